What follows belongs to an exercise in optimizing a design on an open flow for small area, a short achievable clock period and few clock cycles per item; a production flow would make more cautious choices. RTL that was checked went through simulation tests only; none was proved equivalent to the original. Order is by start time. A run may have started before the one above it ended, and the first run may already hold edits. The series may have gaps, and a smaller design here may also do less where the tests do not look. The RTL of run 8 was laid out without a check of its function. Power figures rest on the tool's default switching activity, not on a simulated workload.

### design/flow/constraint.sdc
create_clock -name core_clock -period 8.0 [get_ports {clk}]
set_input_delay 1.6000 -clock core_clock [delete_from_list [all_inputs] [get_ports {clk}]]
set_output_delay 1.6000 -clock core_clock [all_outputs]
set_load 0.01 [all_outputs]
### design/flow/run.sh
#!/bin/bash
# synth_recipe.tcl (not shown) runs the flow's synth.tcl, then flattens the netlist and writes it again
# the make line also repeats each setting of config.mk as NAME=value (left out here)
make -C /OpenROAD-flow-scripts/flow DESIGN_CONFIG=/design/flow/config.mk WORK_HOME=/design/flow/orfs CLKGATE_MAP_FILE= SYNTH_SCRIPT=/design/flow/synth_recipe.tcl finish
### design/flow/design.v
module se05x_tx_frame (
    input  wire        clk,
    input  wire        rst,             
    input  wire        msg_valid,
    output wire        msg_ready,
    input  wire [31:0] msg_data,
    output reg         out_valid,
    input  wire        out_ready,
    output reg  [31:0] out_data,
    output reg         out_last
);
    localparam [7:0] NAD_H2C = 8'h5A;
    localparam [2:0] S_IDLE = 3'd0,     
                     S_HDR  = 3'd1,     
                     S_DATA = 3'd2,     
                     S_CRLO = 3'd3,
                     S_CRHI = 3'd4;
    function [15:0] crc_byte;
        input [15:0] c;
        input [7:0]  b;
        integer k;
        reg [15:0] x;
        begin
            x = c ^ {8'h00, b};
            for (k = 0; k < 8; k = k + 1)
                x = x[0] ? ((x >> 1) ^ 16'h8408) : (x >> 1);
            crc_byte = x;
        end
    endfunction
    reg [2:0]  state;
    reg [1:0]  hpos;         
    reg [15:0] remaining;    
    reg [7:0]  dleft;        
    reg        tx_seq;
    reg [15:0] crc;
    reg [31:0] ibuf;
    reg [2:0]  ileft;
    reg [31:0] obuf;
    reg [1:0]  olane;
    wire [7:0] clen = (remaining > 16'd254) ? 8'd254 : remaining[7:0];
    wire       more = (remaining > 16'd254);
    wire [15:0] crc_x = crc ^ 16'hFFFF;
    reg  [7:0] ebyte;
    reg        ehave;        
    reg        elast;        
    always @(*) begin
        ebyte = 8'h00;
        ehave = 1'b0;
        elast = 1'b0;
        case (state)
            S_HDR: begin
                ehave = 1'b1;
                case (hpos)
                    2'd0:    ebyte = NAD_H2C;
                    2'd1:    ebyte = {1'b0, tx_seq, more, 5'b00000};
                    default: ebyte = clen;
                endcase
            end
            S_DATA: begin
                ehave = (ileft != 3'd0);
                ebyte = ibuf[7:0];
            end
            S_CRLO: begin
                ehave = 1'b1;
                ebyte = crc_x[7:0];
            end
            S_CRHI: begin
                ehave = 1'b1;
                ebyte = crc_x[15:8];
                elast = 1'b1;
            end
            default: ;
        endcase
    end
    wire completes = elast || (olane == 2'd3);
    wire out_free  = !out_valid || out_ready;
    wire emit      = ehave && (!completes || out_free);
    assign msg_ready = (state == S_IDLE) || (state == S_DATA && ileft == 3'd0);
    wire [31:0] obuf_next = obuf | ({24'h0, ebyte} << {olane, 3'b000});
    always @(posedge clk) begin
        if (rst) begin
            state     <= S_IDLE;
            ileft     <= 3'd0;
            olane     <= 2'd0;
            obuf      <= 32'h0;
            out_valid <= 1'b0;
            tx_seq    <= 1'b0;
        end else begin
            if (out_valid && out_ready)
                out_valid <= 1'b0;
            if (msg_valid && msg_ready) begin
                if (state == S_IDLE) begin
                    remaining <= msg_data[15:0];
                    hpos      <= 2'd0;
                    crc       <= 16'hFFFF;
                    state     <= S_HDR;
                end else begin
                    ibuf  <= msg_data;
                    ileft <= 3'd4;
                end
            end
            if (emit) begin
                if (completes) begin
                    out_data  <= obuf_next;
                    out_last  <= elast;
                    out_valid <= 1'b1;
                    obuf      <= 32'h0;
                    olane     <= 2'd0;
                end else begin
                    obuf  <= obuf_next;
                    olane <= olane + 2'd1;
                end
                if (state != S_CRLO && state != S_CRHI)
                    crc <= crc_byte(crc, ebyte);
                case (state)
                    S_HDR: begin
                        hpos <= hpos + 2'd1;
                        if (hpos == 2'd2) begin
                            dleft <= clen;
                            state <= (clen == 8'd0) ? S_CRLO : S_DATA;
                        end
                    end
                    S_DATA: begin
                        ibuf      <= ibuf >> 8;
                        remaining <= remaining - 16'd1;
                        dleft     <= dleft - 8'd1;
                        ileft     <= (remaining == 16'd1) ? 3'd0 : ileft - 3'd1;
                        if (dleft == 8'd1)
                            state <= S_CRLO;
                    end
                    S_CRLO: state <= S_CRHI;
                    S_CRHI: begin
                        tx_seq <= ~tx_seq;
                        hpos   <= 2'd0;
                        crc    <= 16'hFFFF;
                        state  <= (remaining == 16'd0) ? S_IDLE : S_HDR;
                    end
                    default: ;
                endcase
            end
        end
    end
endmodule
### design/flow/config.mk
export PLATFORM = sky130hd
export DESIGN_NAME = se05x_tx_frame
export DESIGN_NICKNAME = se05x_tx_frame
export VERILOG_FILES = /design/flow/design.v
export SDC_FILE = /design/flow/constraint.sdc
export NUM_CORES = 4
export LEC_CHECK = 0
export CAP_MARGIN = 20
export CORE_MARGIN = 2
export CORE_UTILIZATION = 40
export SLEW_MARGIN = 20
==> run_results.csv, run 1 <==
group,metric,value,unit
detailed_routing,firstDrtPassIters,5,
finish,multi_input_area,0.003321,mm^2
synth,yosysUniqueCellTypes,62,
power_and_ir_drop,pwr-share-comb,35.2,%
power_and_ir_drop,p_sw_share,38.34,%
timing,worstMarginPinSlew,1018,ps
worst_setup_path,startpoint_type,"primary input",
power_and_ir_drop,intPower,1.854,mW
cts,clockRootBuffer,"clkbuf_16",
cts,htree_num_levels,4,
power_and_ir_drop,p_leak,3.383,nW
global_routing,globalRouteTotalUtil,20.01,%
timing,period_share,54.13,%
cts,clk_pin_slew,70,ps
detailed_routing,dr.first_iter.drc_count,573,
worst_setup_path,slowest_delay,550,ps
detailed_routing,drc_errors,0,
timing,rsz0062_at_grt,"no",
cts,post_cts_buffers,0,
synth,synth_area_leaders,"edfxtp_1, dfxtp_1, nor2_1",
worst_hold_path,min_delay_path_depth,2,
die,row_count,50,
timing,drv_slew,0,
worst_hold_path,hp-class,"reg -> reg",
timing,min_period,4331,ps
global_routing,grt_overflow,0,
worst_setup_path,critPathCaptureType,"flop",
finish,diodes,0,
timing,fin_skew,13.24,ps
synth,synth-edff-count,107,
finish,drive_above_1_share,8.722,%
finish,ff_latch_area,0.004054,mm^2
timing,relSlewSlack,31.90,%
global_routing,antenna_found_initial,0,
worst_setup_path,path_depth,8,
power_and_ir_drop,power_switching,1.152,mW
synth,ys.flop_type,"edfxtp_1",
job,maxCapViolCount,0,
synth,synth.avg_cell_area,9.818,um^2
finish,stdcell_area,0.009112,mm^2
synth,synth_area_leader_cell,"edfxtp_1",
cts,post_cts_resize_count,0,
worst_setup_path,crit_start,"out_ready",
power_and_ir_drop,ir_drop,0.0002226,V
placed_design,io_buffers,70,
worst_setup_path,reg2regPathDepth,8,
timing,clock.fmax,230.9,MHz
placed_design,post-place-ws,3126,ps
detailed_routing,num_vias,6212,
synth,synthArstFlopShare,0,%
die,boundaryPins,71,
cts,clk_path_buf_depth,2,
placed_design,post-dp-hpwl,13030,um
synth,syn_area,0.007677,mm^2
synth,synth_fp_nets,830,
worst_setup_path,worstReg2RegStart,"state[2]$_SDFF_PP0_",
die,die-area,0.02032,mm^2
outcome,outcome,"complete, no violations",
cts,cts_inserted_buffers,17,
power_and_ir_drop,sequentialPowerShare,38.1,%
worst_setup_path,crit_required,8190,ps
worst_setup_path,critPathBufInv,2,
worst_setup_path,r2r-end,"remaining[15]$_DFFE_PN_",
global_routing,grt_pass1_wl,31790,um
worst_setup_path,cp_slowest_cell,"buf_4",
worst_setup_path,crit_end,"remaining[15]$_DFFE_PN_",
synth,ys_ff_latch,149,
synth,ys_warn_count,1,
timing,finalHoldViolCount,0,
cts,clock_latency,440,ps
power_and_ir_drop,clockPowerShare,26.8,%
cts,tritoncts,"done",
detailed_routing,wl_per_cell,18.45,um
worst_setup_path,cp_max_fo,71,
timing,setup_tns,0,ps
die,start_util,40.91,%
synth,synth.top_cell.area_share,41.85,%
timing,setup_ws,3669,ps
detailed_routing,wl,19760,um
die,die_y,142.5,um
finish,fill_cells,1749,
placed_design,gp_congestion,0.8665,
die,die_w,142.5,um
worst_setup_path,path_cells,"clkdlybuf4s50_1 -> nor2b_1 -> o21ai_1 -> nand3_2 -> buf_4 -> nand2_1 -> o21a_1 -> o221a_2",
detailed_routing,ant_nets,0,
global_routing,grt_pass1_vias,5913,
timing,setup_violations,0,
power_and_ir_drop,power-per-cell-area,329.9,mW/mm^2
cts,cts.sinks,149,
global_routing,grt_max_degree,72,
placed_design,dpl_cell_area,0.008503,mm^2
die,core-area,0.01877,mm^2
synth,synthCells,782,
cts,hold_buffers,0,
worst_setup_path,critPathKind,"in -> reg",
synth,synth_seq_area_share,52.80,%
finish,fin_nets,872,
synth,post-synth-top-count-cell,"nor2_1",
worst_setup_path,r2r_setup_slack,4160,ps
synth,synthTopCellsByCount,"nor2_1, edfxtp_1, nand2_1, a21oi_1, dfxtp_1",
finish,syn_to_final_growth,18.69,%
detailed_routing,viasPerCell,5.800,
worst_setup_path,crit_family,"simple AND/OR/NAND/NOR gates",
worst_setup_path,crit_arrival,4520,ps
-- layer usage --
layer | routed length (um) | GRT usage (%) | up-vias
met4 | 339 | 6.618 | 0
met3 | 970 | 4.307 | 27
li1 | - | - | 2946
met5 | 0 | 0 | -
met1 | 9089 | 27.60 | 3054
met2 | 9356 | 31.43 | 185
-- final cells by class --
class / instances / share of cell area, %
flip-flops and latches: 149 / 44.49
multi-input cells: 554 / 36.44
repair buffers: 76 / 8.183
clock buffers: 17 / 4.668
well taps: 234 / 3.213
clock inverters: 15 / 1.936
inverters: 26 / 1.071
-- through the flow --
| step | hold WS [ps] | instances | utilization [%] | total power, mW |
|---|---|---|---|---|
| 2_1_floorplan | 458.5 | 782 | - | 1.918 |
| 3_3_place_gp | 480.2 | 1039 | 45.30 | 2.179 |
| 3_5_place_dp | 485.8 | 1039 | 45.31 | 2.197 |
| 4_1_cts | 509.4 | 1071 | 48.51 | 3.005 |
| 5_1_grt | 531.7 | 1071 | 48.55 | 3.169 |
| 6_report | 506.4 | 1071 | 48.55 | 3.006 |
-- worst min-delay path: cells and delay by family (launching register included) --
family           cells  cell delay [ps]
flip-flops           1              330
AND/OR/NAND/NOR      1               80
AO/OA/AOI/OAI        1               60
-- kinds of logic after synthesis --
logic type      synth area share [%]
compound gates                 19.02
buf+inv                        4.253
mux                            1.059
flops                          52.80
simple gates                   17.01
xor+xnor                       3.895
fa+ha+maj                      1.956
-- sequential cells by signal, summed over array words and instances (netlist names) --
name,cells
ibuf,32
obuf,32
out_data,32
crc,16
remaining,16
dleft,8
ileft,3
state,3
hpos,2
olane,2
out_last,1
out_valid,1
tx_seq,1
-- cell usage in the layout (no fill, tap or decap), drive strengths merged, types with 20 or more instances in the layout --
cell type | netlist | routed
a21o | 25 | 25
a21oi | 48 | 48
a22oi | 34 | 34
a31oi | 33 | 33
clkdlybuf4s50 | 0 | 70
dfxtp | 42 | 42
edfxtp | 107 | 107
inv | 26 | 35
nand2 | 95 | 95
nor2 | 112 | 112
nor3 | 20 | 20
o21ai | 28 | 28
-- power groups by stage --
stage,combinational (mW),sequential [mW],clock [mW]
after global routing,1.16,1.16,0.848
after detailed placement,1.04,1.15,0
after CTS,1.05,1.14,0.816
after floorplan,0.818,1.10,0
after global placement,1.03,1.15,0
final,1.06,1.14,0.804
-- worst min path at each step --
stage / from / slack, ps / endpoint
finish: obuf[27]$_SDFFE_PP0P_ / 510 / obuf[27]$_SDFFE_PP0P_
detailed placement: obuf[28]$_SDFFE_PP0P_ / 490 / obuf[28]$_SDFFE_PP0P_
global route: obuf[10]$_SDFFE_PP0P_ / 530 / out_data[10]$_DFFE_PP_
CTS: obuf[28]$_SDFFE_PP0P_ / 510 / obuf[28]$_SDFFE_PP0P_
global placement: obuf[28]$_SDFFE_PP0P_ / 480 / obuf[28]$_SDFFE_PP0P_
floorplan: tx_seq$_SDFFE_PP0P_ / 460 / tx_seq$_SDFFE_PP0P_
Testbench counts, summed over its fixed seeds: cycles 224,247, messages 960.
==> run 2: changes to the inputs <==
==> design/flow/design.v (replaced) <==
module se05x_tx_frame (
    input  wire        clk,
    input  wire        rst,             
    input  wire        msg_valid,
    output wire        msg_ready,
    input  wire [31:0] msg_data,
    output reg         out_valid,
    input  wire        out_ready,
    output reg  [31:0] out_data,
    output reg         out_last
);
    localparam [7:0] NAD_H2C = 8'h5A;
    function [15:0] f8;
        input [15:0] c;
        input [7:0]  b;
        reg   [7:0]  x;
        begin
            x  = c[7:0] ^ b;
            x  = x ^ {x[3:0], 4'b0000};
            f8 = {8'h00, c[15:8]} ^ {x, 8'h00} ^ {5'b00000, x, 3'b000} ^ {12'h000, x[7:4]};
        end
    endfunction
    reg        busy;         
    reg        hdr;          
    reg        tailhi;       
    reg        odd;          
    reg        tx_seq;       
    reg [15:0] rem;          
    reg [5:0]  q;            
    reg [1:0]  r;
    reg [15:0] crc;
    reg [23:0] lb;           
    wire out_free = !out_valid || out_ready;
    wire       more  = (rem[15:8] != 8'h00) || (rem[7:0] == 8'hFF);
    wire [7:0] clen  = more ? 8'd254 : rem[7:0];
    wire       rem0  = (rem == 16'h0000);
    wire       qnz   = (q != 6'd0);
    wire [7:0] nb0 = msg_data[7:0];
    wire [7:0] nb1 = msg_data[15:8];
    wire [7:0] nb2 = msg_data[23:16];
    wire [31:0] dw = odd ? {nb2, nb1, nb0, lb[23:16]}
                         : {nb0, lb[23:16], lb[15:8], lb[7:0]};
    wire [31:0] hw = {(odd ? lb[15:8] : nb0), clen, {1'b0, tx_seq, more, 5'b00000}, NAD_H2C};
    wire [31:0] w  = hdr ? hw : dw;
    wire need_word = busy && !tailhi &&
                     (hdr ? (!odd && !rem0) : (qnz || (odd && r[1])));
    wire       tp = !tailhi && (hdr ? rem0 : !qnz);
    wire [1:0] kk = hdr ? 2'd3 : r;
    wire       fend   = tailhi || (!hdr && !qnz && r != 2'd3);    
    wire       msgend = fend && rem0;
    wire [15:0] c1 = f8(crc, w[7:0]);
    wire [15:0] c2 = f8(c1,  w[15:8]);
    wire [15:0] c3 = f8(c2,  w[23:16]);
    wire [15:0] c4 = f8(c3,  w[31:24]);
    reg  [15:0] cf;
    always @(*) begin
        case (kk)
            2'd0:    cf = crc;
            2'd1:    cf = c1;
            2'd2:    cf = c2;
            default: cf = c3;
        endcase
    end
    wire [7:0] tlo = ~cf[7:0];
    wire [7:0] thi = ~cf[15:8];
    reg [31:0] ow;
    always @(*) begin
        if (tailhi)
            ow = {24'h000000, ~crc[15:8]};
        else if (!tp)
            ow = w;
        else
            case (kk)
                2'd0:    ow = {16'h0000, thi, tlo};
                2'd1:    ow = {8'h00, thi, tlo, w[7:0]};
                2'd2:    ow = {thi, tlo, w[15:0]};
                default: ow = {tlo, w[23:0]};
            endcase
    end
    wire go       = busy && out_free && (!need_word || msg_valid);
    wire take_len = !busy || (out_free && msgend && !need_word);
    assign msg_ready = take_len || (out_free && need_word);
    always @(posedge clk) begin
        if (rst) begin
            busy      <= 1'b0;
            hdr       <= 1'b1;
            tailhi    <= 1'b0;
            odd       <= 1'b0;
            tx_seq    <= 1'b0;
            crc       <= 16'hFFFF;
            out_valid <= 1'b0;
        end else begin
            if (out_valid && out_ready)
                out_valid <= 1'b0;
            if (msg_valid && busy && need_word && out_free)
                lb <= msg_data[31:8];
            if (go) begin
                out_valid <= 1'b1;
                out_data  <= ow;
                out_last  <= fend;
                if (fend) begin
                    tailhi <= 1'b0;
                    hdr    <= 1'b1;
                    odd    <= ~odd;
                    tx_seq <= ~tx_seq;
                    crc    <= 16'hFFFF;
                    if (rem0)
                        busy <= 1'b0;
                end else if (hdr) begin
                    hdr <= 1'b0;
                    rem <= rem - {8'h00, clen};
                    q   <= clen[7:2] - {5'b00000, (clen[1:0] == 2'd0)};
                    r   <= clen[1:0] - 2'd1;
                    if (rem0) begin
                        tailhi <= 1'b1;
                        crc    <= c3;
                    end else
                        crc    <= c4;
                end else if (qnz) begin
                    q   <= q - 6'd1;
                    crc <= c4;
                end else begin
                    tailhi <= 1'b1;
                    crc    <= c3;
                end
            end
            if (msg_valid && take_len) begin
                busy <= 1'b1;
                hdr  <= 1'b1;
                odd  <= 1'b0;
                rem  <= msg_data[15:0];
            end
        end
    end
endmodule
==> run 2 against run 1 <==
Against the previous run: hold slack better by 50 ps; non-clock buffer count rose by 7; global-route usage up 4.6 points; synthesized area shrank 3.9%; synthesized cell count fell by 3.1%; first-iteration DRC count grew 3.8%; routed wire length increased by 21%.
==> run_results.csv, run 2 <==
group,metric,value,unit
outcome,outcome,"complete, no violations",
detailed_routing,firstDrtPassIters,5,
timing,drv_slew,0,
cts,cts_inserted_buffers,9,
synth,synthTopCellsByCount,"nor2_1, edfxtp_1, nand2_1, xnor2_1, o21ai_0",
finish,diodes,0,
global_routing,grt_max_degree,48,
finish,syn_to_final_growth,16.01,%
finish,largest_registers,"out_data: 32 flops, lb: 24 flops",
synth,synthCells,758,
timing,finalHoldViolCount,0,
global_routing,antenna_found_initial,0,
worst_setup_path,crit_required,8260,ps
timing,setup_violations,0,
die,boundaryPins,71,
cts,clockRootBuffer,"clkbuf_16",
finish,final_common_cell,"nor2_1",
global_routing,grt_pass1_wl,36220,um
synth,synth_seq_area_share,38.94,%
die,start_util,40.93,%
synth,post-synth-top-count-cell,"nor2_1",
finish,fill_cells,1699,
cts,hold_buffers,0,
die,die_y,139.8,um
cts,clock_latency,370,ps
timing,min_period,5472,ps
detailed_routing,dr.first_iter.drc_count,595,
detailed_routing,drc_errors,0,
cts,clk_path_buf_depth,2,
job,maxCapViolCount,0,
die,row_count,49,
synth,ys_ff_latch,103,
worst_setup_path,startpoint_type,"primary input",
worst_setup_path,critPathKind,"in -> reg",
timing,rsz0062_at_grt,"no",
synth,synthArstFlopShare,0,%
global_routing,globalRouteTotalUtil,24.59,%
worst_setup_path,crit_arrival,5730,ps
die,core-area,0.01802,mm^2
synth,synth_area_leaders,"edfxtp_1, xnor2_1, dfxtp_1",
detailed_routing,wl,23880,um
synth,synth.top_cell.area_share,32.97,%
die,die-area,0.01955,mm^2
timing,worstMarginPinSlew,982.1,ps
cts,clk_pin_slew,70,ps
cts,cts.sinks,103,
cts,tritoncts,"done",
cts,post_cts_resize_count,0,
finish,final_cell_mix,"nor2_1, edfxtp_1, clkdlybuf4s50_1, nand2_1, xnor2_1",
synth,yosysUniqueCellTypes,65,
detailed_routing,num_vias,6140,
worst_hold_path,hp-class,"reg -> reg",
finish,fin_nets,844,
finish,drive_above_1_share,7.683,%
synth,synth-edff-count,81,
placed_design,post-dp-hpwl,18110,um
synth,synth_area_leader_cell,"edfxtp_1",
worst_setup_path,critPathCaptureType,"flop",
synth,synth_fp_nets,800,
timing,fin_skew,11.90,ps
synth,syn_area,0.007377,mm^2
detailed_routing,wl_per_cell,23.05,um
finish,largest_reg_flops,32,
timing,relSlewSlack,33.98,%
timing,clock.fmax,182.7,MHz
detailed_routing,viasPerCell,5.927,
global_routing,grt_overflow,0,
synth,ys.flop_type,"edfxtp_1",
detailed_routing,ant_nets,0,
synth,ys_warn_count,1,
worst_setup_path,cp_max_fo,5,
synth,synth.avg_cell_area,9.732,um^2
cts,htree_num_levels,3,
cts,post_cts_buffers,0,
placed_design,gp_congestion,0.9885,
global_routing,grt_pass1_vias,5809,
timing,setup_tns,0,ps
die,die_w,139.8,um
placed_design,io_buffers,70,
timing,period_share,68.40,%
finish,largest-register,"out_data",
-- run 2: changes by cell type after synthesis, moves of 25 or more --
cell / delta
a22oi_1: -33
xnor2_1: +49
o21ai_0: +27
xor2_1: +25
edfxtp_1: -26
nand2_1: -25
-- run 2: worst paths after layout --
path / start / slack (ps) / end / cells after the start
min reg2reg: tx_seq$_SDFFE_PP0P_ / 560 / tx_seq$_SDFFE_PP0P_ / 2
max reg2reg: odd$_SDFFE_PP0P_ / 2930 / crc[8]$_SDFFE_PP1P_ / 12
min: tx_seq$_SDFFE_PP0P_ / 560 / tx_seq$_SDFFE_PP0P_ / 2
max: msg_data[0] / 2530 / crc[10]$_SDFFE_PP1P_ / 12
-- run 2: area by class of cell --
class | instances | area (um^2) | area share (%)
Clock buffer | 9 | 225.2 | 2.632
Clock inverter | 7 | 66.31 | 0.7749
Inverter | 13 | 48.80 | 0.5702
Multi-Input combinational cell | 592 | 4258 | 49.75
Sequential cell | 103 | 2875 | 33.60
Tap cell | 229 | 286.5 | 3.348
Timing Repair Buffer | 83 | 798.3 | 9.327
-- run 2: critical path, stage by stage --
cell and delay (ps):
clkdlybuf4s50_1 470, mux2i_1 390, nor2_1 100, xnor2_1 280, xnor3_1 500, xnor2_1 260
xnor3_2 350, xnor3_2 500, xnor3_2 500, xnor3_1 420, xor2_1 170, o22a_1 180
-- run 2: cell families after synthesis --
| group | synth area share, % |
|---|---|
| fa+ha+maj | 1.018 |
| buf+inv | 3.629 |
| other cells | 0.05083 |
| flops | 38.94 |
| xor+xnor | 20.25 |
| mux | 4.562 |
| compound gates | 16.66 |
| simple gates | 14.89 |
-- run 2: routing by layer --
metal	track usage, %	vias to the layer above	wire length [um]
met5	0	-	0
met4	8.842	0	656
met3	3.613	33	1591
met2	37.38	250	10700
met1	35.74	3025	10930
li1	-	2832	-
-- run 2: stage by stage --
stage	instances	hold WS [ps]	area, um^2	setup WS [ps]	utilization (%)
after floorplan	758	485.0	7377	3046	-
after global placement	1020	513.3	8262	2286	45.84
after detailed placement	1020	542.2	8267	2190	45.86
after CTS	1036	560.4	8558	2559	47.48
after global routing	1036	595.7	8558	2399	47.48
final	1036	556.6	8558	2528	47.48
Testbench counts for the RTL of run 2, summed over its fixed seeds: cycles 45,447, messages 960.
Power of run 2 is not shown: default switching activity piles up to over one toggle a cycle in this logic, so the estimate is an artifact.
==> run 3: changes to the inputs <==
--- a/design/flow/config.mk
+++ b/design/flow/config.mk
@@ -9,3 +9,4 @@
 export CORE_MARGIN = 2
 export CORE_UTILIZATION = 40
+export SETUP_SLACK_MARGIN = 4.5
 export SLEW_MARGIN = 20
==> run 3 against run 2 <==
Against the previous run: via count up 15%; clock-buffer cell count unchanged; routed wire length up 18%; first-iteration DRC count up 3.4%; final cell count up 14%; largest cell class unchanged; hold slack worse by 29 ps; critical path type is now reg -> out; critical path depth down 2.
==> run_results.csv, run 3 <==
group,metric,value,unit
outcome,outcome,"complete, no violations",
timing,relSlewSlack,17.61,%
synth,synth_fp_nets,800,
synth,synth.top_cell.area_share,32.97,%
finish,largest_reg_flops,32,
worst_setup_path,worst_path_most_repeated_cell,"nor2_2",
placed_design,gp_congestion,1.010,
finish,drive_above_1_share,35.65,%
worst_setup_path,startpoint_type,"flop",
synth,synth_seq_area_share,38.94,%
finish,final_cell_mix,"buf_4, edfxtp_1, nor2_1, nand2_1, clkdlybuf4s50_1",
cts,cts_inserted_buffers,9,
worst_setup_path,crit_required,6400,ps
placed_design,dpl_cell_area,0.008397,mm^2
cts,clk_path_buf_depth,2,
finish,largest-register,"out_data",
synth,ys.flop_type,"edfxtp_1",
detailed_routing,ant_nets,0,
job,maxCapViolCount,0,
timing,finalHoldViolCount,0,
die,boundaryPins,71,
finish,stdcell_area,0.01090,mm^2
global_routing,grt_overflow,0,
synth,post-synth-top-count-cell,"nor2_1",
synth,yosysUniqueCellTypes,65,
worst_setup_path,critPathKind,"reg -> out",
cts,clock_latency,370,ps
finish,final_common_cell,"buf_4",
timing,setup_tns,0,ps
timing,worstMarginPinSlew,1223,ps
global_routing,antenna_found_initial,0,
global_routing,grt_max_degree,49,
placed_design,post-dp-hpwl,18430,um
synth,ys_warn_count,1,
die,die-area,0.01955,mm^2
cts,clockRootBuffer,"clkbuf_16",
worst_setup_path,critPathBufInv,1,
finish,largest_registers,"out_data: 32 flops, lb: 24 flops",
worst_hold_path,hp-class,"reg -> reg",
timing,clock.fmax,233.3,MHz
synth,syn_area,0.007377,mm^2
synth,synth_area_leader_cell,"edfxtp_1",
finish,fin_nets,988,
worst_setup_path,path_depth,10,
synth,synthTopCellsByCount,"nor2_1, edfxtp_1, nand2_1, xnor2_1, o21ai_0",
worst_setup_path,crit_family,"simple AND/OR/NAND/NOR gates",
worst_setup_path,cp_slowest_cell,"or4_4",
die,die_w,139.8,um
global_routing,grt_pass1_wl,40510,um
timing,rsz0062_at_grt,"yes",
timing,drv_slew,0,
detailed_routing,wl,28160,um
die,die_y,139.8,um
timing,period_share,53.59,%
detailed_routing,drc_errors,0,
cts,cts.sinks,103,
synth,synth.avg_cell_area,9.732,um^2
die,core-area,0.01802,mm^2
worst_setup_path,slowest_delay,580,ps
worst_setup_path,crit_arrival,2690,ps
die,row_count,49,
detailed_routing,firstDrtPassIters,5,
cts,tritoncts,"done",
detailed_routing,num_vias,7067,
worst_setup_path,critPathCaptureType,"primary output",
timing,setup_violations,0,
worst_setup_path,cp_max_fo,2,
global_routing,grt_pass1_vias,6556,
die,start_util,40.93,%
worst_setup_path,reg2regPathDepth,18,
synth,synthArstFlopShare,0,%
detailed_routing,viasPerCell,5.989,
detailed_routing,dr.first_iter.drc_count,615,
timing,fin_skew,10.85,ps
synth,ys_ff_latch,103,
placed_design,io_buffers,70,
timing,min_period,4287,ps
synth,synth_area_leaders,"edfxtp_1, xnor2_1, dfxtp_1",
synth,synth-edff-count,81,
cts,clk_pin_slew,80,ps
synth,synthCells,758,
cts,htree_num_levels,3,
global_routing,globalRouteTotalUtil,27.67,%
worst_hold_path,min_delay_path_depth,2,
worst_setup_path,path_cells,"or4_4 -> or2_4 -> nor2_4 -> and4b_2 -> nor3_4 -> nor2_2 -> nor2_2 -> a21oi_2 -> o21ai_2 -> buf_2",
finish,diodes,0,
detailed_routing,wl_per_cell,23.86,um
finish,syn_to_final_growth,47.71,%
[run 3: cell type report]
| type | count | area, um^2 |
|---|---|---|
| Timing Repair Buffer | 226 | 2100 |
| Sequential cell | 103 | 2880 |
| Clock buffer | 9 | 225.2 |
| Clock inverter | 7 | 72.57 |
| Inverter | 13 | 48.80 |
| Tap cell | 229 | 286.5 |
| Fill cell | 1464 | 7128 |
| Multi-Input combinational cell | 593 | 5284 |
[run 3: kinds of logic after synthesis]
logic type      synth area share [%]
other cells                  0.05083
buf+inv                        3.629
flops                          38.94
mux                            4.562
compound gates                 16.66
fa+ha+maj                      1.018
xor+xnor                       20.25
simple gates                   14.89
[run 3: path summary, 6_finish.rpt]
path                  startpoint  slack (ps)                    endpoint
max             rem[8]$_DFFE_PP_        3710                   msg_ready
min reg2reg  tx_seq$_SDFFE_PP0P_         530         tx_seq$_SDFFE_PP0P_
max reg2reg     odd$_SDFFE_PP0P_        3910  out_data[27]$_SDFFCE_PP0P_
min          tx_seq$_SDFFE_PP0P_         530         tx_seq$_SDFFE_PP0P_
[run 3: repair_timing]
action | 4_1_cts | 5_1_grt
pin swaps | 69 | 63
setup buffers | 75 | 67
gates resized for setup | 156 | 94
setup endpoints to repair | 121 | 88
hold buffers | 0 | 0
cloned | 2 | 1
[run 3: per-stage QoR]
step	hold WS (ps)	std cells	utilization [%]	worst slack [ps]
floorplan	485.0	758	-	3792
global placement	504.0	1019	46.58	2855
detailed placement	510.9	1019	46.58	2735
CTS	534.0	1112	54.94	3720
global route	599.1	1180	60.45	3676
finish	528.0	1180	60.45	3713
[run 3: layer usage]
layer	GRT usage, %	share of wire, %	up-vias
li1	-	-	3118
met1	38.98	41	3430
met2	40.85	44	442
met3	5.575	9.5	77
met4	13.26	5.1	0
met5	0	0	-
[run 3: worst min-delay path, cell delays in order (launching register included)]
cell,delay (ps)
dfxtp_1,350
xnor2_1,80
nor2_1,70
Power of run 3 is left out for the same reason.
==> run 4: changes to the inputs <==
==> design/flow/design.v (replaced) <==
module se05x_tx_frame (
    input  wire        clk,
    input  wire        rst,             
    input  wire        msg_valid,
    output wire        msg_ready,
    input  wire [31:0] msg_data,
    output reg         out_valid,
    input  wire        out_ready,
    output reg  [31:0] out_data,
    output reg         out_last
);
    localparam [7:0] NAD_H2C = 8'h5A;
    function [15:0] f8;
        input [15:0] c;
        input [7:0]  b;
        reg   [7:0]  x;
        begin
            x  = c[7:0] ^ b;
            x  = x ^ {x[3:0], 4'b0000};
            f8 = {8'h00, c[15:8]} ^ {x, 8'h00} ^ {5'b00000, x, 3'b000} ^ {12'h000, x[7:4]};
        end
    endfunction
    localparam [15:0] CRC_NAD = f8(16'hFFFF, NAD_H2C);
    reg        busy;         
    reg        k_hdr;        
    reg        k_full;       
    reg        k_trl;        
    reg        k_tail;       
    reg        odd;          
    reg        tx_seq;       
    reg [15:0] rem;          
    reg        more;         
    reg        rz;           
    reg [5:0]  q;            
    reg [1:0]  r;            
    reg [15:0] crc;
    reg [7:0]  hb0, hb1, hb2, hb3, hb4;    
    reg        nw;           
    reg        rl;           
    wire out_free = !out_valid || out_ready;
    wire [7:0] clen = more ? 8'd254 : rem[7:0];
    wire [7:0] pcb  = {1'b0, tx_seq, more, 5'b00000};
    wire [7:0] nb0 = msg_data[7:0];
    wire [7:0] w0 = k_hdr ? NAD_H2C : hb0;
    wire [7:0] w1 = k_hdr ? pcb     : hb1;
    wire [7:0] w2 = k_hdr ? clen    : hb2;
    wire [7:0] w3 = !odd  ? nb0 : k_hdr ? hb1 : hb3;
    wire [15:0] c1 = k_hdr ? CRC_NAD : f8(crc, w0);
    wire [15:0] c2 = f8(c1, w1);
    wire [15:0] c3 = f8(c2, w2);
    wire [15:0] c4 = f8(c3, w3);
    reg [31:0] ow;
    always @(*) begin
        if (k_tail)
            ow = {24'h000000, ~crc[15:8]};
        else if (k_hdr)
            ow = {(rz ? ~c3[7:0] : w3), w2, w1, w0};
        else if (k_full)
            ow = {w3, w2, w1, w0};
        else
            case (r)
                2'd0:    ow = {16'h0000, ~crc[15:8], ~crc[7:0]};
                2'd1:    ow = {8'h00, ~c1[15:8], ~c1[7:0], w0};
                2'd2:    ow = {~c2[15:8], ~c2[7:0], w1, w0};
                default: ow = {~c3[7:0], w2, w1, w0};
            endcase
    end
    wire fend = k_tail || (k_trl && r != 2'd3);      
    wire go       = busy && out_free && (!nw || msg_valid);
    wire take_len = !busy || (out_free && rl);
    assign msg_ready = !busy || (out_free && (nw || rl));
    reg        busy_n, k_hdr_n, k_full_n, k_trl_n, k_tail_n, odd_n, rz_n, nw_n;
    reg [1:0]  r_n;
    reg [5:0]  q_n;
    always @(*) begin
        busy_n = busy; k_hdr_n = k_hdr; k_full_n = k_full; k_trl_n = k_trl;
        k_tail_n = k_tail; odd_n = odd; rz_n = rz; r_n = r; q_n = q;
        nw_n = nw;
        if (go) begin
            if (fend) begin
                {k_hdr_n, k_full_n, k_trl_n, k_tail_n} = 4'b1000;
                odd_n = ~odd;
                if (rz) busy_n = 1'b0;
                nw_n = odd ? 1'b1 : (more || rem[7:2] != 6'd0 || rem[1:0] == 2'd3);
            end else if (k_hdr) begin
                rz_n = !more;
                r_n  = clen[1:0] - 2'd1;
                q_n  = (clen - 8'd1) >> 2;
                if (rz)
                    {k_hdr_n, k_full_n, k_trl_n, k_tail_n} = 4'b0001;
                else if (clen > 8'd4)
                    {k_hdr_n, k_full_n, k_trl_n, k_tail_n} = 4'b0100;
                else
                    {k_hdr_n, k_full_n, k_trl_n, k_tail_n} = 4'b0010;
                nw_n = odd ? (clen > 8'd6) : (clen > 8'd4);
            end else if (k_full) begin
                q_n = q - 6'd1;
                if (q == 6'd1)
                    {k_hdr_n, k_full_n, k_trl_n, k_tail_n} = 4'b0010;
                nw_n = (q != 6'd1) && (!odd || q != 6'd2 || r[1]);
            end else begin
                {k_hdr_n, k_full_n, k_trl_n, k_tail_n} = 4'b0001;
                nw_n = 1'b0;
            end
        end
        if (msg_valid && take_len) begin
            busy_n = 1'b1;
            {k_hdr_n, k_full_n, k_trl_n, k_tail_n} = 4'b1000;
            odd_n = 1'b0;
            rz_n  = (msg_data[15:0] == 16'h0000);
            nw_n  = !rz_n;
        end
    end
    always @(posedge clk) begin
        if (rst) begin
            busy      <= 1'b0;
            out_valid <= 1'b0;
            tx_seq    <= 1'b0;
        end else begin
            busy <= busy_n;
            if (out_valid && out_ready)
                out_valid <= 1'b0;
            if (go) begin
                out_valid <= 1'b1;
                if (fend)
                    tx_seq <= ~tx_seq;
            end
        end
        k_hdr  <= k_hdr_n;
        k_full <= k_full_n;
        k_trl  <= k_trl_n;
        k_tail <= k_tail_n;
        odd    <= odd_n;
        rz     <= rz_n;
        r      <= r_n;
        q      <= q_n;
        nw     <= nw_n;
        rl     <= rz_n && !nw_n && (k_tail_n || (k_trl_n && r_n != 2'd3));
        if (go) begin
            out_data <= ow;
            out_last <= fend;
            crc      <= ((k_hdr && rz) || k_trl) ? c3 : c4;
            if (k_hdr) begin
                rem  <= rem - 16'd254;
                more <= (rem > 16'd508);
            end
            if (!odd) begin
                if (nw) begin
                    hb0 <= msg_data[15:8];
                    hb1 <= msg_data[23:16];
                    hb2 <= msg_data[31:24];
                end
            end else begin
                hb0 <= k_hdr ? hb2 : hb4;
                if (nw) begin
                    hb1 <= msg_data[7:0];
                    hb2 <= msg_data[15:8];
                    hb3 <= msg_data[23:16];
                    hb4 <= msg_data[31:24];
                end
            end
        end
        if (msg_valid && take_len) begin
            rem  <= msg_data[15:0];
            more <= (msg_data[15:0] > 16'd254);
        end
    end
endmodule
--- a/design/flow/config.mk
+++ b/design/flow/config.mk
@@ -9,4 +9,3 @@
 export CORE_MARGIN = 2
 export CORE_UTILIZATION = 40
-export SETUP_SLACK_MARGIN = 4.5
 export SLEW_MARGIN = 20
==> run 4 against run 3 <==
Against the previous run: register-to-register slack got worse by 240 ps; routed wire length decreased by 14%; largest cell class unchanged; still clean; global-route usage decreased by 5.3 points.
==> run_results.csv, run 4 <==
group,metric,value,unit
cts,tritoncts,"done",
global_routing,grt_max_degree,56,
synth,ys_ff_latch,125,
detailed_routing,wl_per_cell,20.80,um
finish,diodes,0,
synth,ys_warn_count,1,
timing,min_period,4498,ps
synth,synth_compound_area_share,13.33,%
power_and_ir_drop,ir_drop,0.0001780,V
die,die_w,148.9,um
job,maxCapViolCount,0,
cts,cts.sinks,125,
cts,clockRootBuffer,"clkbuf_16",
finish,final_cell_mix,"edfxtp_1, nor2_1, xnor2_1, a21oi_1, nand2_1",
cts,htree_num_levels,4,
synth,synth_adder_area_share,0.8943,%
synth,synth.avg_cell_area,10.17,um^2
global_routing,grt_pass1_vias,6208,
synth,post-synth-top-count-cell,"edfxtp_1",
synth,synthCells,825,
finish,largest-register,"out_data",
synth,synth_seq_area_share,43.17,%
worst_setup_path,startpoint_type,"primary input",
synth,syn_area,0.008394,mm^2
die,die_y,148.9,um
timing,setup_violations,0,
worst_setup_path,r2r_setup_slack,3670,ps
finish,largest_reg_flops,32,
die,boundaryPins,71,
cts,post_cts_buffers,0,
worst_hold_path,hp-class,"reg -> reg",
timing,clock.fmax,222.3,MHz
synth,synth_comb_area_leader,"XOR/XNOR gates",
timing,setup_tns,0,ps
synth,synth_area_leader_cell,"edfxtp_1",
synth,synth_mux_area_share,5.634,%
worst_setup_path,crit_arrival,2900,ps
global_routing,globalRouteTotalUtil,22.40,%
global_routing,grt_pass1_wl,36610,um
detailed_routing,drc_errors,0,
synth,synth_xor_xnor_area_share,21.00,%
detailed_routing,num_vias,6381,
synth,synth_area_leaders,"edfxtp_1, xnor2_1, xor2_1",
synth,synth.top_cell.area_share,40.07,%
finish,multi_input_area,0.004552,mm^2
finish,largest_registers,"out_data: 32 flops, crc: 16 flops, rem: 16 flops",
worst_setup_path,critPathKind,"in -> out",
outcome,outcome,"complete, no violations",
power_and_ir_drop,p_leak,3.568,nW
synth,synth-edff-count,112,
timing,relSlewSlack,26.57,%
detailed_routing,firstDrtPassIters,5,
timing,finalHoldViolCount,0,
synth,synthTopCellsByCount,"edfxtp_1, nor2_1, xnor2_1, a21oi_1, nand2_1",
worst_setup_path,cp_max_fo,4,
cts,clk_pin_slew,60,ps
placed_design,io_buffers,70,
finish,syn_to_final_growth,18.12,%
finish,fin_util,48.54,%
finish,ff_latch_area,0.003628,mm^2
die,core-area,0.02043,mm^2
global_routing,grt_overflow,0,
detailed_routing,viasPerCell,5.506,
cts,clock_latency,440,ps
timing,rsz0062_at_grt,"no",
worst_setup_path,critPathCaptureType,"primary output",
timing,drv_slew,0,
synth,synthArstFlopShare,0,%
global_routing,antenna_found_initial,0,
placed_design,dpl_cell_area,0.009331,mm^2
detailed_routing,ant_nets,0,
cts,post_cts_resize_count,0,
placed_design,post-dp-hpwl,17760,um
synth,yosysUniqueCellTypes,64,
finish,stdcell_area,0.009916,mm^2
cts,cts_inserted_buffers,17,
timing,fin_skew,12.88,ps
timing,setup_ws,3502,ps
placed_design,gp_congestion,0.8853,
synth,synth_fp_nets,867,
synth,synth-simple-area-share,13.34,%
cts,clk_path_buf_depth,2,
finish,fin_nets,918,
timing,worstMarginPinSlew,1090,ps
synth,ys.flop_type,"edfxtp_1",
placed_design,post-place-ws,3454,ps
cts,hold_buffers,0,
die,die-area,0.02216,mm^2
die,row_count,52,
worst_setup_path,crit_required,6400,ps
finish,fill_cells,1954,
detailed_routing,wl,24110,um
power_and_ir_drop,power-per-cell-area,422.3,mW/mm^2
detailed_routing,dr.first_iter.drc_count,524,
finish,final_common_cell,"edfxtp_1",
die,start_util,41.09,%
finish,drive_above_1_share,10.12,%
timing,period_share,56.23,%
run 4: cell count changes in the layout (fill, tap and decap cells not counted), sizes merged, moves of 9 or more:
cell and change:
a211oi -9, a21oi +37, buf -153, clkdlybuf4s50 +12
dfxtp -9, edfxtp +31, mux2 +15, xnor2 +21
xor2 +21
run 4: worst max-delay path: stages:
cell	delay [ps]
clkdlybuf4s50_1	440
nand2b_1	160
o21ai_0	100
nand2_1	70
clkdlybuf4s50_1	530
run 4: worst paths after layout:
kind,from,to,cells past startpoint
worst max register to register,k_hdr$_SDFFE_PP1P_,out_data[26]$_SDFFCE_PP0P_,10
worst min register to register,busy$_SDFFE_PP0P_,out_valid$_SDFFE_PP0P_,2
worst max-delay path,out_ready,msg_ready,5
worst min-delay path,busy$_SDFFE_PP0P_,out_valid$_SDFFE_PP0P_,2
run 4: kinds of logic (layout without fill, tap and decap cells):
kind of cell | after synthesis | after routing
compound gates | 188 | 188
xor+xnor | 161 | 161
fa+ha+maj | 6 | 6
buf+inv | 58 | 122
flops | 125 | 125
mux | 44 | 44
simple gates | 243 | 243
run 4: layout make-up:
cell class | count | area share (%)
timing repair buffer | 80 | 7.823
tap | 270 | 3.407
clock inverter | 14 | 1.565
sequential | 125 | 36.59
clock buffer | 18 | 4.328
multi-input combinational | 642 | 45.91
inverter | 10 | 0.3785
run 4: through the flow:
step / total power, mW / hold WS, ps / std cells
6_report: 4.187 / 549.1 / 1159
2_1_floorplan: 2.873 / 494.0 / 825
5_1_grt: 4.411 / 569.0 / 1159
3_3_place_gp: 3.390 / 531.4 / 1127
4_1_cts: 4.184 / 549.3 / 1159
3_5_place_dp: 3.401 / 538.5 / 1127
run 4: where the power goes:
part	leakage (nW)	internal, mW	total, mW	switching [mW]
combinational	2.15	1.15	2.38	1.23
clock	0.285	0.464	0.778	0.313
sequential	1.13	0.898	1.03	0.135
total	3.57	2.51	4.19	1.67
run 4: layer usage:
layer | up-vias | part of all wire (%) | GRT usage [%]
li1 | 3045 | - | -
met1 | 3079 | 45 | 31.02
met2 | 228 | 47 | 35.53
met3 | 29 | 6.2 | 3.884
met4 | 0 | 2.3 | 7.952
met5 | - | 0 | 0
Testbench counts for the RTL of run 4, summed over its fixed seeds: cycles 45,408, messages 960.
==> run 5: changes to the inputs <==
==> design/flow/flow/run.sh (new file) <==
#!/bin/bash
# The standard layout, with plain buffers (instead of the delay buffers
# buffer_ports picks by default) on the input and output ports.
set -euo pipefail
export BUFFER_PORTS_ARGS="-buffer_cell sky130_fd_sc_hd__buf_1"
bash standard.sh > standard.log 2>&1
==> design/flow/standard.sh (new file) <==
#!/bin/bash
# synth_recipe.tcl (not shown) runs the flow's synth.tcl, then flattens the netlist and writes it again
# the make line also repeats each setting of config.mk as NAME=value (left out here)
make -C /OpenROAD-flow-scripts/flow DESIGN_CONFIG=/design/flow/config.mk WORK_HOME=/design/flow/orfs CLKGATE_MAP_FILE= SYNTH_SCRIPT=/design/flow/synth_recipe.tcl "${@:-finish}"
removed: design/flow/run.sh
==> run 5 against run 4 <==
Against the previous run: clock skew is 4.8 ps lower; register-to-register slack improved by 120 ps; via count increased by 1.1%; critical path type is now reg -> reg; critical path depth increased by 6; non-clock buffer count unchanged; global-route usage fell by 0.14 points; final area down 4.1%; clock power up 5.8%; largest power group unchanged; fmax increased by 6.8%; core utilization is 2.0 points lower; clock-buffer cell count is 1 lower.
==> run_results.csv, run 5 <==
group,metric,value,unit
worst_setup_path,path_depth,11,
detailed_routing,viasPerCell,5.564,
timing,setup_violations,0,
timing,setup_tns,0,ps
worst_setup_path,critPathKind,"reg -> reg",
die,row_count,52,
timing,min_period,4213,ps
cts,clk_pin_slew,60,ps
placed_design,io_buffers,70,
cts,htree_num_levels,4,
synth,synth_area_leaders,"edfxtp_1, xnor2_1, xor2_1",
synth,synth.avg_cell_area,10.17,um^2
synth,synth_fp_nets,867,
global_routing,grt_pass1_vias,6066,
power_and_ir_drop,clockPowerShare,19.5,%
power_and_ir_drop,p_sw_share,39.84,%
timing,fin_skew,8.073,ps
global_routing,globalRouteTotalUtil,22.26,%
cts,hold_buffers,0,
synth,syn_area,0.008394,mm^2
detailed_routing,dr.first_iter.drc_count,615,
worst_setup_path,startpoint_type,"flop",
power_and_ir_drop,intPower,2.534,mW
cts,cts.sinks,125,
finish,final_cell_mix,"edfxtp_1, nor2_1, xnor2_1, a21oi_1, nand2_1",
synth,synth-edff-count,112,
power_and_ir_drop,ir_drop,0.0001944,V
cts,cts_inserted_buffers,17,
timing,period_share,52.66,%
global_routing,grt_pass1_wl,36390,um
worst_setup_path,slowest_delay,620,ps
cts,clock_latency,430,ps
placed_design,dpl_cell_area,0.008894,mm^2
die,boundaryPins,71,
worst_setup_path,cp_slowest_cell,"buf_4",
worst_setup_path,r2r-end,"crc[8]$_DFFE_PP_",
worst_setup_path,r2r_setup_slack,3790,ps
power_and_ir_drop,p_leak,3.383,nW
die,core-area,0.02043,mm^2
global_routing,grt_max_degree,62,
timing,clock.fmax,237.4,MHz
worst_setup_path,reg2regPathDepth,11,
power_and_ir_drop,power-per-cell-area,442.8,mW/mm^2
synth,synth_area_leader_cell,"edfxtp_1",
timing,drv_slew,0,
cts,post_cts_buffers,0,
worst_setup_path,worst_path_most_repeated_cell,"xnor2_1",
synth,synthCells,825,
finish,diodes,0,
power_and_ir_drop,power_switching,1.678,mW
detailed_routing,firstDrtPassIters,5,
power_and_ir_drop,sequentialPowerShare,24.5,%
finish,largest_registers,"out_data: 32 flops, crc: 16 flops, rem: 16 flops",
global_routing,grt_overflow,0,
die,die-area,0.02216,mm^2
power_and_ir_drop,pwr-share-comb,56.0,%
worst_setup_path,crit_end,"crc[8]$_DFFE_PP_",
finish,largest_reg_flops,32,
synth,ys_warn_count,1,
timing,relSlewSlack,28.39,%
synth,synth_seq_area_share,43.17,%
die,start_util,41.09,%
timing,finalHoldViolCount,0,
finish,stdcell_area,0.009513,mm^2
cts,tritoncts,"done",
cts,clockRootBuffer,"clkbuf_16",
worst_setup_path,crit_required,8170,ps
worst_hold_path,hp-class,"reg -> reg",
synth,ys.flop_type,"edfxtp_1",
finish,final_common_cell,"edfxtp_1",
timing,hold_slack,551.7,ps
finish,fin_nets,918,
worst_setup_path,crit_arrival,4380,ps
detailed_routing,num_vias,6449,
synth,post-synth-top-count-cell,"edfxtp_1",
outcome,outcome,"complete, no violations",
cts,post_cts_resize_count,0,
detailed_routing,ant_nets,0,
die,die_y,148.9,um
finish,drive_above_1_share,10.01,%
synth,synthTopCellsByCount,"edfxtp_1, nor2_1, xnor2_1, a21oi_1, nand2_1",
worst_setup_path,crit_start,"k_hdr$_SDFFE_PP1P_",
worst_setup_path,worstReg2RegStart,"k_hdr$_SDFFE_PP1P_",
timing,rsz0062_at_grt,"no",
worst_setup_path,critPathCaptureType,"flop",
synth,synth.top_cell.area_share,40.07,%
synth,synthArstFlopShare,0,%
worst_setup_path,crit_family,"XOR/XNOR gates",
job,maxCapViolCount,0,
worst_setup_path,cp_max_fo,61,
detailed_routing,drc_errors,0,
detailed_routing,wl_per_cell,20.76,um
die,die_w,148.9,um
finish,fin_util,46.56,%
worst_setup_path,path_cells,"buf_4 -> nor2b_1 -> xnor2_1 -> xor3_2 -> xnor2_1 -> o21ai_2 -> xnor2_2 -> xor3_1 -> xnor2_1 -> xnor2_1 -> a21oi_1",
placed_design,post-dp-hpwl,17760,um
synth,yosysUniqueCellTypes,64,
finish,largest-register,"out_data",
worst_setup_path,critPathBufInv,1,
timing,worstMarginPinSlew,1063,ps
finish,syn_to_final_growth,13.33,%
detailed_routing,wl,24060,um
global_routing,antenna_found_initial,0,
synth,ys_ff_latch,125,
placed_design,gp_congestion,0.9224,
cts,clk_path_buf_depth,2,
-- run 5: cell count changes in the layout (fill, tap and decap cells not counted), sizes merged, moves of 2 or more --
cell / before / now
buf: 10 / 80
clkinv: 5 / 8
bufinv: 2 / 4
inv: 16 / 10
clkinvlp: 1 / 3
clkdlybuf4s50: 70 / 0
-- run 5: per-stage QoR --
step	std cells	total power, mW	setup WS [ps]
6_report	1159	4.212	3787
5_1_grt	1159	4.443	3575
4_1_cts	1159	4.205	3835
3_5_place_dp	1127	3.380	3817
3_3_place_gp	1127	3.358	3923
2_1_floorplan	825	2.873	3899
-- run 5: worst min-delay path by stage --
stage,endpoint,slack (ps),startpoint,depth (start not counted)
final,out_valid$_SDFFE_PP0P_,550,out_valid$_SDFFE_PP0P_,2
after global routing,out_valid$_SDFFE_PP0P_,610,out_valid$_SDFFE_PP0P_,2
after CTS,out_valid$_SDFFE_PP0P_,560,out_valid$_SDFFE_PP0P_,2
after detailed placement,out_valid$_SDFFE_PP0P_,540,out_valid$_SDFFE_PP0P_,2
after global placement,out_valid$_SDFFE_PP0P_,540,out_valid$_SDFFE_PP0P_,2
after floorplan,busy$_SDFFE_PP0P_,490,busy$_SDFFE_PP0P_,2
-- run 5: worst reg2reg max path: stages (launching register included) --
cell	delay, ps
dfxtp_4	600
buf_4	630
nor2b_1	130
xnor2_1	440
xor3_2	530
xnor2_1	220
o21ai_2	100
xnor2_2	330
xor3_1	470
xnor2_1	280
xnor2_1	150
a21oi_1	80
-- run 5: kinds of logic (layout without fill, tap and decap cells) --
group,Yosys count,in the layout,synth area share (%)
AOI/OAI and AO/OA,188,188,13.33
xor gates and xnor gates,161,161,21.00
adders and majority gates,6,6,0.8943
buffers and inverters,58,122,2.638
DFF,125,125,43.17
muxes,44,44,5.634
and+or+nand+nor,243,243,13.34
-- run 5: routing by layer --
layer | vias to the layer above | GRT usage [%] | routed length [um] | share of wire [%]
met5 | - | 0 | 0 | 0
met4 | 0 | 7.238 | 474 | 2.0
met3 | 32 | 2.936 | 1497 | 6.2
met2 | 267 | 34.75 | 11090 | 46
met1 | 3100 | 32.18 | 11000 | 46
li1 | 3050 | - | - | -
-- run 5: final cells by class --
| class | count | area (um^2) |
|---|---|---|
| Clock buffer | 17 | 425.4 |
| Clock inverter | 15 | 193.9 |
| Fill cell | 1964 | 10920 |
| Inverter | 10 | 37.54 |
| Multi-Input combinational cell | 642 | 4552 |
| Sequential cell | 125 | 3628 |
| Tap cell | 270 | 337.8 |
| Timing Repair Buffer | 80 | 337.8 |
-- run 5: power groups by stage --
stage / clock (mW) / combinational [mW] / sequential (mW)
after floorplan: 0 / 1.90 / 0.976
after global placement: 0 / 2.32 / 1.04
after detailed placement: 0 / 2.34 / 1.04
after CTS: 0.830 / 2.35 / 1.03
after global routing: 0.864 / 2.54 / 1.04
final: 0.823 / 2.36 / 1.03
==> run 6: changes to the inputs <==
--- a/design/flow/design.v
+++ b/design/flow/design.v
@@ -46,7 +46,8 @@
     wire [7:0] w2 = k_hdr ? clen    : hb2;
     wire [7:0] w3 = !odd  ? nb0 : k_hdr ? hb1 : hb3;
-    wire [15:0] c1 = k_hdr ? CRC_NAD : f8(crc, w0);
-    wire [15:0] c2 = f8(c1, w1);
-    wire [15:0] c3 = f8(c2, w2);
+    wire [15:0] c1  = f8(crc, hb0);
+    wire [15:0] c2  = f8(c1, hb1);
+    wire [15:0] ch3 = f8(f8(CRC_NAD, pcb), clen);
+    wire [15:0] c3  = k_hdr ? ch3 : f8(c2, hb2);
     wire [15:0] c4 = f8(c3, w3);
     reg [31:0] ow;
@@ -70,5 +71,5 @@
     wire take_len = !busy || (out_free && rl);
     assign msg_ready = !busy || (out_free && (nw || rl));
-    reg        busy_n, k_hdr_n, k_full_n, k_trl_n, k_tail_n, odd_n, rz_n, nw_n;
+    reg        busy_n, k_hdr_n, k_full_n, k_trl_n, k_tail_n, odd_n, rz_n, nw_n, rl_n;
     reg [1:0]  r_n;
     reg [5:0]  q_n;
@@ -76,5 +77,5 @@
         busy_n = busy; k_hdr_n = k_hdr; k_full_n = k_full; k_trl_n = k_trl;
         k_tail_n = k_tail; odd_n = odd; rz_n = rz; r_n = r; q_n = q;
-        nw_n = nw;
+        nw_n = nw; rl_n = rl;
         if (go) begin
             if (fend) begin
@@ -103,4 +104,5 @@
                 nw_n = 1'b0;
             end
+            rl_n = rz_n && !nw_n && (k_tail_n || (k_trl_n && r_n != 2'd3));
         end
         if (msg_valid && take_len) begin
@@ -110,4 +112,5 @@
             rz_n  = (msg_data[15:0] == 16'h0000);
             nw_n  = !rz_n;
+            rl_n  = 1'b0;
         end
     end
@@ -136,5 +139,5 @@
         q      <= q_n;
         nw     <= nw_n;
-        rl     <= rz_n && !nw_n && (k_tail_n || (k_trl_n && r_n != 2'd3));
+        rl     <= rl_n;
         if (go) begin
             out_data <= ow;
==> run 6 against run 5 <==
Against the previous run: clock power rose by 0.6%; critical path depth decreased by 1; clock skew grew 3.6 ps; synthesized area down 0.98%; power rose by 11%; non-clock buffer count decreased by 1; core utilization decreased by 0.21 points; fmax rose by 10%; synthesized cell count fell by 3.0%; routed wire length shrank 0.77%; final area is 1.1% lower; critical path type unchanged; critical endpoint is now crc[9]$_DFFE_PP_.
==> run_results.csv, run 6 <==
group,metric,value,unit
power_and_ir_drop,intPower,2.766,mW
finish,fin_nets,890,
job,maxCapViolCount,0,
finish,diodes,0,
placed_design,gp_congestion,0.9209,
worst_setup_path,r2r_setup_slack,4180,ps
cts,clock_latency,430,ps
global_routing,antenna_found_initial,0,
power_and_ir_drop,p_leak,3.402,nW
power_and_ir_drop,sequentialPowerShare,20.5,%
timing,hold_slack,523.0,ps
worst_setup_path,r2r-end,"crc[9]$_DFFE_PP_",
worst_setup_path,crit_required,8150,ps
timing,relSlewSlack,31.37,%
detailed_routing,ant_nets,0,
placed_design,io_buffers,70,
finish,syn_to_final_growth,13.20,%
worst_hold_path,min-delay-start,"k_tail$_SDFFE_PP0P_",
synth,post-synth-top-count-cell,"edfxtp_1",
cts,htree_num_levels,4,
placed_design,place_inst,1100,
timing,setup_ws,4176,ps
finish,largest_reg_flops,32,
finish,largest-register,"out_data",
worst_setup_path,reg2regPathDepth,10,
finish,fin_util,46.35,%
die,core-area,0.02030,mm^2
global_routing,globalRouteTotalUtil,22.36,%
power_and_ir_drop,ir_drop,0.0002986,V
die,row_count,52,
cts,post_cts_buffers,0,
timing,rsz0062_at_grt,"no",
cts,cts_inserted_buffers,17,
cts,hold_buffers,0,
timing,setup_violations,0,
outcome,outcome,"complete, no violations",
detailed_routing,drc_errors,0,
cts,clockRootBuffer,"clkbuf_16",
synth,synth_fp_nets,841,
worst_setup_path,cp_max_fo,6,
synth,syn_area,0.008312,mm^2
finish,largest_registers,"out_data: 32 flops, crc: 16 flops, rem: 16 flops",
detailed_routing,wl_per_cell,21.09,um
placed_design,post-place-ws,4182,ps
finish,final_cell_mix,"edfxtp_1, nand2_1, xnor2_1, nor2_1, buf_1",
synth,synthCells,800,
cts,cts.sinks,125,
cts,tritoncts,"done",
synth,yosysUniqueCellTypes,49,
cts,clk_pin_slew,60,ps
worst_hold_path,hp-class,"reg -> reg",
synth,synth_area_leader_cell,"edfxtp_1",
worst_setup_path,critPathKind,"reg -> reg",
power_and_ir_drop,clockPowerShare,17.7,%
die,start_util,40.95,%
timing,min_period,3824,ps
synth,synth_area_leaders,"edfxtp_1, xnor2_1, xor2_1",
die,die_w,148.2,um
timing,drv_slew,0,
synth,synth-edff-count,116,
timing,worstMarginPinSlew,1029,ps
die,die-area,0.02195,mm^2
synth,synthArstFlopShare,0,%
finish,drive_above_1_share,10.44,%
synth,synth.top_cell.area_share,41.91,%
detailed_routing,viasPerCell,5.613,
synth,synthTopCellsByCount,"edfxtp_1, nand2_1, xnor2_1, nor2_1, a21oi_1",
synth,ys_ff_latch,125,
synth,synth_seq_area_share,44.08,%
finish,stdcell_area,0.009409,mm^2
worst_setup_path,startpoint_type,"flop",
finish,final_common_cell,"edfxtp_1",
die,die_y,148.2,um
timing,finalHoldViolCount,0,
synth,synth.avg_cell_area,10.39,um^2
detailed_routing,num_vias,6354,
power_and_ir_drop,power_switching,1.923,mW
timing,period_share,47.80,%
synth,ys_warn_count,1,
global_routing,grt_overflow,0,
detailed_routing,dr.first_iter.drc_count,566,
global_routing,grt_pass1_wl,36670,um
die,boundaryPins,71,
cts,post_cts_resize_count,0,
power_and_ir_drop,p_sw_share,41.01,%
power_and_ir_drop,finalPower,4.689,mW
worst_hold_path,hold_end,"k_tail$_SDFFE_PP0P_",
placed_design,post-dp-hpwl,17780,um
detailed_routing,firstDrtPassIters,5,
global_routing,grt_pass1_vias,6091,
finish,final_cells,1132,
power_and_ir_drop,pwr-share-comb,61.9,%
cts,clk_path_buf_depth,2,
worst_setup_path,critPathCaptureType,"flop",
timing,setup_tns,0,ps
placed_design,dpl_cell_area,0.008785,mm^2
worst_hold_path,min_delay_path_depth,2,
timing,fin_skew,11.71,ps
worst_setup_path,crit_arrival,3980,ps
worst_setup_path,path_cells,"xnor2_1 -> xnor3_2 -> xnor2_4 -> xor2_2 -> xnor3_1 -> mux2_4 -> xnor2_4 -> xor2_2 -> xnor2_1 -> mux2i_1",
worst_setup_path,cp_slowest_cell,"edfxtp_1",
detailed_routing,wl,23880,um
power_and_ir_drop,power-per-cell-area,498.4,mW/mm^2
worst_setup_path,slowest_delay,500,ps
synth,ys.flop_type,"edfxtp_1",
global_routing,grt_max_degree,56,
worst_setup_path,worstReg2RegStart,"hb0[2]$_DFFE_PP_",
timing,clock.fmax,261.5,MHz
[run 6: power groups by stage]
stage | registers (mW) | clock network [mW] | logic, mW
global route | 0.967 | 0.867 | 3.09
global placement | 0.970 | 0 | 2.87
finish | 0.959 | 0.828 | 2.90
floorplan | 0.925 | 0 | 2.32
CTS | 0.957 | 0.838 | 2.88
detailed placement | 0.969 | 0 | 2.85
[run 6: worst max-delay path: cells and delay by family (launching register included)]
family / cells / cell delay, ps
xor+xnor: 8 / 2610
flops: 1 / 500
mux: 2 / 440
[run 6: worst max-delay path by stage]
stage	start	endpoint	slack [ps]
floorplan	msg_valid	hb3[0]$_DFFE_PP_	3890
detailed placement	msg_valid	q[5]$_DFFE_PP_	4180
global placement	msg_data[3]	crc[3]$_DFFE_PP_	4170
CTS	hb0[2]$_DFFE_PP_	crc[9]$_DFFE_PP_	4200
global route	hb0[2]$_DFFE_PP_	crc[9]$_DFFE_PP_	4020
finish	hb0[2]$_DFFE_PP_	crc[9]$_DFFE_PP_	4180
[run 6: area by class of cell]
cell class                      instances  area (um^2)
Fill cell                            1975        10890
Multi-Input combinational cell        613         4402
Sequential cell                       125         3666
Clock buffer                           17        425.4
Tap cell                              270        337.8
Timing Repair Buffer                   79        330.3
Clock inverter                         15        198.9
Inverter                               13        48.80
[run 6: kinds of logic after synthesis]
| logic type | count (synthesis) | synth area share [%] |
|---|---|---|
| simple gates | 226 | 11.79 |
| buf+inv | 62 | 3.011 |
| mux | 44 | 5.690 |
| flops | 125 | 44.08 |
| xor+xnor | 167 | 22.53 |
| compound gates | 171 | 12.15 |
| fa+ha+maj | 5 | 0.7527 |
[run 6: per-layer routing]
layer	global-route usage (%)	wire length (um)	vias to the layer above
met4	9.714	816	0
met2	34.03	10850	257
met1	30.94	10590	3108
met5	0	0	-
li1	-	-	2941
met3	4.785	1616	48
Testbench counts for the RTL of run 6, summed over its fixed seeds: cycles 45,408, messages 960.
==> run 7: changes to the inputs <==
--- a/design/flow/config.mk
+++ b/design/flow/config.mk
@@ -6,6 +6,7 @@
 export NUM_CORES = 4
 export LEC_CHECK = 0
-export CAP_MARGIN = 20
+export CAP_MARGIN = 10
 export CORE_MARGIN = 2
-export CORE_UTILIZATION = 40
-export SLEW_MARGIN = 20
+export CORE_UTILIZATION = 60
+export CTS_BUF_LIST = sky130_fd_sc_hd__clkbuf_4 sky130_fd_sc_hd__clkbuf_8
+export SLEW_MARGIN = 10
==> run 7 against run 6 <==
Against the previous run: register-to-register slack got worse by 210 ps; setup slack got worse by 210 ps; critical path type unchanged; synthesized area stayed put; combinational power is 2% lower; critical path depth unchanged; fmax fell by 5.2%; hold slack improved by 12 ps; still clean; global-route usage rose by 10 points; sequential cell count did not move; sequential power barely moved; sequential share of layout area up 1.6 points; clock skew is 3.7 ps higher.
==> run_results.csv, run 7 <==
group,metric,value,unit
synth,ys_warn_count,1,
synth,synth.top_cell.area_share,41.91,%
global_routing,grt_max_degree,56,
timing,drv_slew,0,
timing,finalHoldViolCount,0,
detailed_routing,firstDrtPassIters,6,
die,core-area,0.01372,mm^2
finish,fin_nets,888,
worst_setup_path,cp_max_fo,6,
worst_setup_path,path_cells,"xnor2_1 -> xnor3_2 -> xnor2_2 -> xnor2_2 -> xnor3_1 -> mux2_4 -> xnor2_4 -> xor2_1 -> xnor2_1 -> mux2i_1",
cts,clock_latency,450,ps
power_and_ir_drop,p_leak,3.279,nW
die,start_util,60.58,%
synth,ys_ff_latch,125,
worst_setup_path,slowest_delay,610,ps
cts,cts_inserted_buffers,17,
synth,synthTopCellsByCount,"edfxtp_1, nand2_1, xnor2_1, nor2_1, a21oi_1",
die,die_y,121.7,um
worst_setup_path,crit_start,"hb0[4]$_DFFE_PP_",
cts,cts.sinks,125,
die,die-area,0.01481,mm^2
synth,syn_area,0.008312,mm^2
timing,rsz0062_at_grt,"no",
synth,synthArstFlopShare,0,%
worst_setup_path,crit_family,"XOR/XNOR gates",
placed_design,gp_congestion,0.9487,
cts,clockRootBuffer,"clkbuf_8",
synth,post-synth-top-count-cell,"edfxtp_1",
timing,setup_violations,0,
power_and_ir_drop,power-per-cell-area,481.6,mW/mm^2
detailed_routing,drc_errors,0,
worst_setup_path,critPathBufInv,0,
detailed_routing,ant_nets,0,
timing,period_share,50.41,%
worst_hold_path,min-delay-start,"rl$_SDFFE_PP0P_",
detailed_routing,dr.first_iter.drc_count,667,
placed_design,post-dp-hpwl,17170,um
cts,clk_pin_slew,80,ps
worst_setup_path,critPathCaptureType,"flop",
placed_design,io_buffers,70,
detailed_routing,num_vias,6353,
cts,post_cts_resize_count,0,
finish,fill_cells,1151,
cts,clk_path_buf_depth,2,
synth,synth_area_leaders,"edfxtp_1, xnor2_1, xor2_1",
global_routing,grt_overflow,0,
global_routing,antenna_found_initial,0,
die,boundaryPins,71,
finish,largest-register,"out_data",
power_and_ir_drop,ir_drop,0.0002657,V
synth,ys.flop_type,"edfxtp_1",
synth,synth-edff-count,116,
cts,post_cts_buffers,0,
finish,final_common_cell,"edfxtp_1",
global_routing,grt_pass1_wl,34870,um
cts,hold_buffers,0,
finish,drive_above_1_share,9.907,%
cts,htree_num_levels,4,
job,maxCapViolCount,0,
detailed_routing,wl_per_cell,22.13,um
finish,syn_to_final_growth,8.611,%
finish,final_cell_mix,"edfxtp_1, nand2_1, xnor2_1, nor2_1, buf_1",
cts,tritoncts,"done",
worst_setup_path,crit_required,8140,ps
timing,setup_tns,0,ps
worst_setup_path,worstReg2RegStart,"hb0[4]$_DFFE_PP_",
worst_hold_path,hp-class,"reg -> reg",
worst_setup_path,crit_arrival,4170,ps
power_and_ir_drop,finalPower,4.347,mW
global_routing,grt_pass1_vias,5934,
worst_setup_path,cp_slowest_cell,"xnor2_1",
die,die_w,121.7,um
timing,fin_skew,15.39,ps
die,row_count,43,
worst_setup_path,critPathKind,"reg -> reg",
finish,largest_registers,"out_data: 32 flops, crc: 16 flops, rem: 16 flops",
global_routing,globalRouteTotalUtil,32.47,%
timing,min_period,4033,ps
synth,synth_area_leader_cell,"edfxtp_1",
timing,clock.fmax,248.0,MHz
synth,synth_seq_area_share,44.08,%
timing,worstMarginPinSlew,1154,ps
detailed_routing,viasPerCell,6.120,
worst_setup_path,startpoint_type,"flop",
timing,relSlewSlack,22.22,%
detailed_routing,wl,22970,um
finish,largest_reg_flops,32,
synth,synth_fp_nets,841,
finish,diodes,0,
synth,synthCells,800,
outcome,outcome,"complete, no violations",
synth,synth.avg_cell_area,10.39,um^2
synth,yosysUniqueCellTypes,49,
[run 7: changes by cell type in the layout (fill, tap and decap cells not counted), sizes merged]
cell	delta
inv	-7
clkinv	+4
buf	-2
clkbuf	+2
bufinv	-1
[run 7: power breakdown]
| part | internal [mW] | switching (mW) |
|---|---|---|
| clock network | 0.279 | 0.256 |
| registers | 0.862 | 0.0990 |
| logic | 1.40 | 1.45 |
| total | 2.54 | 1.81 |
[run 7: area by class of cell]
type | instances | area [um^2] | area share (%)
timing repair buffer | 77 | 315.3 | 3.493
multi-input combinational | 613 | 4402 | 48.76
clock buffer | 19 | 249.0 | 2.758
sequential | 125 | 3666 | 40.61
tap | 180 | 225.2 | 2.495
clock inverter | 11 | 121.4 | 1.344
inverter | 13 | 48.80 | 0.5405
[run 7: cell families (layout without fill, tap and decap cells)]
logic type	after synthesis	after routing	share of synthesized area, %
xor+xnor	167	167	22.53
fa+ha+maj	5	5	0.7527
flops	125	125	44.08
buf+inv	62	120	3.011
compound gates	171	171	12.15
simple gates	226	226	11.79
mux	44	44	5.690
[run 7: worst paths after layout]
kind	endpoint	slack (ps)	depth (start not counted)
hold reg to reg	rl$_SDFFE_PP0P_	540	2
hold / removal	rl$_SDFFE_PP0P_	540	2
setup reg to reg	crc[10]$_DFFE_PP_	3970	10
setup / recovery	crc[10]$_DFFE_PP_	3970	10
[run 7: routing by layer]
layer	part of all wire, %	vias to the layer above	global-route usage (%)	wire (um)
met5	0	-	0	0
met4	3.0	0	11.28	700
met3	8.5	50	7.116	1947
met2	46	332	50.07	10560
met1	43	3043	45.68	9771
li1	-	2928	-	-
[run 7: through the flow]
stage | area, um^2 | worst slack [ps] | hold slack [ps] | cells | util [%]
6_report | 9027 | 3967 | 535.2 | 1038 | 65.80
5_1_grt | 9027 | 3807 | 560.7 | 1038 | 65.80
4_1_cts | 9027 | 4023 | 522.6 | 1038 | 65.80
3_5_place_dp | 8657 | 3725 | 500.7 | 1008 | 63.10
3_3_place_gp | 8657 | 3835 | 517.6 | 1008 | 63.10
2_1_floorplan | 8312 | 3891 | 455.7 | 800 | -
[run 7: worst register-to-register path: cells and delay by family, from the launching register on]
kind	cells	cell delay (ps)
flip-flops	1	460
XOR/XNOR	8	2830
multiplexers	2	440
==> run 8: changes to the inputs <==
--- a/design/flow/design.v
+++ b/design/flow/design.v
@@ -38,4 +38,6 @@
     reg        nw;           
     reg        rl;           
+    reg        mr_a;         
+    reg        mr_b;
     wire out_free = !out_valid || out_ready;
     wire [7:0] clen = more ? 8'd254 : rem[7:0];
@@ -70,5 +72,5 @@
     wire go       = busy && out_free && (!nw || msg_valid);
     wire take_len = !busy || (out_free && rl);
-    assign msg_ready = !busy || (out_free && (nw || rl));
+    assign msg_ready = mr_a || (mr_b && out_ready);
     reg        busy_n, k_hdr_n, k_full_n, k_trl_n, k_tail_n, odd_n, rz_n, nw_n, rl_n;
     reg [1:0]  r_n;
@@ -140,4 +142,6 @@
         nw     <= nw_n;
         rl     <= rl_n;
+        mr_a   <= rst || !busy_n || ((nw_n || rl_n) && !(go || (out_valid && !out_ready)));
+        mr_b   <= nw_n || rl_n;
         if (go) begin
             out_data <= ow;
==> design/flow/config.mk (replaced) <==
export PLATFORM = sky130hd
export DESIGN_NAME = se05x_tx_frame
export DESIGN_NICKNAME = se05x_tx_frame
export VERILOG_FILES = /design/flow/design.v
export SDC_FILE = /design/flow/constraint.sdc
export NUM_CORES = 4
export LEC_CHECK = 0
export CAP_MARGIN = 20
export CORE_MARGIN = 2
export CORE_UTILIZATION = 40
export SETUP_SLACK_MARGIN = 4.3
export SLEW_MARGIN = 20
==> run 8 against run 7 <==
Against the previous run: final area increased by 3.6%; setup slack improved by 440 ps; hold slack got worse by 37 ps; first-iteration DRC count increased by 9.7%; clock-buffer cell count increased by 3; combinational power decreased by 54%; sequential cell count increased by 2; clock skew decreased by 4.2 ps; clock power increased by 48%; via count increased by 1.5%; critical path depth unchanged; global-route usage decreased by 10 points.
==> run_results.csv, run 8 <==
group,metric,value,unit
outcome,outcome,"complete, no violations",
die,core-area,0.02010,mm^2
power_and_ir_drop,sequentialPowerShare,29.6,%
synth,yosysUniqueCellTypes,49,
detailed_routing,wl_per_cell,20.92,um
finish,largest-register,"out_data",
detailed_routing,drc_errors,0,
synth,synth_xor_xnor_area_share,20.06,%
die,die_y,146.9,um
finish,stdcell_area,0.009356,mm^2
synth,synth-simple-area-share,12.75,%
detailed_routing,num_vias,6449,
die,start_util,40.62,%
synth,synth.top_cell.area_share,42.29,%
timing,rsz0062_at_grt,"yes",
worst_setup_path,crit_required,8170,ps
job,maxCapViolCount,0,
cts,clockRootBuffer,"clkbuf_16",
timing,relSlewSlack,34.34,%
finish,fin_nets,905,
global_routing,grt_pass1_vias,5704,
detailed_routing,firstDrtPassIters,5,
timing,worstMarginPinSlew,984.9,ps
worst_setup_path,crit_family,"XOR/XNOR gates",
die,row_count,52,
synth,synth_adder_area_share,0.7660,%
synth,synth_seq_area_share,45.23,%
synth,post-synth-top-count-cell,"edfxtp_1",
global_routing,grt_pass1_wl,35420,um
cts,clk_pin_slew,60,ps
worst_setup_path,critPathCaptureType,"flop",
worst_setup_path,critPathKind,"reg -> reg",
global_routing,grt_max_degree,52,
detailed_routing,viasPerCell,5.622,
placed_design,dpl_cell_area,0.008625,mm^2
die,die_w,146.9,um
timing,finalHoldViolCount,0,
timing,fin_skew,11.16,ps
power_and_ir_drop,clockPowerShare,26.3,%
timing,hold_slack,498.5,ps
worst_setup_path,slowest_delay,640,ps
synth,syn_area,0.008167,mm^2
power_and_ir_drop,intPower,1.892,mW
cts,htree_num_levels,4,
synth,synth_fp_nets,851,
timing,setup_violations,0,
cts,cts.sinks,127,
global_routing,grt_overflow,0,
finish,diodes,0,
finish,syn_to_final_growth,14.57,%
synth,ys_ff_latch,127,
synth,synth_compound_area_share,13.42,%
finish,drive_above_1_share,10.49,%
power_and_ir_drop,p_sw_share,37.00,%
cts,cts_inserted_buffers,17,
worst_setup_path,crit_arrival,3770,ps
placed_design,gp_congestion,0.9419,
finish,ff_latch_area,0.003696,mm^2
cts,clk_path_buf_depth,2,
detailed_routing,ant_nets,0,
worst_setup_path,cp_max_fo,6,
synth,synthArstFlopShare,0,%
synth,synth_mux_area_share,4.658,%
worst_setup_path,path_cells,"xor2_1 -> xnor3_1 -> xor2_2 -> xnor2_1 -> o21ai_0 -> xnor2_1 -> xnor2_1 -> xnor2_1 -> nor2_1 -> xnor2_1",
worst_setup_path,worst_path_most_repeated_cell,"xnor2_1",
timing,setup_tns,0,ps
finish,largest_reg_flops,32,
placed_design,post-dp-hpwl,17380,um
power_and_ir_drop,power-per-cell-area,320.9,mW/mm^2
timing,period_share,44.96,%
worst_setup_path,critPathBufInv,0,
worst_setup_path,cp_slowest_cell,"xnor3_1",
finish,multi_input_area,0.004279,mm^2
synth,synthCells,810,
finish,largest_registers,"out_data: 32 flops, crc: 16 flops, rem: 16 flops",
synth,synth_area_leader_cell,"edfxtp_1",
placed_design,post-place-ws,3826,ps
finish,final_common_cell,"edfxtp_1",
finish,fill_cells,1920,
finish,final_cell_mix,"edfxtp_1, nor2_1, xnor2_1, nand2_1, buf_1",
synth,synthTopCellsByCount,"edfxtp_1, nor2_1, xnor2_1, nand2_1, a21oi_1",
cts,clock_latency,430,ps
synth,ys.flop_type,"edfxtp_1",
worst_setup_path,startpoint_type,"flop",
timing,drv_slew,0,
synth,synth_comb_area_leader,"XOR/XNOR gates",
global_routing,antenna_found_initial,1,
die,boundaryPins,71,
synth,synth.avg_cell_area,10.08,um^2
global_routing,globalRouteTotalUtil,22.16,%
power_and_ir_drop,p_leak,3.367,nW
finish,fin_util,46.54,%
synth,synth_area_leaders,"edfxtp_1, xnor2_1, xor2_1",
synth,synth-edff-count,115,
power_and_ir_drop,pwr-share-comb,44.0,%
worst_hold_path,hp-class,"reg -> reg",
die,die-area,0.02158,mm^2
detailed_routing,dr.first_iter.drc_count,732,
synth,ys_warn_count,1,
power_and_ir_drop,power_switching,1.111,mW
timing,setup_ws,4403,ps
detailed_routing,wl,24000,um
power_and_ir_drop,ir_drop,0.0001996,V
cts,tritoncts,"done",
timing,clock.fmax,278.0,MHz
placed_design,io_buffers,70,
timing,min_period,3597,ps
[run 8: power by group through the flow]
stage / sequential (mW) / combinational (mW) / clock, mW
after floorplan: 0.857 / 1.04 / 0
after global placement: 0.898 / 1.25 / 0
after detailed placement: 0.898 / 1.26 / 0
after CTS: 0.886 / 1.29 / 0.802
after global routing: 0.895 / 1.42 / 0.827
final: 0.890 / 1.32 / 0.790
[run 8: tightest hold or removal path, delay by kind of cell, from the launching register on]
| kind | cells | cell delay, ps |
|---|---|---|
| and+or+nand+nor | 1 | 70 |
| AOI/OAI and AO/OA | 1 | 70 |
| DFF | 1 | 320 |
[run 8: per-layer routing]
metal	part of all wire [%]	track usage [%]
met2	45	33.66
met3	8.7	3.882
met1	44	32.37
met5	0.033	0
met4	2.2	6.893
[run 8: cell type report]
cell class,count,area share [%]
clock buffer,22,5.643
clock inverter,10,0.8826
inverter,16,0.7221
multi-input combinational,618,45.73
sequential,127,39.50
tap,270,3.611
timing repair buffer,83,3.851
timing repair inverter,1,0.05349
[run 8: metrics by stage]
stage | power (mW) | cells
CTS | 2.980 | 1142
floorplan | 1.900 | 810
detailed placement | 2.157 | 1107
finish | 3.003 | 1147
global placement | 2.145 | 1107
global route | 3.139 | 1147
[run 8: worst paths after layout]
check | startpoint | slack (ps) | end | depth (start not counted)
max reg2reg | crc[9]$_DFFE_PP_ | 4400 | crc[1]$_DFFE_PP_ | 10
max | crc[9]$_DFFE_PP_ | 4400 | crc[1]$_DFFE_PP_ | 10
min reg2reg | k_tail$_SDFFE_PP0P_ | 500 | k_tail$_SDFFE_PP0P_ | 2
min | k_tail$_SDFFE_PP0P_ | 500 | k_tail$_SDFFE_PP0P_ | 2
[run 8: logic make-up (layout without fill, tap and decap cells)]
group           count (synthesis)  count (layout)
xor+xnor                      154             154
buf+inv                        65             132
flops                         127             127
compound gates                185             185
simple gates                  238             238
mux                            36              36
fa+ha+maj                       5               5
[run 8: repair_timing]
item                       in CTS  in global routing
hold buffers                    0                  0
setup endpoints to repair      12                  9
gates resized for setup         4                  6
setup buffers                   3                  4
cloned                          0                  1
pin swaps                       1                  0
==> run 9: changes to the inputs <==
==> design/flow/design.v (replaced) <==
module se05x_tx_frame (
    input  wire        clk,
    input  wire        rst,             
    input  wire        msg_valid,
    output wire        msg_ready,
    input  wire [31:0] msg_data,
    output reg         out_valid,
    input  wire        out_ready,
    output reg  [31:0] out_data,
    output reg         out_last
);
    localparam [7:0] NAD_H2C = 8'h5A;
    function [15:0] f8;
        input [15:0] c;
        input [7:0]  b;
        reg   [7:0]  x;
        begin
            x  = c[7:0] ^ b;
            x  = x ^ {x[3:0], 4'b0000};
            f8 = {8'h00, c[15:8]} ^ {x, 8'h00} ^ {5'b00000, x, 3'b000} ^ {12'h000, x[7:4]};
        end
    endfunction
    localparam [15:0] CRC_NAD = f8(16'hFFFF, NAD_H2C);
    reg        busy;         
    reg        k_hdr;        
    reg        m_full;       
    reg        m_trl;        
    reg        m_tail;       
    reg        odd;          
    reg        tx_seq;       
    reg [15:0] rem;          
    reg        more;         
    reg        rz;           
    reg [5:0]  q;            
    reg [1:0]  r;            
    reg [15:0] crc;
    reg [7:0]  hb0, hb1, hb2, hb3, hb4;    
    reg        nw;           
    reg        rl;           
    reg        mr_a;         
    reg        mr_b;
    wire out_free = !out_valid || out_ready;
    wire [7:0] clen = more ? 8'd254 : rem[7:0];
    wire [15:0] mlen  = msg_data[15:0];
    wire        mmore = (mlen > 16'd254);
    wire [7:0]  mclen = mmore ? 8'd254 : mlen[7:0];
    wire [7:0] nb0 = msg_data[7:0];
    wire [7:0] w3  = odd ? hb3 : nb0;
    wire [15:0] c1 = f8(crc, hb0);
    wire [15:0] c2 = f8(c1, hb1);
    wire [15:0] c3 = f8(c2, hb2);
    wire [15:0] c4 = f8(c3, w3);
    reg [31:0] ow;
    always @(*) begin
        if (m_tail)
            ow = {24'h000000, ~crc[15:8]};
        else if (m_full)
            ow = {w3, hb2, hb1, hb0};
        else
            case (r)
                2'd0:    ow = {16'h0000, ~crc[15:8], ~crc[7:0]};
                2'd1:    ow = {8'h00, ~c1[15:8], ~c1[7:0], hb0};
                2'd2:    ow = {~c2[15:8], ~c2[7:0], hb1, hb0};
                default: ow = {~c3[7:0], hb2, hb1, hb0};
            endcase
    end
    wire fend = m_tail || (m_trl && r != 2'd3);      
    wire go       = busy && out_free && (!nw || msg_valid);
    wire take_len = !busy || (out_free && rl);
    assign msg_ready = mr_a || (mr_b && out_ready);
    wire seq_n = tx_seq ^ (go && fend);
    reg        busy_n, k_hdr_n, m_full_n, m_trl_n, m_tail_n, odd_n, rz_n, nw_n, rl_n;
    reg [1:0]  r_n;
    reg [5:0]  q_n;
    always @(*) begin
        busy_n = busy; k_hdr_n = k_hdr; m_full_n = m_full; m_trl_n = m_trl;
        m_tail_n = m_tail; odd_n = odd; rz_n = rz; r_n = r; q_n = q;
        nw_n = nw; rl_n = rl;
        if (go) begin
            k_hdr_n = 1'b0;
            if (fend) begin
                k_hdr_n = 1'b1;
                {m_full_n, m_trl_n, m_tail_n} = 3'b100;
                odd_n = ~odd;
                if (rz) busy_n = 1'b0;
                nw_n = odd ? 1'b1 : (more || rem[7:2] != 6'd0 || rem[1:0] == 2'd3);
            end else if (k_hdr) begin
                rz_n = !more;
                r_n  = hb2[1:0] - 2'd1;
                q_n  = (hb2 - 8'd1) >> 2;
                if (rz)
                    {m_full_n, m_trl_n, m_tail_n} = 3'b001;
                else if (hb2 > 8'd4)
                    {m_full_n, m_trl_n, m_tail_n} = 3'b100;
                else
                    {m_full_n, m_trl_n, m_tail_n} = 3'b010;
                nw_n = !rz && (odd ? (hb2 > 8'd6) : (hb2 > 8'd4));
            end else if (m_full) begin
                q_n = q - 6'd1;
                if (q == 6'd1)
                    {m_full_n, m_trl_n, m_tail_n} = 3'b010;
                nw_n = (q != 6'd1) && (!odd || q != 6'd2 || r[1]);
            end else begin
                {m_full_n, m_trl_n, m_tail_n} = 3'b001;
                nw_n = 1'b0;
            end
            rl_n = rz_n && !nw_n && (m_tail_n || (m_trl_n && r_n != 2'd3));
        end
        if (msg_valid && take_len) begin
            busy_n  = 1'b1;
            k_hdr_n = 1'b1;
            odd_n   = 1'b0;
            rz_n    = (mlen == 16'h0000);
            {m_full_n, m_trl_n, m_tail_n} = {!rz_n, rz_n, 1'b0};
            r_n     = 2'd3;
            nw_n    = !rz_n;
            rl_n    = 1'b0;
        end
    end
    always @(posedge clk) begin
        if (rst) begin
            busy      <= 1'b0;
            out_valid <= 1'b0;
            tx_seq    <= 1'b0;
        end else begin
            busy <= busy_n;
            if (out_valid && out_ready)
                out_valid <= 1'b0;
            if (go) begin
                out_valid <= 1'b1;
                if (fend)
                    tx_seq <= ~tx_seq;
            end
        end
        k_hdr  <= k_hdr_n;
        m_full <= m_full_n;
        m_trl  <= m_trl_n;
        m_tail <= m_tail_n;
        odd    <= odd_n;
        rz     <= rz_n;
        r      <= r_n;
        q      <= q_n;
        nw     <= nw_n;
        rl     <= rl_n;
        mr_a   <= rst || !busy_n || ((nw_n || rl_n) && !(go || (out_valid && !out_ready)));
        mr_b   <= nw_n || rl_n;
        if (go) begin
            out_data <= ow;
            out_last <= fend;
            if (fend)
                crc <= 16'hFFFF;
            else if (m_trl)
                crc <= c3;
            else
                crc <= c4;
            if (k_hdr) begin
                rem  <= rem - 16'd254;
                more <= (rem > 16'd508);
            end
            if (fend) begin
                hb0 <= NAD_H2C;
                hb1 <= {1'b0, ~tx_seq, more, 5'b00000};
                hb2 <= clen;
                if (!odd) begin
                    hb3 <= hb1;
                    hb4 <= hb2;
                end
            end else if (!odd) begin
                if (nw) begin
                    hb0 <= msg_data[15:8];
                    hb1 <= msg_data[23:16];
                    hb2 <= msg_data[31:24];
                end
            end else begin
                hb0 <= hb4;
                if (nw) begin
                    hb1 <= msg_data[7:0];
                    hb2 <= msg_data[15:8];
                    hb3 <= msg_data[23:16];
                    hb4 <= msg_data[31:24];
                end
            end
        end
        if (msg_valid && take_len) begin
            rem  <= mlen;
            more <= mmore;
            crc  <= 16'hFFFF;
            hb0  <= NAD_H2C;
            hb1  <= {1'b0, seq_n, mmore, 5'b00000};
            hb2  <= mclen;
        end
    end
endmodule
--- a/design/flow/config.mk
+++ b/design/flow/config.mk
@@ -9,4 +9,3 @@
 export CORE_MARGIN = 2
 export CORE_UTILIZATION = 40
-export SETUP_SLACK_MARGIN = 4.3
 export SLEW_MARGIN = 20
==> run 9 against run 8 <==
Against the previous run: synthesized area down 3.1%; still clean; synthesized cell count up 1.9%; clock-buffer cell count up 2; critical path depth down 1; via count down 2.7%; fmax down 3.3%; setup slack worse by 120 ps; critical path type unchanged; first-iteration DRC count down 33%; highest routed layer is now met4; critical endpoint is now crc[8]$_SDFFE_PP1P_; final cell count up 0.87%.
==> run_results.csv, run 9 <==
group,metric,value,unit
finish,fin_util,45.99,%
global_routing,antenna_found_initial,0,
timing,fin_skew,6.296,ps
timing,min_period,3718,ps
worst_setup_path,crit_required,8310,ps
outcome,outcome,"complete, no violations",
synth,synthTopCellsByCount,"nand2_1, xnor2_1, edfxtp_1, nor2_1, a21oi_1",
die,core-area,0.01946,mm^2
worst_setup_path,r2r-end,"crc[8]$_SDFFE_PP1P_",
synth,synth.avg_cell_area,9.593,um^2
job,maxCapViolCount,0,
cts,hold_buffers,0,
worst_setup_path,reg2regPathDepth,9,
global_routing,grt_overflow,0,
synth,synth_comb_area_leader,"XOR/XNOR gates",
finish,fill_cells,1901,
synth,ys_ff_latch,127,
synth,synth_mux_area_share,5.534,%
detailed_routing,ant_nets,0,
timing,period_share,46.48,%
placed_design,dpl_cell_area,0.008401,mm^2
timing,finalHoldViolCount,0,
worst_hold_path,hold_end,"rl$_DFF_P_",
timing,drv_slew,0,
synth,post-synth-top-count-cell,"nand2_1",
worst_setup_path,cp_max_fo,4,
detailed_routing,dr.first_iter.drc_count,487,
finish,syn_to_final_growth,13.11,%
finish,largest_registers,"out_data: 32 flops, crc: 16 flops, rem: 16 flops",
cts,tritoncts,"done",
finish,stdcell_area,0.008951,mm^2
finish,fin_nets,921,
worst_hold_path,hp-class,"reg -> reg",
cts,post_cts_buffers,0,
cts,post_cts_resize_count,0,
placed_design,post-place-ws,3840,ps
worst_setup_path,critPathKind,"reg -> reg",
cts,clock_latency,420,ps
worst_setup_path,worstReg2RegStart,"hb0[2]$_SDFFE_PP0P_",
cts,htree_num_levels,4,
synth,synth_seq_area_share,42.88,%
finish,drive_above_1_share,7.848,%
global_routing,globalRouteTotalUtil,22.65,%
cts,clockRootBuffer,"clkbuf_16",
global_routing,grt_max_degree,45,
worst_hold_path,min_delay_path_depth,2,
timing,setup_ws,4282,ps
placed_design,gp_congestion,0.9131,
synth,synth_area_leader_cell,"edfxtp_1",
global_routing,grt_pass1_wl,35250,um
detailed_routing,viasPerCell,5.425,
detailed_routing,num_vias,6277,
timing,setup_tns,0,ps
synth,synth.top_cell.area_share,32.25,%
timing,clock.fmax,268.9,MHz
timing,rsz0062_at_grt,"no",
detailed_routing,firstDrtPassIters,5,
cts,clk_pin_slew,50,ps
finish,largest_reg_flops,32,
worst_hold_path,min-delay-start,"rl$_DFF_P_",
synth,ys_warn_count,1,
synth,synth-simple-area-share,14.51,%
die,boundaryPins,71,
die,start_util,40.66,%
timing,setup_violations,0,
synth,syn_area,0.007914,mm^2
synth,synth_compound_area_share,13.66,%
detailed_routing,drc_errors,0,
synth,yosysUniqueCellTypes,58,
worst_setup_path,startpoint_type,"flop",
detailed_routing,wl_per_cell,19.47,um
timing,relSlewSlack,38.34,%
cts,cts.sinks,127,
finish,diodes,0,
synth,synthArstFlopShare,0,%
finish,largest-register,"out_data",
timing,worstMarginPinSlew,923.6,ps
die,die-area,0.02093,mm^2
finish,final_cell_mix,"nand2_1, xnor2_1, edfxtp_1, nor2_1, buf_1",
placed_design,io_buffers,70,
synth,synth_adder_area_share,0.9486,%
finish,final_common_cell,"nand2_1",
synth,synth-edff-count,85,
synth,synthCells,825,
placed_design,post-dp-hpwl,16580,um
cts,cts_inserted_buffers,17,
synth,synth_xor_xnor_area_share,19.53,%
synth,ys.flop_type,"edfxtp_1",
die,die_y,144.7,um
worst_setup_path,crit_arrival,4020,ps
global_routing,grt_pass1_vias,6049,
worst_setup_path,r2r_setup_slack,4280,ps
cts,clk_path_buf_depth,2,
synth,synth_area_leaders,"edfxtp_1, dfxtp_1, xnor2_1",
worst_setup_path,critPathCaptureType,"flop",
die,row_count,51,
detailed_routing,wl,22530,um
die,die_w,144.7,um
synth,synth_fp_nets,867,
[run 9: critical path, stage by stage, from the launching register on]
cell	delay, ps
dfxtp_1	450
xor2_1	310
xnor3_1	580
xnor2_1	580
xnor2_1	280
xnor2_1	200
xnor2_1	430
xor2_1	400
nor3_1	110
a211o_1	270
[run 9: metal layers]
metal  vias to the layer above  global-route usage (%)  wire, um  share of wire, %
li1                       3028                       -         -                 -
met1                      3000                   32.60     10500                47
met2                       219                   34.37     10130                45
met3                        30                   4.245      1419               6.3
met4                         0                   7.614       477               2.1
met5                         -                       0         0                 0
[run 9: logic make-up (layout without fill, tap and decap cells)]
logic type / Yosys count / after routing
AO/OA/AOI/OAI: 175 / 175
XOR/XNOR: 145 / 145
multiplexers: 43 / 43
flip-flops: 127 / 127
buffers and inverters: 57 / 124
AND/OR/NAND/NOR: 272 / 272
adder cells (fa/ha/maj): 6 / 6
[run 9: final cells by class]
class | count | area (um^2) | share of cell area [%]
clock buffer | 24 | 461.7 | 5.158
clock inverter | 8 | 88.84 | 0.9925
inverter | 14 | 52.55 | 0.5871
multi-input combinational | 641 | 4299 | 48.03
sequential | 127 | 3395 | 37.92
tap | 265 | 331.6 | 3.704
timing repair buffer | 78 | 322.8 | 3.606
[run 9: through the flow]
stage,hold WS (ps),instances
after floorplan,459.7,825
after CTS,503.7,1157
after global placement,501.7,1125
after detailed placement,495.9,1125
final,504.3,1157
after global routing,546.8,1157
[run 9: worst max-delay path by stage]
stage                   startpoint                  end  slack, ps  depth (start not counted)
6_report       hb0[2]$_SDFFE_PP0P_  crc[8]$_SDFFE_PP1P_       4280                          9
5_1_grt        hb0[2]$_SDFFE_PP0P_  crc[8]$_SDFFE_PP1P_       4040                          9
3_5_place_dp             msg_valid  hb1[4]$_SDFFE_PP0P_       3840                          9
4_1_cts                  msg_valid  hb1[4]$_SDFFE_PP0P_       4280                          9
3_3_place_gp             msg_valid  hb1[4]$_SDFFE_PP0P_       4000                          9
2_1_floorplan            msg_valid       more$_DFFE_PP_       3960                          6
Testbench counts for the RTL of run 9, summed over its fixed seeds: cycles 45,408, messages 960.
Power of run 9 is not shown: the default activity estimate is doubtful for this run.
==> run 10: changes to the inputs <==
==> design/flow/flow/run.sh (replaced) <==
#!/bin/bash
# The standard layout, with plain buffers (instead of the delay buffers
# buffer_ports picks by default) on the input and output ports, and a clock
# tree of smaller buffers without dummy loads.
set -euo pipefail
export BUFFER_PORTS_ARGS="-buffer_cell sky130_fd_sc_hd__buf_1"
export CTS_ARGS="-sink_clustering_enable -repair_clock_nets -dont_use_dummy_load -buf_list {sky130_fd_sc_hd__clkbuf_4 sky130_fd_sc_hd__clkbuf_8} -sink_clustering_size 30"
bash standard.sh > standard.log 2>&1
==> run 10 against run 9 <==
Against the previous run: still clean on timing, DRC and antenna; clock-buffer cell count shrank 7; global-route usage shrank 0.19 points; die area is the same; critical path depth is the same; synthesized area is the same; largest cell class unchanged.
==> run_results.csv, run 10 <==
group,metric,value,unit
cts,hold_buffers,0,
worst_setup_path,worstReg2RegStart,"hb0[2]$_SDFFE_PP0P_",
synth,synthCells,825,
global_routing,grt_overflow,0,
detailed_routing,dr.first_iter.drc_count,522,
worst_setup_path,r2r-end,"crc[8]$_SDFFE_PP1P_",
die,core-area,0.01946,mm^2
worst_hold_path,min-delay-start,"rl$_DFF_P_",
detailed_routing,wl,22520,um
timing,setup_tns,0,ps
worst_hold_path,hold_end,"rl$_DFF_P_",
job,maxCapViolCount,0,
outcome,outcome,"complete, no violations",
timing,fin_skew,20.10,ps
worst_setup_path,critPathCaptureType,"flop",
timing,setup_ws,4254,ps
cts,clockRootBuffer,"clkbuf_8",
global_routing,antenna_found_initial,0,
placed_design,gp_congestion,0.9131,
synth,synth.avg_cell_area,9.593,um^2
synth,yosysUniqueCellTypes,58,
synth,ys_ff_latch,127,
finish,largest_reg_flops,32,
cts,post_cts_resize_count,0,
timing,worstMarginPinSlew,915.9,ps
die,row_count,51,
timing,drv_slew,0,
finish,diodes,0,
timing,period_share,46.82,%
finish,drive_above_1_share,7.070,%
timing,clock.fmax,267.0,MHz
die,die_y,144.7,um
synth,synth_fp_nets,867,
synth,synth.top_cell.area_share,32.25,%
synth,synthTopCellsByCount,"nand2_1, xnor2_1, edfxtp_1, nor2_1, a21oi_1",
detailed_routing,num_vias,6257,
synth,synth_seq_area_share,42.88,%
detailed_routing,drc_errors,0,
worst_setup_path,cp_max_fo,4,
worst_setup_path,crit_arrival,4080,ps
detailed_routing,firstDrtPassIters,5,
timing,finalHoldViolCount,0,
cts,cts.sinks,127,
finish,fin_util,44.37,%
worst_hold_path,hp-class,"reg -> reg",
global_routing,globalRouteTotalUtil,22.47,%
synth,synth-edff-count,85,
finish,final_cell_mix,"nand2_1, xnor2_1, edfxtp_1, nor2_1, buf_1",
timing,min_period,3746,ps
placed_design,io_buffers,70,
detailed_routing,wl_per_cell,19.72,um
detailed_routing,ant_nets,0,
worst_hold_path,min_delay_path_depth,2,
synth,synth_area_leaders,"edfxtp_1, dfxtp_1, xnor2_1",
die,start_util,40.66,%
synth,syn_area,0.007914,mm^2
cts,post_cts_buffers,0,
cts,clk_path_buf_depth,2,
die,boundaryPins,71,
synth,ys_warn_count,1,
die,die-area,0.02093,mm^2
global_routing,grt_max_degree,45,
cts,clock_latency,450,ps
global_routing,grt_pass1_wl,35020,um
finish,fin_nets,921,
finish,syn_to_final_growth,9.107,%
placed_design,post-dp-hpwl,16580,um
die,die_w,144.7,um
worst_setup_path,crit_required,8330,ps
cts,tritoncts,"done",
global_routing,grt_pass1_vias,5947,
timing,setup_violations,0,
finish,final_common_cell,"nand2_1",
timing,rsz0062_at_grt,"no",
synth,synthArstFlopShare,0,%
cts,htree_num_levels,4,
worst_setup_path,reg2regPathDepth,9,
detailed_routing,viasPerCell,5.479,
worst_setup_path,startpoint_type,"flop",
synth,post-synth-top-count-cell,"nand2_1",
cts,clk_pin_slew,70,ps
finish,largest-register,"out_data",
finish,largest_registers,"out_data: 32 flops, crc: 16 flops, rem: 16 flops",
worst_setup_path,critPathKind,"reg -> reg",
worst_setup_path,r2r_setup_slack,4250,ps
timing,relSlewSlack,38.86,%
cts,cts_inserted_buffers,17,
synth,ys.flop_type,"edfxtp_1",
placed_design,post-place-ws,3840,ps
synth,synth_area_leader_cell,"edfxtp_1",
==> run 10: how the worst max path moves through the flow <==
stage                              startpoint                   to  slack [ps]  depth (start not counted)
after detailed placement            msg_valid  hb1[4]$_SDFFE_PP0P_        3840                          9
after CTS                           msg_valid  hb1[4]$_SDFFE_PP0P_        4280                          9
after global placement              msg_valid  hb1[4]$_SDFFE_PP0P_        4000                          9
after global routing      hb0[2]$_SDFFE_PP0P_  crc[8]$_SDFFE_PP1P_        4040                          9
final                     hb0[2]$_SDFFE_PP0P_  crc[8]$_SDFFE_PP1P_        4250                          9
after floorplan                     msg_valid       more$_DFFE_PP_        3960                          6
==> run 10: final cells by class <==
type / instances / area (um^2)
Timing Repair Buffer: 78 / 322.8
Multi-Input combinational cell: 641 / 4299
Tap cell: 265 / 331.6
Fill cell: 1934 / 10830
Inverter: 14 / 52.55
Sequential cell: 127 / 3395
Clock buffer: 17 / 234.0
==> run 10: per-stage QoR <==
stage,cell area [um^2],std cells,hold WS [ps]
global placement,8401,1125,501.7
floorplan,7914,825,459.7
CTS,8635,1142,505.6
detailed placement,8401,1125,495.9
finish,8635,1142,509.1
global route,8635,1142,548.8
==> run 10: metal layers <==
layer / part of all wire [%] / GRT usage [%] / vias up
met2: 45 / 34.30 / 212
met4: 2.2 / 6.490 / 0
li1: - / - / 3005
met1: 47 / 32.73 / 3008
met3: 6.0 / 3.982 / 32
met5: 0 / 0 / -
==> run 10: cells by family (layout without fill, tap and decap cells) <==
logic type	Yosys count	in the layout	share of synthesized area (%)
buffers and inverters	57	109	2.941
AND/OR/NAND/NOR	272	272	14.51
multiplexers	43	43	5.534
AO/OA/AOI/OAI	175	175	13.66
XOR/XNOR	145	145	19.53
adder cells (fa/ha/maj)	6	6	0.9486
flip-flops	127	127	42.88
==> run 10: worst max-delay path, cell delays in order (launching register included) <==
cell     delay [ps]
dfxtp_1         450
xor2_1          320
xnor3_1         580
xnor2_1         590
xnor2_1         290
xnor2_1         200
xnor2_1         430
xor2_1          400
nor3_1          110
a211o_1         270
Power of run 10 is left out: the tool's default activity adds up to more than one toggle a clock period on the data nets, which glitch-free logic cannot reach.
==> run 11: changes to the inputs <==
==> design/flow/flow/run.sh (replaced) <==
#!/bin/bash
# The standard layout, with plain buffers (instead of the delay buffers
# buffer_ports picks by default) on the input and output ports, and a clock
# tree of smaller buffers without dummy loads.
set -euo pipefail
export BUFFER_PORTS_ARGS="-buffer_cell sky130_fd_sc_hd__buf_1"
export CTS_ARGS="-sink_clustering_enable -repair_clock_nets -dont_use_dummy_load -buf_list {sky130_fd_sc_hd__clkbuf_4} -sink_clustering_size 30 -sink_clustering_max_diameter 100"
bash standard.sh > standard.log 2>&1
--- a/design/flow/config.mk
+++ b/design/flow/config.mk
@@ -9,3 +9,4 @@
 export CORE_MARGIN = 2
 export CORE_UTILIZATION = 40
+export SETUP_SLACK_MARGIN = 4.4
 export SLEW_MARGIN = 20
==> run 11 against run 10 <==
Against the previous run: highest routed layer unchanged; sequential share of layout area decreased by 0.40 points; global-route usage decreased by 0.41 points; core utilization increased by 0.46 points; setup slack improved by 190 ps; clock skew increased by 17 ps; fmax increased by 5.5%; critical path depth decreased by 6; still clean on timing, DRC and antenna; die area unchanged; register-to-register slack improved by 350 ps; critical path type is now in -> out; final cell count increased by 0.79%; via count increased by 0.19%; clock-buffer cell count unchanged.
==> run_results.csv, run 11 <==
group,metric,value,unit
outcome,outcome,"complete, no violations",
placed_design,io_buffers,70,
placed_design,dpl_cell_area,0.008401,mm^2
timing,clock.fmax,281.6,MHz
detailed_routing,firstDrtPassIters,5,
timing,min_period,3551,ps
synth,synth.top_cell.area_share,32.25,%
detailed_routing,num_vias,6269,
finish,drive_above_1_share,9.389,%
synth,synthArstFlopShare,0,%
die,core-area,0.01946,mm^2
detailed_routing,dr.first_iter.drc_count,487,
cts,clockRootBuffer,"clkbuf_4",
detailed_routing,wl_per_cell,19.32,um
worst_setup_path,crit_arrival,1950,ps
timing,relSlewSlack,41.13,%
detailed_routing,drc_errors,0,
synth,synth_seq_area_share,42.88,%
worst_setup_path,critPathBufInv,2,
finish,final_cell_mix,"nand2_1, edfxtp_1, xnor2_1, nor2_1, buf_1",
placed_design,gp_congestion,0.9165,
finish,multi_input_area,0.004433,mm^2
die,start_util,40.66,%
global_routing,antenna_found_initial,1,
worst_setup_path,worstReg2RegStart,"hb0[1]$_SDFFE_PP1P_",
worst_setup_path,cp_slowest_cell,"a21o_1",
worst_setup_path,critPathCaptureType,"primary output",
worst_setup_path,path_cells,"buf_1 -> a21o_1 -> buf_1",
synth,synth_fp_nets,867,
cts,clk_pin_slew,90,ps
job,maxCapViolCount,0,
worst_setup_path,r2r_setup_slack,4600,ps
synth,synthCells,825,
timing,setup_violations,0,
synth,ys_warn_count,1,
finish,largest_reg_flops,32,
synth,post-synth-top-count-cell,"nand2_1",
cts,hold_buffers,0,
finish,largest-register,"out_data",
worst_setup_path,crit_required,6400,ps
synth,syn_area,0.007914,mm^2
timing,drv_slew,0,
finish,stdcell_area,0.008723,mm^2
worst_hold_path,min_delay_path_depth,2,
global_routing,grt_max_degree,45,
timing,finalHoldViolCount,0,
synth,synth_area_leader_cell,"edfxtp_1",
synth,yosysUniqueCellTypes,58,
synth,ys.flop_type,"edfxtp_1",
finish,ff_latch_area,0.003395,mm^2
worst_hold_path,hp-class,"reg -> reg",
die,row_count,51,
detailed_routing,viasPerCell,5.447,
finish,fin_nets,928,
timing,fin_skew,36.94,ps
synth,synthTopCellsByCount,"nand2_1, xnor2_1, edfxtp_1, nor2_1, a21oi_1",
global_routing,grt_overflow,0,
detailed_routing,wl,22240,um
global_routing,grt_pass1_wl,34110,um
global_routing,globalRouteTotalUtil,22.05,%
worst_hold_path,hold_end,"tx_seq$_SDFFE_PP0P_",
timing,worstMarginPinSlew,883.0,ps
worst_setup_path,critPathKind,"in -> out",
worst_setup_path,reg2regPathDepth,9,
cts,cts.sinks,127,
placed_design,post-dp-hpwl,16320,um
timing,setup_tns,0,ps
synth,ys_ff_latch,127,
synth,synth-edff-count,85,
synth,synth_area_leaders,"edfxtp_1, dfxtp_1, xnor2_1",
synth,synth.avg_cell_area,9.593,um^2
cts,clk_path_buf_depth,2,
worst_setup_path,slowest_delay,150,ps
die,die-area,0.02093,mm^2
finish,syn_to_final_growth,10.23,%
finish,final_common_cell,"nand2_1",
worst_hold_path,min-delay-start,"tx_seq$_SDFFE_PP0P_",
timing,rsz0062_at_grt,"yes",
cts,htree_num_levels,4,
cts,cts_inserted_buffers,17,
finish,largest_registers,"out_data: 32 flops, crc: 16 flops, rem: 16 flops",
die,die_y,144.7,um
timing,period_share,44.39,%
worst_setup_path,r2r-end,"crc[7]$_SDFFE_PP1P_",
cts,tritoncts,"done",
die,boundaryPins,71,
detailed_routing,ant_nets,0,
global_routing,grt_pass1_vias,5871,
cts,clock_latency,560,ps
worst_setup_path,cp_max_fo,2,
finish,fill_cells,1921,
worst_setup_path,crit_family,"buffers and inverters",
worst_setup_path,startpoint_type,"primary input",
worst_setup_path,worst_path_most_repeated_cell,"buf_1",
die,die_w,144.7,um
[run 11: worst max-delay path by stage]
stage / start / endpoint / cells past startpoint
detailed placement: msg_valid / hb1[1]$_SDFFE_PP0P_ / 9
global placement: msg_valid / hb1[4]$_SDFFE_PP0P_ / 9
finish: out_ready / msg_ready / 3
floorplan: msg_valid / more$_DFFE_PP_ / 6
CTS: hb0[1]$_SDFFE_PP1P_ / crc[8]$_SDFFE_PP1P_ / 9
global route: hb0[1]$_SDFFE_PP1P_ / crc[7]$_SDFFE_PP1P_ / 9
[run 11: worst reg2reg max path, stage by stage (launching register included)]
cell and delay (ps):
dfxtp_1 530, xnor2_2 210, xnor3_2 510, xnor3_1 530, xnor2_1 440, xor2_2 260
xor2_2 310, xnor2_2 180, xnor2_1 100, a221oi_1 270
[run 11: cell type report]
type                       instances  share of cell area, %
antenna                            2                0.05737
tap                              265                  3.801
clock buffer                      17                  1.463
inverter                          14                 0.6024
timing repair buffer              85                  4.346
multi-input combinational        641                  50.82
sequential                       127                  38.91
[run 11: cells by family after synthesis]
group	share of synthesized area, %
flip-flops	42.88
AO/OA/AOI/OAI	13.66
adder cells (fa/ha/maj)	0.9486
AND/OR/NAND/NOR	14.51
multiplexers	5.534
buffers and inverters	2.941
XOR/XNOR	19.53
[run 11: metal layers]
metal	vias up	global-route usage, %	wire length [um]
li1	3015	-	-
met1	3004	31.43	10360
met2	214	33.50	9944
met3	36	4.080	1335
met4	0	8.176	597
met5	-	0	0
[run 11: repair_timing]
action	in CTS	in global routing
setup endpoints to repair	5	24
gates cloned	0	0
resized for setup	2	17
pin swaps	1	3
setup buffers	0	7
[run 11: stage by stage]
stage	hold slack, ps	util (%)	cells	setup WS [ps]
after CTS	512.3	43.90	1142	4386
after global routing	556.3	44.82	1151	4395
after detailed placement	496.9	43.16	1125	3861
after global placement	495.6	43.16	1125	3988
final	513.6	44.82	1151	4449
after floorplan	459.7	-	825	4531
Power of run 11 is left out for the same reason.
==> run 12: changes to the inputs <==
--- a/design/flow/config.mk
+++ b/design/flow/config.mk
@@ -6,7 +6,7 @@
 export NUM_CORES = 4
 export LEC_CHECK = 0
-export CAP_MARGIN = 20
+export CAP_MARGIN = 10
 export CORE_MARGIN = 2
-export CORE_UTILIZATION = 40
+export CORE_UTILIZATION = 65
 export SETUP_SLACK_MARGIN = 4.4
-export SLEW_MARGIN = 20
+export SLEW_MARGIN = 10
==> run 12 against run 11 <==
Against the previous run: critical path type unchanged; still clean; fmax is essentially flat; core utilization grew 27 points; clock-buffer cell count is the same; critical path depth is the same; highest routed layer unchanged; sequential cell count is the same; clock skew shrank 13 ps; setup slack gained 1.7 ps.
==> run_results.csv, run 12 <==
group,metric,value,unit
worst_hold_path,hold_end,"rl$_DFF_P_",
finish,final_common_cell,"nand2_1",
timing,rsz0062_at_grt,"no",
placed_design,io_buffers,70,
worst_setup_path,r2r_setup_slack,4550,ps
detailed_routing,wl,21130,um
synth,synth_seq_area_share,42.88,%
synth,synth_fp_nets,867,
worst_setup_path,startpoint_type,"primary input",
synth,synth_adder_area_share,0.9486,%
synth,syn_area,0.007914,mm^2
worst_setup_path,critPathCaptureType,"primary output",
synth,post-synth-top-count-cell,"nand2_1",
synth,synth_area_leader_cell,"edfxtp_1",
cts,clk_path_buf_depth,2,
timing,finalHoldViolCount,0,
finish,largest_reg_flops,32,
die,die_y,114.3,um
cts,clock_latency,560,ps
worst_setup_path,worstReg2RegStart,"hb0[0]$_SDFFE_PP0P_",
worst_hold_path,hp-class,"reg -> reg",
worst_setup_path,crit_arrival,1950,ps
finish,largest_registers,"out_data: 32 flops, crc: 16 flops, rem: 16 flops",
finish,final_cell_mix,"nand2_1, edfxtp_1, xnor2_1, nor2_1, buf_1",
detailed_routing,firstDrtPassIters,6,
finish,syn_to_final_growth,8.205,%
synth,synth_area_leaders,"edfxtp_1, dfxtp_1, xnor2_1",
worst_setup_path,r2r-end,"crc[3]$_SDFFE_PP1P_",
die,die-area,0.01307,mm^2
synth,ys_warn_count,1,
die,core-area,0.01196,mm^2
detailed_routing,viasPerCell,6.270,
global_routing,grt_max_degree,46,
global_routing,antenna_found_initial,0,
timing,clock.fmax,281.7,MHz
synth,synthTopCellsByCount,"nand2_1, xnor2_1, edfxtp_1, nor2_1, a21oi_1",
synth,synth-simple-area-share,14.51,%
detailed_routing,drc_errors,0,
cts,tritoncts,"done",
detailed_routing,num_vias,6446,
cts,clk_pin_slew,90,ps
global_routing,grt_overflow,0,
cts,hold_buffers,0,
die,start_util,66.16,%
die,boundaryPins,71,
finish,multi_input_area,0.004444,mm^2
cts,cts.sinks,127,
finish,fin_nets,925,
worst_hold_path,min-delay-start,"rl$_DFF_P_",
worst_setup_path,critPathKind,"in -> out",
worst_setup_path,crit_required,6400,ps
synth,synth.top_cell.area_share,32.25,%
finish,largest-register,"out_data",
timing,min_period,3549,ps
synth,synth_xor_xnor_area_share,19.53,%
synth,yosysUniqueCellTypes,58,
die,die_w,114.3,um
detailed_routing,dr.first_iter.drc_count,601,
outcome,outcome,"complete, no violations",
timing,period_share,44.37,%
synth,ys_ff_latch,127,
timing,worstMarginPinSlew,956.5,ps
worst_setup_path,reg2regPathDepth,9,
placed_design,gp_congestion,0.9864,
synth,synth.avg_cell_area,9.593,um^2
synth,synth_mux_area_share,5.534,%
die,row_count,40,
placed_design,post-dp-hpwl,15410,um
synth,synth_comb_area_leader,"XOR/XNOR gates",
timing,setup_tns,0,ps
synth,synth_compound_area_share,13.66,%
cts,htree_num_levels,4,
cts,cts_inserted_buffers,17,
detailed_routing,ant_nets,0,
global_routing,globalRouteTotalUtil,33.44,%
synth,synth-edff-count,85,
timing,setup_violations,0,
cts,clockRootBuffer,"clkbuf_4",
finish,drive_above_1_share,9.535,%
job,maxCapViolCount,0,
finish,diodes,0,
worst_setup_path,cp_max_fo,2,
global_routing,grt_pass1_vias,5987,
timing,relSlewSlack,36.15,%
synth,synthArstFlopShare,0,%
synth,ys.flop_type,"edfxtp_1",
synth,synthCells,825,
timing,fin_skew,23.87,ps
finish,ff_latch_area,0.003396,mm^2
global_routing,grt_pass1_wl,32740,um
worst_hold_path,min_delay_path_depth,2,
timing,drv_slew,0,
detailed_routing,wl_per_cell,20.56,um
finish,fill_cells,924,
==> run 12: cell counts after synthesis <==
Identical to the previous run, type by type.
==> run 12: layout make-up <==
type | instances | area share (%)
multi-input combinational | 641 | 51.90
tap | 147 | 2.148
clock buffer | 17 | 1.490
timing repair inverter | 2 | 0.1169
inverter | 14 | 0.7013
sequential | 127 | 39.66
timing repair buffer | 80 | 3.989
==> run 12: metal layers <==
layer	routed length (um)	vias up	track usage [%]
met3	2046	42	6.194
met5	0	-	0
met2	9603	360	51.03
met4	579	0	13.09
li1	-	3019	-
met1	8902	3025	47.63
==> run 12: kinds of logic after synthesis <==
logic type               count (synthesis)
AND/OR/NAND/NOR                        272
XOR/XNOR                               145
adder cells (fa/ha/maj)                  6
AO/OA/AOI/OAI                          175
multiplexers                            43
buffers and inverters                   57
flip-flops                             127
==> run 12: through the flow <==
stage / instances / utilization, % / hold slack [ps] / instance area [um^2] / setup WS, ps
6_report: 1028 / 71.59 / 520.5 / 8563 / 4451
4_1_cts: 1024 / 70.14 / 516.5 / 8389 / 4400
3_5_place_dp: 1004 / 68.74 / 502.4 / 8223 / 3800
2_1_floorplan: 825 / - / 459.7 / 7915 / 4531
3_3_place_gp: 1004 / 68.74 / 493.0 / 8223 / 3877
5_1_grt: 1028 / 71.59 / 553.9 / 8563 / 4402
==> run 12: how the worst max path moves through the flow <==
stage / startpoint / endpoint / slack (ps) / cells past startpoint
6_report: out_ready / msg_ready / 4450 / 3
5_1_grt: out_ready / hb1[6]$_DFFE_PP_ / 4400 / 9
4_1_cts: hb0[2]$_SDFFE_PP0P_ / crc[14]$_SDFFE_PP1P_ / 4400 / 9
3_5_place_dp: out_ready / hb2[0]$_DFFE_PP_ / 3800 / 9
3_3_place_gp: out_ready / hb2[2]$_DFFE_PP_ / 3880 / 9
2_1_floorplan: msg_valid / more$_DFFE_PP_ / 4530 / 6
==> run 12: critical path, stage by stage <==
cell and delay (ps):
buf_1 80, a21o_1 150, buf_1 120
==> run 12: timing repair <==
item,in CTS,in global routing
cloned,1,1
gates resized for setup,3,20
setup buffers,2,3
pin swaps,2,1
endpoints found under the setup margin,17,43
Power of run 12 is left out for the same reason.
==> run 13: changes to the inputs <==
--- a/design/flow/config.mk
+++ b/design/flow/config.mk
@@ -9,4 +9,4 @@
 export CORE_MARGIN = 2
 export CORE_UTILIZATION = 65
-export SETUP_SLACK_MARGIN = 4.4
+export SETUP_SLACK_MARGIN = 4.7
 export SLEW_MARGIN = 10
==> run 13 against run 12 <==
Against the previous run: hold slack got worse by 3.9 ps; final area increased by 2.8%; critical path depth unchanged; global-route usage increased by 0.85 points; core utilization increased by 2.0 points; critical path type unchanged; critical endpoint unchanged.
==> run_results.csv, run 13 <==
group,metric,value,unit
die,row_count,40,
timing,drv_slew,0,
worst_setup_path,r2r-end,"crc[8]$_SDFFE_PP1P_",
synth,synthTopCellsByCount,"nand2_1, xnor2_1, edfxtp_1, nor2_1, a21oi_1",
synth,synth.avg_cell_area,9.593,um^2
global_routing,antenna_found_initial,0,
detailed_routing,num_vias,6651,
detailed_routing,drc_errors,0,
worst_hold_path,min_delay_path_depth,2,
cts,tritoncts,"done",
finish,final_cells,1040,
finish,fin_nets,937,
worst_setup_path,r2r_setup_slack,4770,ps
synth,ys.flop_type,"edfxtp_1",
global_routing,use_met1,49.30,%
placed_design,post-dp-hpwl,15350,um
global_routing,grt_busiest_layer,"met2",
timing,fin_skew,31.33,ps
worst_setup_path,crit_arrival,1950,ps
global_routing,grt_util_met3,6.300,%
synth,synthCells,825,
synth,synthArstFlopShare,0,%
die,die_w,114.3,um
finish,stdcell_area,0.008801,mm^2
detailed_routing,wl,21740,um
timing,setup_violations,0,
timing,min_period,3546,ps
placed_design,place_inst,1005,
timing,worstMarginPinSlew,851.2,ps
finish,diodes,0,
cts,hold_buffers,0,
detailed_routing,dr.first_iter.drc_count,798,
timing,setup_tns,0,ps
job,maxCapViolCount,0,
worst_setup_path,reg2regPathDepth,10,
die,core-area,0.01196,mm^2
synth,synth_fp_nets,867,
synth,synth_area_leader_cell,"edfxtp_1",
worst_setup_path,cp_max_fo,2,
detailed_routing,firstDrtPassIters,6,
worst_hold_path,hp-class,"reg -> reg",
cts,clockRootBuffer,"clkbuf_4",
synth,ys_ff_latch,127,
synth,synth_seq_area_share,42.88,%
worst_setup_path,critPathCaptureType,"primary output",
cts,clock_latency,570,ps
worst_setup_path,crit_required,6400,ps
finish,syn_to_final_growth,11.21,%
placed_design,gp_congestion,0.9936,
synth,post-synth-top-count-cell,"nand2_1",
finish,final_cell_mix,"nand2_1, edfxtp_1, nor2_1, buf_1, xnor2_1",
synth,synth_area_leaders,"edfxtp_1, dfxtp_1, xnor2_1",
synth,syn_area,0.007914,mm^2
global_routing,grt_pass1_wl,33660,um
outcome,outcome,"complete, no violations",
global_routing,grt.met2_usage,52.94,%
worst_hold_path,hold_end,"rl$_DFF_P_",
global_routing,grt_pass1_vias,6102,
cts,htree_num_levels,4,
finish,drive_above_1_share,13.77,%
timing,clock.fmax,282.0,MHz
cts,clk_path_buf_depth,2,
die,die-area,0.01307,mm^2
placed_design,dpl_cell_area,0.008234,mm^2
finish,largest-register,"out_data",
detailed_routing,ant_nets,0,
finish,largest_registers,"out_data: 32 flops, crc: 16 flops, rem: 16 flops",
synth,synth-edff-count,85,
finish,fill_cells,893,
timing,finalHoldViolCount,0,
global_routing,grt_max_degree,46,
synth,ys_warn_count,1,
placed_design,io_buffers,70,
die,die_y,114.3,um
die,start_util,66.16,%
finish,largest_reg_flops,32,
finish,fin_util,73.58,%
detailed_routing,wl_per_cell,20.91,um
timing,period_share,44.32,%
global_routing,grt_overflow,0,
timing,rsz0062_at_grt,"yes",
die,boundaryPins,71,
finish,ff_latch_area,0.003406,mm^2
cts,clk_pin_slew,90,ps
finish,multi_input_area,0.004578,mm^2
finish,final_common_cell,"nand2_1",
worst_setup_path,critPathKind,"in -> out",
worst_hold_path,min-delay-start,"rl$_DFF_P_",
cts,cts.sinks,127,
synth,yosysUniqueCellTypes,58,
global_routing,globalRouteTotalUtil,34.29,%
worst_setup_path,worstReg2RegStart,"crc[0]$_SDFFE_PP1P_",
cts,cts_inserted_buffers,17,
timing,relSlewSlack,43.18,%
synth,synth.top_cell.area_share,32.25,%
worst_setup_path,startpoint_type,"primary input",
detailed_routing,viasPerCell,6.395,
[run 13: worst max-delay path: stages]
cell and delay [ps]:
buf_1 80, a21o_1 150, clkbuf_2 120
[run 13: routing by layer]
metal	vias up	routed length [um]
li1	3044	-
met1	3122	8844
met2	433	10040
met3	52	2222
met4	0	635
met5	-	0
[run 13: cell type report]
| type | count | area share [%] |
|---|---|---|
| well taps | 147 | 2.090 |
| flip-flops and latches | 127 | 38.70 |
| multi-input cells | 641 | 52.02 |
| clock buffers | 17 | 1.450 |
| inverters | 14 | 0.6397 |
| repair buffers | 92 | 4.962 |
| repair inverters | 2 | 0.1422 |
[run 13: cell families (layout without fill, tap and decap cells)]
| kind of cell | count (synthesis) | count (layout) | synth area share (%) |
|---|---|---|---|
| simple gates | 272 | 272 | 14.51 |
| compound gates | 175 | 175 | 13.66 |
| xor+xnor | 145 | 145 | 19.53 |
| flops | 127 | 127 | 42.88 |
| buf+inv | 57 | 125 | 2.941 |
| mux | 43 | 43 | 5.534 |
| fa+ha+maj | 6 | 6 | 0.9486 |
[run 13: what timing repair did]
action                     CTS  global route
cloned                       1             1
setup endpoints to repair   39            72
pin swaps                    5             9
setup buffers                3            13
gates resized for setup     28            28
hold endpoints to repair     0             0
[run 13: worst max-delay path by stage]
| stage | startpoint | end | slack (ps) | depth (start not counted) |
|---|---|---|---|---|
| after floorplan | out_ready | msg_ready | 4630 | 1 |
| after global placement | out_ready | hb2[2]$_DFFE_PP_ | 3890 | 9 |
| after detailed placement | out_ready | hb2[4]$_DFFE_PP_ | 3760 | 9 |
| after CTS | out_ready | msg_ready | 4450 | 3 |
| after global routing | out_ready | msg_ready | 4420 | 3 |
| final | out_ready | msg_ready | 4450 | 3 |
[run 13: per-stage QoR]
stage,setup slack [ps],hold slack (ps)
floorplan,4634,459.7
global placement,3892,491.9
detailed placement,3762,508.3
CTS,4454,521.6
global route,4421,538.1
finish,4454,516.6
Power of run 13 is left out for the same reason.
==> run 14: changes to the inputs <==
--- a/design/flow/config.mk
+++ b/design/flow/config.mk
@@ -6,7 +6,7 @@
 export NUM_CORES = 4
 export LEC_CHECK = 0
-export CAP_MARGIN = 10
+export CAP_MARGIN = 0
 export CORE_MARGIN = 2
 export CORE_UTILIZATION = 65
-export SETUP_SLACK_MARGIN = 4.7
-export SLEW_MARGIN = 10
+export SETUP_SLACK_MARGIN = 4.4
+export SLEW_MARGIN = 0
==> run 14 against run 13 <==
Against the previous run: fmax is 0.10% lower; sequential share of layout area is 0.96 points higher; via count is 3.1% lower; setup slack worse by 3.6 ps; register-to-register slack worse by 220 ps; critical path type unchanged; critical endpoint unchanged.
==> run_results.csv, run 14 <==
group,metric,value,unit
global_routing,grt_pass1_wl,32740,um
synth,synth.top_cell.area_share,32.25,%
finish,multi_input_area,0.004444,mm^2
timing,period_share,44.37,%
worst_setup_path,worstReg2RegStart,"hb0[0]$_SDFFE_PP0P_",
finish,syn_to_final_growth,8.205,%
worst_setup_path,reg2regPathDepth,9,
cts,clk_path_buf_depth,2,
placed_design,post-dp-hpwl,15410,um
die,row_count,40,
global_routing,grt_max_degree,46,
synth,synth_area_leader_cell,"edfxtp_1",
timing,relSlewSlack,36.15,%
worst_setup_path,critPathCaptureType,"primary output",
finish,largest_registers,"out_data: 32 flops, crc: 16 flops, rem: 16 flops",
worst_setup_path,r2r-end,"crc[3]$_SDFFE_PP1P_",
synth,yosysUniqueCellTypes,58,
detailed_routing,wl,21130,um
synth,synth.avg_cell_area,9.593,um^2
synth,post-synth-top-count-cell,"nand2_1",
die,boundaryPins,71,
synth,synth-edff-count,85,
die,core-area,0.01196,mm^2
job,maxCapViolCount,0,
die,die-area,0.01307,mm^2
synth,synthArstFlopShare,0,%
synth,syn_area,0.007914,mm^2
finish,drive_above_1_share,9.535,%
finish,final_common_cell,"nand2_1",
finish,largest-register,"out_data",
global_routing,grt_pass1_vias,5987,
worst_hold_path,hp-class,"reg -> reg",
worst_setup_path,cp_max_fo,2,
cts,clock_latency,560,ps
worst_hold_path,hold_end,"rl$_DFF_P_",
finish,ff_latch_area,0.003396,mm^2
detailed_routing,drc_errors,0,
outcome,outcome,"complete, no violations",
placed_design,gp_congestion,0.9864,
detailed_routing,ant_nets,0,
global_routing,globalRouteTotalUtil,33.44,%
timing,rsz0062_at_grt,"no",
finish,diodes,0,
timing,setup_tns,0,ps
cts,hold_buffers,0,
worst_hold_path,min_delay_path_depth,2,
finish,largest_reg_flops,32,
cts,htree_num_levels,4,
timing,clock.fmax,281.7,MHz
synth,synth_fp_nets,867,
global_routing,grt_overflow,0,
cts,clockRootBuffer,"clkbuf_4",
worst_setup_path,startpoint_type,"primary input",
cts,cts.sinks,127,
worst_setup_path,crit_required,6400,ps
detailed_routing,viasPerCell,6.270,
timing,setup_violations,0,
synth,ys_warn_count,1,
timing,fin_skew,23.87,ps
synth,synthTopCellsByCount,"nand2_1, xnor2_1, edfxtp_1, nor2_1, a21oi_1",
worst_setup_path,critPathKind,"in -> out",
synth,ys.flop_type,"edfxtp_1",
synth,ys_ff_latch,127,
worst_setup_path,crit_arrival,1950,ps
synth,synth_seq_area_share,42.88,%
finish,fill_cells,924,
die,die_y,114.3,um
timing,worstMarginPinSlew,956.5,ps
cts,cts_inserted_buffers,17,
timing,drv_slew,0,
placed_design,io_buffers,70,
die,die_w,114.3,um
worst_hold_path,min-delay-start,"rl$_DFF_P_",
detailed_routing,firstDrtPassIters,6,
timing,min_period,3549,ps
synth,synth_area_leaders,"edfxtp_1, dfxtp_1, xnor2_1",
cts,tritoncts,"done",
finish,fin_nets,925,
worst_setup_path,r2r_setup_slack,4550,ps
detailed_routing,dr.first_iter.drc_count,601,
finish,final_cell_mix,"nand2_1, edfxtp_1, xnor2_1, nor2_1, buf_1",
detailed_routing,wl_per_cell,20.56,um
global_routing,antenna_found_initial,0,
detailed_routing,num_vias,6446,
cts,clk_pin_slew,90,ps
die,start_util,66.16,%
timing,finalHoldViolCount,0,
synth,synthCells,825,
run 14: changes by cell type in the layout (fill, tap and decap cells not counted), moves of 5 or more:
cell,before,now
dfxtp_2,10,2
xor2_2,9,4
dfxtp_1,32,40
buf_4,21,9
xnor2_1,68,75
run 14: worst max-delay path, stage by stage:
cell and delay, ps:
buf_1 80, a21o_1 150, buf_1 120
run 14: metrics by stage:
| stage | cells | cell area [um^2] | util, % | worst slack (ps) | hold slack, ps |
|---|---|---|---|---|---|
| detailed placement | 1004 | 8223 | 68.74 | 3800 | 502.4 |
| finish | 1028 | 8563 | 71.59 | 4451 | 520.5 |
| global placement | 1004 | 8223 | 68.74 | 3877 | 493.0 |
| global route | 1028 | 8563 | 71.59 | 4402 | 553.9 |
| floorplan | 825 | 7915 | - | 4531 | 459.7 |
| CTS | 1024 | 8389 | 70.14 | 4400 | 516.5 |
run 14: timing repair:
action | 4_1_cts | 5_1_grt
gates resized for setup | 3 | 20
setup endpoints to repair | 17 | 43
pin swaps | 2 | 1
cloned | 1 | 1
setup buffers | 2 | 3
endpoints found under the hold margin | 0 | 0
run 14: cell type report:
class	count	area share, %
multi-input combinational	641	51.90
sequential	127	39.66
timing repair buffer	80	3.989
tap	147	2.148
clock buffer	17	1.490
inverter	14	0.7013
timing repair inverter	2	0.1169
run 14: cells by family after synthesis:
group / synth area share [%]
adders and majority gates: 0.9486
and+or+nand+nor: 14.51
DFF: 42.88
muxes: 5.534
AOI/OAI and AO/OA: 13.66
xor gates and xnor gates: 19.53
buffers and inverters: 2.941
run 14: metal layers:
| metal | routed length, um | global-route usage, % |
|---|---|---|
| met1 | 8902 | 47.63 |
| met2 | 9603 | 51.03 |
| met3 | 2046 | 6.194 |
| met4 | 579 | 13.09 |
| met5 | 0 | 0 |
run 14: worst max path at each step:
stage               slack (ps)  cells after the start                 from              endpoint
floorplan                 4530                      6            msg_valid        more$_DFFE_PP_
global placement          3880                      9            out_ready      hb2[2]$_DFFE_PP_
detailed placement        3800                      9            out_ready      hb2[0]$_DFFE_PP_
CTS                       4400                      9  hb0[2]$_SDFFE_PP0P_  crc[14]$_SDFFE_PP1P_
global route              4400                      9            out_ready      hb1[6]$_DFFE_PP_
finish                    4450                      3            out_ready             msg_ready
Power of run 14 is left out for the same reason.
==> run 15: changes to the inputs <==
--- a/design/flow/config.mk
+++ b/design/flow/config.mk
@@ -6,7 +6,9 @@
 export NUM_CORES = 4
 export LEC_CHECK = 0
-export CAP_MARGIN = 0
+export CAP_MARGIN = 10
 export CORE_MARGIN = 2
 export CORE_UTILIZATION = 65
+export GPL_ROUTABILITY_DRIVEN = 0
+export GPL_TIMING_DRIVEN = 0
 export SETUP_SLACK_MARGIN = 4.4
-export SLEW_MARGIN = 0
+export SLEW_MARGIN = 10
==> run 15 against run 14 <==
Against the previous run: die area unchanged; fmax rose by 0.20%; register-to-register slack lost 50 ps.
==> run_results.csv, run 15 <==
group,metric,value,unit
cts,cts.sinks,127,
global_routing,grt_pass1_wl,34470,um
timing,min_period,3542,ps
finish,largest-register,"out_data",
worst_hold_path,hp-class,"reg -> reg",
synth,ys_warn_count,1,
detailed_routing,wl,22160,um
finish,final_common_cell,"nand2_1",
global_routing,grt_overflow,0,
cts,cts_inserted_buffers,17,
synth,synth-simple-area-share,14.51,%
worst_setup_path,critPathKind,"in -> out",
timing,setup_tns,0,ps
timing,fin_skew,21.96,ps
timing,finalHoldViolCount,0,
synth,post-synth-top-count-cell,"nand2_1",
outcome,outcome,"complete, no violations",
cts,clk_pin_slew,90,ps
synth,synth.top_cell.area_share,32.25,%
timing,rsz0062_at_grt,"yes",
worst_setup_path,cp_max_fo,2,
synth,synth_area_leader_cell,"edfxtp_1",
detailed_routing,viasPerCell,6.394,
worst_setup_path,startpoint_type,"primary input",
die,die_w,114.3,um
synth,synthArstFlopShare,0,%
detailed_routing,firstDrtPassIters,6,
timing,setup_violations,0,
detailed_routing,num_vias,6797,
detailed_routing,ant_nets,0,
global_routing,antenna_found_initial,1,
synth,synth_compound_area_share,13.66,%
global_routing,grt_pass1_vias,6230,
placed_design,io_buffers,70,
finish,final_cells,1063,
worst_setup_path,critPathCaptureType,"primary output",
finish,ff_latch_area,0.003395,mm^2
synth,synth_xor_xnor_area_share,19.53,%
synth,synth.avg_cell_area,9.593,um^2
synth,synth_area_leaders,"edfxtp_1, dfxtp_1, xnor2_1",
synth,synthTopCellsByCount,"nand2_1, xnor2_1, edfxtp_1, nor2_1, a21oi_1",
cts,clockRootBuffer,"clkbuf_4",
timing,period_share,44.28,%
placed_design,place_inst,1043,
synth,syn_area,0.007914,mm^2
cts,clock_latency,560,ps
synth,synth_seq_area_share,42.88,%
synth,ys_ff_latch,127,
timing,hold_slack,504.7,ps
die,core-area,0.01196,mm^2
worst_setup_path,crit_arrival,1940,ps
die,row_count,40,
finish,drive_above_1_share,7.541,%
die,die-area,0.01307,mm^2
synth,synth_adder_area_share,0.9486,%
cts,clk_path_buf_depth,2,
timing,worstMarginPinSlew,924.6,ps
synth,synth_fp_nets,867,
cts,htree_num_levels,4,
synth,synth-edff-count,85,
synth,yosysUniqueCellTypes,58,
timing,clock.fmax,282.3,MHz
cts,tritoncts,"done",
finish,fill_cells,951,
finish,multi_input_area,0.004384,mm^2
die,die_y,114.3,um
die,start_util,66.16,%
timing,setup_ws,4458,ps
job,maxCapViolCount,0,
finish,largest_registers,"out_data: 32 flops, crc: 16 flops, rem: 16 flops",
finish,largest_reg_flops,32,
synth,synth_mux_area_share,5.534,%
placed_design,post-dp-hpwl,16630,um
finish,final_cell_mix,"nand2_1, edfxtp_1, xnor2_1, buf_1, nor2_1",
global_routing,grt_max_degree,43,
timing,drv_slew,0,
detailed_routing,wl_per_cell,20.84,um
cts,hold_buffers,0,
synth,synthCells,825,
detailed_routing,drc_errors,0,
detailed_routing,dr.first_iter.drc_count,869,
synth,ys.flop_type,"edfxtp_1",
worst_setup_path,crit_required,6400,ps
timing,relSlewSlack,38.36,%
finish,syn_to_final_growth,8.917,%
finish,fin_nets,959,
global_routing,globalRouteTotalUtil,35.33,%
synth,synth_comb_area_leader,"XOR/XNOR gates",
placed_design,post-place-ws,3836,ps
die,boundaryPins,71,
[run 15: cell type report]
| class | instances | share of cell area, % |
|---|---|---|
| Antenna cell | 1 | 0.02903 |
| Buffer | 43 | 2.134 |
| Clock buffer | 17 | 1.481 |
| Inverter | 14 | 0.6097 |
| Multi-Input combinational cell | 641 | 50.86 |
| Sequential cell | 127 | 39.38 |
| Tap cell | 147 | 2.134 |
| Timing Repair Buffer | 73 | 3.368 |
[run 15: cell families after synthesis]
| logic type | after synthesis |
|---|---|
| simple gates | 272 |
| compound gates | 175 |
| xor+xnor | 145 |
| flops | 127 |
| buf+inv | 57 |
| mux | 43 |
| fa+ha+maj | 6 |
[run 15: metal layers]
metal  share of wire (%)  global-route usage [%]  routed length (um)  vias up
li1                    -                       -                   -     3088
met1                  42                   50.56                9223     3182
met2                  44                   52.26                9707      459
met3                  11                   6.511                2401       68
met4                 3.7                   16.75                 823        0
met5                   0                       0                   0        -
[run 15: worst paths after layout]
kind                                     startpoint                   end  slack [ps]  depth (start not counted)
worst max register to register  hb0[3]$_SDFFE_PP1P_  crc[14]$_SDFFE_PP1P_        4500                          9
worst max-delay path                      out_ready             msg_ready        4460                          3
worst min-delay path                     rl$_DFF_P_            rl$_DFF_P_         500                          2
worst min register to register           rl$_DFF_P_            rl$_DFF_P_         500                          2
[run 15: critical path, stage by stage]
cell and delay (ps):
buf_1 80, a21o_1 150, clkbuf_2 120
[run 15: through the flow]
step	utilization [%]	area, um^2
6_report	72.06	8620
5_1_grt	72.06	8620
3_3_place_gp	69.91	8362
4_1_cts	71.29	8527
2_1_floorplan	-	7915
3_5_place_dp	70.03	8377
[run 15: timing repair]
item                       4_1_cts  5_1_grt
setup buffers                    1        1
pin swaps                        2        0
resized for setup                2       13
setup endpoints to repair        9       28
Power of run 15 is left out for the same reason.
==> run 16: changes to the inputs <==
--- a/design/flow/config.mk
+++ b/design/flow/config.mk
@@ -9,6 +9,5 @@
 export CORE_MARGIN = 2
 export CORE_UTILIZATION = 65
-export GPL_ROUTABILITY_DRIVEN = 0
-export GPL_TIMING_DRIVEN = 0
 export SETUP_SLACK_MARGIN = 4.4
 export SLEW_MARGIN = 10
+export TNS_END_PERCENT = 5
==> run 16 against run 15 <==
Against the previous run: fmax shrank 1.8%; setup slack lost 64 ps; synthesized area is the same; core utilization shrank 1.0 points; final area shrank 1.5%; sequential share of layout area grew 0.59 points.
==> run_results.csv, run 16 <==
group,metric,value,unit
cts,clock_latency,560,ps
detailed_routing,ant_nets,0,
cts,clockRootBuffer,"clkbuf_4",
synth,post-synth-top-count-cell,"nand2_1",
placed_design,io_buffers,70,
timing,fin_skew,27.95,ps
worst_setup_path,critPathCaptureType,"flop",
synth,yosysUniqueCellTypes,58,
synth,synth.top_cell.area_share,32.25,%
finish,largest_registers,"out_data: 32 flops, crc: 16 flops, rem: 16 flops",
cts,clk_path_buf_depth,2,
synth,syn_area,0.007914,mm^2
worst_setup_path,r2r_setup_slack,4390,ps
cts,cts.sinks,127,
synth,synthTopCellsByCount,"nand2_1, xnor2_1, edfxtp_1, nor2_1, a21oi_1",
global_routing,grt_max_degree,46,
worst_hold_path,hp-class,"reg -> reg",
synth,synth_seq_area_share,42.88,%
placed_design,post-dp-hpwl,15410,um
finish,final_cells,1024,
timing,setup_violations,0,
worst_setup_path,r2r-end,"crc[14]$_SDFFE_PP1P_",
placed_design,gp_congestion,0.9864,
global_routing,grt_pass1_vias,5952,
worst_setup_path,worstReg2RegStart,"hb0[3]$_SDFFE_PP1P_",
synth,synth_fp_nets,867,
synth,synthArstFlopShare,0,%
timing,relSlewSlack,35.84,%
global_routing,grt_overflow,0,
worst_setup_path,crit_end,"crc[14]$_SDFFE_PP1P_",
die,die_y,114.3,um
detailed_routing,wl_per_cell,20.37,um
die,die_w,114.3,um
finish,final_cell_mix,"nand2_1, edfxtp_1, xnor2_1, nor2_1, buf_1",
detailed_routing,wl,20860,um
die,start_util,66.16,%
placed_design,post-place-ws,3800,ps
cts,hold_buffers,0,
timing,period_share,45.08,%
timing,drv_slew,0,
synth,ys.flop_type,"edfxtp_1",
detailed_routing,viasPerCell,6.205,
synth,synth_area_leaders,"edfxtp_1, dfxtp_1, xnor2_1",
global_routing,globalRouteTotalUtil,33.11,%
die,core-area,0.01196,mm^2
worst_setup_path,crit_arrival,4060,ps
finish,diodes,0,
timing,setup_tns,0,ps
finish,fin_nets,921,
finish,drive_above_1_share,8.552,%
timing,min_period,3606,ps
outcome,outcome,"complete, no violations",
detailed_routing,drc_errors,0,
cts,tritoncts,"done",
synth,ys_warn_count,1,
synth,synth.avg_cell_area,9.593,um^2
cts,htree_num_levels,4,
die,row_count,40,
finish,largest_reg_flops,32,
die,die-area,0.01307,mm^2
worst_setup_path,cp_max_fo,6,
detailed_routing,num_vias,6354,
timing,rsz0062_at_grt,"yes",
worst_setup_path,startpoint_type,"flop",
global_routing,grt_pass1_wl,32410,um
finish,final_common_cell,"nand2_1",
cts,cts_inserted_buffers,17,
timing,hold_slack,520.5,ps
timing,setup_ws,4394,ps
finish,syn_to_final_growth,7.336,%
timing,finalHoldViolCount,0,
synth,synthCells,825,
worst_setup_path,crit_required,8450,ps
detailed_routing,dr.first_iter.drc_count,626,
die,boundaryPins,71,
timing,worstMarginPinSlew,961.0,ps
detailed_routing,firstDrtPassIters,7,
global_routing,antenna_found_initial,0,
synth,synth_area_leader_cell,"edfxtp_1",
timing,clock.fmax,277.3,MHz
placed_design,place_inst,1004,
worst_setup_path,critPathKind,"reg -> reg",
synth,ys_ff_latch,127,
synth,synth-edff-count,85,
job,maxCapViolCount,0,
cts,clk_pin_slew,90,ps
worst_setup_path,reg2regPathDepth,9,
worst_setup_path,crit_start,"hb0[3]$_SDFFE_PP1P_",
finish,largest-register,"out_data",
-- run 16: cell counts after synthesis --
No cell type changed its count.
-- run 16: through the flow --
stage | util [%] | cell area [um^2]
floorplan | - | 7915
global placement | 68.74 | 8223
detailed placement | 68.74 | 8223
CTS | 69.94 | 8366
global route | 71.01 | 8494
finish | 71.01 | 8494
-- run 16: timing repair --
item,CTS,global route
setup endpoints to repair,17,53
setup buffers,1,1
resized for setup,1,16
pin swaps,1,1
gates cloned,0,1
-- run 16: logic make-up (layout without fill, tap and decap cells) --
group,count (synthesis),after routing,share of synthesized area (%)
DFF,127,127,42.88
muxes,43,43,5.534
adders and majority gates,6,6,0.9486
and+or+nand+nor,272,272,14.51
AOI/OAI and AO/OA,175,175,13.66
xor gates and xnor gates,145,145,19.53
buffers and inverters,57,109,2.941
-- run 16: worst min path at each step --
stage                     from    endpoint  slack [ps]  cells past startpoint
finish              rl$_DFF_P_  rl$_DFF_P_         520                      2
global route        rl$_DFF_P_  rl$_DFF_P_         550                      2
CTS                 rl$_DFF_P_  rl$_DFF_P_         520                      2
detailed placement  rl$_DFF_P_  rl$_DFF_P_         500                      2
global placement    rl$_DFF_P_  rl$_DFF_P_         490                      2
floorplan           rl$_DFF_P_  rl$_DFF_P_         460                      2
-- run 16: routing by layer --
layer  up-vias  GRT usage, %  wire length, um
met5         -             0                0
met4         0         13.09              595
met3        48         6.141             1886
met2       343         50.32             9418
met1      2956         47.28             8957
li1       3007             -                -
-- run 16: critical path: stages (launching register included) --
cell     delay (ps)
dfxtp_1         520
xnor2_4         180
xnor2_4         380
xnor3_1         670
xnor2_1         460
xor2_4          310
xnor2_1         220
xnor2_1         430
o21ai_0         140
o22a_1          190
-- run 16: final cells by class --
type	count	area, um^2
Sequential cell	127	3396
Timing Repair Buffer	77	315.3
Fill cell	939	3467
Clock buffer	17	127.6
Multi-Input combinational cell	641	4407
Tap cell	147	183.9
Inverter	14	60.06
Timing Repair inverter	1	5.005
Power of run 16 is left out for the same reason.
==> run 17: changes to the inputs <==
--- a/design/flow/config.mk
+++ b/design/flow/config.mk
@@ -9,5 +9,5 @@
 export CORE_MARGIN = 2
 export CORE_UTILIZATION = 65
-export SETUP_SLACK_MARGIN = 4.4
+export SETUP_SLACK_MARGIN = 4.55
 export SLEW_MARGIN = 10
 export TNS_END_PERCENT = 5
==> run 17 against run 16 <==
Against the previous run: final area grew 0.99%; final cell count grew 0.49%; sequential share of layout area shrank 0.41 points; still clean on timing, DRC and antenna; synthesized cell count is the same; fmax grew 1.9%; critical path depth shrank 6; core utilization grew 0.70 points; clock-buffer cell count is the same; die area is the same.
==> run_results.csv, run 17 <==
group,metric,value,unit
global_routing,grt_max_degree,46,
synth,syn_area,0.007914,mm^2
placed_design,io_buffers,70,
synth,ys.flop_type,"edfxtp_1",
synth,post-synth-top-count-cell,"nand2_1",
global_routing,grt_pass1_vias,6073,
detailed_routing,dr.first_iter.drc_count,737,
cts,cts_inserted_buffers,17,
detailed_routing,num_vias,6424,
timing,clock.fmax,282.6,MHz
timing,relSlewSlack,34.27,%
global_routing,globalRouteTotalUtil,34.00,%
timing,setup_violations,0,
die,boundaryPins,71,
die,start_util,66.16,%
worst_setup_path,cp_max_fo,2,
worst_setup_path,critPathKind,"in -> out",
finish,final_cell_mix,"nand2_1, edfxtp_1, xnor2_1, nor2_1, buf_1",
synth,ys_warn_count,1,
synth,synth.top_cell.area_share,32.25,%
worst_setup_path,path_cells,"buf_1 -> a21o_1 -> clkbuf_2",
detailed_routing,wl_per_cell,20.54,um
worst_setup_path,crit_arrival,1940,ps
global_routing,grt_overflow,0,
synth,ys_ff_latch,127,
timing,period_share,44.23,%
outcome,outcome,"complete, no violations",
timing,setup_tns,0,ps
worst_setup_path,crit_start,"out_ready",
synth,synth_adder_area_share,0.9486,%
die,die_y,114.3,um
timing,rsz0062_at_grt,"yes",
detailed_routing,wl,21140,um
synth,synth_area_leader_cell,"edfxtp_1",
global_routing,antenna_found_initial,0,
synth,synthArstFlopShare,0,%
synth,synth_area_leaders,"edfxtp_1, dfxtp_1, xnor2_1",
synth,synth-simple-area-share,14.51,%
worst_setup_path,crit_required,6400,ps
die,die_w,114.3,um
detailed_routing,drc_errors,0,
cts,htree_num_levels,4,
cts,clockRootBuffer,"clkbuf_4",
synth,synth_mux_area_share,5.534,%
timing,hold_slack,514.1,ps
timing,min_period,3539,ps
finish,stdcell_area,0.008578,mm^2
timing,finalHoldViolCount,0,
detailed_routing,firstDrtPassIters,6,
worst_setup_path,cp_slowest_cell,"a21o_1",
cts,clk_path_buf_depth,2,
die,core-area,0.01196,mm^2
timing,fin_skew,29.22,ps
cts,tritoncts,"done",
synth,synth_seq_area_share,42.88,%
worst_setup_path,r2r_setup_slack,4520,ps
worst_setup_path,startpoint_type,"primary input",
worst_hold_path,hp-class,"reg -> reg",
placed_design,gp_congestion,0.9872,
timing,worstMarginPinSlew,984.6,ps
finish,fill_cells,944,
synth,synthCells,825,
job,maxCapViolCount,0,
worst_setup_path,worstReg2RegStart,"hb0[0]$_SDFFE_PP0P_",
cts,clk_pin_slew,90,ps
die,row_count,40,
synth,synthTopCellsByCount,"nand2_1, xnor2_1, edfxtp_1, nor2_1, a21oi_1",
global_routing,grt_pass1_wl,33070,um
synth,synth_compound_area_share,13.66,%
finish,final_cells,1029,
synth,synth_comb_area_leader,"XOR/XNOR gates",
placed_design,dpl_cell_area,0.008238,mm^2
finish,fin_nets,925,
finish,syn_to_final_growth,8.395,%
detailed_routing,ant_nets,0,
cts,clock_latency,580,ps
cts,cts.sinks,127,
synth,synth.avg_cell_area,9.593,um^2
synth,synth_fp_nets,867,
synth,synth-edff-count,85,
finish,largest_reg_flops,32,
detailed_routing,viasPerCell,6.243,
finish,largest_registers,"out_data: 32 flops, crc: 16 flops, rem: 16 flops",
worst_setup_path,slowest_delay,140,ps
finish,final_common_cell,"nand2_1",
finish,largest-register,"out_data",
die,die-area,0.01307,mm^2
worst_setup_path,critPathCaptureType,"primary output",
finish,drive_above_1_share,9.875,%
synth,yosysUniqueCellTypes,58,
synth,synth_xor_xnor_area_share,19.53,%
placed_design,post-dp-hpwl,15450,um
placed_design,place_inst,1006,
worst_hold_path,min-delay-start,"rl$_DFF_P_",
timing,drv_slew,0,
[run 17: cell counts after synthesis]
Identical to the previous run, type by type.
[run 17: cell type report]
class | count | area (um^2) | share of cell area (%)
well taps | 147 | 183.9 | 2.144
clock buffers | 17 | 127.6 | 1.488
multi-input cells | 641 | 4458 | 51.97
repair buffers | 81 | 350.3 | 4.084
inverters | 14 | 56.30 | 0.6564
diodes | 1 | 2.502 | 0.02917
flip-flops and latches | 127 | 3395 | 39.57
repair inverters | 1 | 5.005 | 0.05834
[run 17: repair_timing]
item | CTS | global route
setup buffers | 1 | 3
pin swaps | 1 | 1
endpoints found under the setup margin | 37 | 45
hold buffers | 0 | 0
endpoints found under the hold margin | 0 | 0
gates cloned | 1 | 0
resized for setup | 9 | 18
[run 17: logic make-up after synthesis]
family | count (synthesis)
adder cells (fa/ha/maj) | 6
AO/OA/AOI/OAI | 175
buffers and inverters | 57
flip-flops | 127
multiplexers | 43
XOR/XNOR | 145
AND/OR/NAND/NOR | 272
[run 17: worst max-delay path: cells and delay by family]
kind,cells,cell delay (ps)
AO/OA/AOI/OAI,1,140
buffers and inverters,2,200
[run 17: final timing paths]
check,endpoint,cells past startpoint
max reg2reg,crc[7]$_SDFFE_PP1P_,10
min reg2reg,rl$_DFF_P_,2
min,rl$_DFF_P_,2
max,msg_ready,3
[run 17: metal layers]
metal	wire (um)	track usage, %
met4	463	14.07
met2	9642	51.75
met3	1811	5.611
met5	0	0
met1	9222	48.69
[run 17: stage by stage]
stage / setup slack [ps] / utilization [%]
CTS: 4462 / 70.58
finish: 4461 / 71.72
global route: 4410 / 71.69
global placement: 3895 / 68.87
floorplan: 4634 / -
detailed placement: 3745 / 68.87
Power of run 17 is left out for the same reason.

separate check: timing with driven ports:
The flow's constraints put no driver on any port. The routed layouts listed below were extracted and timed again, unchanged, in two steps.
Step 1 (the two cells are an assumption about what drives the block):
set clk [get_ports {clk}]
set_driving_cell -lib_cell sky130_fd_sc_hd__clkbuf_16 $clk
set_driving_cell -lib_cell sky130_fd_sc_hd__buf_2 [delete_from_list [all_inputs] $clk]
Step 2, shift: input delay + t, output delay - t, t = (earliest + latest rising clock arrival at the registers) / 2. This alone moves slack from input paths to output paths.
Three values: ideal ports, drivers, drivers and shift; two values: the first two.
run | t, ns | setup WS [ns] | hold slack, ns | slew at the worst register clock pin (ns) | pins driven straight from the clock port
run 1 | 0.479 | 3.669 / 3.688 / 3.209 | 0.506 / 0.506 / 0.506 | 0.07 / 0.07 | 1
run 2 | 0.401 | 2.528 / 2.537 / 2.136 | 0.557 / 0.557 / 0.557 | 0.08 / 0.08 | 1
run 3 | 0.413 | 3.713 / 3.666 / 3.358 | 0.528 / 0.528 / 0.528 | 0.08 / 0.08 | 1
run 4 | 0.480 | 3.502 / 3.475 / 3.378 | 0.549 / 0.549 / 0.549 | 0.07 / 0.07 | 1
run 5 | 0.471 | 3.787 / 3.787 / 3.787 | 0.552 / 0.552 / 0.552 | 0.06 / 0.06 | 1
run 6 | 0.469 | 4.176 / 4.176 / 4.176 | 0.523 / 0.523 / 0.523 | 0.07 / 0.07 | 1
run 7 | 0.475 | 3.967 / 3.967 / 3.707 | 0.535 / 0.535 / 0.535 | 0.08 / 0.08 | 1
run 8 | 0.475 | 4.403 / 4.403 / 4.140 | 0.498 / 0.498 / 0.498 | 0.06 / 0.06 | 1
run 9 | 0.460 | 4.282 / 4.282 / 3.904 | 0.504 / 0.504 / 0.504 | 0.06 / 0.06 | 1
run 10 | 0.476 | 4.254 / 4.254 / 3.864 | 0.509 / 0.509 / 0.509 | 0.08 / 0.08 | 1
run 11 | 0.582 | 4.449 / 4.426 / 4.061 | 0.514 / 0.514 / 0.514 | 0.12 / 0.12 | 1
run 12 | 0.579 | 4.451 / 4.430 / 3.973 | 0.521 / 0.521 / 0.521 | 0.10 / 0.10 | 1
run 13 | 0.587 | 4.454 / 4.435 / 4.293 | 0.517 / 0.517 / 0.517 | 0.11 / 0.11 | 1
run 14 | 0.579 | 4.451 / 4.430 / 3.973 | 0.521 / 0.521 / 0.521 | 0.10 / 0.10 | 1
run 15 | 0.587 | 4.458 / 4.437 / 4.013 | 0.505 / 0.505 / 0.505 | 0.11 / 0.11 | 1
run 16 | 0.584 | 4.394 / 4.394 / 3.825 | 0.520 / 0.520 / 0.520 | 0.11 / 0.11 | 1
run 17 | 0.605 | 4.461 / 4.440 / 3.991 | 0.514 / 0.514 / 0.514 | 0.11 / 0.11 | 1
After both steps setup and hold are still met in every run listed. The setup slack of run 16, which loses most, moves by 0.000 ns with the drivers and by -0.569 ns with both steps.
